Context: an optimization exercise on an open-source flow, tuned for small area, a short achievable clock period and few clock cycles. The choices shown serve that exercise and are no tape-out recipe.
RTL that was checked went through simulation tests only; none was proved equivalent to the original.
The runs stand in the order in which they began. Some may have run side by side, so a run need not build on the results above it, and the first need not be the original design.
The series may have gaps, and a smaller design here may also do less where the tests do not look.
No functional check of the RTL was part of runs 2, 3, 6 to 8, 11 and 12.
Power figures rest on the tool's default switching activity, not on a simulated workload.

**flow/config.mk**
```make
export PLATFORM = sky130hd
export DESIGN_NAME = bunny24_cipher
export DESIGN_NICKNAME = bunny24_cipher
export VERILOG_FILES = /design/flow/design.v
export SDC_FILE = /design/flow/constraint.sdc
export NUM_CORES = 4
export LEC_CHECK = 0
export CAP_MARGIN = 20
export CORE_MARGIN = 2
export CORE_UTILIZATION = 40
export SLEW_MARGIN = 20
```
**flow/constraint.sdc**
```tcl
create_clock -name core_clock -period 8.0 [get_ports {clk}]
set_input_delay 1.6000 -clock core_clock [delete_from_list [all_inputs] [get_ports {clk}]]
set_output_delay 1.6000 -clock core_clock [all_outputs]
set_load 0.01 [all_outputs]
```
**flow/design.v**
```verilog
module bunny24_smap #(
  parameter POS = 0,
  parameter INV = 0
) (
  input  [5:0] v,
  output [5:0] y
);
  function automatic [5:0] sbox0(input [5:0] v);
    case (v)
      6'h00: sbox0 = 6'h00;
      6'h01: sbox0 = 6'h01;
      6'h02: sbox0 = 6'h2D;
      6'h03: sbox0 = 6'h36;
      6'h04: sbox0 = 6'h3B;
      6'h05: sbox0 = 6'h12;
      6'h06: sbox0 = 6'h1B;
      6'h07: sbox0 = 6'h1E;
      6'h08: sbox0 = 6'h30;
      6'h09: sbox0 = 6'h0A;
      6'h0A: sbox0 = 6'h09;
      6'h0B: sbox0 = 6'h31;
      6'h0C: sbox0 = 6'h20;
      6'h0D: sbox0 = 6'h3E;
      6'h0E: sbox0 = 6'h0F;
      6'h0F: sbox0 = 6'h0E;
      6'h10: sbox0 = 6'h18;
      6'h11: sbox0 = 6'h33;
      6'h12: sbox0 = 6'h05;
      6'h13: sbox0 = 6'h3A;
      6'h14: sbox0 = 6'h29;
      6'h15: sbox0 = 6'h38;
      6'h16: sbox0 = 6'h35;
      6'h17: sbox0 = 6'h23;
      6'h18: sbox0 = 6'h10;
      6'h19: sbox0 = 6'h32;
      6'h1A: sbox0 = 6'h1F;
      6'h1B: sbox0 = 6'h06;
      6'h1C: sbox0 = 6'h2A;
      6'h1D: sbox0 = 6'h26;
      6'h1E: sbox0 = 6'h07;
      6'h1F: sbox0 = 6'h1A;
      6'h20: sbox0 = 6'h0C;
      6'h21: sbox0 = 6'h3F;
      6'h22: sbox0 = 6'h34;
      6'h23: sbox0 = 6'h17;
      6'h24: sbox0 = 6'h2F;
      6'h25: sbox0 = 6'h3D;
      6'h26: sbox0 = 6'h1D;
      6'h27: sbox0 = 6'h2B;
      6'h28: sbox0 = 6'h39;
      6'h29: sbox0 = 6'h14;
      6'h2A: sbox0 = 6'h1C;
      6'h2B: sbox0 = 6'h27;
      6'h2C: sbox0 = 6'h37;
      6'h2D: sbox0 = 6'h02;
      6'h2E: sbox0 = 6'h3C;
      6'h2F: sbox0 = 6'h24;
      6'h30: sbox0 = 6'h08;
      6'h31: sbox0 = 6'h0B;
      6'h32: sbox0 = 6'h19;
      6'h33: sbox0 = 6'h11;
      6'h34: sbox0 = 6'h22;
      6'h35: sbox0 = 6'h16;
      6'h36: sbox0 = 6'h03;
      6'h37: sbox0 = 6'h2C;
      6'h38: sbox0 = 6'h15;
      6'h39: sbox0 = 6'h28;
      6'h3A: sbox0 = 6'h13;
      6'h3B: sbox0 = 6'h04;
      6'h3C: sbox0 = 6'h2E;
      6'h3D: sbox0 = 6'h25;
      6'h3E: sbox0 = 6'h0D;
      6'h3F: sbox0 = 6'h21;
      default: sbox0 = 6'h00;
    endcase
  endfunction
  function automatic [5:0] sbox1(input [5:0] v);
    case (v)
      6'h00: sbox1 = 6'h00;
      6'h01: sbox1 = 6'h01;
      6'h02: sbox1 = 6'h20;
      6'h03: sbox1 = 6'h33;
      6'h04: sbox1 = 6'h31;
      6'h05: sbox1 = 6'h03;
      6'h06: sbox1 = 6'h3F;
      6'h07: sbox1 = 6'h1F;
      6'h08: sbox1 = 6'h24;
      6'h09: sbox1 = 6'h04;
      6'h0A: sbox1 = 6'h3B;
      6'h0B: sbox1 = 6'h09;
      6'h0C: sbox1 = 6'h3E;
      6'h0D: sbox1 = 6'h2D;
      6'h0E: sbox1 = 6'h0F;
      6'h0F: sbox1 = 6'h0E;
      6'h10: sbox1 = 6'h07;
      6'h11: sbox1 = 6'h05;
      6'h12: sbox1 = 6'h36;
      6'h13: sbox1 = 6'h26;
      6'h14: sbox1 = 6'h08;
      6'h15: sbox1 = 6'h39;
      6'h16: sbox1 = 6'h17;
      6'h17: sbox1 = 6'h34;
      6'h18: sbox1 = 6'h1E;
      6'h19: sbox1 = 6'h3D;
      6'h1A: sbox1 = 6'h10;
      6'h1B: sbox1 = 6'h21;
      6'h1C: sbox1 = 6'h3A;
      6'h1D: sbox1 = 6'h2A;
      6'h1E: sbox1 = 6'h1A;
      6'h1F: sbox1 = 6'h18;
      6'h20: sbox1 = 6'h0D;
      6'h21: sbox1 = 6'h2B;
      6'h22: sbox1 = 6'h16;
      6'h23: sbox1 = 6'h22;
      6'h24: sbox1 = 6'h29;
      6'h25: sbox1 = 6'h3C;
      6'h26: sbox1 = 6'h1C;
      6'h27: sbox1 = 6'h1B;
      6'h28: sbox1 = 6'h37;
      6'h29: sbox1 = 6'h30;
      6'h2A: sbox1 = 6'h13;
      6'h2B: sbox1 = 6'h06;
      6'h2C: sbox1 = 6'h38;
      6'h2D: sbox1 = 6'h0C;
      6'h2E: sbox1 = 6'h32;
      6'h2F: sbox1 = 6'h14;
      6'h30: sbox1 = 6'h2F;
      6'h31: sbox1 = 6'h0A;
      6'h32: sbox1 = 6'h25;
      6'h33: sbox1 = 6'h12;
      6'h34: sbox1 = 6'h35;
      6'h35: sbox1 = 6'h23;
      6'h36: sbox1 = 6'h11;
      6'h37: sbox1 = 6'h15;
      6'h38: sbox1 = 6'h28;
      6'h39: sbox1 = 6'h2C;
      6'h3A: sbox1 = 6'h1D;
      6'h3B: sbox1 = 6'h0B;
      6'h3C: sbox1 = 6'h19;
      6'h3D: sbox1 = 6'h2E;
      6'h3E: sbox1 = 6'h02;
      6'h3F: sbox1 = 6'h27;
      default: sbox1 = 6'h00;
    endcase
  endfunction
  function automatic [5:0] sbox2(input [5:0] v);
    case (v)
      6'h00: sbox2 = 6'h00;
      6'h01: sbox2 = 6'h01;
      6'h02: sbox2 = 6'h26;
      6'h03: sbox2 = 6'h36;
      6'h04: sbox2 = 6'h25;
      6'h05: sbox2 = 6'h12;
      6'h06: sbox2 = 6'h2B;
      6'h07: sbox2 = 6'h0D;
      6'h08: sbox2 = 6'h14;
      6'h09: sbox2 = 6'h32;
      6'h0A: sbox2 = 6'h19;
      6'h0B: sbox2 = 6'h2E;
      6'h0C: sbox2 = 6'h2A;
      6'h0D: sbox2 = 6'h3A;
      6'h0E: sbox2 = 6'h0F;
      6'h0F: sbox2 = 6'h0E;
      6'h10: sbox2 = 6'h20;
      6'h11: sbox2 = 6'h33;
      6'h12: sbox2 = 6'h05;
      6'h13: sbox2 = 6'h07;
      6'h14: sbox2 = 6'h2F;
      6'h15: sbox2 = 6'h0A;
      6'h16: sbox2 = 6'h22;
      6'h17: sbox2 = 6'h16;
      6'h18: sbox2 = 6'h0C;
      6'h19: sbox2 = 6'h38;
      6'h1A: sbox2 = 6'h02;
      6'h1B: sbox2 = 6'h27;
      6'h1C: sbox2 = 6'h18;
      6'h1D: sbox2 = 6'h1A;
      6'h1E: sbox2 = 6'h3E;
      6'h1F: sbox2 = 6'h2D;
      6'h20: sbox2 = 6'h1C;
      6'h21: sbox2 = 6'h1B;
      6'h22: sbox2 = 6'h23;
      6'h23: sbox2 = 6'h35;
      6'h24: sbox2 = 6'h08;
      6'h25: sbox2 = 6'h39;
      6'h26: sbox2 = 6'h1F;
      6'h27: sbox2 = 6'h3F;
      6'h28: sbox2 = 6'h04;
      6'h29: sbox2 = 6'h24;
      6'h2A: sbox2 = 6'h10;
      6'h2B: sbox2 = 6'h21;
      6'h2C: sbox2 = 6'h0B;
      6'h2D: sbox2 = 6'h1D;
      6'h2E: sbox2 = 6'h37;
      6'h2F: sbox2 = 6'h30;
      6'h30: sbox2 = 6'h29;
      6'h31: sbox2 = 6'h3C;
      6'h32: sbox2 = 6'h15;
      6'h33: sbox2 = 6'h11;
      6'h34: sbox2 = 6'h17;
      6'h35: sbox2 = 6'h34;
      6'h36: sbox2 = 6'h03;
      6'h37: sbox2 = 6'h31;
      6'h38: sbox2 = 6'h09;
      6'h39: sbox2 = 6'h3B;
      6'h3A: sbox2 = 6'h1E;
      6'h3B: sbox2 = 6'h3D;
      6'h3C: sbox2 = 6'h2C;
      6'h3D: sbox2 = 6'h28;
      6'h3E: sbox2 = 6'h13;
      6'h3F: sbox2 = 6'h06;
      default: sbox2 = 6'h00;
    endcase
  endfunction
  function automatic [5:0] sbox3(input [5:0] v);
    case (v)
      6'h00: sbox3 = 6'h04;
      6'h01: sbox3 = 6'h05;
      6'h02: sbox3 = 6'h29;
      6'h03: sbox3 = 6'h32;
      6'h04: sbox3 = 6'h3F;
      6'h05: sbox3 = 6'h16;
      6'h06: sbox3 = 6'h1F;
      6'h07: sbox3 = 6'h1A;
      6'h08: sbox3 = 6'h34;
      6'h09: sbox3 = 6'h0E;
      6'h0A: sbox3 = 6'h0D;
      6'h0B: sbox3 = 6'h35;
      6'h0C: sbox3 = 6'h24;
      6'h0D: sbox3 = 6'h3A;
      6'h0E: sbox3 = 6'h0B;
      6'h0F: sbox3 = 6'h0A;
      6'h10: sbox3 = 6'h1C;
      6'h11: sbox3 = 6'h37;
      6'h12: sbox3 = 6'h01;
      6'h13: sbox3 = 6'h3E;
      6'h14: sbox3 = 6'h2D;
      6'h15: sbox3 = 6'h3C;
      6'h16: sbox3 = 6'h31;
      6'h17: sbox3 = 6'h27;
      6'h18: sbox3 = 6'h14;
      6'h19: sbox3 = 6'h36;
      6'h1A: sbox3 = 6'h1B;
      6'h1B: sbox3 = 6'h02;
      6'h1C: sbox3 = 6'h2E;
      6'h1D: sbox3 = 6'h22;
      6'h1E: sbox3 = 6'h03;
      6'h1F: sbox3 = 6'h1E;
      6'h20: sbox3 = 6'h08;
      6'h21: sbox3 = 6'h3B;
      6'h22: sbox3 = 6'h30;
      6'h23: sbox3 = 6'h13;
      6'h24: sbox3 = 6'h2B;
      6'h25: sbox3 = 6'h39;
      6'h26: sbox3 = 6'h19;
      6'h27: sbox3 = 6'h2F;
      6'h28: sbox3 = 6'h3D;
      6'h29: sbox3 = 6'h10;
      6'h2A: sbox3 = 6'h18;
      6'h2B: sbox3 = 6'h23;
      6'h2C: sbox3 = 6'h33;
      6'h2D: sbox3 = 6'h06;
      6'h2E: sbox3 = 6'h38;
      6'h2F: sbox3 = 6'h20;
      6'h30: sbox3 = 6'h0C;
      6'h31: sbox3 = 6'h0F;
      6'h32: sbox3 = 6'h1D;
      6'h33: sbox3 = 6'h15;
      6'h34: sbox3 = 6'h26;
      6'h35: sbox3 = 6'h12;
      6'h36: sbox3 = 6'h07;
      6'h37: sbox3 = 6'h28;
      6'h38: sbox3 = 6'h11;
      6'h39: sbox3 = 6'h2C;
      6'h3A: sbox3 = 6'h17;
      6'h3B: sbox3 = 6'h00;
      6'h3C: sbox3 = 6'h2A;
      6'h3D: sbox3 = 6'h21;
      6'h3E: sbox3 = 6'h09;
      6'h3F: sbox3 = 6'h25;
      default: sbox3 = 6'h00;
    endcase
  endfunction
  function automatic [5:0] isbox0(input [5:0] v);
    case (v)
      6'h00: isbox0 = 6'h00;
      6'h01: isbox0 = 6'h01;
      6'h02: isbox0 = 6'h2D;
      6'h03: isbox0 = 6'h36;
      6'h04: isbox0 = 6'h3B;
      6'h05: isbox0 = 6'h12;
      6'h06: isbox0 = 6'h1B;
      6'h07: isbox0 = 6'h1E;
      6'h08: isbox0 = 6'h30;
      6'h09: isbox0 = 6'h0A;
      6'h0A: isbox0 = 6'h09;
      6'h0B: isbox0 = 6'h31;
      6'h0C: isbox0 = 6'h20;
      6'h0D: isbox0 = 6'h3E;
      6'h0E: isbox0 = 6'h0F;
      6'h0F: isbox0 = 6'h0E;
      6'h10: isbox0 = 6'h18;
      6'h11: isbox0 = 6'h33;
      6'h12: isbox0 = 6'h05;
      6'h13: isbox0 = 6'h3A;
      6'h14: isbox0 = 6'h29;
      6'h15: isbox0 = 6'h38;
      6'h16: isbox0 = 6'h35;
      6'h17: isbox0 = 6'h23;
      6'h18: isbox0 = 6'h10;
      6'h19: isbox0 = 6'h32;
      6'h1A: isbox0 = 6'h1F;
      6'h1B: isbox0 = 6'h06;
      6'h1C: isbox0 = 6'h2A;
      6'h1D: isbox0 = 6'h26;
      6'h1E: isbox0 = 6'h07;
      6'h1F: isbox0 = 6'h1A;
      6'h20: isbox0 = 6'h0C;
      6'h21: isbox0 = 6'h3F;
      6'h22: isbox0 = 6'h34;
      6'h23: isbox0 = 6'h17;
      6'h24: isbox0 = 6'h2F;
      6'h25: isbox0 = 6'h3D;
      6'h26: isbox0 = 6'h1D;
      6'h27: isbox0 = 6'h2B;
      6'h28: isbox0 = 6'h39;
      6'h29: isbox0 = 6'h14;
      6'h2A: isbox0 = 6'h1C;
      6'h2B: isbox0 = 6'h27;
      6'h2C: isbox0 = 6'h37;
      6'h2D: isbox0 = 6'h02;
      6'h2E: isbox0 = 6'h3C;
      6'h2F: isbox0 = 6'h24;
      6'h30: isbox0 = 6'h08;
      6'h31: isbox0 = 6'h0B;
      6'h32: isbox0 = 6'h19;
      6'h33: isbox0 = 6'h11;
      6'h34: isbox0 = 6'h22;
      6'h35: isbox0 = 6'h16;
      6'h36: isbox0 = 6'h03;
      6'h37: isbox0 = 6'h2C;
      6'h38: isbox0 = 6'h15;
      6'h39: isbox0 = 6'h28;
      6'h3A: isbox0 = 6'h13;
      6'h3B: isbox0 = 6'h04;
      6'h3C: isbox0 = 6'h2E;
      6'h3D: isbox0 = 6'h25;
      6'h3E: isbox0 = 6'h0D;
      6'h3F: isbox0 = 6'h21;
      default: isbox0 = 6'h00;
    endcase
  endfunction
  function automatic [5:0] isbox1(input [5:0] v);
    case (v)
      6'h00: isbox1 = 6'h00;
      6'h01: isbox1 = 6'h01;
      6'h02: isbox1 = 6'h3E;
      6'h03: isbox1 = 6'h05;
      6'h04: isbox1 = 6'h09;
      6'h05: isbox1 = 6'h11;
      6'h06: isbox1 = 6'h2B;
      6'h07: isbox1 = 6'h10;
      6'h08: isbox1 = 6'h14;
      6'h09: isbox1 = 6'h0B;
      6'h0A: isbox1 = 6'h31;
      6'h0B: isbox1 = 6'h3B;
      6'h0C: isbox1 = 6'h2D;
      6'h0D: isbox1 = 6'h20;
      6'h0E: isbox1 = 6'h0F;
      6'h0F: isbox1 = 6'h0E;
      6'h10: isbox1 = 6'h1A;
      6'h11: isbox1 = 6'h36;
      6'h12: isbox1 = 6'h33;
      6'h13: isbox1 = 6'h2A;
      6'h14: isbox1 = 6'h2F;
      6'h15: isbox1 = 6'h37;
      6'h16: isbox1 = 6'h22;
      6'h17: isbox1 = 6'h16;
      6'h18: isbox1 = 6'h1F;
      6'h19: isbox1 = 6'h3C;
      6'h1A: isbox1 = 6'h1E;
      6'h1B: isbox1 = 6'h27;
      6'h1C: isbox1 = 6'h26;
      6'h1D: isbox1 = 6'h3A;
      6'h1E: isbox1 = 6'h18;
      6'h1F: isbox1 = 6'h07;
      6'h20: isbox1 = 6'h02;
      6'h21: isbox1 = 6'h1B;
      6'h22: isbox1 = 6'h23;
      6'h23: isbox1 = 6'h35;
      6'h24: isbox1 = 6'h08;
      6'h25: isbox1 = 6'h32;
      6'h26: isbox1 = 6'h13;
      6'h27: isbox1 = 6'h3F;
      6'h28: isbox1 = 6'h38;
      6'h29: isbox1 = 6'h24;
      6'h2A: isbox1 = 6'h1D;
      6'h2B: isbox1 = 6'h21;
      6'h2C: isbox1 = 6'h39;
      6'h2D: isbox1 = 6'h0D;
      6'h2E: isbox1 = 6'h3D;
      6'h2F: isbox1 = 6'h30;
      6'h30: isbox1 = 6'h29;
      6'h31: isbox1 = 6'h04;
      6'h32: isbox1 = 6'h2E;
      6'h33: isbox1 = 6'h03;
      6'h34: isbox1 = 6'h17;
      6'h35: isbox1 = 6'h34;
      6'h36: isbox1 = 6'h12;
      6'h37: isbox1 = 6'h28;
      6'h38: isbox1 = 6'h2C;
      6'h39: isbox1 = 6'h15;
      6'h3A: isbox1 = 6'h1C;
      6'h3B: isbox1 = 6'h0A;
      6'h3C: isbox1 = 6'h25;
      6'h3D: isbox1 = 6'h19;
      6'h3E: isbox1 = 6'h0C;
      6'h3F: isbox1 = 6'h06;
      default: isbox1 = 6'h00;
    endcase
  endfunction
  function automatic [5:0] isbox2(input [5:0] v);
    case (v)
      6'h00: isbox2 = 6'h00;
      6'h01: isbox2 = 6'h01;
      6'h02: isbox2 = 6'h1A;
      6'h03: isbox2 = 6'h36;
      6'h04: isbox2 = 6'h28;
      6'h05: isbox2 = 6'h12;
      6'h06: isbox2 = 6'h3F;
      6'h07: isbox2 = 6'h13;
      6'h08: isbox2 = 6'h24;
      6'h09: isbox2 = 6'h38;
      6'h0A: isbox2 = 6'h15;
      6'h0B: isbox2 = 6'h2C;
      6'h0C: isbox2 = 6'h18;
      6'h0D: isbox2 = 6'h07;
      6'h0E: isbox2 = 6'h0F;
      6'h0F: isbox2 = 6'h0E;
      6'h10: isbox2 = 6'h2A;
      6'h11: isbox2 = 6'h33;
      6'h12: isbox2 = 6'h05;
      6'h13: isbox2 = 6'h3E;
      6'h14: isbox2 = 6'h08;
      6'h15: isbox2 = 6'h32;
      6'h16: isbox2 = 6'h17;
      6'h17: isbox2 = 6'h34;
      6'h18: isbox2 = 6'h1C;
      6'h19: isbox2 = 6'h0A;
      6'h1A: isbox2 = 6'h1D;
      6'h1B: isbox2 = 6'h21;
      6'h1C: isbox2 = 6'h20;
      6'h1D: isbox2 = 6'h2D;
      6'h1E: isbox2 = 6'h3A;
      6'h1F: isbox2 = 6'h26;
      6'h20: isbox2 = 6'h10;
      6'h21: isbox2 = 6'h2B;
      6'h22: isbox2 = 6'h16;
      6'h23: isbox2 = 6'h22;
      6'h24: isbox2 = 6'h29;
      6'h25: isbox2 = 6'h04;
      6'h26: isbox2 = 6'h02;
      6'h27: isbox2 = 6'h1B;
      6'h28: isbox2 = 6'h3D;
      6'h29: isbox2 = 6'h30;
      6'h2A: isbox2 = 6'h0C;
      6'h2B: isbox2 = 6'h06;
      6'h2C: isbox2 = 6'h3C;
      6'h2D: isbox2 = 6'h1F;
      6'h2E: isbox2 = 6'h0B;
      6'h2F: isbox2 = 6'h14;
      6'h30: isbox2 = 6'h2F;
      6'h31: isbox2 = 6'h37;
      6'h32: isbox2 = 6'h09;
      6'h33: isbox2 = 6'h11;
      6'h34: isbox2 = 6'h35;
      6'h35: isbox2 = 6'h23;
      6'h36: isbox2 = 6'h03;
      6'h37: isbox2 = 6'h2E;
      6'h38: isbox2 = 6'h19;
      6'h39: isbox2 = 6'h25;
      6'h3A: isbox2 = 6'h0D;
      6'h3B: isbox2 = 6'h39;
      6'h3C: isbox2 = 6'h31;
      6'h3D: isbox2 = 6'h3B;
      6'h3E: isbox2 = 6'h1E;
      6'h3F: isbox2 = 6'h27;
      default: isbox2 = 6'h00;
    endcase
  endfunction
  function automatic [5:0] isbox3(input [5:0] v);
    case (v)
      6'h00: isbox3 = 6'h3B;
      6'h01: isbox3 = 6'h12;
      6'h02: isbox3 = 6'h1B;
      6'h03: isbox3 = 6'h1E;
      6'h04: isbox3 = 6'h00;
      6'h05: isbox3 = 6'h01;
      6'h06: isbox3 = 6'h2D;
      6'h07: isbox3 = 6'h36;
      6'h08: isbox3 = 6'h20;
      6'h09: isbox3 = 6'h3E;
      6'h0A: isbox3 = 6'h0F;
      6'h0B: isbox3 = 6'h0E;
      6'h0C: isbox3 = 6'h30;
      6'h0D: isbox3 = 6'h0A;
      6'h0E: isbox3 = 6'h09;
      6'h0F: isbox3 = 6'h31;
      6'h10: isbox3 = 6'h29;
      6'h11: isbox3 = 6'h38;
      6'h12: isbox3 = 6'h35;
      6'h13: isbox3 = 6'h23;
      6'h14: isbox3 = 6'h18;
      6'h15: isbox3 = 6'h33;
      6'h16: isbox3 = 6'h05;
      6'h17: isbox3 = 6'h3A;
      6'h18: isbox3 = 6'h2A;
      6'h19: isbox3 = 6'h26;
      6'h1A: isbox3 = 6'h07;
      6'h1B: isbox3 = 6'h1A;
      6'h1C: isbox3 = 6'h10;
      6'h1D: isbox3 = 6'h32;
      6'h1E: isbox3 = 6'h1F;
      6'h1F: isbox3 = 6'h06;
      6'h20: isbox3 = 6'h2F;
      6'h21: isbox3 = 6'h3D;
      6'h22: isbox3 = 6'h1D;
      6'h23: isbox3 = 6'h2B;
      6'h24: isbox3 = 6'h0C;
      6'h25: isbox3 = 6'h3F;
      6'h26: isbox3 = 6'h34;
      6'h27: isbox3 = 6'h17;
      6'h28: isbox3 = 6'h37;
      6'h29: isbox3 = 6'h02;
      6'h2A: isbox3 = 6'h3C;
      6'h2B: isbox3 = 6'h24;
      6'h2C: isbox3 = 6'h39;
      6'h2D: isbox3 = 6'h14;
      6'h2E: isbox3 = 6'h1C;
      6'h2F: isbox3 = 6'h27;
      6'h30: isbox3 = 6'h22;
      6'h31: isbox3 = 6'h16;
      6'h32: isbox3 = 6'h03;
      6'h33: isbox3 = 6'h2C;
      6'h34: isbox3 = 6'h08;
      6'h35: isbox3 = 6'h0B;
      6'h36: isbox3 = 6'h19;
      6'h37: isbox3 = 6'h11;
      6'h38: isbox3 = 6'h2E;
      6'h39: isbox3 = 6'h25;
      6'h3A: isbox3 = 6'h0D;
      6'h3B: isbox3 = 6'h21;
      6'h3C: isbox3 = 6'h15;
      6'h3D: isbox3 = 6'h28;
      6'h3E: isbox3 = 6'h13;
      6'h3F: isbox3 = 6'h04;
      default: isbox3 = 6'h00;
    endcase
  endfunction
  reg [5:0] r;
  always @(*) begin
    case ({INV[0], POS[1:0]})
      3'd0: r = sbox0(v);
      3'd1: r = sbox1(v);
      3'd2: r = sbox2(v);
      3'd3: r = sbox3(v);
      3'd4: r = isbox0(v);
      3'd5: r = isbox1(v);
      3'd6: r = isbox2(v);
      default: r = isbox3(v);
    endcase
  end
  assign y = r;
endmodule
module bunny24_sbox_layer #(
  parameter INV = 0
) (
  input  [23:0] in,
  output [23:0] out
);
  bunny24_smap #(.POS(0), .INV(INV)) u_s0 (.v(in[23:18]), .y(out[23:18]));
  bunny24_smap #(.POS(1), .INV(INV)) u_s1 (.v(in[17:12]), .y(out[17:12]));
  bunny24_smap #(.POS(2), .INV(INV)) u_s2 (.v(in[11:6]),  .y(out[11:6]));
  bunny24_smap #(.POS(3), .INV(INV)) u_s3 (.v(in[5:0]),   .y(out[5:0]));
endmodule
module bunny24_mix #(
  parameter INV = 0
) (
  input  [23:0] in,
  output [23:0] out
);
  function automatic [5:0] gmul(input [5:0] a, input [5:0] b);
    reg [5:0] acc;
    reg [5:0] x;
    integer k;
    begin
      acc = 6'h00;
      x = a;
      for (k = 0; k < 6; k = k + 1) begin
        if (b[k]) acc = acc ^ x;
        x = x[5] ? ({x[4:0], 1'b0} ^ 6'h1B) : {x[4:0], 1'b0};
      end
      gmul = acc;
    end
  endfunction
  function automatic [5:0] coef(input integer j, input integer i);
    reg [95:0] m;
    begin
      if (INV == 0)
        m = {6'h23, 6'h3B, 6'h38, 6'h3D,
             6'h0D, 6'h3C, 6'h16, 6'h18,
             6'h03, 6'h20, 6'h17, 6'h37,
             6'h2C, 6'h26, 6'h38, 6'h13};
      else
        m = {6'h1D, 6'h03, 6'h0B, 6'h19,
             6'h11, 6'h2F, 6'h3E, 6'h3D,
             6'h07, 6'h17, 6'h39, 6'h0C,
             6'h0A, 6'h3A, 6'h0D, 6'h29};
      coef = m[95 - 6 * (4 * j + i) -: 6];
    end
  endfunction
  wire [5:0] e [0:3];
  assign e[0] = in[23:18];
  assign e[1] = in[17:12];
  assign e[2] = in[11:6];
  assign e[3] = in[5:0];
  genvar gi;
  generate
    for (gi = 0; gi < 4; gi = gi + 1) begin : g_col
      assign out[23 - 6 * gi -: 6] = gmul(e[0], coef(0, gi)) ^ gmul(e[1], coef(1, gi)) ^
                                     gmul(e[2], coef(2, gi)) ^ gmul(e[3], coef(3, gi));
    end
  endgenerate
endmodule
module bunny24_cipher (
  input         clk,
  input         rst,         
  input         key_valid,
  input  [23:0] key_in,
  output        key_ready,
  input         in_valid,
  input  [1:0]  in_mode,
  input  [23:0] in_data,
  output        in_ready,
  output        out_valid,
  output [23:0] out_data,
  input         out_ready
);
  localparam [2:0] S_NOKEY = 3'd0,    
                   S_KEXP  = 3'd1,    
                   S_IDLE  = 3'd2,    
                   S_RUN   = 3'd3,    
                   S_DONE  = 3'd4;    
  reg  [2:0]  state;
  reg  [23:0] key_reg;                
  reg  [23:0] rk [0:15];              
  reg  [47:0] win;                    
  reg  [6:0]  widx;                   
  reg  [23:0] blk;                    
  reg  [1:0]  mode;
  reg  [3:0]  rnd;                    
  wire [23:0] key_sbox;
  bunny24_sbox_layer #(.INV(0)) u_key_sbox (.in(key_in), .out(key_sbox));
  wire [47:0] win_init = {key_in,
                          key_sbox[23:18] ^ key_in[17:12],
                          key_sbox[17:12] ^ key_in[11:6],
                          key_sbox[11:6]  ^ key_in[5:0],
                          key_sbox[5:0]   ^ key_in[23:18]};
  wire [5:0] w_im8 = win[47:42];
  wire [5:0] w_im1 = win[5:0];
  wire [5:0] w_rot = {w_im1[4:0], w_im1[5]};    
  wire [5:0] w_s1;
  wire [5:0] w_s2;
  bunny24_smap #(.POS(1), .INV(0)) u_ks_s1 (.v(w_rot), .y(w_s1));
  bunny24_smap #(.POS(2), .INV(0)) u_ks_s2 (.v(w_im1), .y(w_s2));
  reg [5:0] w_new;
  always @(*) begin
    if (widx[2:0] == 3'd0)
      w_new = w_im8 ^ w_s1 ^ 6'h2A;      
    else if (widx[2:0] == 3'd4)
      w_new = w_im8 ^ w_s2;              
    else
      w_new = w_im8 ^ w_im1;
  end
  reg  [2:0] wcol;
  reg  [1:0] welem;
  reg  [4:0] wbase;
  wire [4:0] wr   = wbase + {2'b00, wcol};
  wire       wuse = (wr < 5'd16);
  localparam [6:0] W_LAST = 7'd83;       
  wire        reduced = mode[1];
  wire        decrypt = mode[0];
  wire [23:0] kround  = reduced ? key_reg : rk[rnd];
  wire [23:0] f_sbox, f_mix;
  bunny24_sbox_layer #(.INV(0)) u_f_sbox (.in(blk), .out(f_sbox));
  bunny24_mix        #(.INV(0)) u_f_mix  (.in(f_sbox), .out(f_mix));
  wire [23:0] f_out = f_mix ^ kround;                   
  wire [23:0] i_mix, i_sbox;
  bunny24_mix        #(.INV(1)) u_i_mix  (.in(blk ^ kround), .out(i_mix));
  bunny24_sbox_layer #(.INV(1)) u_i_sbox (.in(i_mix), .out(i_sbox));
  wire [23:0] i_post = reduced ? key_reg : rk[0];
  wire        last   = decrypt ? (rnd == 4'd1) : (rnd == (reduced ? 4'd2 : 4'd15));
  wire [23:0] i_out  = last ? (i_sbox ^ i_post) : i_sbox;    
  wire [23:0] in_white = in_mode[1] ? key_reg : rk[0];
  assign key_ready = (state == S_NOKEY) || (state == S_IDLE);
  assign in_ready  = (state == S_IDLE);
  assign out_valid = (state == S_DONE);
  assign out_data  = blk;
  always @(posedge clk) begin
    if (rst) begin
      state <= S_NOKEY;
    end else begin
      case (state)
        S_NOKEY, S_IDLE: begin
          if (key_valid) begin
            key_reg <= key_in;
            win     <= win_init;
            widx    <= 7'd8;
            wcol    <= 3'd0;
            welem   <= 2'd0;
            wbase   <= 5'd0;
            state   <= S_KEXP;
          end else if (in_valid && state == S_IDLE) begin
            mode <= in_mode;
            if (in_mode[0]) begin
              blk <= in_data;
              rnd <= in_mode[1] ? 4'd2 : 4'd15;
            end else begin
              blk <= in_data ^ in_white;
              rnd <= 4'd1;
            end
            state <= S_RUN;
          end
        end
        S_KEXP: begin
          win <= {win[41:0], w_new};
          if (wuse)
            rk[wr[3:0]][23 - 6 * welem -: 6] <= w_new;
          widx <= widx + 7'd1;
          if (wcol == 3'd4) begin
            wcol  <= 3'd0;
            welem <= welem + 2'd1;
            if (welem == 2'd3)
              wbase <= wbase + 5'd5;
          end else begin
            wcol <= wcol + 3'd1;
          end
          if (widx == W_LAST)
            state <= S_IDLE;
        end
        S_RUN: begin
          blk <= decrypt ? i_out : f_out;
          rnd <= decrypt ? rnd - 4'd1 : rnd + 4'd1;
          if (last)
            state <= S_DONE;
        end
        S_DONE: begin
          if (out_ready)
            state <= S_IDLE;
        end
        default: state <= S_NOKEY;
      endcase
    end
  end
endmodule
```
**flow/run.sh**
```bash
#!/bin/bash
# synth_recipe.tcl (not shown) runs the flow's synth.tcl, then flattens the netlist and writes it again
# the make line also repeats each setting of config.mk as NAME=value (left out here)
make -C /OpenROAD-flow-scripts/flow DESIGN_CONFIG=/design/flow/config.mk WORK_HOME=/design/flow/orfs CLKGATE_MAP_FILE= SYNTH_SCRIPT=/design/flow/synth_recipe.tcl finish
```
==> flow_metrics.tcl, run 1 <==
set metrics [dict create \
    drive_gt1_share_pct 13.0 \
    fmax_ghz 0.133 \
    die_height_um 317 \
    post_drt_wl_per_cell_um 24.5 \
    rsz0062_at_grt "no" \
    ys_ff_latch 546 \
    worst_slack_ns 0.507 \
    io_pins 82 \
    fin_nets 3944 \
    antenna_left 0 \
    insertion_delay_ns 0.67 \
    grt_max_degree 73 \
    yosys_warnings 11 \
    status "timing/DRC/antenna clean" \
    cts_hold_buf 0 \
    row_count 114 \
    syn-num-nets 3916 \
    synthAdderAreaFrac_pct 3.88 \
    dr.pass1.iters 6 \
    ys_seq_area_share_pct 40.8 \
    start_util_pct 40.4 \
    h-tree-depth 2 \
    synth-xor-area-share_pct 11.7 \
    vias 30600 \
    via_per_inst 6.00 \
    grt_overflow_total 0 \
    synth.distinct_cells 122 \
    cts-root-buf "clkbuf_16" \
    ys_async_sr_fraction_pct 0 \
    dp_hpwl_mm 91.6 \
    grt_pass1_wl_mm 185 \
    synth_edf_count 503 \
    fillers 9015 \
    holdWs_ns 0.511 \
    post-cts-setup-buffers 0 \
    min_path_type "reg -> reg" \
    start_kind "flop" \
    place.gp.congestion 0.971 \
    worst_path_largest_cell_delay_ns 0.79 \
    fin_crit_ns 7.49 \
    synth_area_leaders "edfxtp_1 39%, xnor2_1 6.0%, mux4_2 6.0%" \
    synth_ff_type "edfxtp_1" \
    postSynthCellCount 3741 \
    path_max_fanout 21 \
    ys_top_cells_by_count "503 x edfxtp_1, 358 x nor2_1, 320 x nand2_1, 269 x xnor2_1, 237 x a21oi_1" \
    cts_buffer_depth 3 \
    synthSimpleGateAreaFrac_pct 12.3 \
    hold_viol 0 \
    cts_tree "built" \
    drv_cap 0 \
    drc 0 \
    die-area_um2 100000 \
    syn_area_um2 39200 \
    antenna_found_initial 5 \
    arrival_ns 8.00 \
    required_ns 8.50 \
    diodes 0 \
    synth-compound-area-share_pct 15.8 \
    synth_comb_area_leader "compound AO/OA/AOI/OAI gates" \
    yosysMostFrequentCell "edfxtp_1" \
    slew_headroom_pct 30.4 \
    seqCellArea_um2 16000 \
    syn_area_per_cell_um2 10.5 \
    critPathKind "reg -> reg" \
    slew_viol_final 0 \
    synth_top_cell_area_share_pct 38.6 \
    final_cell_count_no_fill 5094 \
    syn2layout_area_growth_pct 11.0 \
    setup_violations 0 \
    dp_cells 4984 \
    multiInputGateArea_um2 21600 \
    fin_tns_setup_ns 0 \
    synth.mux.area_fraction_pct 11.1 \
    path_clk_slew_ns 0.06 \
    portBuffers 81 \
    cts_buffers 59 \
    crit_path_end_kind "flop" \
    min_period_over_period_pct 93.7 \
    crit_slowest_cell "dfxtp_2" \
    synth_top_area_cell "edfxtp_1" \
    tightest_slew_ns 1.04 \
    dr.first_iter.drc_count 3831 \
    grt_pass1_vias 28200 \
    largest_reg_flops 384 \
    dieWidth_um 317 \
    fin_skew_ns 0.0519 \
    clkSinkCount 546 \
    pre_cts_slack_ns 0.412 \
    routed_wl_mm 125 \
    grt_util_all_layers_pct 24.4 \
    core_um2 96900 \
]
[repair_timing]
item | CTS | global route
endpoints found under the setup margin | 0 | 2
resized for setup | 0 | 2
endpoints found under the hold margin | 0 | 0
[path summary, 6_finish.rpt]
check | from | to | slack (ns) | depth (start not counted)
hold / removal | win[32] | win[38] | 0.51 | 2
setup / recovery | flop | u_f_mix.e[0][1] | 0.51 | 25
hold reg to reg | win[32] | win[38] | 0.51 | 2
setup reg to reg | flop | u_f_mix.e[0][1] | 0.51 | 25
[kinds of logic (layout without fill, tap and decap cells)]
kind of cell / count (synthesis) / count (layout)
muxes: 300 / 300
buffers and inverters: 378 / 455
AOI/OAI and AO/OA: 922 / 922
adders and majority gates: 121 / 121
xor gates and xnor gates: 428 / 428
and+or+nand+nor: 1046 / 1046
DFF: 546 / 546
[critical path: cells and delay by family, from the launching register on]
kind / cells / cell delay, ns
simple gates: 7 / 1.55
compound gates: 6 / 1.22
fa+ha+maj: 2 / 0.73
xor+xnor: 4 / 1.57
mux: 2 / 0.80
flops: 1 / 0.79
buf+inv: 4 / 0.65
[layer usage]
layer | global-route usage (%) | vias up | wire length (um) | share of wire [%]
met3 | 3.83 | 212 | 10000 | 8.0
met1 | 35.0 | 15000 | 54100 | 43
li1 | - | 14000 | - | -
met4 | 9.18 | 8 | 4950 | 4.0
met2 | 37.3 | 1317 | 55700 | 45
met5 | 0 | - | 48 | 0.038
[metrics by stage]
| step | utilization (%) | area [um2] |
|---|---|---|
| finish | 44.9 | 43500 |
| global route | 44.9 | 43500 |
| CTS | 44.9 | 43500 |
| detailed placement | 42.9 | 41600 |
| global placement | 42.9 | 41600 |
| floorplan | - | 39200 |
[layout make-up]
cell class | instances | share of cell area, %
Timing Repair Buffer | 233 | 4.68
Multi-Input combinational cell | 2817 | 49.6
Sequential cell | 546 | 36.7
Clock buffer | 68 | 3.52
Inverter | 112 | 0.967
Tap cell | 1276 | 3.67
Clock inverter | 42 | 0.832
[cell usage in the layout (no fill, tap or decap), types with 60 or more instances in the layout]
| cell type | netlist | routed |
|---|---|---|
| mux2i_1 | 161 | 156 |
| clkbuf_16 | 0 | 60 |
| nor2_1 | 358 | 357 |
| clkdlybuf4s50_1 | 0 | 80 |
| ha_1 | 119 | 119 |
| mux4_2 | 104 | 104 |
| nand2_1 | 320 | 320 |
| o21ai_0 | 192 | 192 |
| a21oi_1 | 237 | 234 |
| inv_1 | 94 | 93 |
| buf_4 | 22 | 145 |
| edfxtp_1 | 503 | 503 |
| xor2_1 | 95 | 94 |
| nor3_1 | 84 | 84 |
| xnor2_1 | 269 | 267 |
Testbench counts, summed over its fixed seeds: cycles 51,275.
Power of run 1 is not shown: the default activity estimate is doubtful for this run.
==> inputs of run 2 (changes only) <==
==> flow/design.v (replaced) <==
module bunny24_s0 (input [5:0] v, output reg [5:0] y);
  always @(*) begin
    case (v)
      6'h00: y = 6'h00;
      6'h01: y = 6'h01;
      6'h02: y = 6'h2D;
      6'h03: y = 6'h36;
      6'h04: y = 6'h3B;
      6'h05: y = 6'h12;
      6'h06: y = 6'h1B;
      6'h07: y = 6'h1E;
      6'h08: y = 6'h30;
      6'h09: y = 6'h0A;
      6'h0A: y = 6'h09;
      6'h0B: y = 6'h31;
      6'h0C: y = 6'h20;
      6'h0D: y = 6'h3E;
      6'h0E: y = 6'h0F;
      6'h0F: y = 6'h0E;
      6'h10: y = 6'h18;
      6'h11: y = 6'h33;
      6'h12: y = 6'h05;
      6'h13: y = 6'h3A;
      6'h14: y = 6'h29;
      6'h15: y = 6'h38;
      6'h16: y = 6'h35;
      6'h17: y = 6'h23;
      6'h18: y = 6'h10;
      6'h19: y = 6'h32;
      6'h1A: y = 6'h1F;
      6'h1B: y = 6'h06;
      6'h1C: y = 6'h2A;
      6'h1D: y = 6'h26;
      6'h1E: y = 6'h07;
      6'h1F: y = 6'h1A;
      6'h20: y = 6'h0C;
      6'h21: y = 6'h3F;
      6'h22: y = 6'h34;
      6'h23: y = 6'h17;
      6'h24: y = 6'h2F;
      6'h25: y = 6'h3D;
      6'h26: y = 6'h1D;
      6'h27: y = 6'h2B;
      6'h28: y = 6'h39;
      6'h29: y = 6'h14;
      6'h2A: y = 6'h1C;
      6'h2B: y = 6'h27;
      6'h2C: y = 6'h37;
      6'h2D: y = 6'h02;
      6'h2E: y = 6'h3C;
      6'h2F: y = 6'h24;
      6'h30: y = 6'h08;
      6'h31: y = 6'h0B;
      6'h32: y = 6'h19;
      6'h33: y = 6'h11;
      6'h34: y = 6'h22;
      6'h35: y = 6'h16;
      6'h36: y = 6'h03;
      6'h37: y = 6'h2C;
      6'h38: y = 6'h15;
      6'h39: y = 6'h28;
      6'h3A: y = 6'h13;
      6'h3B: y = 6'h04;
      6'h3C: y = 6'h2E;
      6'h3D: y = 6'h25;
      6'h3E: y = 6'h0D;
      6'h3F: y = 6'h21;
      default: y = 6'h00;
    endcase
  end
endmodule
module bunny24_s1 (input [5:0] v, output reg [5:0] y);
  always @(*) begin
    case (v)
      6'h00: y = 6'h00;
      6'h01: y = 6'h01;
      6'h02: y = 6'h20;
      6'h03: y = 6'h33;
      6'h04: y = 6'h31;
      6'h05: y = 6'h03;
      6'h06: y = 6'h3F;
      6'h07: y = 6'h1F;
      6'h08: y = 6'h24;
      6'h09: y = 6'h04;
      6'h0A: y = 6'h3B;
      6'h0B: y = 6'h09;
      6'h0C: y = 6'h3E;
      6'h0D: y = 6'h2D;
      6'h0E: y = 6'h0F;
      6'h0F: y = 6'h0E;
      6'h10: y = 6'h07;
      6'h11: y = 6'h05;
      6'h12: y = 6'h36;
      6'h13: y = 6'h26;
      6'h14: y = 6'h08;
      6'h15: y = 6'h39;
      6'h16: y = 6'h17;
      6'h17: y = 6'h34;
      6'h18: y = 6'h1E;
      6'h19: y = 6'h3D;
      6'h1A: y = 6'h10;
      6'h1B: y = 6'h21;
      6'h1C: y = 6'h3A;
      6'h1D: y = 6'h2A;
      6'h1E: y = 6'h1A;
      6'h1F: y = 6'h18;
      6'h20: y = 6'h0D;
      6'h21: y = 6'h2B;
      6'h22: y = 6'h16;
      6'h23: y = 6'h22;
      6'h24: y = 6'h29;
      6'h25: y = 6'h3C;
      6'h26: y = 6'h1C;
      6'h27: y = 6'h1B;
      6'h28: y = 6'h37;
      6'h29: y = 6'h30;
      6'h2A: y = 6'h13;
      6'h2B: y = 6'h06;
      6'h2C: y = 6'h38;
      6'h2D: y = 6'h0C;
      6'h2E: y = 6'h32;
      6'h2F: y = 6'h14;
      6'h30: y = 6'h2F;
      6'h31: y = 6'h0A;
      6'h32: y = 6'h25;
      6'h33: y = 6'h12;
      6'h34: y = 6'h35;
      6'h35: y = 6'h23;
      6'h36: y = 6'h11;
      6'h37: y = 6'h15;
      6'h38: y = 6'h28;
      6'h39: y = 6'h2C;
      6'h3A: y = 6'h1D;
      6'h3B: y = 6'h0B;
      6'h3C: y = 6'h19;
      6'h3D: y = 6'h2E;
      6'h3E: y = 6'h02;
      6'h3F: y = 6'h27;
      default: y = 6'h00;
    endcase
  end
endmodule
module bunny24_s2 (input [5:0] v, output reg [5:0] y);
  always @(*) begin
    case (v)
      6'h00: y = 6'h00;
      6'h01: y = 6'h01;
      6'h02: y = 6'h26;
      6'h03: y = 6'h36;
      6'h04: y = 6'h25;
      6'h05: y = 6'h12;
      6'h06: y = 6'h2B;
      6'h07: y = 6'h0D;
      6'h08: y = 6'h14;
      6'h09: y = 6'h32;
      6'h0A: y = 6'h19;
      6'h0B: y = 6'h2E;
      6'h0C: y = 6'h2A;
      6'h0D: y = 6'h3A;
      6'h0E: y = 6'h0F;
      6'h0F: y = 6'h0E;
      6'h10: y = 6'h20;
      6'h11: y = 6'h33;
      6'h12: y = 6'h05;
      6'h13: y = 6'h07;
      6'h14: y = 6'h2F;
      6'h15: y = 6'h0A;
      6'h16: y = 6'h22;
      6'h17: y = 6'h16;
      6'h18: y = 6'h0C;
      6'h19: y = 6'h38;
      6'h1A: y = 6'h02;
      6'h1B: y = 6'h27;
      6'h1C: y = 6'h18;
      6'h1D: y = 6'h1A;
      6'h1E: y = 6'h3E;
      6'h1F: y = 6'h2D;
      6'h20: y = 6'h1C;
      6'h21: y = 6'h1B;
      6'h22: y = 6'h23;
      6'h23: y = 6'h35;
      6'h24: y = 6'h08;
      6'h25: y = 6'h39;
      6'h26: y = 6'h1F;
      6'h27: y = 6'h3F;
      6'h28: y = 6'h04;
      6'h29: y = 6'h24;
      6'h2A: y = 6'h10;
      6'h2B: y = 6'h21;
      6'h2C: y = 6'h0B;
      6'h2D: y = 6'h1D;
      6'h2E: y = 6'h37;
      6'h2F: y = 6'h30;
      6'h30: y = 6'h29;
      6'h31: y = 6'h3C;
      6'h32: y = 6'h15;
      6'h33: y = 6'h11;
      6'h34: y = 6'h17;
      6'h35: y = 6'h34;
      6'h36: y = 6'h03;
      6'h37: y = 6'h31;
      6'h38: y = 6'h09;
      6'h39: y = 6'h3B;
      6'h3A: y = 6'h1E;
      6'h3B: y = 6'h3D;
      6'h3C: y = 6'h2C;
      6'h3D: y = 6'h28;
      6'h3E: y = 6'h13;
      6'h3F: y = 6'h06;
      default: y = 6'h00;
    endcase
  end
endmodule
module bunny24_s3 (input [5:0] v, output reg [5:0] y);
  always @(*) begin
    case (v)
      6'h00: y = 6'h04;
      6'h01: y = 6'h05;
      6'h02: y = 6'h29;
      6'h03: y = 6'h32;
      6'h04: y = 6'h3F;
      6'h05: y = 6'h16;
      6'h06: y = 6'h1F;
      6'h07: y = 6'h1A;
      6'h08: y = 6'h34;
      6'h09: y = 6'h0E;
      6'h0A: y = 6'h0D;
      6'h0B: y = 6'h35;
      6'h0C: y = 6'h24;
      6'h0D: y = 6'h3A;
      6'h0E: y = 6'h0B;
      6'h0F: y = 6'h0A;
      6'h10: y = 6'h1C;
      6'h11: y = 6'h37;
      6'h12: y = 6'h01;
      6'h13: y = 6'h3E;
      6'h14: y = 6'h2D;
      6'h15: y = 6'h3C;
      6'h16: y = 6'h31;
      6'h17: y = 6'h27;
      6'h18: y = 6'h14;
      6'h19: y = 6'h36;
      6'h1A: y = 6'h1B;
      6'h1B: y = 6'h02;
      6'h1C: y = 6'h2E;
      6'h1D: y = 6'h22;
      6'h1E: y = 6'h03;
      6'h1F: y = 6'h1E;
      6'h20: y = 6'h08;
      6'h21: y = 6'h3B;
      6'h22: y = 6'h30;
      6'h23: y = 6'h13;
      6'h24: y = 6'h2B;
      6'h25: y = 6'h39;
      6'h26: y = 6'h19;
      6'h27: y = 6'h2F;
      6'h28: y = 6'h3D;
      6'h29: y = 6'h10;
      6'h2A: y = 6'h18;
      6'h2B: y = 6'h23;
      6'h2C: y = 6'h33;
      6'h2D: y = 6'h06;
      6'h2E: y = 6'h38;
      6'h2F: y = 6'h20;
      6'h30: y = 6'h0C;
      6'h31: y = 6'h0F;
      6'h32: y = 6'h1D;
      6'h33: y = 6'h15;
      6'h34: y = 6'h26;
      6'h35: y = 6'h12;
      6'h36: y = 6'h07;
      6'h37: y = 6'h28;
      6'h38: y = 6'h11;
      6'h39: y = 6'h2C;
      6'h3A: y = 6'h17;
      6'h3B: y = 6'h00;
      6'h3C: y = 6'h2A;
      6'h3D: y = 6'h21;
      6'h3E: y = 6'h09;
      6'h3F: y = 6'h25;
      default: y = 6'h00;
    endcase
  end
endmodule
module bunny24_is0 (input [5:0] v, output reg [5:0] y);
  always @(*) begin
    case (v)
      6'h00: y = 6'h00;
      6'h01: y = 6'h01;
      6'h02: y = 6'h2D;
      6'h03: y = 6'h36;
      6'h04: y = 6'h3B;
      6'h05: y = 6'h12;
      6'h06: y = 6'h1B;
      6'h07: y = 6'h1E;
      6'h08: y = 6'h30;
      6'h09: y = 6'h0A;
      6'h0A: y = 6'h09;
      6'h0B: y = 6'h31;
      6'h0C: y = 6'h20;
      6'h0D: y = 6'h3E;
      6'h0E: y = 6'h0F;
      6'h0F: y = 6'h0E;
      6'h10: y = 6'h18;
      6'h11: y = 6'h33;
      6'h12: y = 6'h05;
      6'h13: y = 6'h3A;
      6'h14: y = 6'h29;
      6'h15: y = 6'h38;
      6'h16: y = 6'h35;
      6'h17: y = 6'h23;
      6'h18: y = 6'h10;
      6'h19: y = 6'h32;
      6'h1A: y = 6'h1F;
      6'h1B: y = 6'h06;
      6'h1C: y = 6'h2A;
      6'h1D: y = 6'h26;
      6'h1E: y = 6'h07;
      6'h1F: y = 6'h1A;
      6'h20: y = 6'h0C;
      6'h21: y = 6'h3F;
      6'h22: y = 6'h34;
      6'h23: y = 6'h17;
      6'h24: y = 6'h2F;
      6'h25: y = 6'h3D;
      6'h26: y = 6'h1D;
      6'h27: y = 6'h2B;
      6'h28: y = 6'h39;
      6'h29: y = 6'h14;
      6'h2A: y = 6'h1C;
      6'h2B: y = 6'h27;
      6'h2C: y = 6'h37;
      6'h2D: y = 6'h02;
      6'h2E: y = 6'h3C;
      6'h2F: y = 6'h24;
      6'h30: y = 6'h08;
      6'h31: y = 6'h0B;
      6'h32: y = 6'h19;
      6'h33: y = 6'h11;
      6'h34: y = 6'h22;
      6'h35: y = 6'h16;
      6'h36: y = 6'h03;
      6'h37: y = 6'h2C;
      6'h38: y = 6'h15;
      6'h39: y = 6'h28;
      6'h3A: y = 6'h13;
      6'h3B: y = 6'h04;
      6'h3C: y = 6'h2E;
      6'h3D: y = 6'h25;
      6'h3E: y = 6'h0D;
      6'h3F: y = 6'h21;
      default: y = 6'h00;
    endcase
  end
endmodule
module bunny24_is1 (input [5:0] v, output reg [5:0] y);
  always @(*) begin
    case (v)
      6'h00: y = 6'h00;
      6'h01: y = 6'h01;
      6'h02: y = 6'h3E;
      6'h03: y = 6'h05;
      6'h04: y = 6'h09;
      6'h05: y = 6'h11;
      6'h06: y = 6'h2B;
      6'h07: y = 6'h10;
      6'h08: y = 6'h14;
      6'h09: y = 6'h0B;
      6'h0A: y = 6'h31;
      6'h0B: y = 6'h3B;
      6'h0C: y = 6'h2D;
      6'h0D: y = 6'h20;
      6'h0E: y = 6'h0F;
      6'h0F: y = 6'h0E;
      6'h10: y = 6'h1A;
      6'h11: y = 6'h36;
      6'h12: y = 6'h33;
      6'h13: y = 6'h2A;
      6'h14: y = 6'h2F;
      6'h15: y = 6'h37;
      6'h16: y = 6'h22;
      6'h17: y = 6'h16;
      6'h18: y = 6'h1F;
      6'h19: y = 6'h3C;
      6'h1A: y = 6'h1E;
      6'h1B: y = 6'h27;
      6'h1C: y = 6'h26;
      6'h1D: y = 6'h3A;
      6'h1E: y = 6'h18;
      6'h1F: y = 6'h07;
      6'h20: y = 6'h02;
      6'h21: y = 6'h1B;
      6'h22: y = 6'h23;
      6'h23: y = 6'h35;
      6'h24: y = 6'h08;
      6'h25: y = 6'h32;
      6'h26: y = 6'h13;
      6'h27: y = 6'h3F;
      6'h28: y = 6'h38;
      6'h29: y = 6'h24;
      6'h2A: y = 6'h1D;
      6'h2B: y = 6'h21;
      6'h2C: y = 6'h39;
      6'h2D: y = 6'h0D;
      6'h2E: y = 6'h3D;
      6'h2F: y = 6'h30;
      6'h30: y = 6'h29;
      6'h31: y = 6'h04;
      6'h32: y = 6'h2E;
      6'h33: y = 6'h03;
      6'h34: y = 6'h17;
      6'h35: y = 6'h34;
      6'h36: y = 6'h12;
      6'h37: y = 6'h28;
      6'h38: y = 6'h2C;
      6'h39: y = 6'h15;
      6'h3A: y = 6'h1C;
      6'h3B: y = 6'h0A;
      6'h3C: y = 6'h25;
      6'h3D: y = 6'h19;
      6'h3E: y = 6'h0C;
      6'h3F: y = 6'h06;
      default: y = 6'h00;
    endcase
  end
endmodule
module bunny24_is2 (input [5:0] v, output reg [5:0] y);
  always @(*) begin
    case (v)
      6'h00: y = 6'h00;
      6'h01: y = 6'h01;
      6'h02: y = 6'h1A;
      6'h03: y = 6'h36;
      6'h04: y = 6'h28;
      6'h05: y = 6'h12;
      6'h06: y = 6'h3F;
      6'h07: y = 6'h13;
      6'h08: y = 6'h24;
      6'h09: y = 6'h38;
      6'h0A: y = 6'h15;
      6'h0B: y = 6'h2C;
      6'h0C: y = 6'h18;
      6'h0D: y = 6'h07;
      6'h0E: y = 6'h0F;
      6'h0F: y = 6'h0E;
      6'h10: y = 6'h2A;
      6'h11: y = 6'h33;
      6'h12: y = 6'h05;
      6'h13: y = 6'h3E;
      6'h14: y = 6'h08;
      6'h15: y = 6'h32;
      6'h16: y = 6'h17;
      6'h17: y = 6'h34;
      6'h18: y = 6'h1C;
      6'h19: y = 6'h0A;
      6'h1A: y = 6'h1D;
      6'h1B: y = 6'h21;
      6'h1C: y = 6'h20;
      6'h1D: y = 6'h2D;
      6'h1E: y = 6'h3A;
      6'h1F: y = 6'h26;
      6'h20: y = 6'h10;
      6'h21: y = 6'h2B;
      6'h22: y = 6'h16;
      6'h23: y = 6'h22;
      6'h24: y = 6'h29;
      6'h25: y = 6'h04;
      6'h26: y = 6'h02;
      6'h27: y = 6'h1B;
      6'h28: y = 6'h3D;
      6'h29: y = 6'h30;
      6'h2A: y = 6'h0C;
      6'h2B: y = 6'h06;
      6'h2C: y = 6'h3C;
      6'h2D: y = 6'h1F;
      6'h2E: y = 6'h0B;
      6'h2F: y = 6'h14;
      6'h30: y = 6'h2F;
      6'h31: y = 6'h37;
      6'h32: y = 6'h09;
      6'h33: y = 6'h11;
      6'h34: y = 6'h35;
      6'h35: y = 6'h23;
      6'h36: y = 6'h03;
      6'h37: y = 6'h2E;
      6'h38: y = 6'h19;
      6'h39: y = 6'h25;
      6'h3A: y = 6'h0D;
      6'h3B: y = 6'h39;
      6'h3C: y = 6'h31;
      6'h3D: y = 6'h3B;
      6'h3E: y = 6'h1E;
      6'h3F: y = 6'h27;
      default: y = 6'h00;
    endcase
  end
endmodule
module bunny24_is3 (input [5:0] v, output reg [5:0] y);
  always @(*) begin
    case (v)
      6'h00: y = 6'h3B;
      6'h01: y = 6'h12;
      6'h02: y = 6'h1B;
      6'h03: y = 6'h1E;
      6'h04: y = 6'h00;
      6'h05: y = 6'h01;
      6'h06: y = 6'h2D;
      6'h07: y = 6'h36;
      6'h08: y = 6'h20;
      6'h09: y = 6'h3E;
      6'h0A: y = 6'h0F;
      6'h0B: y = 6'h0E;
      6'h0C: y = 6'h30;
      6'h0D: y = 6'h0A;
      6'h0E: y = 6'h09;
      6'h0F: y = 6'h31;
      6'h10: y = 6'h29;
      6'h11: y = 6'h38;
      6'h12: y = 6'h35;
      6'h13: y = 6'h23;
      6'h14: y = 6'h18;
      6'h15: y = 6'h33;
      6'h16: y = 6'h05;
      6'h17: y = 6'h3A;
      6'h18: y = 6'h2A;
      6'h19: y = 6'h26;
      6'h1A: y = 6'h07;
      6'h1B: y = 6'h1A;
      6'h1C: y = 6'h10;
      6'h1D: y = 6'h32;
      6'h1E: y = 6'h1F;
      6'h1F: y = 6'h06;
      6'h20: y = 6'h2F;
      6'h21: y = 6'h3D;
      6'h22: y = 6'h1D;
      6'h23: y = 6'h2B;
      6'h24: y = 6'h0C;
      6'h25: y = 6'h3F;
      6'h26: y = 6'h34;
      6'h27: y = 6'h17;
      6'h28: y = 6'h37;
      6'h29: y = 6'h02;
      6'h2A: y = 6'h3C;
      6'h2B: y = 6'h24;
      6'h2C: y = 6'h39;
      6'h2D: y = 6'h14;
      6'h2E: y = 6'h1C;
      6'h2F: y = 6'h27;
      6'h30: y = 6'h22;
      6'h31: y = 6'h16;
      6'h32: y = 6'h03;
      6'h33: y = 6'h2C;
      6'h34: y = 6'h08;
      6'h35: y = 6'h0B;
      6'h36: y = 6'h19;
      6'h37: y = 6'h11;
      6'h38: y = 6'h2E;
      6'h39: y = 6'h25;
      6'h3A: y = 6'h0D;
      6'h3B: y = 6'h21;
      6'h3C: y = 6'h15;
      6'h3D: y = 6'h28;
      6'h3E: y = 6'h13;
      6'h3F: y = 6'h04;
      default: y = 6'h00;
    endcase
  end
endmodule
module bunny24_sfwd (input [23:0] in, output [23:0] out);
  bunny24_s0 u0 (.v(in[23:18]), .y(out[23:18]));
  bunny24_s1 u1 (.v(in[17:12]), .y(out[17:12]));
  bunny24_s2 u2 (.v(in[11:6]), .y(out[11:6]));
  bunny24_s3 u3 (.v(in[5:0]), .y(out[5:0]));
endmodule
module bunny24_sinv (input [23:0] in, output [23:0] out);
  bunny24_is0 u0 (.v(in[23:18]), .y(out[23:18]));
  bunny24_is1 u1 (.v(in[17:12]), .y(out[17:12]));
  bunny24_is2 u2 (.v(in[11:6]), .y(out[11:6]));
  bunny24_is3 u3 (.v(in[5:0]), .y(out[5:0]));
endmodule
module bunny24_mfwd (input [23:0] in, output [23:0] out);
  assign out[0] = in[0] ^ in[2] ^ in[4] ^ in[6] ^ in[7] ^ in[8] ^ in[9] ^ in[10] ^ in[11] ^ in[14] ^ in[15] ^ in[16] ^ in[18] ^ in[19] ^ in[20] ^ in[22] ^ in[23];
  assign out[1] = in[0] ^ in[1] ^ in[2] ^ in[3] ^ in[4] ^ in[5] ^ in[6] ^ in[14] ^ in[17] ^ in[21] ^ in[22];
  assign out[2] = in[1] ^ in[2] ^ in[3] ^ in[4] ^ in[5] ^ in[6] ^ in[7] ^ in[15] ^ in[18] ^ in[22] ^ in[23];
  assign out[3] = in[3] ^ in[5] ^ in[9] ^ in[10] ^ in[11] ^ in[12] ^ in[14] ^ in[15] ^ in[18] ^ in[20] ^ in[22];
  assign out[4] = in[0] ^ in[2] ^ in[6] ^ in[7] ^ in[8] ^ in[9] ^ in[12] ^ in[13] ^ in[14] ^ in[18] ^ in[20] ^ in[21] ^ in[22];
  assign out[5] = in[1] ^ in[3] ^ in[6] ^ in[7] ^ in[8] ^ in[9] ^ in[10] ^ in[13] ^ in[14] ^ in[15] ^ in[18] ^ in[19] ^ in[21] ^ in[22] ^ in[23];
  assign out[6] = in[1] ^ in[2] ^ in[5] ^ in[6] ^ in[8] ^ in[14] ^ in[19] ^ in[20] ^ in[23];
  assign out[7] = in[1] ^ in[3] ^ in[5] ^ in[6] ^ in[7] ^ in[8] ^ in[9] ^ in[12] ^ in[14] ^ in[15] ^ in[19] ^ in[21] ^ in[23];
  assign out[8] = in[2] ^ in[4] ^ in[6] ^ in[7] ^ in[8] ^ in[9] ^ in[10] ^ in[12] ^ in[13] ^ in[15] ^ in[16] ^ in[20] ^ in[22];
  assign out[9] = in[0] ^ in[1] ^ in[2] ^ in[3] ^ in[7] ^ in[9] ^ in[10] ^ in[11] ^ in[13] ^ in[16] ^ in[17] ^ in[18] ^ in[19] ^ in[20] ^ in[21];
  assign out[10] = in[0] ^ in[3] ^ in[4] ^ in[5] ^ in[6] ^ in[10] ^ in[11] ^ in[12] ^ in[17] ^ in[18] ^ in[21] ^ in[22] ^ in[23];
  assign out[11] = in[0] ^ in[1] ^ in[4] ^ in[5] ^ in[7] ^ in[11] ^ in[13] ^ in[18] ^ in[19] ^ in[22] ^ in[23];
  assign out[12] = in[1] ^ in[3] ^ in[7] ^ in[9] ^ in[10] ^ in[11] ^ in[13] ^ in[14] ^ in[16] ^ in[17] ^ in[18] ^ in[19] ^ in[20];
  assign out[13] = in[0] ^ in[1] ^ in[2] ^ in[3] ^ in[4] ^ in[7] ^ in[8] ^ in[9] ^ in[13] ^ in[15] ^ in[16] ^ in[18] ^ in[21];
  assign out[14] = in[0] ^ in[1] ^ in[2] ^ in[3] ^ in[4] ^ in[5] ^ in[8] ^ in[9] ^ in[10] ^ in[12] ^ in[14] ^ in[16] ^ in[17] ^ in[19] ^ in[22];
  assign out[15] = in[2] ^ in[4] ^ in[5] ^ in[7] ^ in[12] ^ in[14] ^ in[15] ^ in[16] ^ in[18] ^ in[19] ^ in[23];
  assign out[16] = in[1] ^ in[5] ^ in[7] ^ in[8] ^ in[9] ^ in[10] ^ in[11] ^ in[12] ^ in[14] ^ in[15] ^ in[18];
  assign out[17] = in[0] ^ in[2] ^ in[6] ^ in[8] ^ in[9] ^ in[10] ^ in[11] ^ in[12] ^ in[13] ^ in[15] ^ in[16] ^ in[18] ^ in[19];
  assign out[18] = in[1] ^ in[6] ^ in[11] ^ in[12] ^ in[15] ^ in[16] ^ in[17] ^ in[18] ^ in[19] ^ in[21] ^ in[22];
  assign out[19] = in[1] ^ in[2] ^ in[6] ^ in[7] ^ in[11] ^ in[13] ^ in[15] ^ in[18] ^ in[20] ^ in[21] ^ in[23];
  assign out[20] = in[0] ^ in[2] ^ in[3] ^ in[7] ^ in[8] ^ in[12] ^ in[14] ^ in[16] ^ in[19] ^ in[21] ^ in[22];
  assign out[21] = in[0] ^ in[3] ^ in[4] ^ in[8] ^ in[9] ^ in[11] ^ in[12] ^ in[13] ^ in[16] ^ in[19] ^ in[20] ^ in[21] ^ in[23];
  assign out[22] = in[4] ^ in[5] ^ in[9] ^ in[10] ^ in[11] ^ in[13] ^ in[14] ^ in[15] ^ in[16] ^ in[19] ^ in[20];
  assign out[23] = in[0] ^ in[5] ^ in[10] ^ in[11] ^ in[14] ^ in[15] ^ in[16] ^ in[17] ^ in[18] ^ in[20] ^ in[21];
endmodule
module bunny24_minv (input [23:0] in, output [23:0] out);
  assign out[0] = in[0] ^ in[1] ^ in[4] ^ in[9] ^ in[10] ^ in[11] ^ in[12] ^ in[13] ^ in[14] ^ in[16] ^ in[17] ^ in[18] ^ in[20] ^ in[21] ^ in[22];
  assign out[1] = in[2] ^ in[4] ^ in[5] ^ in[9] ^ in[15] ^ in[16] ^ in[19] ^ in[20] ^ in[23];
  assign out[2] = in[3] ^ in[5] ^ in[6] ^ in[10] ^ in[12] ^ in[16] ^ in[17] ^ in[20] ^ in[21];
  assign out[3] = in[0] ^ in[1] ^ in[6] ^ in[7] ^ in[9] ^ in[10] ^ in[12] ^ in[14] ^ in[16] ^ in[18] ^ in[20];
  assign out[4] = in[2] ^ in[4] ^ in[7] ^ in[8] ^ in[9] ^ in[12] ^ in[14] ^ in[15] ^ in[16] ^ in[18] ^ in[19] ^ in[20] ^ in[22];
  assign out[5] = in[0] ^ in[3] ^ in[5] ^ in[8] ^ in[9] ^ in[10] ^ in[12] ^ in[13] ^ in[15] ^ in[16] ^ in[17] ^ in[19] ^ in[20] ^ in[21] ^ in[23];
  assign out[6] = in[0] ^ in[3] ^ in[4] ^ in[5] ^ in[6] ^ in[7] ^ in[8] ^ in[11] ^ in[13] ^ in[14] ^ in[16] ^ in[18] ^ in[21];
  assign out[7] = in[1] ^ in[3] ^ in[9] ^ in[11] ^ in[12] ^ in[13] ^ in[15] ^ in[16] ^ in[17] ^ in[18] ^ in[19] ^ in[21] ^ in[22];
  assign out[8] = in[0] ^ in[2] ^ in[4] ^ in[10] ^ in[12] ^ in[13] ^ in[14] ^ in[16] ^ in[17] ^ in[19] ^ in[20] ^ in[22] ^ in[23];
  assign out[9] = in[0] ^ in[1] ^ in[4] ^ in[6] ^ in[7] ^ in[8] ^ in[12] ^ in[15] ^ in[16] ^ in[17] ^ in[18] ^ in[20] ^ in[23];
  assign out[10] = in[1] ^ in[2] ^ in[3] ^ in[4] ^ in[6] ^ in[9] ^ in[11] ^ in[12] ^ in[14] ^ in[17] ^ in[19];
  assign out[11] = in[2] ^ in[3] ^ in[4] ^ in[5] ^ in[6] ^ in[7] ^ in[10] ^ in[12] ^ in[13] ^ in[15] ^ in[20];
  assign out[12] = in[1] ^ in[2] ^ in[6] ^ in[8] ^ in[12] ^ in[13] ^ in[17] ^ in[18] ^ in[23];
  assign out[13] = in[0] ^ in[1] ^ in[3] ^ in[6] ^ in[7] ^ in[8] ^ in[9] ^ in[12] ^ in[14] ^ in[17] ^ in[18] ^ in[19] ^ in[23];
  assign out[14] = in[1] ^ in[2] ^ in[4] ^ in[6] ^ in[7] ^ in[8] ^ in[9] ^ in[10] ^ in[12] ^ in[13] ^ in[15] ^ in[19] ^ in[20];
  assign out[15] = in[0] ^ in[1] ^ in[3] ^ in[5] ^ in[7] ^ in[9] ^ in[10] ^ in[11] ^ in[12] ^ in[14] ^ in[16] ^ in[17] ^ in[20] ^ in[21] ^ in[23];
  assign out[16] = in[0] ^ in[4] ^ in[6] ^ in[10] ^ in[11] ^ in[15] ^ in[21] ^ in[22] ^ in[23];
  assign out[17] = in[0] ^ in[1] ^ in[5] ^ in[7] ^ in[11] ^ in[12] ^ in[16] ^ in[22] ^ in[23];
  assign out[18] = in[3] ^ in[6] ^ in[10] ^ in[11] ^ in[12] ^ in[14] ^ in[16] ^ in[17] ^ in[18] ^ in[20] ^ in[21];
  assign out[19] = in[0] ^ in[3] ^ in[4] ^ in[6] ^ in[7] ^ in[10] ^ in[13] ^ in[14] ^ in[15] ^ in[16] ^ in[19] ^ in[20] ^ in[22];
  assign out[20] = in[1] ^ in[4] ^ in[5] ^ in[6] ^ in[7] ^ in[8] ^ in[11] ^ in[14] ^ in[15] ^ in[16] ^ in[17] ^ in[18] ^ in[20] ^ in[21] ^ in[23];
  assign out[21] = in[0] ^ in[2] ^ in[3] ^ in[5] ^ in[7] ^ in[8] ^ in[9] ^ in[10] ^ in[11] ^ in[14] ^ in[15] ^ in[18] ^ in[19] ^ in[20] ^ in[22];
  assign out[22] = in[1] ^ in[4] ^ in[8] ^ in[9] ^ in[12] ^ in[14] ^ in[15] ^ in[17] ^ in[18] ^ in[19] ^ in[23];
  assign out[23] = in[2] ^ in[5] ^ in[9] ^ in[10] ^ in[13] ^ in[15] ^ in[16] ^ in[19] ^ in[20];
endmodule
module bunny24_cipher (
  input         clk,
  input         rst,         
  input         key_valid,
  input  [23:0] key_in,
  output        key_ready,
  input         in_valid,
  input  [1:0]  in_mode,
  input  [23:0] in_data,
  output        in_ready,
  output        out_valid,
  output [23:0] out_data,
  input         out_ready
);
  reg [23:0] in_q;               
  reg [1:0]  mode_q;
  reg        fire_q;             
  reg [23:0] key_q;
  reg        kfire_q;            
  reg        have_key;
  reg        kexp;               
  reg        kinit;              
  reg [4:0]  kcnt;               
  reg [23:0] key_reg;            
  reg [23:0] rk [0:15];          
  reg [47:0] win;                
  reg [23:0] a, b;               
  reg        av, adec, ared, bv, bdec, bred;
  reg [3:0]  akidx, bkidx;       
  reg [1:0]  atag, btag;         
  reg [23:0] obuf, sb0, sb1;     
  reg        ov, sb0v, sb1v;
  reg [1:0]  sb0t, sb1t;
  reg [1:0]  itag, otag;         
  reg [1:0]  cnt;                
  reg        in_ready_r, key_ready_r;
  wire [23:0] sf, mi, mf, si;
  bunny24_sfwd u_sf (.in(a), .out(sf));
  bunny24_minv u_mi (.in(a), .out(mi));
  bunny24_mfwd u_mf (.in(b), .out(mf));
  bunny24_sinv u_si (.in(b), .out(si));
  wire [23:0] h1     = adec ? mi : sf;
  wire [23:0] kround = bred ? key_reg : rk[bkidx];
  wire [23:0] nxt    = (bdec ? si : mf) ^ kround;
  wire        blast  = bv & (bdec ? (bkidx == 4'd0) : (bkidx == 4'd15));
  wire        bcont  = bv & ~blast;
  wire [3:0]  bkidx_n = bdec ? bkidx - 4'd1 : bkidx + 4'd1;
  wire [23:0] wkey = mode_q[1] ? key_reg : (mode_q[0] ? rk[15] : rk[0]);
  wire        fire_in  = in_valid & in_ready_r;
  wire        fire_key = key_valid & key_ready_r;
  wire        deliver  = ov & out_ready;
  wire        ofree    = ~ov | out_ready;
  wire [5:0]  w7   = sf[5:0] ^ a[23:18];
  wire [47:0] win0 = {a, sf[23:18] ^ a[17:12], sf[17:12] ^ a[11:6],
                      sf[11:6] ^ a[5:0], w7};
  wire [5:0]  g  = kcnt[0] ? sf[11:6] : (sf[17:12] ^ 6'h2A);
  wire [5:0]  e0 = win[47:42] ^ g;
  wire [5:0]  e1 = win[41:36] ^ e0;
  wire [5:0]  e2 = win[35:30] ^ e1;
  wire [5:0]  e3 = win[29:24] ^ e2;
  wire [23:0] lanes  = {e0, e1, e2, e3};
  wire        kchunk = kexp & ~kinit;
  wire        kdone  = kchunk & (kcnt == 5'd18);
  integer r, j, ip;
  always @(posedge clk) begin
    for (r = 0; r < 16; r = r + 1)
      for (j = 0; j < 4; j = j + 1) begin
        ip = 20 * (r / 5) + (r % 5) + 5 * j;
        if (kchunk && kcnt == ip / 4)
          rk[r][23 - 6 * j -: 6] <= lanes[23 - 6 * (ip % 4) -: 6];
      end
  end
  always @(posedge clk) begin
    in_q   <= in_data;
    mode_q <= in_mode;
    key_q  <= key_in;
  end
  always @(posedge clk) begin
    b     <= h1;
    bdec  <= adec;
    bred  <= ared;
    bkidx <= akidx;
    btag  <= atag;
    if (bcont) begin
      a     <= nxt;
      adec  <= bdec;
      ared  <= bred;
      akidx <= bkidx_n;
      atag  <= btag;
    end else if (fire_q) begin
      a     <= in_q ^ wkey;
      adec  <= mode_q[0];
      ared  <= mode_q[1];
      akidx <= (mode_q[1] ^ mode_q[0]) ? 4'd14 : 4'd1;
      atag  <= itag;
    end else begin
      adec <= 1'b0;
      if (kfire_q) begin
        a <= key_q;
      end else if (kinit) begin
        a[17:12] <= {w7[4:0], w7[5]};
        a[11:6]  <= w7;
      end else begin
        a[17:12] <= {e3[4:0], e3[5]};
        a[11:6]  <= e3;
      end
    end
    if (kfire_q)
      key_reg <= key_q;
    if (kinit)
      win <= win0;
    else
      win <= {win[23:0], lanes};
    kinit <= kfire_q;
    if (kfire_q)
      kcnt <= 5'd0;
    else if (kchunk)
      kcnt <= kcnt + 5'd1;
  end
  wire comp_o = blast & (btag == otag) & ofree;       
  wire comp_s = blast & ~comp_o;                      
  wire s0_o   = ~comp_o & sb0v & (sb0t == otag) & ofree;
  wire s1_o   = ~comp_o & ~s0_o & sb1v & (sb1t == otag) & ofree;
  always @(posedge clk) begin
    if (comp_o)
      obuf <= nxt;
    else if (s0_o)
      obuf <= sb0;
    else if (s1_o)
      obuf <= sb1;
    if (comp_s & ~sb0v) begin
      sb0  <= nxt;
      sb0t <= btag;
    end
    if (comp_s & sb0v) begin
      sb1  <= nxt;
      sb1t <= btag;
    end
  end
  wire av_n   = bcont | fire_q;
  wire [3:0] akidx_n = bcont ? bkidx_n : ((mode_q[1] ^ mode_q[0]) ? 4'd14 : 4'd1);
  wire adec_n = bcont ? bdec : mode_q[0];
  wire alast_n = av_n & (adec_n ? (akidx_n == 4'd0) : (akidx_n == 4'd15));
  wire alast  = av & (adec ? (akidx == 4'd0) : (akidx == 4'd15));
  wire kexp_n = kfire_q | (kexp & ~kdone);
  wire [1:0] cnt_n = cnt + {1'b0, fire_in} - {1'b0, deliver};
  always @(posedge clk) begin
    if (rst) begin
      fire_q      <= 1'b0;
      kfire_q     <= 1'b0;
      have_key    <= 1'b0;
      kexp        <= 1'b0;
      av          <= 1'b0;
      bv          <= 1'b0;
      ov          <= 1'b0;
      sb0v        <= 1'b0;
      sb1v        <= 1'b0;
      itag        <= 2'd0;
      otag        <= 2'd0;
      cnt         <= 2'd0;
      in_ready_r  <= 1'b0;
      key_ready_r <= 1'b1;
    end else begin
      fire_q   <= fire_in;
      kfire_q  <= fire_key;
      have_key <= have_key | fire_key;
      kexp     <= kexp_n;
      av       <= av_n;
      bv       <= av;
      if (fire_q)
        itag <= itag + 2'd1;
      if (comp_o | s0_o | s1_o) begin
        ov   <= 1'b1;
        otag <= otag + 2'd1;
      end else if (deliver)
        ov <= 1'b0;
      if (s0_o)
        sb0v <= 1'b0;
      else if (comp_s & ~sb0v)
        sb0v <= 1'b1;
      if (s1_o)
        sb1v <= 1'b0;
      else if (comp_s & sb0v)
        sb1v <= 1'b1;
      cnt <= cnt_n;
      in_ready_r  <= (have_key | fire_key) & ~fire_key & ~kexp_n & ~kfire_q &
                     (~av_n | alast_n) & (cnt_n != 2'd3);
      key_ready_r <= ~fire_in & ~fire_q & ~kexp_n & ~kfire_q & (~av_n | alast_n) &
                     (~av | alast);
    end
  end
  assign key_ready = key_ready_r;
  assign in_ready  = in_ready_r;
  assign out_valid = ov;
  assign out_data  = obuf;
endmodule
--- a/flow/config.mk
+++ b/flow/config.mk
@@ -10,2 +10,3 @@
 export CORE_UTILIZATION = 40
+export SETUP_SLACK_MARGIN = 4.5
 export SLEW_MARGIN = 20
==> run 2 against run 1 <==
Synthesized area is 6.0% lower. Via count is 4.9% lower. Critical path type unchanged. Sequential share of layout area increased by 5.1 points. Still clean on timing, DRC and antenna.
==> flow_metrics.tcl, run 2 <==
set metrics [dict create \
    status "timing/DRC/antenna clean" \
    fillers 7836 \
    vias 29100 \
    drc 0 \
    fin_crit_ns 3.94 \
    setup_violations 0 \
    synth-xor-area-share_pct 11.1 \
    cts_buffer_depth 3 \
    ys_async_sr_fraction_pct 0 \
    start_kind "flop" \
    dr.first_iter.drc_count 4722 \
    drv_cap 0 \
    core_um2 91400 \
    path_max_fanout 8 \
    required_ns 8.53 \
    row_count 111 \
    post_drt_wl_per_cell_um 27.6 \
    die_height_um 307 \
    dr.pass1.iters 6 \
    rr_endpoint "u_sf.u0.y[3]" \
    tightest_slew_ns 1.10 \
    start_util_pct 40.3 \
    syn-num-nets 3372 \
    multiInputGateArea_um2 18400 \
    synth_ff_type "edfxtp_1" \
    seqCellArea_um2 19400 \
    met3_usage_pct 6.88 \
    synth_top_cell_area_share_pct 41.0 \
    via_per_inst 6.10 \
    drive_gt1_share_pct 24.6 \
    grt_pass1_wl_mm 187 \
    ys_top_cells_by_count "503 x edfxtp_1, 277 x nand2_1, 225 x xnor2_1, 214 x dfxtp_1, 203 x nor2_1" \
    slew_viol_final 0 \
    path_clk_slew_ns 0.06 \
    clkSinkCount 717 \
    ys_seq_area_share_pct 52.7 \
    crit_path_end_kind "flop" \
    synth.distinct_cells 91 \
    synthSimpleGateAreaFrac_pct 8.75 \
    fmax_ghz 0.254 \
    syn2layout_area_growth_pct 26.1 \
    synth_top_area_cell "edfxtp_1" \
    largest_reg_flops 384 \
    setup.worst_path.start "bkidx[0]" \
    worstReg2RegStart "bkidx[0]" \
    syn_area_um2 36800 \
    groute.layer.met1.usage_pct 38.7 \
    dp_cells 4347 \
    cts_buffers 79 \
    endpoint "u_sf.u0.y[3]" \
    antenna_found_initial 5 \
    critPathKind "reg -> reg" \
    fin_skew_ns 0.0351 \
    synthAdderAreaFrac_pct 2.55 \
    arrival_ns 4.47 \
    slew_headroom_pct 26.0 \
    dp_hpwl_mm 81.1 \
    layout_common_cells "503 x edfxtp_1, 269 x nand2_1, 251 x buf_4" \
    final_cell_count_no_fill 4761 \
    synth_area_leaders "edfxtp_1 41%, dfxtp_1 12%, xnor2_1 5.4%" \
    place.gp.congestion 0.903 \
    final_common_cell "edfxtp_1" \
    synth-compound-area-share_pct 15.3 \
    rsz0062_at_grt "yes" \
    h-tree-depth 3 \
    grt_max_degree 70 \
    grt_pass1_vias 26900 \
    cts_tree "built" \
    fin_nets 3642 \
    synth.mux.area_fraction_pct 5.98 \
    gr-max-usage-layer "met2" \
    min_path_type "reg -> reg" \
    routed_wl_mm 132 \
    dpl_cell_area_um2 39100 \
    die-area_um2 94500 \
    grt_util_all_layers_pct 26.9 \
    synth_edf_count 503 \
    cts-root-buf "clkbuf_16" \
    fin_tns_setup_ns 0 \
    antenna_left 0 \
    ys_ff_latch 717 \
    hold_viol 0 \
    postLayoutCellArea_um2 46400 \
    syn_area_per_cell_um2 11.4 \
    holdWs_ns 0.340 \
    grt_overflow_total 0 \
    gr-usage-met2_pct 38.8 \
    yosysMostFrequentCell "edfxtp_1" \
    reg2reg_depth 16 \
    yosys_warnings 10 \
    portBuffers 81 \
    dieWidth_um 307 \
    r2r_slack_ns 4.06 \
    synth_comb_area_leader "compound AO/OA/AOI/OAI gates" \
    min_period_over_period_pct 49.2 \
    postSynthCellCount 3242 \
    insertion_delay_ns 0.66 \
    io_pins 82 \
]
==> run 2: worst max-delay path: stages, from the launching register on <==
cell	delay (ns)
dfxtp_4	0.40
inv_6	0.06
ha_4	0.21
buf_6	0.14
or3_4	0.37
buf_12	0.17
or4_4	0.50
o21ai_4	0.09
a31oi_4	0.09
xor2_2	0.20
mux2_4	0.36
ha_4	0.31
buf_6	0.11
nor2_1	0.07
nor2_1	0.14
a211oi_1	0.11
or4_1	0.49
==> run 2: kinds of logic (layout without fill, tap and decap cells) <==
logic type / count (synthesis) / count (layout)
multiplexers: 200 / 200
AND/OR/NAND/NOR: 718 / 719
other: 0 / 1
buffers and inverters: 328 / 656
AO/OA/AOI/OAI: 842 / 845
flip-flops: 717 / 717
adder cells (fa/ha/maj): 75 / 75
XOR/XNOR: 362 / 362
==> run 2: worst min-delay path by stage <==
stage,startpoint,endpoint,depth (start not counted)
finish,atag[1],btag[1],0
global route,ared,bred,0
CTS,atag[1],btag[1],0
detailed placement,atag[1],btag[1],0
global placement,atag[1],btag[1],0
floorplan,ared,bred,0
==> run 2: per-layer routing <==
| metal | share of wire, % | vias up |
|---|---|---|
| li1 | - | 12600 |
| met1 | 41 | 14300 |
| met2 | 42 | 1933 |
| met3 | 12 | 284 |
| met4 | 4.1 | 0 |
| met5 | 0 | - |
==> run 2: cell type report <==
| class | count | area share [%] |
|---|---|---|
| Antenna cell | 1 | 0.00539 |
| Clock buffer | 113 | 4.73 |
| Clock inverter | 30 | 0.730 |
| Inverter | 87 | 0.887 |
| Multi-Input combinational cell | 2201 | 39.7 |
| Sequential cell | 717 | 41.9 |
| Tap cell | 1186 | 3.20 |
| Timing Repair Buffer | 422 | 8.83 |
| Timing Repair inverter | 4 | 0.0512 |
==> run 2: what timing repair did <==
item / in CTS / in global routing
setup buffers: 185 / 67
pin swaps: 101 / 77
hold buffers: 0 / 0
cloned: 12 / 6
gates resized for setup: 339 / 170
setup endpoints to repair: 179 / 49
==> run 2: stage by stage <==
step	util [%]	worst slack (ns)
2_1_floorplan	-	4.16
3_3_place_gp	42.8	2.69
3_5_place_dp	42.8	2.69
4_1_cts	49.3	4.15
5_1_grt	50.8	3.95
6_report	50.8	4.06
Power of run 2 is not shown: the default activity estimate is doubtful for this run.
==> inputs of run 3 (changes only) <==
--- a/flow/config.mk
+++ b/flow/config.mk
@@ -10,3 +10,2 @@
 export CORE_UTILIZATION = 40
-export SETUP_SLACK_MARGIN = 4.5
 export SLEW_MARGIN = 20
==> run 3 against run 2 <==
Design area down 10%. Non-clock buffer count is 253 lower. Highest routed layer unchanged. Cell count is 5.4% lower. Critical path type unchanged. Clock-buffer cell count shrank 4. Sequential cell count did not move. Critical path depth decreased by 1. Still clean on timing, DRC and antenna. Utilization is 5.2 points lower. Global-route usage down 2.3 points. Sequential share of layout area grew 4.7 points. Worst setup slack got worse by 1.7 ns.
==> flow_metrics.tcl, run 3 <==
set metrics [dict create \
    h-tree-depth 3 \
    start_kind "flop" \
    dieWidth_um 307 \
    dr.pass1.iters 8 \
    grt_pass1_wl_mm 172 \
    synth_ff_type "edfxtp_1" \
    yosysMostFrequentCell "edfxtp_1" \
    ys_ff_latch 717 \
    post_drt_wl_per_cell_um 26.3 \
    cts-root-buf "clkbuf_16" \
    ctsResizeCount 0 \
    grt_overflow_total 0 \
    syn_area_um2 36800 \
    status "timing/DRC/antenna clean" \
    min_path_type "reg -> reg" \
    holdWs_ns 0.345 \
    fmax_ghz 0.178 \
    fin_tns_setup_ns 0 \
    cts_buffers 82 \
    fin_nets 3384 \
    hp-start "atag[1]" \
    core_um2 91400 \
    place.gp.congestion 0.935 \
    cts_buffer_depth 3 \
    post-cts-setup-buffers 0 \
    layout_common_cells "503 x edfxtp_1, 277 x nand2_1, 224 x xnor2_1" \
    grt_pass1_vias 25200 \
    diodes 0 \
    syn-num-nets 3372 \
    portBuffers 81 \
    crit_path_end_kind "flop" \
    vias 26900 \
    cts_tree "built" \
    routed_wl_mm 119 \
    synth_edf_count 503 \
    largest_reg_flops 384 \
    final_common_cell "edfxtp_1" \
    path_clk_slew_ns 0.06 \
    slew_headroom_pct 25.7 \
    setup.worst_path.start "bkidx[0]" \
    dp_hpwl_mm 81.2 \
    ys_top_cells_by_count "503 x edfxtp_1, 277 x nand2_1, 225 x xnor2_1, 214 x dfxtp_1, 203 x nor2_1" \
    start_util_pct 40.3 \
    slew_viol_final 0 \
    worstReg2RegStart "bkidx[0]" \
    antenna_found_initial 0 \
    synth_top_cell_area_share_pct 41.0 \
    drive_gt1_share_pct 10.1 \
    path_max_fanout 54 \
    ys_seq_area_share_pct 52.7 \
    via_per_inst 5.97 \
    yosys_warnings 10 \
    drc 0 \
    fin_crit_ns 5.61 \
    synth_top_area_cell "edfxtp_1" \
    dr.first_iter.drc_count 3444 \
    rsz0062_at_grt "no" \
    cts_hold_buf 0 \
    die-area_um2 94500 \
    row_count 111 \
    die_height_um 307 \
    io_pins 82 \
    synth_area_leaders "edfxtp_1 41%, dfxtp_1 12%, xnor2_1 5.4%" \
    ys_async_sr_fraction_pct 0 \
    insertion_delay_ns 0.65 \
    drv_cap 0 \
    clkSinkCount 717 \
    syn2layout_area_growth_pct 13.2 \
    antenna_left 0 \
    critPathKind "reg -> reg" \
    postSynthCellCount 3242 \
    setup_violations 0 \
    fin_skew_ns 0.0307 \
    min_period_over_period_pct 70.1 \
    tightest_slew_ns 1.11 \
    syn_area_per_cell_um2 11.4 \
    hold_viol 0 \
    grt_max_degree 55 \
    synth.distinct_cells 91 \
    arrival_ns 6.13 \
    required_ns 8.53 \
    grt_util_all_layers_pct 24.6 \
]
run 3: cell counts after synthesis:
No cell type changed its count.
run 3: worst max-delay path, cell delays in order (launching register included):
cell and delay [ns]:
dfxtp_1 0.38, inv_1 0.23, ha_4 0.66, or3_1 0.76, o21ai_4 0.24, a311oi_1 0.35, a31oi_1 0.23, xnor2_1 0.56
nand2_1 0.15, nand2_1 0.33, inv_1 0.34, ha_1 0.36, nor2_1 0.17, a211o_1 0.15, a21boi_1 0.06, or4_1 0.48
run 3: cells by family (layout without fill, tap and decap cells):
family                   count (synthesis)  count (layout)  synth area share, %
XOR/XNOR                               362             362                 11.1
buffers and inverters                  328             406                 3.61
flip-flops                             717             717                 52.7
AO/OA/AOI/OAI                          842             842                 15.3
adder cells (fa/ha/maj)                 75              75                 2.55
AND/OR/NAND/NOR                        718             718                 8.75
multiplexers                           200             200                 5.98
run 3: metrics by stage:
step | cell area, um2 | cells | util, % | setup slack [ns]
after floorplan | 36800 | 3242 | - | 3.58
after global placement | 39000 | 4355 | 42.6 | 2.60
after detailed placement | 39000 | 4355 | 42.6 | 2.58
after CTS | 41600 | 4505 | 45.5 | 2.59
after global routing | 41700 | 4506 | 45.6 | 2.02
final | 41700 | 4506 | 45.6 | 2.39
run 3: cell type report:
type	instances	area [um2]
Clock buffer	109	2280
Clock inverter	41	392
Fill cell	8425	49700
Inverter	87	327
Multi-Input combinational cell	2197	16300
Sequential cell	717	19400
Tap cell	1186	1480
Timing Repair Buffer	169	1500
run 3: path summary, 6_finish.rpt:
kind / slack [ns] / depth (start not counted) / end
setup / recovery: 2.39 / 15 / u_sf.u0.y[3]
hold / removal: 0.35 / 0 / btag[1]
setup reg to reg: 2.39 / 15 / u_sf.u0.y[3]
hold reg to reg: 0.35 / 0 / btag[1]
run 3: per-layer routing:
metal	track usage [%]	share of wire, %	vias up
met5	0	0	-
li1	-	-	12000
met2	36.8	43	1461
met1	35.6	43	13200
met4	8.52	3.4	0
met3	4.74	9.9	205
Power of run 3 is not shown: the default activity estimate is doubtful for this run.
==> inputs of run 4 (changes only) <==
==> flow/design.v (replaced) <==
module bunny24_s0 (input [5:0] v, output [5:0] y);
  localparam [63:0] T0 = 64'hE54E19FA44D64C56;
  localparam [63:0] T1 = 64'h1472389AFE8AE2F8;
  localparam [63:0] T2 = 64'h79A0DE7F6C44E08C;
  localparam [63:0] T3 = 64'h528745F39439E6D4;
  localparam [63:0] T4 = 64'h052C576E876B29F8;
  localparam [63:0] T5 = 64'hB290D9B632FA391C;
  assign y[0] = T0[v];
  assign y[1] = T1[v];
  assign y[2] = T2[v];
  assign y[3] = T3[v];
  assign y[4] = T4[v];
  assign y[5] = T5[v];
endmodule
module bunny24_s1 (input [5:0] v, output [5:0] y);
  localparam [63:0] T0 = 64'h9CF505930A636CFA;
  localparam [63:0] T1 = 64'hE82B4D8E714DD4E8;
  localparam [63:0] T2 = 64'hA695A96503CFF3C0;
  localparam [63:0] T3 = 64'h3F0330F3F330FCC0;
  localparam [63:0] T4 = 64'h14D8D7E4D7E414D8;
  localparam [63:0] T5 = 64'hA335533A3AAC355C;
  assign y[0] = T0[v];
  assign y[1] = T1[v];
  assign y[2] = T2[v];
  assign y[3] = T3[v];
  assign y[4] = T4[v];
  assign y[5] = T5[v];
endmodule
module bunny24_s2 (input [5:0] v, output [5:0] y);
  localparam [63:0] T0 = 64'h4BDD78EE881E44D2;
  localparam [63:0] T1 = 64'hC65050C66CFAFA6C;
  localparam [63:0] T2 = 64'h9C3663C9C99CC99C;
  localparam [63:0] T3 = 64'h3F0330F3F330FCC0;
  localparam [63:0] T4 = 64'h4EBEE4EB72822728;
  localparam [63:0] T5 = 64'h3AA3CAACCA533A5C;
  assign y[0] = T0[v];
  assign y[1] = T1[v];
  assign y[2] = T2[v];
  assign y[3] = T3[v];
  assign y[4] = T4[v];
  assign y[5] = T5[v];
endmodule
module bunny24_s3 (input [5:0] v, output [5:0] y);
  localparam [63:0] T0 = 64'hE54E19FA44D64C56;
  localparam [63:0] T1 = 64'h1472389AFE8AE2F8;
  localparam [63:0] T2 = 64'h865F218093BB1F73;
  localparam [63:0] T3 = 64'h528745F39439E6D4;
  localparam [63:0] T4 = 64'h052C576E876B29F8;
  localparam [63:0] T5 = 64'hB290D9B632FA391C;
  assign y[0] = T0[v];
  assign y[1] = T1[v];
  assign y[2] = T2[v];
  assign y[3] = T3[v];
  assign y[4] = T4[v];
  assign y[5] = T5[v];
endmodule
module bunny24_is0 (input [5:0] v, output [5:0] y);
  localparam [63:0] T0 = 64'hE54E19FA44D64C56;
  localparam [63:0] T1 = 64'h1472389AFE8AE2F8;
  localparam [63:0] T2 = 64'h79A0DE7F6C44E08C;
  localparam [63:0] T3 = 64'h528745F39439E6D4;
  localparam [63:0] T4 = 64'h052C576E876B29F8;
  localparam [63:0] T5 = 64'hB290D9B632FA391C;
  assign y[0] = T0[v];
  assign y[1] = T1[v];
  assign y[2] = T2[v];
  assign y[3] = T3[v];
  assign y[4] = T4[v];
  assign y[5] = T5[v];
endmodule
module bunny24_is1 (input [5:0] v, output [5:0] y);
  localparam [63:0] T0 = 64'h32197CCE89345E7A;
  localparam [63:0] T1 = 64'h885C00E7BDFFCA44;
  localparam [63:0] T2 = 64'hD73666889FB2D10C;
  localparam [63:0] T3 = 64'h6D8575926719DA54;
  localparam [63:0] T4 = 64'h2670D5EA67A70DA4;
  localparam [63:0] T5 = 64'h11A5DBAC3A7E3C44;
  assign y[0] = T0[v];
  assign y[1] = T1[v];
  assign y[2] = T2[v];
  assign y[3] = T3[v];
  assign y[4] = T4[v];
  assign y[5] = T5[v];
endmodule
module bunny24_is2 (input [5:0] v, output [5:0] y);
  localparam [63:0] T0 = 64'hBF7F61922C4664C2;
  localparam [63:0] T1 = 64'hE0E368CEC26BE0EC;
  localparam [63:0] T2 = 64'hC693BD24A5CCED48;
  localparam [63:0] T3 = 64'h6D8575926719DA54;
  localparam [63:0] T4 = 64'h791AB38545EA16EC;
  localparam [63:0] T5 = 64'hBAB3131AF8AB0B58;
  assign y[0] = T0[v];
  assign y[1] = T1[v];
  assign y[2] = T2[v];
  assign y[3] = T3[v];
  assign y[4] = T4[v];
  assign y[5] = T5[v];
endmodule
module bunny24_is3 (input [5:0] v, output [5:0] y);
  localparam [63:0] T0 = 64'h5EE491AF446DC465;
  localparam [63:0] T1 = 64'h412783A9EFA82E8F;
  localparam [63:0] T2 = 64'h970AEDF7C6440EC8;
  localparam [63:0] T3 = 64'h2578543F49936E4D;
  localparam [63:0] T4 = 64'h50C275E678B6928F;
  localparam [63:0] T5 = 64'h2B099D6B23AF93C1;
  assign y[0] = T0[v];
  assign y[1] = T1[v];
  assign y[2] = T2[v];
  assign y[3] = T3[v];
  assign y[4] = T4[v];
  assign y[5] = T5[v];
endmodule
module bunny24_sfwd (input [23:0] in, output [23:0] out);
  bunny24_s0 u0 (.v(in[23:18]), .y(out[23:18]));
  bunny24_s1 u1 (.v(in[17:12]), .y(out[17:12]));
  bunny24_s2 u2 (.v(in[11:6]), .y(out[11:6]));
  bunny24_s3 u3 (.v(in[5:0]), .y(out[5:0]));
endmodule
module bunny24_sinv (input [23:0] in, output [23:0] out);
  bunny24_is0 u0 (.v(in[23:18]), .y(out[23:18]));
  bunny24_is1 u1 (.v(in[17:12]), .y(out[17:12]));
  bunny24_is2 u2 (.v(in[11:6]), .y(out[11:6]));
  bunny24_is3 u3 (.v(in[5:0]), .y(out[5:0]));
endmodule
module bunny24_mfwd (input [23:0] in, output [23:0] out);
  assign out[0] = in[0] ^ in[2] ^ in[4] ^ in[6] ^ in[7] ^ in[8] ^ in[9] ^ in[10] ^ in[11] ^ in[14] ^ in[15] ^ in[16] ^ in[18] ^ in[19] ^ in[20] ^ in[22] ^ in[23];
  assign out[1] = in[0] ^ in[1] ^ in[2] ^ in[3] ^ in[4] ^ in[5] ^ in[6] ^ in[14] ^ in[17] ^ in[21] ^ in[22];
  assign out[2] = in[1] ^ in[2] ^ in[3] ^ in[4] ^ in[5] ^ in[6] ^ in[7] ^ in[15] ^ in[18] ^ in[22] ^ in[23];
  assign out[3] = in[3] ^ in[5] ^ in[9] ^ in[10] ^ in[11] ^ in[12] ^ in[14] ^ in[15] ^ in[18] ^ in[20] ^ in[22];
  assign out[4] = in[0] ^ in[2] ^ in[6] ^ in[7] ^ in[8] ^ in[9] ^ in[12] ^ in[13] ^ in[14] ^ in[18] ^ in[20] ^ in[21] ^ in[22];
  assign out[5] = in[1] ^ in[3] ^ in[6] ^ in[7] ^ in[8] ^ in[9] ^ in[10] ^ in[13] ^ in[14] ^ in[15] ^ in[18] ^ in[19] ^ in[21] ^ in[22] ^ in[23];
  assign out[6] = in[1] ^ in[2] ^ in[5] ^ in[6] ^ in[8] ^ in[14] ^ in[19] ^ in[20] ^ in[23];
  assign out[7] = in[1] ^ in[3] ^ in[5] ^ in[6] ^ in[7] ^ in[8] ^ in[9] ^ in[12] ^ in[14] ^ in[15] ^ in[19] ^ in[21] ^ in[23];
  assign out[8] = in[2] ^ in[4] ^ in[6] ^ in[7] ^ in[8] ^ in[9] ^ in[10] ^ in[12] ^ in[13] ^ in[15] ^ in[16] ^ in[20] ^ in[22];
  assign out[9] = in[0] ^ in[1] ^ in[2] ^ in[3] ^ in[7] ^ in[9] ^ in[10] ^ in[11] ^ in[13] ^ in[16] ^ in[17] ^ in[18] ^ in[19] ^ in[20] ^ in[21];
  assign out[10] = in[0] ^ in[3] ^ in[4] ^ in[5] ^ in[6] ^ in[10] ^ in[11] ^ in[12] ^ in[17] ^ in[18] ^ in[21] ^ in[22] ^ in[23];
  assign out[11] = in[0] ^ in[1] ^ in[4] ^ in[5] ^ in[7] ^ in[11] ^ in[13] ^ in[18] ^ in[19] ^ in[22] ^ in[23];
  assign out[12] = in[1] ^ in[3] ^ in[7] ^ in[9] ^ in[10] ^ in[11] ^ in[13] ^ in[14] ^ in[16] ^ in[17] ^ in[18] ^ in[19] ^ in[20];
  assign out[13] = in[0] ^ in[1] ^ in[2] ^ in[3] ^ in[4] ^ in[7] ^ in[8] ^ in[9] ^ in[13] ^ in[15] ^ in[16] ^ in[18] ^ in[21];
  assign out[14] = in[0] ^ in[1] ^ in[2] ^ in[3] ^ in[4] ^ in[5] ^ in[8] ^ in[9] ^ in[10] ^ in[12] ^ in[14] ^ in[16] ^ in[17] ^ in[19] ^ in[22];
  assign out[15] = in[2] ^ in[4] ^ in[5] ^ in[7] ^ in[12] ^ in[14] ^ in[15] ^ in[16] ^ in[18] ^ in[19] ^ in[23];
  assign out[16] = in[1] ^ in[5] ^ in[7] ^ in[8] ^ in[9] ^ in[10] ^ in[11] ^ in[12] ^ in[14] ^ in[15] ^ in[18];
  assign out[17] = in[0] ^ in[2] ^ in[6] ^ in[8] ^ in[9] ^ in[10] ^ in[11] ^ in[12] ^ in[13] ^ in[15] ^ in[16] ^ in[18] ^ in[19];
  assign out[18] = in[1] ^ in[6] ^ in[11] ^ in[12] ^ in[15] ^ in[16] ^ in[17] ^ in[18] ^ in[19] ^ in[21] ^ in[22];
  assign out[19] = in[1] ^ in[2] ^ in[6] ^ in[7] ^ in[11] ^ in[13] ^ in[15] ^ in[18] ^ in[20] ^ in[21] ^ in[23];
  assign out[20] = in[0] ^ in[2] ^ in[3] ^ in[7] ^ in[8] ^ in[12] ^ in[14] ^ in[16] ^ in[19] ^ in[21] ^ in[22];
  assign out[21] = in[0] ^ in[3] ^ in[4] ^ in[8] ^ in[9] ^ in[11] ^ in[12] ^ in[13] ^ in[16] ^ in[19] ^ in[20] ^ in[21] ^ in[23];
  assign out[22] = in[4] ^ in[5] ^ in[9] ^ in[10] ^ in[11] ^ in[13] ^ in[14] ^ in[15] ^ in[16] ^ in[19] ^ in[20];
  assign out[23] = in[0] ^ in[5] ^ in[10] ^ in[11] ^ in[14] ^ in[15] ^ in[16] ^ in[17] ^ in[18] ^ in[20] ^ in[21];
endmodule
module bunny24_minv (input [23:0] in, output [23:0] out);
  assign out[0] = in[0] ^ in[1] ^ in[4] ^ in[9] ^ in[10] ^ in[11] ^ in[12] ^ in[13] ^ in[14] ^ in[16] ^ in[17] ^ in[18] ^ in[20] ^ in[21] ^ in[22];
  assign out[1] = in[2] ^ in[4] ^ in[5] ^ in[9] ^ in[15] ^ in[16] ^ in[19] ^ in[20] ^ in[23];
  assign out[2] = in[3] ^ in[5] ^ in[6] ^ in[10] ^ in[12] ^ in[16] ^ in[17] ^ in[20] ^ in[21];
  assign out[3] = in[0] ^ in[1] ^ in[6] ^ in[7] ^ in[9] ^ in[10] ^ in[12] ^ in[14] ^ in[16] ^ in[18] ^ in[20];
  assign out[4] = in[2] ^ in[4] ^ in[7] ^ in[8] ^ in[9] ^ in[12] ^ in[14] ^ in[15] ^ in[16] ^ in[18] ^ in[19] ^ in[20] ^ in[22];
  assign out[5] = in[0] ^ in[3] ^ in[5] ^ in[8] ^ in[9] ^ in[10] ^ in[12] ^ in[13] ^ in[15] ^ in[16] ^ in[17] ^ in[19] ^ in[20] ^ in[21] ^ in[23];
  assign out[6] = in[0] ^ in[3] ^ in[4] ^ in[5] ^ in[6] ^ in[7] ^ in[8] ^ in[11] ^ in[13] ^ in[14] ^ in[16] ^ in[18] ^ in[21];
  assign out[7] = in[1] ^ in[3] ^ in[9] ^ in[11] ^ in[12] ^ in[13] ^ in[15] ^ in[16] ^ in[17] ^ in[18] ^ in[19] ^ in[21] ^ in[22];
  assign out[8] = in[0] ^ in[2] ^ in[4] ^ in[10] ^ in[12] ^ in[13] ^ in[14] ^ in[16] ^ in[17] ^ in[19] ^ in[20] ^ in[22] ^ in[23];
  assign out[9] = in[0] ^ in[1] ^ in[4] ^ in[6] ^ in[7] ^ in[8] ^ in[12] ^ in[15] ^ in[16] ^ in[17] ^ in[18] ^ in[20] ^ in[23];
  assign out[10] = in[1] ^ in[2] ^ in[3] ^ in[4] ^ in[6] ^ in[9] ^ in[11] ^ in[12] ^ in[14] ^ in[17] ^ in[19];
  assign out[11] = in[2] ^ in[3] ^ in[4] ^ in[5] ^ in[6] ^ in[7] ^ in[10] ^ in[12] ^ in[13] ^ in[15] ^ in[20];
  assign out[12] = in[1] ^ in[2] ^ in[6] ^ in[8] ^ in[12] ^ in[13] ^ in[17] ^ in[18] ^ in[23];
  assign out[13] = in[0] ^ in[1] ^ in[3] ^ in[6] ^ in[7] ^ in[8] ^ in[9] ^ in[12] ^ in[14] ^ in[17] ^ in[18] ^ in[19] ^ in[23];
  assign out[14] = in[1] ^ in[2] ^ in[4] ^ in[6] ^ in[7] ^ in[8] ^ in[9] ^ in[10] ^ in[12] ^ in[13] ^ in[15] ^ in[19] ^ in[20];
  assign out[15] = in[0] ^ in[1] ^ in[3] ^ in[5] ^ in[7] ^ in[9] ^ in[10] ^ in[11] ^ in[12] ^ in[14] ^ in[16] ^ in[17] ^ in[20] ^ in[21] ^ in[23];
  assign out[16] = in[0] ^ in[4] ^ in[6] ^ in[10] ^ in[11] ^ in[15] ^ in[21] ^ in[22] ^ in[23];
  assign out[17] = in[0] ^ in[1] ^ in[5] ^ in[7] ^ in[11] ^ in[12] ^ in[16] ^ in[22] ^ in[23];
  assign out[18] = in[3] ^ in[6] ^ in[10] ^ in[11] ^ in[12] ^ in[14] ^ in[16] ^ in[17] ^ in[18] ^ in[20] ^ in[21];
  assign out[19] = in[0] ^ in[3] ^ in[4] ^ in[6] ^ in[7] ^ in[10] ^ in[13] ^ in[14] ^ in[15] ^ in[16] ^ in[19] ^ in[20] ^ in[22];
  assign out[20] = in[1] ^ in[4] ^ in[5] ^ in[6] ^ in[7] ^ in[8] ^ in[11] ^ in[14] ^ in[15] ^ in[16] ^ in[17] ^ in[18] ^ in[20] ^ in[21] ^ in[23];
  assign out[21] = in[0] ^ in[2] ^ in[3] ^ in[5] ^ in[7] ^ in[8] ^ in[9] ^ in[10] ^ in[11] ^ in[14] ^ in[15] ^ in[18] ^ in[19] ^ in[20] ^ in[22];
  assign out[22] = in[1] ^ in[4] ^ in[8] ^ in[9] ^ in[12] ^ in[14] ^ in[15] ^ in[17] ^ in[18] ^ in[19] ^ in[23];
  assign out[23] = in[2] ^ in[5] ^ in[9] ^ in[10] ^ in[13] ^ in[15] ^ in[16] ^ in[19] ^ in[20];
endmodule
module bunny24_cipher (
  input         clk,
  input         rst,         
  input         key_valid,
  input  [23:0] key_in,
  output        key_ready,
  input         in_valid,
  input  [1:0]  in_mode,
  input  [23:0] in_data,
  output        in_ready,
  output        out_valid,
  output [23:0] out_data,
  input         out_ready
);
  reg [23:0] in_q;               
  reg [1:0]  mode_q;
  reg        fire_q;             
  reg        kfire_q;            
  reg        have_key;
  reg        kexp;               
  reg        kinit;              
  reg [4:0]  kcnt;               
  reg [23:0] key_reg;            
  reg [23:0] rk [0:15];          
  reg [47:0] win;                
  reg [23:0] a, b;               
  reg        av, adec, ared, bv, bdec, bred;
  reg [3:0]  akidx, bkidx;       
  reg [1:0]  atag, btag;         
  reg [23:0] obuf, sb0, sb1;     
  reg        ov, sb0v, sb1v;
  reg [1:0]  sb0t, sb1t;
  reg [1:0]  itag, otag;         
  reg [1:0]  cnt;                
  reg        in_ready_r, key_ready_r;
  wire [23:0] sf, mi, mf, si;
  bunny24_sfwd u_sf (.in(a), .out(sf));
  bunny24_minv u_mi (.in(a), .out(mi));
  bunny24_mfwd u_mf (.in(b), .out(mf));
  bunny24_sinv u_si (.in(b), .out(si));
  wire [23:0] h1     = adec ? mi : sf;
  wire [23:0] kround = bred ? key_reg : rk[bkidx];
  wire [23:0] nxt    = (bdec ? si : mf) ^ kround;
  wire        blast  = bv & (bdec ? (bkidx == 4'd0) : (bkidx == 4'd15));
  wire        bcont  = bv & ~blast;
  wire [3:0]  bkidx_n = bdec ? bkidx - 4'd1 : bkidx + 4'd1;
  wire [23:0] wkey = mode_q[1] ? key_reg : (mode_q[0] ? rk[15] : rk[0]);
  wire        fire_in  = in_valid & in_ready_r;
  wire        fire_key = key_valid & key_ready_r;
  wire        deliver  = ov & out_ready;
  wire        ofree    = ~ov | out_ready;
  wire [5:0]  w7   = sf[5:0] ^ a[23:18];
  wire [47:0] win0 = {a, sf[23:18] ^ a[17:12], sf[17:12] ^ a[11:6],
                      sf[11:6] ^ a[5:0], w7};
  wire [5:0]  g  = kcnt[0] ? sf[11:6] : (sf[17:12] ^ 6'h2A);
  wire [5:0]  e0 = win[47:42] ^ g;
  wire [5:0]  e1 = win[41:36] ^ e0;
  wire [5:0]  e2 = win[35:30] ^ e1;
  wire [5:0]  e3 = win[29:24] ^ e2;
  wire [23:0] lanes  = {e0, e1, e2, e3};
  wire        kchunk = kexp & ~kinit;
  wire        kdone  = kchunk & (kcnt == 5'd18);
  integer r, j, ip;
  always @(posedge clk) begin
    for (r = 0; r < 16; r = r + 1)
      for (j = 0; j < 4; j = j + 1) begin
        ip = 20 * (r / 5) + (r % 5) + 5 * j;
        if (kchunk && kcnt == ip / 4)
          rk[r][23 - 6 * j -: 6] <= lanes[23 - 6 * (ip % 4) -: 6];
      end
  end
  always @(posedge clk) begin
    in_q   <= in_data;
    mode_q <= in_mode;
  end
  always @(posedge clk) begin
    b     <= h1;
    bdec  <= adec;
    bred  <= ared;
    bkidx <= akidx;
    btag  <= atag;
    if (bcont) begin
      a     <= nxt;
      adec  <= bdec;
      ared  <= bred;
      akidx <= bkidx_n;
      atag  <= btag;
    end else if (fire_q) begin
      a     <= in_q ^ wkey;
      adec  <= mode_q[0];
      ared  <= mode_q[1];
      akidx <= (mode_q[1] ^ mode_q[0]) ? 4'd14 : 4'd1;
      atag  <= itag;
    end else begin
      adec <= 1'b0;
      if (kfire_q) begin
        a <= key_reg;
      end else if (kinit) begin
        a[17:12] <= {w7[4:0], w7[5]};
        a[11:6]  <= w7;
      end else begin
        a[17:12] <= {e3[4:0], e3[5]};
        a[11:6]  <= e3;
      end
    end
    if (fire_key)
      key_reg <= key_in;
    if (kinit)
      win <= win0;
    else
      win <= {win[23:0], lanes};
    kinit <= kfire_q;
    if (kfire_q)
      kcnt <= 5'd0;
    else if (kchunk)
      kcnt <= kcnt + 5'd1;
  end
  wire comp_o = blast & (btag == otag) & ofree;       
  wire comp_s = blast & ~comp_o;                      
  wire s0_o   = ~comp_o & sb0v & (sb0t == otag) & ofree;
  wire s1_o   = ~comp_o & ~s0_o & sb1v & (sb1t == otag) & ofree;
  always @(posedge clk) begin
    if (comp_o)
      obuf <= nxt;
    else if (s0_o)
      obuf <= sb0;
    else if (s1_o)
      obuf <= sb1;
    if (comp_s & ~sb0v) begin
      sb0  <= nxt;
      sb0t <= btag;
    end
    if (comp_s & sb0v) begin
      sb1  <= nxt;
      sb1t <= btag;
    end
  end
  wire av_n   = bcont | fire_q;
  wire [3:0] akidx_n = bcont ? bkidx_n : ((mode_q[1] ^ mode_q[0]) ? 4'd14 : 4'd1);
  wire adec_n = bcont ? bdec : mode_q[0];
  wire alast_n = av_n & (adec_n ? (akidx_n == 4'd0) : (akidx_n == 4'd15));
  wire alast  = av & (adec ? (akidx == 4'd0) : (akidx == 4'd15));
  wire kexp_n = kfire_q | (kexp & ~kdone);
  wire [1:0] cnt_n = cnt + {1'b0, fire_in} - {1'b0, deliver};
  always @(posedge clk) begin
    if (rst) begin
      fire_q      <= 1'b0;
      kfire_q     <= 1'b0;
      have_key    <= 1'b0;
      kexp        <= 1'b0;
      av          <= 1'b0;
      bv          <= 1'b0;
      ov          <= 1'b0;
      sb0v        <= 1'b0;
      sb1v        <= 1'b0;
      itag        <= 2'd0;
      otag        <= 2'd0;
      cnt         <= 2'd0;
      in_ready_r  <= 1'b0;
      key_ready_r <= 1'b1;
    end else begin
      fire_q   <= fire_in;
      kfire_q  <= fire_key;
      have_key <= have_key | fire_key;
      kexp     <= kexp_n;
      av       <= av_n;
      bv       <= av;
      if (fire_q)
        itag <= itag + 2'd1;
      if (comp_o | s0_o | s1_o) begin
        ov   <= 1'b1;
        otag <= otag + 2'd1;
      end else if (deliver)
        ov <= 1'b0;
      if (s0_o)
        sb0v <= 1'b0;
      else if (comp_s & ~sb0v)
        sb0v <= 1'b1;
      if (s1_o)
        sb1v <= 1'b0;
      else if (comp_s & sb0v)
        sb1v <= 1'b1;
      cnt <= cnt_n;
      in_ready_r  <= (have_key | fire_key) & ~fire_key & ~kexp_n & ~kfire_q &
                     (~av_n | alast_n) & (cnt_n != 2'd3);
      key_ready_r <= ~fire_in & ~fire_q & ~kexp_n & ~kfire_q & ~av_n &
                     (~av | alast);
    end
  end
  assign key_ready = key_ready_r;
  assign in_ready  = in_ready_r;
  assign out_valid = ov;
  assign out_data  = obuf;
endmodule
--- a/flow/config.mk
+++ b/flow/config.mk
@@ -10,2 +10,3 @@
 export CORE_UTILIZATION = 40
+export SETUP_SLACK_MARGIN = 4.5
 export SLEW_MARGIN = 20
==> run 4 against run 3 <==
Still clean on timing, DRC and antenna. Fmax grew 62%. Clock-buffer cell count shrank 29. Non-clock buffer count grew 21. Register-to-register slack gained 2.2 ns. First-iteration DRC count grew 2.4%. Worst hold slack gained 0.0019 ns. Critical path depth shrank 4. Synthesized area shrank 7.5%. Cell count shrank 7.0%. Design area shrank 6.6%. Sequential share of layout area shrank 0.33 points. Critical path type unchanged.
==> flow_metrics.tcl, run 4 <==
set metrics [dict create \
    via_per_inst 6.06 \
    synth_top_cell_area_share_pct 44.4 \
    layout_common_cells "503 x edfxtp_1, 287 x xnor2_1, 213 x nand2_1" \
    row_count 107 \
    clkSinkCount 645 \
    io_pins 82 \
    grt_max_degree 51 \
    die_height_um 296 \
    routed_wl_mm 118 \
    slew_viol_final 0 \
    multiInputGateArea_um2 15400 \
    cts_hold_buf 0 \
    final_cell_count_no_fill 4191 \
    path_cells "ha_1, buf_4, and3_2, buf_4, a22o_1, a221oi_1, nand4_1, nor3_4, a21oi_2, xor2_2, a21o_1" \
    dr.first_iter.drc_count 3525 \
    critPathKind "reg -> reg" \
    ys_seq_area_share_pct 52.7 \
    rsz0062_at_grt "no" \
    yosys_warnings 2 \
    antenna_left 0 \
    hold_viol 0 \
    yosysMostFrequentCell "edfxtp_1" \
    die-area_um2 87500 \
    slew_headroom_pct 23.5 \
    whs_path_depth 0 \
    drv_cap 0 \
    fin_crit_ns 3.45 \
    ys_top_cells_by_count "503 x edfxtp_1, 293 x xnor2_1, 214 x nand2_1, 182 x o21ai_0, 181 x clkbuf_1" \
    worstReg2RegStart "bkidx[0]" \
    fin_skew_ns 0.0388 \
    synth_area_leaders "edfxtp_1 44%, dfxtp_1 8.3%, xnor2_1 7.5%" \
    crit_slowest_cell "and3_2" \
    synth_top_area_cell "edfxtp_1" \
    insertion_delay_ns 0.65 \
    required_ns 8.39 \
    fillers 7694 \
    synth_ff_type "edfxtp_1" \
    fin_nets 3128 \
    antenna_found_initial 9 \
    syn2layout_area_growth_pct 14.2 \
    grt_pass1_wl_mm 168 \
    dpl_cell_area_um2 36100 \
    rr_endpoint "obuf[20]" \
    syn-num-nets 3114 \
    cp.buffers_inverters 2 \
    diodes 0 \
    place.gp.congestion 0.912 \
    dr.pass1.iters 6 \
    ys_async_sr_fraction_pct 0 \
    reg2reg_depth 11 \
    crit_path_end_kind "flop" \
    seqCellArea_um2 18000 \
    fmax_ghz 0.290 \
    fin_tns_setup_ns 0 \
    cts_buffers 60 \
    tightest_slew_ns 1.15 \
    dp_cells 4058 \
    start_util_pct 40.2 \
    synth.distinct_cells 87 \
    grt_overflow_total 0 \
    largest_reg_flops 384 \
    grt_pass1_vias 23800 \
    setup_violations 0 \
    cts_tree "built" \
    drive_gt1_share_pct 14.4 \
    post_drt_wl_per_cell_um 28.1 \
    worst_path_largest_cell_delay_ns 0.39 \
    arrival_ns 3.84 \
    core_um2 84700 \
    critPathTopFamily "simple AND/OR/NAND/NOR gates" \
    path_max_fanout 23 \
    cts_buffer_depth 3 \
    postSynthCellCount 2987 \
    start_kind "flop" \
    portBuffers 81 \
    final_common_cell "edfxtp_1" \
    min_period_over_period_pct 43.2 \
    drc 0 \
    postLayoutCellArea_um2 38900 \
    synth_edf_count 503 \
    vias 25400 \
    r2r_slack_ns 4.55 \
    path_clk_slew_ns 0.07 \
    dp_hpwl_mm 80.5 \
    status "timing/DRC/antenna clean" \
    min_path_type "reg -> reg" \
    syn_area_um2 34100 \
    cts-root-buf "clkbuf_16" \
    grt_util_all_layers_pct 26.3 \
    dieWidth_um 296 \
    min_to "bred" \
    path_common_cell "buf_4" \
    h-tree-depth 2 \
    hp-start "ared" \
    ys_ff_latch 645 \
    syn_area_per_cell_um2 11.4 \
]
run 4: layer usage:
layer / part of all wire (%) / GRT usage, %
met5: 0 / 0
met4: 3.6 / 9.03
met3: 10 / 4.18
met2: 45 / 41.0
met1: 41 / 37.4
run 4: repair_timing:
item,CTS,global route
pin swaps,6,3
setup buffers,18,6
endpoints found under the setup margin,362,142
gates resized for setup,86,49
run 4: worst register-to-register path, delay by kind of cell (launching register included):
family	cells	cell delay, ns
xor+xnor	1	0.25
flops	1	0.37
buf+inv	2	0.51
compound gates	4	0.88
fa+ha+maj	1	0.22
simple gates	3	0.98
run 4: how the worst max path moves through the flow:
| stage | startpoint | endpoint | slack [ns] | cells past startpoint |
|---|---|---|---|---|
| 5_1_grt | bkidx[3] | obuf[8] | 4.50 | 11 |
| 3_3_place_gp | a[12] | rk[4][12] | 3.08 | 8 |
| 6_report | bkidx[0] | obuf[20] | 4.55 | 11 |
| 3_5_place_dp | a[12] | a[8] | 3.43 | 11 |
| 4_1_cts | bkidx[2] | a[22] | 4.39 | 12 |
| 2_1_floorplan | a[12] | a[14] | 4.43 | 11 |
run 4: cells by family (layout without fill, tap and decap cells):
family	Yosys count	in the layout	synth area share [%]
AO/OA/AOI/OAI	721	721	14.1
AND/OR/NAND/NOR	653	653	9.08
flip-flops	645	645	52.7
XOR/XNOR	394	394	10.9
buffers and inverters	318	378	3.61
multiplexers	183	183	6.98
adder cells (fa/ha/maj)	73	73	2.67
run 4: layout make-up:
cell class                      count  share of cell area [%]
Tap cell                         1144                    3.68
Inverter                           80                   0.859
Clock buffer                       80                    4.16
Timing Repair Buffer              190                    4.41
Clock inverter                     28                    1.00
Sequential cell                   645                    46.2
Multi-Input combinational cell   2024                    39.6
run 4: through the flow:
stage	setup slack, ns	hold WS (ns)	util [%]
3_3_place_gp	3.08	0.329	42.6
2_1_floorplan	4.43	0.323	-
6_report	4.55	0.347	45.9
4_1_cts	4.39	0.349	45.6
5_1_grt	4.50	0.360	45.9
3_5_place_dp	3.43	0.328	42.6
Testbench counts for the RTL of run 4, summed over its fixed seeds: cycles 42,244.
Power of run 4 is not shown: the default activity estimate is doubtful for this run.
==> inputs of run 5 (changes only) <==
--- a/flow/config.mk
+++ b/flow/config.mk
@@ -10,3 +10,3 @@
 export CORE_UTILIZATION = 40
-export SETUP_SLACK_MARGIN = 4.5
+export SETUP_SLACK_MARGIN = 5
 export SLEW_MARGIN = 20
==> run 5 against run 4 <==
Register-to-register slack better by 0.26 ns. Sequential cell count unchanged. Synthesized cell count unchanged. First-iteration DRC count up 4.2%. Fmax up 8.2%. Clock-buffer cell count down 8. Still clean on timing, DRC and antenna. Global-route usage up 0.29 points. Clock skew up 0.00080 ns. Non-clock buffer count up 88. Synthesized area unchanged. Design area up 5.2%. Critical path type unchanged.
==> flow_metrics.tcl, run 5 <==
set metrics [dict create \
    die_height_um 296 \
    place.gp.congestion 0.918 \
    clkSinkCount 645 \
    setup.worst_path.start "a[0]" \
    via_per_inst 6.02 \
    slew_headroom_pct 27.9 \
    drive_gt1_share_pct 21.1 \
    row_count 107 \
    dieWidth_um 296 \
    synth_comb_area_leader "compound AO/OA/AOI/OAI gates" \
    post_drt_wl_per_cell_um 27.8 \
    synth_top_area_cell "edfxtp_1" \
    syn_area_per_cell_um2 11.4 \
    min_path_type "reg -> reg" \
    antenna_found_initial 5 \
    synth.mux.area_fraction_pct 6.98 \
    routed_wl_mm 119 \
    path_cells "inv_2, ha_4, or3b_4, mux2_2, mux4_2, xnor2_2, nand2_2, or3_4, a21oi_2, a221oi_1" \
    grt_util_all_layers_pct 26.6 \
    cts_buffer_depth 3 \
    hp-start "atag[0]" \
    ys_ff_latch 645 \
    r2r_slack_ns 4.81 \
    synthSimpleGateAreaFrac_pct 9.08 \
    tightest_slew_ns 1.08 \
    cts_buffers 61 \
    path_max_fanout 4 \
    synthAdderAreaFrac_pct 2.67 \
    path_clk_slew_ns 0.07 \
    dp_hpwl_mm 77.8 \
    insertion_delay_ns 0.66 \
    die-area_um2 87500 \
    yosys_warnings 2 \
    dr.pass1.iters 7 \
    start_kind "flop" \
    fillers 7421 \
    fin_nets 3221 \
    layout_common_cells "503 x edfxtp_1, 273 x xnor2_1, 208 x nand2_1" \
    grt_overflow_total 0 \
    worst_path_largest_cell_delay_ns 0.59 \
    hold_viol 0 \
    reg2reg_depth 10 \
    status "timing/DRC/antenna clean" \
    synth_edf_count 503 \
    portBuffers 81 \
    pre_cts_slack_ns 3.50 \
    postSynthCellCount 2987 \
    cts_tree "built" \
    critPathKind "reg -> reg" \
    synth.distinct_cells 87 \
    start_util_pct 40.2 \
    required_ns 8.48 \
    worst_slack_ns 4.81 \
    synth-compound-area-share_pct 14.1 \
    synth-xor-area-share_pct 10.9 \
    ys_async_sr_fraction_pct 0 \
    drv_cap 0 \
    slew_viol_final 0 \
    fin_crit_ns 3.19 \
    fin_skew_ns 0.0396 \
    ys_seq_area_share_pct 52.7 \
    largest_reg_flops 384 \
    final_common_cell "edfxtp_1" \
    endpoint "a[15]" \
    synth_top_cell_area_share_pct 44.4 \
    cts_hold_buf 0 \
    dr.first_iter.drc_count 3672 \
    ys_top_cells_by_count "503 x edfxtp_1, 293 x xnor2_1, 214 x nand2_1, 182 x o21ai_0, 181 x clkbuf_1" \
    core_um2 84700 \
    rr_endpoint "a[15]" \
    fin_tns_setup_ns 0 \
    syn-num-nets 3114 \
    h-tree-depth 2 \
    yosysMostFrequentCell "edfxtp_1" \
    grt_pass1_vias 24300 \
    io_pins 82 \
    fmax_ghz 0.313 \
    crit_path_end_kind "flop" \
    syn_area_um2 34100 \
    drc 0 \
    rsz0062_at_grt "yes" \
    crit_slowest_cell "mux4_2" \
    setup_violations 0 \
    antenna_left 0 \
    synth_area_leaders "edfxtp_1 44%, dfxtp_1 8.3%, xnor2_1 7.5%" \
    grt_max_degree 55 \
    holdWs_ns 0.352 \
    worstReg2RegStart "a[0]" \
    vias 25800 \
    grt_pass1_wl_mm 170 \
    min_period_over_period_pct 39.9 \
    cts-root-buf "clkbuf_16" \
    arrival_ns 3.67 \
    syn2layout_area_growth_pct 20.2 \
    synth_ff_type "edfxtp_1" \
]
run 5: cell families after synthesis:
group / after synthesis
simple gates: 653
buf+inv: 318
flops: 645
fa+ha+maj: 73
compound gates: 721
xor+xnor: 394
mux: 183
run 5: worst min-delay path by stage:
| stage | endpoint | slack [ns] | depth (start not counted) |
|---|---|---|---|
| 2_1_floorplan | bred | 0.32 | 0 |
| 3_3_place_gp | btag[0] | 0.33 | 0 |
| 3_5_place_dp | btag[1] | 0.34 | 0 |
| 4_1_cts | btag[0] | 0.35 | 0 |
| 5_1_grt | btag[0] | 0.36 | 0 |
| 6_report | btag[0] | 0.35 | 0 |
run 5: what timing repair did:
item / CTS / global route
hold endpoints to repair: 0 / 0
cloned: 4 / 3
pin swaps: 39 / 28
endpoints found under the setup margin: 628 / 299
resized for setup: 275 / 124
setup buffers: 76 / 39
run 5: metrics by stage:
step | area, um2 | instances | util, %
2_1_floorplan | 34300 | 2987 | -
3_3_place_gp | 36200 | 4052 | 42.7
3_5_place_dp | 36200 | 4052 | 42.7
4_1_cts | 40000 | 4247 | 47.3
5_1_grt | 40900 | 4290 | 48.3
6_report | 40900 | 4291 | 48.3
run 5: per-layer routing:
layer	part of all wire [%]	routed length, um	vias up	GRT usage [%]
met4	4.8	5730	0	10.7
met1	40	47200	12800	36.6
li1	-	-	11200	-
met2	46	54800	1529	42.2
met3	9.6	11500	270	3.96
met5	0	0	-	0
run 5: final cells by class:
type                       count  area (um2)  share of cell area [%]
multi-input combinational   2028       16300                    39.8
inverter                      80         382                   0.933
clock buffer                  72        1640                    4.01
tap                         1144        1430                    3.50
antenna                        1        2.50                 0.00611
clock inverter                43         478                    1.17
sequential                   645       18000                    44.0
timing repair buffer         278        2660                    6.50
run 5: worst max-delay path: cells and delay by family, from the launching register on:
family          cells  cell delay (ns)
flops               1             0.55
fa+ha+maj           1             0.19
xor+xnor            1             0.21
simple gates        3             0.88
buf+inv             1             0.14
compound gates      2             0.20
mux                 2             0.86
Power of run 5 is not shown: the default activity estimate is doubtful for this run.
==> inputs of run 6 (changes only) <==
--- a/flow/design.v
+++ b/flow/design.v
@@ -190,5 +190,2 @@
 );
-  reg [23:0] in_q;               
-  reg [1:0]  mode_q;
-  reg        fire_q;             
   reg        kfire_q;            
@@ -197,3 +194,3 @@
   reg        kinit;              
-  reg [4:0]  kcnt;               
+  reg [3:0]  kcnt;               
   reg [23:0] key_reg;            
@@ -219,2 +216,3 @@
   wire [23:0] nxt    = (bdec ? si : mf) ^ kround;
+  wire        alast  = av & (adec ? (akidx == 4'd0) : (akidx == 4'd15));
   wire        blast  = bv & (bdec ? (bkidx == 4'd0) : (bkidx == 4'd15));
@@ -222,3 +220,3 @@
   wire [3:0]  bkidx_n = bdec ? bkidx - 4'd1 : bkidx + 4'd1;
-  wire [23:0] wkey = mode_q[1] ? key_reg : (mode_q[0] ? rk[15] : rk[0]);
+  wire [23:0] wkey = in_mode[1] ? key_reg : (in_mode[0] ? rk[15] : rk[0]);
   wire        fire_in  = in_valid & in_ready_r;
@@ -230,10 +228,17 @@
                       sf[11:6] ^ a[5:0], w7};
-  wire [5:0]  g  = kcnt[0] ? sf[11:6] : (sf[17:12] ^ 6'h2A);
-  wire [5:0]  e0 = win[47:42] ^ g;
-  wire [5:0]  e1 = win[41:36] ^ e0;
-  wire [5:0]  e2 = win[35:30] ^ e1;
-  wire [5:0]  e3 = win[29:24] ^ e2;
-  wire [23:0] lanes  = {e0, e1, e2, e3};
+  wire [5:0]  x7r = {win[4:0], win[5]};        
+  wire [5:0]  t1, t2;
+  bunny24_s1 u_ks1 (.v(x7r), .y(t1));
+  wire [5:0]  n0 = win[47:42] ^ t1 ^ 6'h2A;
+  wire [5:0]  n1 = win[41:36] ^ n0;
+  wire [5:0]  n2 = win[35:30] ^ n1;
+  wire [5:0]  n3 = win[29:24] ^ n2;
+  bunny24_s2 u_ks2 (.v(n3), .y(t2));
+  wire [5:0]  n4 = win[23:18] ^ t2;
+  wire [5:0]  n5 = win[17:12] ^ n4;
+  wire [5:0]  n6 = win[11:6] ^ n5;
+  wire [5:0]  n7 = win[5:0] ^ n6;
+  wire [47:0] lanes  = {n0, n1, n2, n3, n4, n5, n6, n7};
   wire        kchunk = kexp & ~kinit;
-  wire        kdone  = kchunk & (kcnt == 5'd18);
+  wire        kdone  = kchunk & (kcnt == 4'd9);
   integer r, j, ip;
@@ -243,4 +248,4 @@
         ip = 20 * (r / 5) + (r % 5) + 5 * j;
-        if (kchunk && kcnt == ip / 4)
-          rk[r][23 - 6 * j -: 6] <= lanes[23 - 6 * (ip % 4) -: 6];
+        if (kchunk && kcnt == ip / 8)
+          rk[r][23 - 6 * j -: 6] <= lanes[47 - 6 * (ip % 8) -: 6];
       end
@@ -248,4 +253,13 @@
   always @(posedge clk) begin
-    in_q   <= in_data;
-    mode_q <= in_mode;
+    if (fire_key)
+      key_reg <= key_in;
+    if (kinit)
+      win <= win0;
+    else
+      win <= lanes;
+    kinit <= kfire_q;
+    if (kfire_q)
+      kcnt <= 4'd0;
+    else if (kchunk)
+      kcnt <= kcnt + 4'd1;
   end
@@ -263,31 +277,9 @@
       atag  <= btag;
-    end else if (fire_q) begin
-      a     <= in_q ^ wkey;
-      adec  <= mode_q[0];
-      ared  <= mode_q[1];
-      akidx <= (mode_q[1] ^ mode_q[0]) ? 4'd14 : 4'd1;
-      atag  <= itag;
     end else begin
-      adec <= 1'b0;
-      if (kfire_q) begin
-        a <= key_reg;
-      end else if (kinit) begin
-        a[17:12] <= {w7[4:0], w7[5]};
-        a[11:6]  <= w7;
-      end else begin
-        a[17:12] <= {e3[4:0], e3[5]};
-        a[11:6]  <= e3;
-      end
+      a     <= kfire_q ? key_reg : (in_data ^ wkey);
+      adec  <= in_mode[0];
+      ared  <= in_mode[1];
+      akidx <= (in_mode[1] ^ in_mode[0]) ? 4'd14 : 4'd1;
+      atag  <= itag;
     end
-    if (fire_key)
-      key_reg <= key_in;
-    if (kinit)
-      win <= win0;
-    else
-      win <= {win[23:0], lanes};
-    kinit <= kfire_q;
-    if (kfire_q)
-      kcnt <= 5'd0;
-    else if (kchunk)
-      kcnt <= kcnt + 5'd1;
   end
@@ -313,7 +305,3 @@
   end
-  wire av_n   = bcont | fire_q;
-  wire [3:0] akidx_n = bcont ? bkidx_n : ((mode_q[1] ^ mode_q[0]) ? 4'd14 : 4'd1);
-  wire adec_n = bcont ? bdec : mode_q[0];
-  wire alast_n = av_n & (adec_n ? (akidx_n == 4'd0) : (akidx_n == 4'd15));
-  wire alast  = av & (adec ? (akidx == 4'd0) : (akidx == 4'd15));
+  wire av_n   = bcont | fire_in;
   wire kexp_n = kfire_q | (kexp & ~kdone);
@@ -322,3 +310,2 @@
     if (rst) begin
-      fire_q      <= 1'b0;
       kfire_q     <= 1'b0;
@@ -337,3 +324,2 @@
     end else begin
-      fire_q   <= fire_in;
       kfire_q  <= fire_key;
@@ -343,3 +329,3 @@
       bv       <= av;
-      if (fire_q)
+      if (fire_in)
         itag <= itag + 2'd1;
@@ -359,6 +345,5 @@
       cnt <= cnt_n;
-      in_ready_r  <= (have_key | fire_key) & ~fire_key & ~kexp_n & ~kfire_q &
-                     (~av_n | alast_n) & (cnt_n != 2'd3);
-      key_ready_r <= ~fire_in & ~fire_q & ~kexp_n & ~kfire_q & ~av_n &
-                     (~av | alast);
+      in_ready_r  <= have_key & ~fire_key & ~kexp_n & ~kfire_q &
+                     (~av | alast) & (cnt_n != 2'd3);
+      key_ready_r <= ~fire_in & ~kexp_n & ~kfire_q & ~av_n & (~av | alast);
     end
==> run 6 against run 5 <==
Sequential share of layout area fell by 2.5 points. Still clean. Synthesized cell count rose by 4.7%. First-iteration DRC count fell by 11%. Via count rose by 2.0%. Utilization rose by 1.3 points. Register-to-register slack got worse by 0.80 ns. Worst hold slack got worse by 0.025 ns. Fmax fell by 20%. Critical path depth rose by 7. Critical path type unchanged. Design area rose by 1.5%. Die area fell by 0.48%.
==> flow_metrics.tcl, run 6 <==
set metrics [dict create \
    status "timing/DRC/antenna clean" \
    vias 26300 \
    slew_viol_final 0 \
    syn2layout_area_growth_pct 22.6 \
    clkSinkCount 617 \
    hold_viol 0 \
    grt_util_all_layers_pct 26.1 \
    layout_common_cells "484 x edfxtp_1, 305 x xnor2_1, 252 x nand2_1" \
    core_um2 83800 \
    ys_async_sr_fraction_pct 0 \
    cts_tree "built" \
    path_max_fanout 9 \
    synth_area_leaders "edfxtp_1 43%, xnor2_1 8.8%, dfxtp_1 7.9%" \
    dr.pass1.iters 5 \
    slew_headroom_pct 28.2 \
    cts_buffers 69 \
    final_common_cell "edfxtp_1" \
    die-area_um2 87100 \
    whs_path_depth 0 \
    synth_top_cell_area_share_pct 42.9 \
    syn-num-nets 3263 \
    drv_cap 0 \
    place.gp.congestion 0.911 \
    ys_ff_latch 617 \
    min_path_type "reg -> reg" \
    synth.distinct_cells 89 \
    synth_top_area_cell "edfxtp_1" \
    post_drt_wl_per_cell_um 26.1 \
    min_to "bred" \
    largest_reg_flops 384 \
    io_pins 82 \
    worstReg2RegStart "win[5]" \
    grt_pass1_wl_mm 167 \
    routed_wl_mm 117 \
    rsz0062_at_grt "yes" \
    fin_crit_ns 3.99 \
    reg2reg_depth 17 \
    ys_top_cells_by_count "484 x edfxtp_1, 341 x xnor2_1, 254 x nand2_1, 231 x o21ai_0, 198 x clkbuf_1" \
    grt_overflow_total 0 \
    tightest_slew_ns 1.08 \
    dr.first_iter.drc_count 3253 \
    die_height_um 295 \
    grt_pass1_vias 24200 \
    fin_skew_ns 0.0487 \
    arrival_ns 4.48 \
    cts-root-buf "clkbuf_16" \
    antenna_left 0 \
    drive_gt1_share_pct 20.4 \
    dp_hpwl_mm 73.8 \
    cts_buffer_depth 3 \
    cts_hold_buf 0 \
    row_count 106 \
    r2r_slack_ns 4.01 \
    start_util_pct 40.4 \
    fin_tns_setup_ns 0 \
    synth_edf_count 484 \
    hp-start "ared" \
    synth_ff_type "edfxtp_1" \
    insertion_delay_ns 0.64 \
    dieWidth_um 295 \
    postSynthCellCount 3127 \
    ys_seq_area_share_pct 50.7 \
    required_ns 8.49 \
    crit_path_end_kind "flop" \
    critPathKind "reg -> reg" \
    fin_nets 3405 \
    h-tree-depth 3 \
    yosys_warnings 2 \
    grt_max_degree 72 \
    rr_endpoint "win[6]" \
    fmax_ghz 0.250 \
    min_period_over_period_pct 49.9 \
    dp_cells 4163 \
    final_cell_count_no_fill 4459 \
    syn_area_per_cell_um2 10.8 \
    path_clk_slew_ns 0.06 \
    setup.worst_path.start "win[5]" \
    yosysMostFrequentCell "edfxtp_1" \
    start_kind "flop" \
    portBuffers 81 \
    drc 0 \
    via_per_inst 5.91 \
    syn_area_um2 33900 \
    setup_violations 0 \
    antenna_found_initial 2 \
]
-- run 6: critical path, cell delays in order, from the launching register on --
cell        delay, ns
dfxtp_4          0.37
clkinvlp_4       0.14
ha_4             0.20
or3b_4           0.40
a32oi_4          0.26
a2bb2oi_2        0.20
o311ai_4         0.16
xor2_4           0.21
buf_4            0.16
buf_6            0.12
ha_2             0.20
and2_1           0.14
o311ai_1         0.34
o311ai_2         0.22
o21ai_4          0.14
buf_12           0.17
xnor2_4          0.11
mux2_2           0.30
-- run 6: logic make-up after synthesis --
logic type / after synthesis / synth area share [%]
XOR/XNOR: 449 / 12.1
flip-flops: 617 / 50.7
AND/OR/NAND/NOR: 677 / 9.30
buffers and inverters: 328 / 3.75
adder cells (fa/ha/maj): 83 / 3.05
AO/OA/AOI/OAI: 824 / 15.5
multiplexers: 149 / 5.57
-- run 6: timing repair --
action	in CTS	in global routing
pin swaps	55	41
setup buffers	94	62
setup endpoints to repair	496	326
resized for setup	280	113
gates cloned	12	1
-- run 6: stage by stage --
stage	util [%]	setup WS [ns]	area, um2	hold slack [ns]
finish	49.6	4.01	41500	0.327
global route	49.6	3.90	41500	0.331
CTS	48.3	4.02	40500	0.326
detailed placement	43.0	3.35	36000	0.313
global placement	43.0	3.41	36000	0.311
floorplan	-	3.92	34300	0.310
-- run 6: metal layers --
metal / track usage, % / up-vias / routed length (um)
met2: 39.4 / 1424 / 51300
met1: 36.8 / 13000 / 48700
met3: 5.41 / 209 / 12000
met5: 0 / - / 13
met4: 9.73 / 2 / 4600
li1: - / 11800 / -
-- run 6: how the worst max path moves through the flow --
stage | slack [ns] | cells after the start | to
global route | 3.90 | 14 | win[2]
CTS | 4.02 | 14 | win[2]
global placement | 3.41 | 15 | win[0]
detailed placement | 3.35 | 13 | win[7]
finish | 4.01 | 17 | win[6]
floorplan | 3.92 | 16 | win[8]
-- run 6: final cells by class --
cell class | instances | area (um2)
diodes | 1 | 2.50
clock buffers | 93 | 1930
clock inverters | 33 | 370
fillers | 7447 | 42300
inverters | 80 | 374
multi-input cells | 2191 | 17200
flip-flops and latches | 617 | 17300
well taps | 1134 | 1420
repair buffers | 310 | 2990
Power of run 6 is left out: the tool's default activity adds up to more than one toggle a clock period on the data nets, which glitch-free logic cannot reach.
==> inputs of run 7 (changes only) <==
--- a/flow/design.v
+++ b/flow/design.v
@@ -194,3 +194,3 @@
   reg        kinit;              
-  reg [3:0]  kcnt;               
+  reg [4:0]  kcnt;               
   reg [23:0] key_reg;            
@@ -228,6 +228,8 @@
                       sf[11:6] ^ a[5:0], w7};
-  wire [5:0]  x7r = {win[4:0], win[5]};        
+  wire [5:0]  x7r = {win[4:0], win[5]};
   wire [5:0]  t1, t2;
   bunny24_s1 u_ks1 (.v(x7r), .y(t1));
-  wire [5:0]  n0 = win[47:42] ^ t1 ^ 6'h2A;
+  bunny24_s2 u_ks2 (.v(win[5:0]), .y(t2));
+  wire [5:0]  g  = kcnt[0] ? t2 : (t1 ^ 6'h2A);
+  wire [5:0]  n0 = win[47:42] ^ g;
   wire [5:0]  n1 = win[41:36] ^ n0;
@@ -235,10 +237,5 @@
   wire [5:0]  n3 = win[29:24] ^ n2;
-  bunny24_s2 u_ks2 (.v(n3), .y(t2));
-  wire [5:0]  n4 = win[23:18] ^ t2;
-  wire [5:0]  n5 = win[17:12] ^ n4;
-  wire [5:0]  n6 = win[11:6] ^ n5;
-  wire [5:0]  n7 = win[5:0] ^ n6;
-  wire [47:0] lanes  = {n0, n1, n2, n3, n4, n5, n6, n7};
+  wire [23:0] lanes  = {n0, n1, n2, n3};
   wire        kchunk = kexp & ~kinit;
-  wire        kdone  = kchunk & (kcnt == 4'd9);
+  wire        kdone  = kchunk & (kcnt == 5'd18);
   integer r, j, ip;
@@ -248,4 +245,4 @@
         ip = 20 * (r / 5) + (r % 5) + 5 * j;
-        if (kchunk && kcnt == ip / 8)
-          rk[r][23 - 6 * j -: 6] <= lanes[47 - 6 * (ip % 8) -: 6];
+        if (kchunk && kcnt == ip / 4)
+          rk[r][23 - 6 * j -: 6] <= lanes[23 - 6 * (ip % 4) -: 6];
       end
@@ -258,8 +255,8 @@
     else
-      win <= lanes;
+      win <= {win[23:0], lanes};
     kinit <= kfire_q;
     if (kfire_q)
-      kcnt <= 4'd0;
+      kcnt <= 5'd0;
     else if (kchunk)
-      kcnt <= kcnt + 4'd1;
+      kcnt <= kcnt + 5'd1;
   end
==> run 7 against run 6 <==
Fmax grew 32%. Die area grew 1.5%. Routed wire length shrank 1.5%. First-iteration DRC count grew 14%. Critical path depth shrank 5. Global-route usage shrank 0.97 points. Clock-buffer cell count shrank 3.
==> flow_metrics.tcl, run 7 <==
set metrics [dict create \
    die-area_um2 88400 \
    final_common_cell "edfxtp_1" \
    grt_pass1_wl_mm 167 \
    place.gp.congestion 0.901 \
    routed_wl_mm 115 \
    fmax_ghz 0.330 \
    insertion_delay_ns 0.63 \
    start_util_pct 40.4 \
    fin_tns_setup_ns 0 \
    critPathKind "reg -> reg" \
    fin_crit_ns 3.03 \
    antenna_found_initial 3 \
    dr.pass1.iters 8 \
    core_um2 85100 \
    grt_util_all_layers_pct 25.1 \
    synth.distinct_cells 80 \
    clkSinkCount 618 \
    die_height_um 297 \
    h-tree-depth 3 \
    syn_area_per_cell_um2 11.0 \
    ys_top_cells_by_count "484 x edfxtp_1, 297 x xnor2_1, 220 x o21ai_0, 203 x nand2_1, 202 x a21oi_1" \
    fin_skew_ns 0.0337 \
    dieWidth_um 297 \
    drc 0 \
    required_ns 8.51 \
    drive_gt1_share_pct 18.8 \
    holdWs_ns 0.326 \
    syn-num-nets 3278 \
    grt_max_degree 71 \
    hold_viol 0 \
    post_drt_wl_per_cell_um 26.0 \
    portBuffers 81 \
    dp_cells 4188 \
    ys_async_sr_fraction_pct 0 \
    crit_path_end_kind "flop" \
    yosys_warnings 2 \
    synth_top_area_cell "edfxtp_1" \
    arrival_ns 3.54 \
    ys_ff_latch 618 \
    via_per_inst 5.94 \
    dp_hpwl_mm 72.4 \
    largest_reg_flops 384 \
    slew_viol_final 0 \
    min_period_over_period_pct 37.9 \
    rsz0062_at_grt "yes" \
    row_count 107 \
    status "timing/DRC/antenna clean" \
    io_pins 82 \
    cts_tree "built" \
    yosysMostFrequentCell "edfxtp_1" \
    setup_violations 0 \
    grt_overflow_total 0 \
    path_clk_slew_ns 0.06 \
    postSynthCellCount 3141 \
    seqCellArea_um2 17300 \
    cts-root-buf "clkbuf_16" \
    antenna_left 0 \
    vias 26300 \
    synth_area_leaders "edfxtp_1 42%, dfxtp_1 7.8%, xnor2_1 7.6%" \
    syn_area_um2 34400 \
    synth_edf_count 484 \
    cts_buffers 69 \
    syn2layout_area_growth_pct 19.8 \
    dr.first_iter.drc_count 3699 \
    fillers 7664 \
    tightest_slew_ns 1.05 \
    grt_pass1_vias 24300 \
    synth_top_cell_area_share_pct 42.2 \
    multiInputGateArea_um2 17000 \
    start_kind "flop" \
    synth_ff_type "edfxtp_1" \
    layout_common_cells "484 x edfxtp_1, 278 x xnor2_1, 209 x o21ai_0" \
    cts_buffer_depth 3 \
    slew_headroom_pct 29.6 \
    fin_nets 3360 \
    path_max_fanout 18 \
    final_cell_count_no_fill 4425 \
    drv_cap 0 \
    ys_seq_area_share_pct 50.0 \
    min_path_type "reg -> reg" \
]
-- run 7: repair_timing --
item | CTS | global route
setup buffers | 62 | 38
endpoints found under the setup margin | 569 | 326
pin swaps | 29 | 44
hold buffers | 0 | 0
resized for setup | 214 | 97
cloned | 7 | 1
-- run 7: layout make-up --
cell class | count | share of cell area (%)
clock buffer | 90 | 4.63
inverter | 88 | 1.03
timing repair buffer | 269 | 6.76
multi-input combinational | 2177 | 41.1
tap | 1144 | 3.47
clock inverter | 36 | 1.05
antenna | 3 | 0.0182
sequential | 618 | 41.9
-- run 7: per-stage QoR --
stage	utilization, %	cell area (um2)	worst slack, ns
6_report	48.4	41200	4.97
5_1_grt	48.4	41200	4.92
4_1_cts	47.5	40400	4.95
3_5_place_dp	43.0	36600	3.92
3_3_place_gp	43.0	36600	4.04
2_1_floorplan	-	34700	4.80
-- run 7: layer usage --
metal	vias to the layer above	track usage [%]	share of wire (%)
li1	11800	-	-
met1	12900	36.4	42
met2	1403	37.8	44
met3	201	4.98	10
met4	0	7.65	3.2
met5	-	0	0
-- run 7: final timing paths --
check / from / end / slack (ns) / depth (start not counted)
setup reg to reg: win[1] / win[6] / 4.97 / 12
hold / removal: atag[0] / btag[0] / 0.33 / 0
setup / recovery: win[1] / win[6] / 4.97 / 12
hold reg to reg: atag[0] / btag[0] / 0.33 / 0
-- run 7: cells by family (layout without fill, tap and decap cells) --
family                     after synthesis  count (layout)  share of synthesized area, %
adders and majority gates               83              83                          3.01
buffers and inverters                  348             483                          3.97
xor gates and xnor gates               402             402                          10.9
and+or+nand+nor                        658             659                          8.78
AOI/OAI and AO/OA                      827             828                          15.7
muxes                                  205             205                          7.60
other                                    0               3                             0
DFF                                    618             618                          50.0
-- run 7: worst max-delay path: stages, from the launching register on --
cell and delay, ns:
dfxtp_4 0.43, buf_4 0.14, buf_6 0.19, mux2_2 0.38, o221ai_1 0.21, o311a_1 0.24, a22oi_2 0.13, xnor2_4 0.34
xor2_4 0.13, buf_4 0.17, xor2_4 0.14, buf_4 0.17, mux2_2 0.25
Power of run 7 is not shown: the default activity estimate is doubtful for this run.
==> inputs of run 8 (changes only) <==
--- a/flow/design.v
+++ b/flow/design.v
@@ -190,2 +190,4 @@
 );
+  localparam NP = 2;             
+  localparam NT = 6;             
   reg        kfire_q;            
@@ -198,32 +200,7 @@
   reg [47:0] win;                
-  reg [23:0] a, b;               
-  reg        av, adec, ared, bv, bdec, bred;
-  reg [3:0]  akidx, bkidx;       
-  reg [1:0]  atag, btag;         
-  reg [23:0] obuf, sb0, sb1;     
-  reg        ov, sb0v, sb1v;
-  reg [1:0]  sb0t, sb1t;
-  reg [1:0]  itag, otag;         
-  reg [1:0]  cnt;                
-  reg        in_ready_r, key_ready_r;
-  wire [23:0] sf, mi, mf, si;
-  bunny24_sfwd u_sf (.in(a), .out(sf));
-  bunny24_minv u_mi (.in(a), .out(mi));
-  bunny24_mfwd u_mf (.in(b), .out(mf));
-  bunny24_sinv u_si (.in(b), .out(si));
-  wire [23:0] h1     = adec ? mi : sf;
-  wire [23:0] kround = bred ? key_reg : rk[bkidx];
-  wire [23:0] nxt    = (bdec ? si : mf) ^ kround;
-  wire        alast  = av & (adec ? (akidx == 4'd0) : (akidx == 4'd15));
-  wire        blast  = bv & (bdec ? (bkidx == 4'd0) : (bkidx == 4'd15));
-  wire        bcont  = bv & ~blast;
-  wire [3:0]  bkidx_n = bdec ? bkidx - 4'd1 : bkidx + 4'd1;
-  wire [23:0] wkey = in_mode[1] ? key_reg : (in_mode[0] ? rk[15] : rk[0]);
-  wire        fire_in  = in_valid & in_ready_r;
-  wire        fire_key = key_valid & key_ready_r;
-  wire        deliver  = ov & out_ready;
-  wire        ofree    = ~ov | out_ready;
-  wire [5:0]  w7   = sf[5:0] ^ a[23:18];
-  wire [47:0] win0 = {a, sf[23:18] ^ a[17:12], sf[17:12] ^ a[11:6],
-                      sf[11:6] ^ a[5:0], w7};
+  reg         in_ready_r, key_ready_r;
+  wire [23:0] a0, sf0;           
+  wire [5:0]  w7   = sf0[5:0] ^ a0[23:18];
+  wire [47:0] win0 = {a0, sf0[23:18] ^ a0[17:12], sf0[17:12] ^ a0[11:6],
+                      sf0[11:6] ^ a0[5:0], w7};
   wire [5:0]  x7r = {win[4:0], win[5]};
@@ -249,2 +226,3 @@
   end
+  wire fire_key = key_valid & key_ready_r;
   always @(posedge clk) begin
@@ -262,46 +240,95 @@
   end
-  always @(posedge clk) begin
-    b     <= h1;
-    bdec  <= adec;
-    bred  <= ared;
-    bkidx <= akidx;
-    btag  <= atag;
-    if (bcont) begin
-      a     <= nxt;
-      adec  <= bdec;
-      ared  <= bred;
-      akidx <= bkidx_n;
-      atag  <= btag;
-    end else begin
-      a     <= kfire_q ? key_reg : (in_data ^ wkey);
-      adec  <= in_mode[0];
-      ared  <= in_mode[1];
-      akidx <= (in_mode[1] ^ in_mode[0]) ? 4'd14 : 4'd1;
-      atag  <= itag;
+  reg  [NP-1:0] ent;             
+  reg  [2:0]  itag;              
+  wire        fire_in = in_valid & in_ready_r;
+  wire [23:0] wkey    = in_mode[1] ? key_reg : (in_mode[0] ? rk[15] : rk[0]);
+  wire [23:0] win_blk = in_data ^ wkey;
+  wire [NP-1:0] av_v, alast_v, av_n_v, blast_v;
+  wire [2:0]    btag_v [0:NP-1];
+  wire [23:0]   nxt_v  [0:NP-1];
+  wire [23:0]   a_v    [0:NP-1];
+  wire [23:0]   sf_v   [0:NP-1];
+  genvar p;
+  generate
+    for (p = 0; p < NP; p = p + 1) begin : g_pipe
+      reg [23:0] a, b;
+      reg        av, adec, ared, bv, bdec, bred;
+      reg [3:0]  akidx, bkidx;   
+      reg [2:0]  atag, btag;
+      wire [23:0] sf, mi, mf, si;
+      bunny24_sfwd u_sf (.in(a), .out(sf));
+      bunny24_minv u_mi (.in(a), .out(mi));
+      bunny24_mfwd u_mf (.in(b), .out(mf));
+      bunny24_sinv u_si (.in(b), .out(si));
+      wire [23:0] h1     = adec ? mi : sf;
+      wire [23:0] kround = bred ? key_reg : rk[bkidx];
+      wire [23:0] nxt    = (bdec ? si : mf) ^ kround;
+      wire        alast  = av & (adec ? (akidx == 4'd0) : (akidx == 4'd15));
+      wire        blast  = bv & (bdec ? (bkidx == 4'd0) : (bkidx == 4'd15));
+      wire        bcont  = bv & ~blast;
+      wire [3:0]  bkidx_n = bdec ? bkidx - 4'd1 : bkidx + 4'd1;
+      wire        av_n   = bcont | (fire_in & ent[p]);
+      always @(posedge clk) begin
+        b     <= h1;
+        bdec  <= adec;
+        bred  <= ared;
+        bkidx <= akidx;
+        btag  <= atag;
+        if (bcont) begin
+          a     <= nxt;
+          adec  <= bdec;
+          ared  <= bred;
+          akidx <= bkidx_n;
+          atag  <= btag;
+        end else begin
+          a     <= (p == 0 && kfire_q) ? key_reg : win_blk;
+          adec  <= in_mode[0];
+          ared  <= in_mode[1];
+          akidx <= (in_mode[1] ^ in_mode[0]) ? 4'd14 : 4'd1;
+          atag  <= itag;
+        end
+        if (rst) begin
+          av <= 1'b0;
+          bv <= 1'b0;
+        end else begin
+          av <= av_n;
+          bv <= av;
+        end
+      end
+      assign av_v[p]    = av;
+      assign alast_v[p] = alast;
+      assign av_n_v[p]  = av_n;
+      assign blast_v[p] = blast;
+      assign btag_v[p]  = btag;
+      assign nxt_v[p]   = nxt;
+      assign a_v[p]     = a;
+      assign sf_v[p]    = sf;
     end
-  end
-  wire comp_o = blast & (btag == otag) & ofree;       
-  wire comp_s = blast & ~comp_o;                      
-  wire s0_o   = ~comp_o & sb0v & (sb0t == otag) & ofree;
-  wire s1_o   = ~comp_o & ~s0_o & sb1v & (sb1t == otag) & ofree;
+  endgenerate
+  assign a0  = a_v[0];
+  assign sf0 = sf_v[0];
+  reg [23:0] res [0:NT-1];
+  reg [NT-1:0] resv;
+  reg [23:0] obuf;
+  reg        ov;
+  reg [2:0]  otag;               
+  reg [2:0]  cnt;                
+  wire deliver = ov & out_ready;
+  wire ofree   = ~ov | out_ready;
+  wire take    = resv[otag] & ofree;
+  integer t, q;
   always @(posedge clk) begin
-    if (comp_o)
-      obuf <= nxt;
-    else if (s0_o)
-      obuf <= sb0;
-    else if (s1_o)
-      obuf <= sb1;
-    if (comp_s & ~sb0v) begin
-      sb0  <= nxt;
-      sb0t <= btag;
-    end
-    if (comp_s & sb0v) begin
-      sb1  <= nxt;
-      sb1t <= btag;
-    end
+    if (take)
+      obuf <= res[otag];
+    for (t = 0; t < NT; t = t + 1)
+      for (q = 0; q < NP; q = q + 1)
+        if (blast_v[q] && btag_v[q] == t)
+          res[t] <= nxt_v[q];
   end
-  wire av_n   = bcont | fire_in;
   wire kexp_n = kfire_q | (kexp & ~kdone);
-  wire [1:0] cnt_n = cnt + {1'b0, fire_in} - {1'b0, deliver};
+  wire [2:0] cnt_n = cnt + {2'b00, fire_in} - {2'b00, deliver};
+  wire [NP-1:0] afree = ~av_v | alast_v;    
+  wire [NP-1:0] ent_n = afree & ~(afree - 1'b1);
   always @(posedge clk) begin
+    ent <= ent_n;
     if (rst) begin
@@ -310,10 +337,7 @@
       kexp        <= 1'b0;
-      av          <= 1'b0;
-      bv          <= 1'b0;
       ov          <= 1'b0;
-      sb0v        <= 1'b0;
-      sb1v        <= 1'b0;
-      itag        <= 2'd0;
-      otag        <= 2'd0;
-      cnt         <= 2'd0;
+      resv        <= {NT{1'b0}};
+      itag        <= 3'd0;
+      otag        <= 3'd0;
+      cnt         <= 3'd0;
       in_ready_r  <= 1'b0;
@@ -324,23 +348,20 @@
       kexp     <= kexp_n;
-      av       <= av_n;
-      bv       <= av;
       if (fire_in)
-        itag <= itag + 2'd1;
-      if (comp_o | s0_o | s1_o) begin
+        itag <= (itag == NT - 1) ? 3'd0 : itag + 3'd1;
+      if (take) begin
         ov   <= 1'b1;
-        otag <= otag + 2'd1;
+        otag <= (otag == NT - 1) ? 3'd0 : otag + 3'd1;
       end else if (deliver)
         ov <= 1'b0;
-      if (s0_o)
-        sb0v <= 1'b0;
-      else if (comp_s & ~sb0v)
-        sb0v <= 1'b1;
-      if (s1_o)
-        sb1v <= 1'b0;
-      else if (comp_s & sb0v)
-        sb1v <= 1'b1;
+      for (t = 0; t < NT; t = t + 1)
+        if (take && otag == t)
+          resv[t] <= 1'b0;
+        else
+          for (q = 0; q < NP; q = q + 1)
+            if (blast_v[q] && btag_v[q] == t)
+              resv[t] <= 1'b1;
       cnt <= cnt_n;
       in_ready_r  <= have_key & ~fire_key & ~kexp_n & ~kfire_q &
-                     (~av | alast) & (cnt_n != 2'd3);
-      key_ready_r <= ~fire_in & ~kexp_n & ~kfire_q & ~av_n & (~av | alast);
+                     (|afree) & (cnt_n != NT);
+      key_ready_r <= ~fire_in & ~kexp_n & ~kfire_q & ~(|av_n_v) & (&afree);
     end
==> run 8 against run 7 <==
Synthesized cell count up 76%. Register-to-register slack got worse by 0.06 ns. Global-route usage up 4.3 points. Design area up 55%. Routed wire length up 85%. Clock-buffer cell count is 26 higher. Synthesized area grew 56%. Critical path type unchanged.
==> flow_metrics.tcl, run 8 <==
set metrics [dict create \
    status "timing/DRC/antenna clean" \
    fmax_ghz 0.324 \
    post_drt_wl_per_cell_um 28.7 \
    arrival_ns 3.51 \
    insertion_delay_ns 0.72 \
    yosys_warnings 3 \
    ys_ff_latch 789 \
    required_ns 8.42 \
    critPathKind "reg -> reg" \
    critPathTopFamily "compound AO/OA/AOI/OAI gates" \
    worstReg2RegStart "g_pipe[1].bkidx[1]" \
    synth_edf_count 576 \
    grt_overflow_total 0 \
    cp.buffers_inverters 3 \
    cts_buffer_depth 3 \
    crit_path_end_kind "flop" \
    synth_area_leaders "edfxtp_1 32%, xnor2_1 8.5%, dfxtp_1 8.0%" \
    cts_buffers 87 \
    path_clk_slew_ns 0.07 \
    start_kind "flop" \
    min_period_over_period_pct 38.6 \
    slew_viol_final 0 \
    fin_nets 5784 \
    grt_pass1_wl_mm 300 \
    largest_reg_flops 384 \
    drive_gt1_share_pct 19.2 \
    cts_tree "built" \
    vias 47700 \
    h-tree-depth 3 \
    worst_path_largest_cell_delay_ns 0.54 \
    ys_seq_area_share_pct 40.3 \
    cts_hold_buf 0 \
    final_common_cell "edfxtp_1" \
    yosysMostFrequentCell "edfxtp_1" \
    setup_violations 0 \
    path_max_fanout 12 \
    cts-root-buf "clkbuf_16" \
    syn2layout_area_growth_pct 19.5 \
    hold_viol 0 \
    synth_top_cell_area_share_pct 32.3 \
    ys_async_sr_fraction_pct 0 \
    drv_cap 0 \
    die-area_um2 137000 \
    path_cells "buf_4, ha_4, buf_6, a222oi_1, inv_1, a221oi_4, a21oi_2, o32ai_4, xnor2_4, o21ai_0" \
    ys_top_cells_by_count "576 x edfxtp_1, 521 x xnor2_1, 433 x a21oi_1, 422 x nor2_1, 401 x nand2_1" \
    dr.first_iter.drc_count 8204 \
    synth.distinct_cells 89 \
    dieWidth_um 370 \
    grt_util_all_layers_pct 29.4 \
    start_util_pct 40.2 \
    dp_hpwl_mm 133 \
    rsz0062_at_grt "yes" \
    clkSinkCount 789 \
    portBuffers 81 \
    place.gp.congestion 0.994 \
    fin_skew_ns 0.0795 \
    fin_crit_ns 3.09 \
    fillers 12100 \
    via_per_inst 6.43 \
    routed_wl_mm 213 \
    io_pins 82 \
    drc 0 \
    setup.worst_path.start "g_pipe[1].bkidx[1]" \
    slew_headroom_pct 29.1 \
    die_height_um 370 \
    fin_tns_setup_ns 0 \
    grt_pass1_vias 43300 \
    grt_max_degree 66 \
    layout_common_cells "576 x edfxtp_1, 477 x xnor2_1, 406 x a21oi_1" \
    syn-num-nets 5731 \
    tightest_slew_ns 1.06 \
    postSynthCellCount 5523 \
    syn_area_um2 53500 \
    antenna_left 0 \
    hp-start "g_pipe[1].atag[1]" \
    core_um2 133000 \
    antenna_found_initial 6 \
    synth_top_area_cell "edfxtp_1" \
    synth_ff_type "edfxtp_1" \
    crit_slowest_cell "o32ai_4" \
    syn_area_per_cell_um2 9.69 \
    dr.pass1.iters 13 \
    min_path_type "reg -> reg" \
    row_count 134 \
]
## run 8: cell families after synthesis
family,synth area share [%]
multiplexers,8.10
flip-flops,40.3
AND/OR/NAND/NOR,10.2
AO/OA/AOI/OAI,20.6
adder cells (fa/ha/maj),3.67
XOR/XNOR,12.3
buffers and inverters,4.81
## run 8: through the flow
stage	util [%]	hold slack, ns	cells	area (um2)	worst slack [ns]
6_report	48.0	0.327	7419	64000	4.91
5_1_grt	48.0	0.332	7414	63900	4.85
4_1_cts	46.8	0.328	7322	62300	4.87
3_5_place_dp	42.0	0.312	7009	55900	3.49
3_3_place_gp	42.0	0.310	7009	55900	3.56
2_1_floorplan	-	0.310	5523	53800	4.85
## run 8: timing repair
action                     CTS  global route
pin swaps                   65            61
gates resized for setup    400           191
cloned                      12             8
setup buffers              142            84
setup endpoints to repair  770           387
## run 8: layer usage
layer | part of all wire [%] | vias up | global-route usage, %
li1 | - | 20600 | -
met1 | 39 | 22900 | 39.4
met2 | 42 | 3491 | 42.5
met3 | 14 | 773 | 9.99
met4 | 5.9 | 14 | 13.4
met5 | 0.18 | - | 0.280
## run 8: area by class of cell
type / count / area (um2) / share of cell area [%]
Multi-Input combinational cell: 4100 / 31700 / 49.6
Sequential cell: 789 / 21700 / 33.9
Timing Repair Buffer: 464 / 4880 / 7.63
Clock buffer: 116 / 2370 / 3.71
Tap cell: 1768 / 2210 / 3.46
Inverter: 133 / 597 / 0.933
Clock inverter: 43 / 484 / 0.757
Antenna cell: 5 / 12.5 / 0.0196
Timing Repair inverter: 1 / 7.51 / 0.0117
## run 8: worst paths after layout
path / to / slack (ns) / depth (start not counted)
setup reg to reg: res[0][3] / 4.91 / 10
setup / recovery: res[0][3] / 4.91 / 10
hold reg to reg: g_pipe[1].btag[1] / 0.33 / 0
hold / removal: g_pipe[1].btag[1] / 0.33 / 0
Power of run 8 is not shown: the default activity estimate is doubtful for this run.
==> inputs of run 9 (changes only) <==
--- a/flow/design.v
+++ b/flow/design.v
@@ -328,2 +328,4 @@
   wire kexp_n = kfire_q | (kexp & ~kdone);
+  wire [4:0] kcnt_n = kfire_q ? 5'd0 : (kchunk ? kcnt + 5'd1 : kcnt);
+  wire early_ok = in_valid & ~fire_in & (in_mode[1] | (~in_mode[0] & (kcnt_n >= 5'd4)));
   wire [2:0] cnt_n = cnt + {2'b00, fire_in} - {2'b00, deliver};
@@ -363,3 +365,3 @@
       cnt <= cnt_n;
-      in_ready_r  <= have_key & ~fire_key & ~kexp_n & ~kfire_q &
+      in_ready_r  <= have_key & ~fire_key & (~kexp_n | early_ok) & ~kfire_q &
                      (|afree) & (cnt_n != NT);
==> run 9 against run 8 <==
Cell count unchanged. First-iteration DRC count down 1.9%. Routed wire length down 0.93%. Utilization up 0.25 points. Worst setup slack worse by 0.044 ns. Sequential cell count unchanged. Synthesized cell count down 0.29%. Register-to-register slack worse by 0.04 ns. Clock-buffer cell count down 8. Die area down 0.29%. Sequential share of layout area down 0.13 points. Fmax down 1.4%. Critical path type is now in -> reg. Highest routed layer unchanged.
==> flow_metrics.tcl, run 9 <==
set metrics [dict create \
    ys_ff_latch 789 \
    postSynthCellCount 5507 \
    antenna_found_initial 5 \
    grt_util_all_layers_pct 29.3 \
    clkSinkCount 789 \
    drt-met1-wl_mm 82.7 \
    yosysMostFrequentCell "edfxtp_1" \
    routed_wl_mm 211 \
    synth-xor-area-share_pct 12.1 \
    min_to "g_pipe[0].btag[1]" \
    synthAdderAreaFrac_pct 3.60 \
    syn2layout_area_growth_pct 20.3 \
    die_height_um 369 \
    drive_gt1_share_pct 19.5 \
    place.gp.congestion 0.937 \
    post_drt_wl_per_cell_um 28.4 \
    row_count 134 \
    grt_pass1_wl_mm 298 \
    cts_tree "built" \
    reg2reg_depth 12 \
    setup_violations 0 \
    synth.mux.area_fraction_pct 8.49 \
    rr_endpoint "win[0]" \
    ys_async_sr_fraction_pct 0 \
    arrival_ns 3.75 \
    fin_nets 5786 \
    min_period_over_period_pct 39.2 \
    synthSimpleGateAreaFrac_pct 10.2 \
    r2r_slack_ns 4.87 \
    synth-compound-area-share_pct 20.5 \
    synth_top_area_cell "edfxtp_1" \
    core_um2 133000 \
    vias 47400 \
    syn_area_um2 53400 \
    antenna_left 0 \
    io_pins 82 \
    fmax_ghz 0.319 \
    start_util_pct 40.1 \
    drc 0 \
    final_common_cell "edfxtp_1" \
    status "timing/DRC/antenna clean" \
    worst_slack_ns 4.87 \
    cts-root-buf "clkbuf_16" \
    min_path_type "reg -> reg" \
    dp_hpwl_mm 133 \
    cts_buffer_depth 3 \
    fin_tns_setup_ns 0 \
    dr.pass1.iters 14 \
    synth_comb_area_leader "compound AO/OA/AOI/OAI gates" \
    tightest_slew_ns 1.09 \
    cts_buffers 85 \
    grt_max_degree 70 \
    ys_top_cells_by_count "576 x edfxtp_1, 511 x xnor2_1, 418 x nand2_1, 418 x o21ai_0, 406 x nor2_1" \
    synth_ff_type "edfxtp_1" \
    start_kind "primary input" \
    syn_area_per_cell_um2 9.69 \
    ys_seq_area_share_pct 40.4 \
    final_util_pct 48.3 \
    via_per_inst 6.39 \
    synth_top_cell_area_share_pct 32.4 \
    path_max_fanout 19 \
    layout_common_cells "576 x edfxtp_1, 462 x xnor2_1, 413 x nand2_1" \
    portBuffers 81 \
    h-tree-depth 3 \
    grt_overflow_total 0 \
    synth_edf_count 576 \
    grt_pass1_vias 42900 \
    yosys_warnings 3 \
    pre_cts_slack_ns 3.39 \
    drv_cap 0 \
    synth_area_leaders "edfxtp_1 32%, xnor2_1 8.4%, dfxtp_1 8.0%" \
    wl_met3_mm 29.2 \
    syn-num-nets 5714 \
    worstReg2RegStart "win[0]" \
    hp-start "g_pipe[0].atag[1]" \
    whs_path_depth 0 \
    top_layer_used "met5" \
    met2_length_mm 88.4 \
    fin_crit_ns 3.13 \
    largest_reg_flops 384 \
    required_ns 8.62 \
    hold_viol 0 \
    slew_headroom_pct 27.1 \
    slew_viol_final 0 \
    crit_path_end_kind "flop" \
    die-area_um2 136000 \
    path_clk_slew_ns 0.07 \
    cts_hold_buf 0 \
    dieWidth_um 369 \
    rsz0062_at_grt "yes" \
    synth.distinct_cells 82 \
    dr.first_iter.drc_count 8046 \
    critPathKind "in -> reg" \
    fin_skew_ns 0.0428 \
    insertion_delay_ns 0.71 \
]
## run 9: cell count changes in the layout (fill, tap and decap cells not counted), sizes merged, moves of 16 or more
cell    before  now
a22oi      113   79
a211oi      77   96
nor2       422  406
xor2       159  177
a21oi      433  386
nand2b      67   83
o211ai      69   90
buf        368  386
mux2i      190  206
o21ai      404  421
nand2      401  418
## run 9: worst max-delay path: stages
cell and delay, ns:
buf_6 0.32, buf_4 0.40, mux2i_1 0.25, o21ai_0 0.13, xor2_1 0.70, nor2_1 0.16
a21oi_1 0.16
## run 9: cells by family after synthesis
family	Yosys count
AND/OR/NAND/NOR	1221
XOR/XNOR	709
multiplexers	352
adder cells (fa/ha/maj)	153
buffers and inverters	630
flip-flops	789
AO/OA/AOI/OAI	1653
## run 9: per-stage QoR
stage          instances  cell area, um2  hold slack, ns
2_1_floorplan       5507           53700           0.310
3_3_place_gp        6999           55900           0.311
3_5_place_dp        6999           55900           0.318
4_1_cts             7302           62200           0.327
5_1_grt             7417           64200           0.333
6_report            7419           64200           0.327
## run 9: final cells by class
class                      count  area (um2)
fill                       11900       68700
multi-input combinational   4089       31700
sequential                   789       21700
timing repair buffer         478        4970
clock buffer                 108        2320
tap                         1768        2210
clock inverter                49         687
inverter                     135         622
timing repair inverter         1        5.00
antenna                        2        5.00
## run 9: routing by layer
layer / up-vias / global-route usage (%)
li1: 20500 / -
met1: 22900 / 40.1
met2: 3376 / 42.6
met3: 620 / 9.25
met4: 10 / 11.8
met5: - / 0.463
## run 9: what timing repair did
action | CTS | global route
hold endpoints to repair | 0 | 0
resized for setup | 437 | 211
setup buffers | 138 | 103
gates cloned | 8 | 12
pin swaps | 66 | 59
endpoints found under the setup margin | 849 | 495
## run 9: how the worst max path moves through the flow
stage                  startpoint              end  slack (ns)  cells past startpoint
2_1_floorplan           out_ready       in_ready_r        4.69                     10
3_3_place_gp   g_pipe[1].bkidx[0]        res[0][6]        3.53                     11
3_5_place_dp   g_pipe[1].bkidx[0]        res[5][6]        3.39                     11
4_1_cts                    win[0]        rk[6][12]        4.87                     10
5_1_grt                    win[0]           win[0]        4.80                     11
6_report               in_mode[0]  g_pipe[1].a[10]        4.87                      7
Testbench counts for the RTL of run 9, summed over its fixed seeds: cycles 22,484.
Power of run 9 is not shown: the default activity estimate is doubtful for this run.
==> inputs of run 10 (changes only) <==
--- a/flow/config.mk
+++ b/flow/config.mk
@@ -10,2 +10,3 @@
 export CORE_UTILIZATION = 40
+export CTS_BUF_LIST = sky130_fd_sc_hd__clkbuf_4 sky130_fd_sc_hd__clkbuf_8
 export SETUP_SLACK_MARGIN = 5
==> run 10 against run 9 <==
Clock-buffer cell count grew 76. Global-route usage grew 0.16 points. Cell count grew 1.1%. Utilization shrank 0.33 points. Worst hold slack lost 0.0013 ns. Sequential share of layout area grew 0.23 points. Synthesized cell count is the same. First-iteration DRC count shrank 1.0%. Non-clock buffer count shrank 7. Fmax grew 0.31%. Critical path depth shrank 6. Worst setup slack gained 0.0096 ns. Critical path type is now reg -> out. Critical endpoint is now out_data[16]. Largest cell class unchanged.
==> flow_metrics.tcl, run 10 <==
set metrics [dict create \
    dr.pass1.iters 9 \
    h-tree-depth 4 \
    worst_path_largest_cell_delay_ns 0.47 \
    grt_util_all_layers_pct 29.4 \
    grt_max_degree 70 \
    synth_area_leaders "edfxtp_1 32%, xnor2_1 8.4%, dfxtp_1 8.0%" \
    fin_nets 5828 \
    dp_hpwl_mm 133 \
    dr.first_iter.drc_count 7965 \
    min_period_over_period_pct 39.0 \
    antenna_left 0 \
    cts_hold_buf 0 \
    postSynthCellCount 5507 \
    io_pins 82 \
    place.gp.congestion 0.937 \
    clkSinkCount 789 \
    required_ns 6.40 \
    antenna_found_initial 5 \
    cts-root-buf "clkbuf_8" \
    cts_tree "built" \
    cp.buffers_inverters 1 \
    met3_usage_pct 8.71 \
    grt_pass1_wl_mm 299 \
    synth_top_area_cell "edfxtp_1" \
    gr-max-usage-layer "met2" \
    row_count 134 \
    final_common_cell "edfxtp_1" \
    synth.distinct_cells 82 \
    via_per_inst 6.35 \
    die-area_um2 136000 \
    insertion_delay_ns 0.89 \
    fmax_ghz 0.320 \
    ys_top_cells_by_count "576 x edfxtp_1, 511 x xnor2_1, 418 x nand2_1, 418 x o21ai_0, 406 x nor2_1" \
    multiInputGateArea_um2 31700 \
    cts_buffers 134 \
    setup_violations 0 \
    fillers 12000 \
    synth_edf_count 576 \
    yosysMostFrequentCell "edfxtp_1" \
    start_util_pct 40.1 \
    ys_ff_latch 789 \
    syn2layout_area_growth_pct 19.5 \
    largest_reg_flops 384 \
    min_path_type "reg -> reg" \
    layout_common_cells "576 x edfxtp_1, 463 x xnor2_1, 413 x nand2_1" \
    synth_top_cell_area_share_pct 32.4 \
    crit_path_end_kind "output port" \
    drv_cap 0 \
    critPathTopFamily "flip-flops" \
    grt_overflow_total 0 \
    hold_viol 0 \
    portBuffers 81 \
    start_kind "flop" \
    status "timing/DRC/antenna clean" \
    ys_seq_area_share_pct 40.4 \
    synth_ff_type "edfxtp_1" \
    path_max_fanout 1 \
    syn-num-nets 5714 \
    slew_headroom_pct 27.5 \
    syn_area_per_cell_um2 9.69 \
    fin_tns_setup_ns 0 \
    fin_crit_ns 3.12 \
    core_um2 133000 \
    grt_pass1_vias 43200 \
    fin_skew_ns 0.0497 \
    syn_area_um2 53400 \
    drive_gt1_share_pct 20.9 \
    gr-usage-met2_pct 42.5 \
    routed_wl_mm 210 \
    cts_buffer_depth 3 \
    tightest_slew_ns 1.09 \
    crit_slowest_cell "edfxtp_1" \
    yosys_warnings 3 \
    vias 47600 \
    seqCellArea_um2 21700 \
    die_height_um 369 \
    path_clk_slew_ns 0.07 \
    critPathKind "reg -> out" \
    drc 0 \
    rsz0062_at_grt "yes" \
    slew_viol_final 0 \
    dieWidth_um 369 \
    post_drt_wl_per_cell_um 28.0 \
    arrival_ns 1.52 \
    path_cells "buf_2" \
    groute.layer.met1.usage_pct 40.4 \
    ys_async_sr_fraction_pct 0 \
]
[run 10: cell type report]
class                   instances  share of cell area, %
flip-flops and latches        789                   34.0
diodes                          2                0.00785
clock inverters                61                  0.698
clock buffers                 184                   3.63
well taps                    1768                   3.47
inverters                     135                  0.977
multi-input cells            4089                   49.7
repair buffers                471                   7.43
repair inverters                1                0.00785
[run 10: cell families after synthesis]
family                     synth area share, %
AOI/OAI and AO/OA                         20.5
xor gates and xnor gates                  12.1
adders and majority gates                 3.60
buffers and inverters                     4.73
DFF                                       40.4
muxes                                     8.49
and+or+nand+nor                           10.2
[run 10: per-layer routing]
layer  part of all wire (%)  up-vias
met5                  0.075        -
met3                     14      548
met2                     42     3487
met1                     39    22900
li1                       -    20600
met4                    4.7        4
[run 10: path summary, 6_finish.rpt]
| path | start | end | slack (ns) | depth (start not counted) |
|---|---|---|---|---|
| setup / recovery | obuf[16] | out_data[16] | 4.88 | 1 |
| hold / removal | g_pipe[0].atag[1] | g_pipe[0].btag[1] | 0.33 | 0 |
| setup reg to reg | g_pipe[0].bkidx[1] | res[3][4] | 4.90 | 13 |
| hold reg to reg | g_pipe[0].atag[1] | g_pipe[0].btag[1] | 0.33 | 0 |
[run 10: timing repair]
action                     4_1_cts  5_1_grt
setup buffers                  141       97
hold endpoints to repair         0        0
setup endpoints to repair      864      497
gates cloned                     8        7
pin swaps                       60       48
gates resized for setup        518      196
[run 10: through the flow]
| step | hold slack, ns | util (%) | instances | setup slack [ns] | area, um2 |
|---|---|---|---|---|---|
| detailed placement | 0.318 | 42.1 | 6999 | 3.39 | 55900 |
| floorplan | 0.310 | - | 5507 | 4.69 | 53700 |
| CTS | 0.328 | 46.6 | 7393 | 4.82 | 61900 |
| finish | 0.326 | 48.0 | 7500 | 4.88 | 63800 |
| global route | 0.334 | 48.0 | 7499 | 4.84 | 63800 |
| global placement | 0.311 | 42.1 | 6999 | 3.53 | 55900 |
Power of run 10 is not shown: the default activity estimate is doubtful for this run.
==> inputs of run 11 (changes only) <==
==> flow/design.v: back to that of run 7 <==
--- a/flow/config.mk
+++ b/flow/config.mk
@@ -10,4 +10,4 @@
 export CORE_UTILIZATION = 40
-export CTS_BUF_LIST = sky130_fd_sc_hd__clkbuf_4 sky130_fd_sc_hd__clkbuf_8
 export SETUP_SLACK_MARGIN = 5
 export SLEW_MARGIN = 20
+export TNS_END_PERCENT = 0
==> run 11 against run 10 <==
Still clean. Register-to-register slack worse by 0.11 ns. Clock-buffer cell count decreased by 87. Non-clock buffer count is 237 lower. Cell count fell by 42%. Routed wire length decreased by 47%. Utilization fell by 0.83 points. Sequential share of layout area increased by 9.0 points. Worst hold slack gained 0.0011 ns. Die area down 35%. Design area fell by 37%. Via count fell by 45%. Critical endpoint is now a[13].
==> flow_metrics.tcl, run 11 <==
set metrics [dict create \
    worst_path_largest_cell_delay_ns 0.43 \
    hp-start "atag[1]" \
    critPathKind "reg -> reg" \
    start_kind "flop" \
    drv_cap 0 \
    fmax_ghz 0.312 \
    largest_reg_flops 384 \
    path_max_fanout 54 \
    die_height_um 297 \
    ys_top_cells_by_count "484 x edfxtp_1, 297 x xnor2_1, 220 x o21ai_0, 203 x nand2_1, 202 x a21oi_1" \
    dpl_cell_area_um2 36500 \
    postSynthCellCount 3141 \
    clkSinkCount 618 \
    grt_max_degree 70 \
    start_util_pct 40.4 \
    slew_viol_final 0 \
    required_ns 8.48 \
    grt_pass1_wl_mm 160 \
    cp.buffers_inverters 3 \
    synth_area_leaders "edfxtp_1 42%, dfxtp_1 7.8%, xnor2_1 7.6%" \
    ys_ff_latch 618 \
    row_count 107 \
    core_um2 85100 \
    h-tree-depth 3 \
    ys_async_sr_fraction_pct 0 \
    tightest_slew_ns 0.973 \
    synth.distinct_cells 80 \
    dp_hpwl_mm 71.4 \
    cts_buffer_depth 3 \
    antenna_left 0 \
    hold_viol 0 \
    antenna_found_initial 3 \
    yosysMostFrequentCell "edfxtp_1" \
    yosys_warnings 2 \
    final_common_cell "edfxtp_1" \
    cts_hold_buf 0 \
    layout_common_cells "484 x edfxtp_1, 278 x xnor2_1, 209 x o21ai_0" \
    dr.first_iter.drc_count 3381 \
    vias 26100 \
    path_cells "buf_12, inv_1, buf_4, o21ai_0, a21oi_1, a31oi_1, a311o_1, o221ai_1, xnor2_2, o21ai_0" \
    rsz0062_at_grt "yes" \
    arrival_ns 3.69 \
    synth_ff_type "edfxtp_1" \
    drc 0 \
    routed_wl_mm 111 \
    syn_area_per_cell_um2 11.0 \
    synth_top_cell_area_share_pct 42.2 \
    syn_area_um2 34400 \
    setup_violations 0 \
    cts_buffers 68 \
    dieWidth_um 297 \
    via_per_inst 5.95 \
    slew_headroom_pct 34.9 \
    portBuffers 81 \
    r2r_slack_ns 4.79 \
    cts-root-buf "clkbuf_16" \
    drive_gt1_share_pct 15.6 \
    ys_seq_area_share_pct 50.0 \
    syn-num-nets 3278 \
    die-area_um2 88400 \
    min_path_type "reg -> reg" \
    holdWs_ns 0.327 \
    syn2layout_area_growth_pct 16.7 \
    path_common_cell "o21ai_0" \
    post_drt_wl_per_cell_um 25.3 \
    synth_edf_count 484 \
    place.gp.congestion 0.921 \
    grt_util_all_layers_pct 23.9 \
    critPathTopFamily "compound AO/OA/AOI/OAI gates" \
    postLayoutCellArea_um2 40100 \
    fin_tns_setup_ns 0 \
    setup.worst_path.start "bkidx[3]" \
    crit_path_end_kind "flop" \
    insertion_delay_ns 0.62 \
    status "timing/DRC/antenna clean" \
    crit_slowest_cell "dfxtp_4" \
    cts_tree "built" \
    fin_crit_ns 3.21 \
    grt_pass1_vias 23800 \
    min_period_over_period_pct 40.1 \
    path_clk_slew_ns 0.06 \
    fin_skew_ns 0.0225 \
    fin_nets 3323 \
    synth_top_area_cell "edfxtp_1" \
    dr.pass1.iters 6 \
    worstReg2RegStart "bkidx[3]" \
    io_pins 82 \
    grt_overflow_total 0 \
]
[run 11: changes by cell type after synthesis, sizes merged, moves of 79 or more]
cell and change:
a221oi -79, mux2i -113, a21oi -184, o21ai -199, dfxtp -79, nor2 -213
nand2 -215, edfxtp -92, clkbuf -114, xor2 -87, xnor2 -217, buf -121
[run 11: final timing paths]
kind	to	depth (start not counted)
max	a[13]	10
min	btag[1]	0
max reg2reg	a[13]	10
min reg2reg	btag[1]	0
[run 11: metrics by stage]
step,instances,worst slack [ns],util [%]
floorplan,3141,4.78,-
global placement,4192,3.62,42.8
detailed placement,4192,3.53,42.8
CTS,4349,4.75,46.4
global route,4386,4.75,47.1
finish,4387,4.79,47.1
[run 11: area by class of cell]
| class | instances | area [um2] |
|---|---|---|
| antenna | 1 | 2.50 |
| clock buffer | 97 | 1970 |
| clock inverter | 29 | 315 |
| fill | 7841 | 45000 |
| inverter | 88 | 372 |
| multi-input combinational | 2176 | 16500 |
| sequential | 618 | 17300 |
| tap | 1144 | 1430 |
| timing repair buffer | 234 | 2280 |
[run 11: logic make-up (layout without fill, tap and decap cells)]
| group | count (synthesis) | count (layout) | synth area share (%) |
|---|---|---|---|
| xor gates and xnor gates | 402 | 402 | 10.9 |
| DFF | 618 | 618 | 50.0 |
| other | 0 | 1 | 0 |
| and+or+nand+nor | 658 | 659 | 8.78 |
| AOI/OAI and AO/OA | 827 | 827 | 15.7 |
| muxes | 205 | 205 | 7.60 |
| adders and majority gates | 83 | 83 | 3.01 |
| buffers and inverters | 348 | 448 | 3.97 |
[run 11: routing by layer]
metal  routed length [um]  global-route usage [%]  part of all wire, %  vias to the layer above
met4                 3130                    6.48                  2.8                        2
li1                     -                       -                    -                    11700
met5                    7                       0               0.0063                        -
met1                48700                    35.6                   44                    12900
met2                49300                    36.1                   45                     1288
met3                 9590                    3.48                  8.7                      172
[run 11: what timing repair did]
item,in CTS,in global routing
setup buffers,31,32
cloned,0,4
resized for setup,100,69
setup endpoints to repair,590,529
pin swaps,13,21
Power of run 11 is not shown: the default activity estimate is doubtful for this run.
==> inputs of run 12 (changes only) <==
--- a/flow/config.mk
+++ b/flow/config.mk
@@ -7,2 +7,3 @@
 export LEC_CHECK = 0
+export ABC_AREA = 1
 export CAP_MARGIN = 20
@@ -12,2 +13 @@
 export SLEW_MARGIN = 20
-export TNS_END_PERCENT = 0
==> run 12 against run 11 <==
Highest routed layer unchanged. Design area increased by 0.26%. Via count increased by 14%. Die area increased by 0.45%. Critical path type unchanged. Clock-buffer cell count decreased by 10. Still clean. First-iteration DRC count increased by 9.9%. Worst setup slack improved by 0.19 ns.
==> flow_metrics.tcl, run 12 <==
set metrics [dict create \
    critPathKind "reg -> reg" \
    portBuffers 81 \
    synth_area_leaders "edfxtp_1 42%, nand2_1 11%, dfxtp_1 7.8%" \
    final_common_cell "nand2_1" \
    postLayoutCellArea_um2 40200 \
    ys_seq_area_share_pct 49.8 \
    start_util_pct 40.5 \
    grt_pass1_vias 27300 \
    vias 29700 \
    hp-start "ared" \
    cts_hold_buf 0 \
    grt_max_degree 72 \
    synth_top_cell_area_share_pct 42.1 \
    required_ns 8.34 \
    r2r_slack_ns 4.99 \
    setup_violations 0 \
    yosysMostFrequentCell "nand2_1" \
    synth.mux.area_fraction_pct 0.116 \
    multiInputGateArea_um2 16000 \
    path_max_fanout 19 \
    cts_buffers 68 \
    largest_reg_flops 384 \
    min_period_over_period_pct 37.7 \
    clkSinkCount 618 \
    row_count 107 \
    pre_cts_slack_ns 3.11 \
    dp_hpwl_mm 80.6 \
    dieWidth_um 298 \
    tightest_slew_ns 1.17 \
    hold_viol 0 \
    antenna_found_initial 7 \
    layout_common_cells "1,013 x nand2_1, 484 x edfxtp_1, 296 x nand3_1" \
    syn_area_um2 34600 \
    fin_nets 4200 \
    ys_ff_latch 618 \
    synth_comb_area_leader "simple AND/OR/NAND/NOR gates" \
    synth.distinct_cells 59 \
    syn-num-nets 4086 \
    syn2layout_area_growth_pct 16.4 \
    drive_gt1_share_pct 10.6 \
    slew_viol_final 0 \
    grt_overflow_total 0 \
    synth-xor-area-share_pct 8.85 \
    synth_ff_type "edfxtp_1" \
    h-tree-depth 3 \
    fin_skew_ns 0.0362 \
    drc 0 \
    min_path_type "reg -> reg" \
    die_height_um 298 \
    worst_slack_ns 4.99 \
    final_util_pct 47.1 \
    post_drt_wl_per_cell_um 23.3 \
    synth_top_area_cell "edfxtp_1" \
    rsz0062_at_grt "yes" \
    grt_util_all_layers_pct 26.6 \
    antenna_left 0 \
    arrival_ns 3.35 \
    path_clk_slew_ns 0.06 \
    dr.pass1.iters 6 \
    synth-compound-area-share_pct 11.5 \
    fin_crit_ns 3.01 \
    status "timing/DRC/antenna clean" \
    fillers 8131 \
    drv_cap 0 \
    start_kind "flop" \
    via_per_inst 5.65 \
    grt_pass1_wl_mm 178 \
    insertion_delay_ns 0.63 \
    die-area_um2 88800 \
    ys_top_cells_by_count "1,041 x nand2_1, 484 x edfxtp_1, 306 x nand3_1, 296 x o21ai_0, 281 x inv_1" \
    ys_async_sr_fraction_pct 0 \
    io_pins 82 \
    synth_edf_count 484 \
    fmax_ghz 0.332 \
    dpl_cell_area_um2 36500 \
    seqCellArea_um2 17300 \
    core_um2 85400 \
    cts_tree "built" \
    routed_wl_mm 123 \
    yosys_warnings 2 \
    crit_path_end_kind "flop" \
    postSynthCellCount 3949 \
    place.gp.congestion 0.932 \
    syn_area_per_cell_um2 8.75 \
    fin_tns_setup_ns 0 \
    synthSimpleGateAreaFrac_pct 21.0 \
    cts-root-buf "clkbuf_16" \
    synthAdderAreaFrac_pct 2.97 \
    setup.worst_path.start "win[3]" \
    worstReg2RegStart "win[3]" \
    slew_headroom_pct 22.1 \
    dr.first_iter.drc_count 3717 \
    cts_buffer_depth 3 \
]
## run 12: changes by cell type in the layout (fill, tap and decap cells not counted), moves of 35 or more
cell     delta
a21oi_1    -67
a22oi_1    -37
inv_1     +191
mux2_2     -76
mux2i_1    -86
mux4_2     -36
nand2_1   +812
nand3_1   +235
nand4_1    +43
nor2b_1    -35
o21ai_0    +76
xnor2_1   -131
xor2_1    +112
## run 12: cell type report
class,instances,share of cell area (%)
flip-flops and latches,618,42.9
multi-input cells,2845,39.8
repair buffers,223,5.21
clock buffers,87,4.53
well taps,1144,3.56
inverters,305,3.04
clock inverters,38,0.889
repair inverters,2,0.0373
diodes,2,0.0124
## run 12: path summary, 6_finish.rpt
| kind | end | cells after the start |
|---|---|---|
| worst max-delay path | rk[8][22] | 13 |
| worst min register to register | bred | 0 |
| worst max register to register | rk[8][22] | 13 |
| worst min-delay path | bred | 0 |
## run 12: cell families (layout without fill, tap and decap cells)
group | after synthesis | in the layout
mux | 4 | 4
buf+inv | 495 | 655
simple gates | 1740 | 1749
other cells | 0 | 2
fa+ha+maj | 82 | 82
flops | 618 | 618
xor+xnor | 346 | 346
compound gates | 664 | 664
## run 12: critical path, stage by stage, from the launching register on
cell and delay [ns]:
dfxtp_4 0.42, nor2_1 0.52, nand3_1 0.14, nand2_1 0.09
inv_1 0.04, nand4_1 0.07, nand3_1 0.18, nand2_1 0.17
nand2_2 0.12, nand2_8 0.17, nand2_1 0.11, nand3_1 0.12
nand3_2 0.21, and2_2 0.36
## run 12: per-layer routing
metal	up-vias	global-route usage [%]	routed length [um]
met5	-	0	41
met4	6	7.49	3440
met3	208	4.72	12600
met2	1581	40.6	53600
met1	14300	38.6	53100
li1	13700	-	-
## run 12: through the flow
| stage | hold slack, ns | cells |
|---|---|---|
| final | 0.327 | 5264 |
| after floorplan | 0.310 | 3949 |
| after global placement | 0.312 | 5047 |
| after global routing | 0.336 | 5263 |
| after detailed placement | 0.314 | 5047 |
| after CTS | 0.327 | 5223 |
## run 12: repair_timing
| item | in CTS | in global routing |
|---|---|---|
| pin swaps | 8 | 11 |
| gates resized for setup | 150 | 95 |
| setup endpoints to repair | 618 | 391 |
| gates cloned | 9 | 5 |
| setup buffers | 42 | 34 |
Power of run 12 is not shown: the default activity estimate is doubtful for this run.
==> inputs of run 13 (changes only) <==
--- a/flow/design.v
+++ b/flow/design.v
@@ -190,2 +190,5 @@
 );
+  localparam NP = 3;             
+  localparam NT = 8;             
+  localparam TW = 4;             
   reg        kfire_q;            
@@ -195,2 +198,4 @@
   reg [4:0]  kcnt;               
+  reg        kwr;                
+  reg [4:0]  kcnt_d;             
   reg [23:0] key_reg;            
@@ -198,32 +203,7 @@
   reg [47:0] win;                
-  reg [23:0] a, b;               
-  reg        av, adec, ared, bv, bdec, bred;
-  reg [3:0]  akidx, bkidx;       
-  reg [1:0]  atag, btag;         
-  reg [23:0] obuf, sb0, sb1;     
-  reg        ov, sb0v, sb1v;
-  reg [1:0]  sb0t, sb1t;
-  reg [1:0]  itag, otag;         
-  reg [1:0]  cnt;                
-  reg        in_ready_r, key_ready_r;
-  wire [23:0] sf, mi, mf, si;
-  bunny24_sfwd u_sf (.in(a), .out(sf));
-  bunny24_minv u_mi (.in(a), .out(mi));
-  bunny24_mfwd u_mf (.in(b), .out(mf));
-  bunny24_sinv u_si (.in(b), .out(si));
-  wire [23:0] h1     = adec ? mi : sf;
-  wire [23:0] kround = bred ? key_reg : rk[bkidx];
-  wire [23:0] nxt    = (bdec ? si : mf) ^ kround;
-  wire        alast  = av & (adec ? (akidx == 4'd0) : (akidx == 4'd15));
-  wire        blast  = bv & (bdec ? (bkidx == 4'd0) : (bkidx == 4'd15));
-  wire        bcont  = bv & ~blast;
-  wire [3:0]  bkidx_n = bdec ? bkidx - 4'd1 : bkidx + 4'd1;
-  wire [23:0] wkey = in_mode[1] ? key_reg : (in_mode[0] ? rk[15] : rk[0]);
-  wire        fire_in  = in_valid & in_ready_r;
-  wire        fire_key = key_valid & key_ready_r;
-  wire        deliver  = ov & out_ready;
-  wire        ofree    = ~ov | out_ready;
-  wire [5:0]  w7   = sf[5:0] ^ a[23:18];
-  wire [47:0] win0 = {a, sf[23:18] ^ a[17:12], sf[17:12] ^ a[11:6],
-                      sf[11:6] ^ a[5:0], w7};
+  reg         in_ready_r, key_ready_r;
+  wire [23:0] a0, sf0;           
+  wire [5:0]  w7   = sf0[5:0] ^ a0[23:18];
+  wire [47:0] win0 = {a0, sf0[23:18] ^ a0[17:12], sf0[17:12] ^ a0[11:6],
+                      sf0[11:6] ^ a0[5:0], w7};
   wire [5:0]  x7r = {win[4:0], win[5]};
@@ -245,6 +225,7 @@
         ip = 20 * (r / 5) + (r % 5) + 5 * j;
-        if (kchunk && kcnt == ip / 4)
-          rk[r][23 - 6 * j -: 6] <= lanes[23 - 6 * (ip % 4) -: 6];
+        if (kwr && kcnt_d == ip / 4)
+          rk[r][23 - 6 * j -: 6] <= win[23 - 6 * (ip % 4) -: 6];
       end
   end
+  wire fire_key = key_valid & key_ready_r;
   always @(posedge clk) begin
@@ -257,2 +238,4 @@
     kinit <= kfire_q;
+    kwr    <= kchunk & ~rst;
+    kcnt_d <= kcnt;
     if (kfire_q)
@@ -262,46 +245,117 @@
   end
-  always @(posedge clk) begin
-    b     <= h1;
-    bdec  <= adec;
-    bred  <= ared;
-    bkidx <= akidx;
-    btag  <= atag;
-    if (bcont) begin
-      a     <= nxt;
-      adec  <= bdec;
-      ared  <= bred;
-      akidx <= bkidx_n;
-      atag  <= btag;
-    end else begin
-      a     <= kfire_q ? key_reg : (in_data ^ wkey);
-      adec  <= in_mode[0];
-      ared  <= in_mode[1];
-      akidx <= (in_mode[1] ^ in_mode[0]) ? 4'd14 : 4'd1;
-      atag  <= itag;
+  reg  [NP-1:0] ente, entd;      
+  reg  [TW-1:0] itag;            
+  wire        fire_in = in_valid & in_ready_r;
+  wire [23:0] win_blk = in_mode[1] ? (in_data ^ key_reg) :
+                        (in_mode[0] ? (in_data ^ rk[15]) : (in_data ^ rk[0]));
+  wire [NP-1:0] av_v, alast_v, av_n_v, blast_v;
+  wire [TW-1:0] btag_v [0:NP-1];
+  wire [23:0]   nxt_v  [0:NP-1];
+  wire [23:0]   a_v    [0:NP-1];
+  wire [23:0]   sf_v   [0:NP-1];
+  genvar p;
+  generate
+    for (p = 0; p < NP; p = p + 1) begin : g_pipe
+      localparam ANY = (p == 0);
+      localparam DEC = (p == 2);
+      reg [23:0] a, b;
+      reg        av, adec, ared, bv, bdec, bred;
+      reg [3:0]  akidx, bkidx;   
+      reg [TW-1:0] atag, btag;
+      wire [23:0] h1, sf, h2;
+      if (ANY) begin : g_any
+        wire [23:0] mi, mf, si;
+        bunny24_sfwd u_sf (.in(a), .out(sf));
+        bunny24_minv u_mi (.in(a), .out(mi));
+        bunny24_mfwd u_mf (.in(b), .out(mf));
+        bunny24_sinv u_si (.in(b), .out(si));
+        assign h1 = adec ? mi : sf;
+        assign h2 = bdec ? si : mf;
+      end else if (DEC) begin : g_dec
+        bunny24_minv u_mi (.in(a), .out(h1));
+        bunny24_sinv u_si (.in(b), .out(h2));
+        assign sf = 24'd0;
+      end else begin : g_enc
+        bunny24_sfwd u_sf (.in(a), .out(h1));
+        bunny24_mfwd u_mf (.in(b), .out(h2));
+        assign sf = h1;
+      end
+      wire [23:0] kround = bred ? key_reg : rk[bkidx];
+      wire [23:0] nxt    = h2 ^ kround;
+      wire        alast  = av & (akidx == (adec ? 4'd0 : 4'd15));
+      wire        blast  = bv & (bkidx == (bdec ? 4'd0 : 4'd15));
+      wire        bcont  = bv & ~blast;
+      wire [3:0]  bkidx_n = bdec ? bkidx - 4'd1 : bkidx + 4'd1;
+      wire        av_n   = bcont | (fire_in & (in_mode[0] ? entd[p] : ente[p]));
+      always @(posedge clk) begin
+        b     <= h1;
+        bdec  <= ANY ? adec : DEC;
+        bred  <= ared;
+        bkidx <= akidx;
+        btag  <= atag;
+        if (bcont) begin
+          a     <= nxt;
+          adec  <= ANY ? bdec : DEC;
+          ared  <= bred;
+          akidx <= bkidx_n;
+          atag  <= btag;
+        end else begin
+          a     <= (p == 0 && kfire_q) ? key_reg : win_blk;
+          adec  <= ANY ? in_mode[0] : DEC;
+          ared  <= in_mode[1];
+          akidx <= (in_mode[1] ^ in_mode[0]) ? 4'd14 : 4'd1;
+          atag  <= itag;
+        end
+        if (rst) begin
+          av <= 1'b0;
+          bv <= 1'b0;
+        end else begin
+          av <= av_n;
+          bv <= av;
+        end
+      end
+      assign av_v[p]    = av;
+      assign alast_v[p] = alast;
+      assign av_n_v[p]  = av_n;
+      assign blast_v[p] = blast;
+      assign btag_v[p]  = btag;
+      assign nxt_v[p]   = nxt;
+      assign a_v[p]     = a;
+      assign sf_v[p]    = sf;
     end
-  end
-  wire comp_o = blast & (btag == otag) & ofree;       
-  wire comp_s = blast & ~comp_o;                      
-  wire s0_o   = ~comp_o & sb0v & (sb0t == otag) & ofree;
-  wire s1_o   = ~comp_o & ~s0_o & sb1v & (sb1t == otag) & ofree;
+  endgenerate
+  assign a0  = a_v[0];
+  assign sf0 = sf_v[0];
+  reg [23:0] res [0:NT-1];
+  reg [NT-1:0] resv;
+  reg [23:0] obuf;
+  reg        ov;
+  reg [TW-1:0] otag;             
+  reg [TW-1:0] cnt;              
+  wire deliver = ov & out_ready;
+  wire ofree   = ~ov | out_ready;
+  wire take    = resv[otag] & ofree;
+  integer t, q;
   always @(posedge clk) begin
-    if (comp_o)
-      obuf <= nxt;
-    else if (s0_o)
-      obuf <= sb0;
-    else if (s1_o)
-      obuf <= sb1;
-    if (comp_s & ~sb0v) begin
-      sb0  <= nxt;
-      sb0t <= btag;
-    end
-    if (comp_s & sb0v) begin
-      sb1  <= nxt;
-      sb1t <= btag;
-    end
+    if (take)
+      obuf <= res[otag];
+    for (t = 0; t < NT; t = t + 1)
+      for (q = 0; q < NP; q = q + 1)
+        if (blast_v[q] && btag_v[q] == t)
+          res[t] <= nxt_v[q];
   end
-  wire av_n   = bcont | fire_in;
   wire kexp_n = kfire_q | (kexp & ~kdone);
-  wire [1:0] cnt_n = cnt + {1'b0, fire_in} - {1'b0, deliver};
+  wire kbusy_n = kexp_n | kchunk;          
+  wire [4:0] kcnt_n = kfire_q ? 5'd0 : (kchunk ? kcnt + 5'd1 : kcnt);
+  wire early_ok = in_valid & ~fire_in & (in_mode[1] | (~in_mode[0] & (kcnt_n >= 5'd5)));
+  wire [TW-1:0] cnt_n = cnt + fire_in - deliver;
+  wire [NP-1:0] afree = ~av_v | alast_v;    
+  wire [NP-1:0] ente_n = afree[1] ? 3'b010 : {2'b00, afree[0]};
+  wire [NP-1:0] entd_n = afree[2] ? 3'b100 : {2'b00, afree[0]};
+  wire free_e = afree[1] | afree[0], free_d = afree[2] | afree[0];
+  wire free_ok = (free_e & free_d) |
+                 (in_valid & ~fire_in & (in_mode[0] ? free_d : free_e));
   always @(posedge clk) begin
+    ente <= ente_n;
+    entd <= entd_n;
     if (rst) begin
@@ -310,10 +364,7 @@
       kexp        <= 1'b0;
-      av          <= 1'b0;
-      bv          <= 1'b0;
       ov          <= 1'b0;
-      sb0v        <= 1'b0;
-      sb1v        <= 1'b0;
-      itag        <= 2'd0;
-      otag        <= 2'd0;
-      cnt         <= 2'd0;
+      resv        <= {NT{1'b0}};
+      itag        <= 0;
+      otag        <= 0;
+      cnt         <= 0;
       in_ready_r  <= 1'b0;
@@ -324,23 +375,20 @@
       kexp     <= kexp_n;
-      av       <= av_n;
-      bv       <= av;
       if (fire_in)
-        itag <= itag + 2'd1;
-      if (comp_o | s0_o | s1_o) begin
+        itag <= (itag == NT - 1) ? 0 : itag + 1'b1;
+      if (take) begin
         ov   <= 1'b1;
-        otag <= otag + 2'd1;
+        otag <= (otag == NT - 1) ? 0 : otag + 1'b1;
       end else if (deliver)
         ov <= 1'b0;
-      if (s0_o)
-        sb0v <= 1'b0;
-      else if (comp_s & ~sb0v)
-        sb0v <= 1'b1;
-      if (s1_o)
-        sb1v <= 1'b0;
-      else if (comp_s & sb0v)
-        sb1v <= 1'b1;
+      for (t = 0; t < NT; t = t + 1)
+        if (take && otag == t)
+          resv[t] <= 1'b0;
+        else
+          for (q = 0; q < NP; q = q + 1)
+            if (blast_v[q] && btag_v[q] == t)
+              resv[t] <= 1'b1;
       cnt <= cnt_n;
-      in_ready_r  <= have_key & ~fire_key & ~kexp_n & ~kfire_q &
-                     (~av | alast) & (cnt_n != 2'd3);
-      key_ready_r <= ~fire_in & ~kexp_n & ~kfire_q & ~av_n & (~av | alast);
+      in_ready_r  <= have_key & ~fire_key & (~kbusy_n | early_ok) & ~kfire_q &
+                     free_ok & (cnt_n != NT);
+      key_ready_r <= ~fire_in & ~kbusy_n & ~kfire_q & ~(|av_n_v) & (&afree);
     end
--- a/flow/config.mk
+++ b/flow/config.mk
@@ -11,2 +11,3 @@
 export CORE_UTILIZATION = 40
+export CTS_BUF_LIST = sky130_fd_sc_hd__clkbuf_4 sky130_fd_sc_hd__clkbuf_8
 export SETUP_SLACK_MARGIN = 5
==> run 13 against run 12 <==
Via count increased by 130%. Synthesized area rose by 88%. Sequential cell count increased by 302. Cell count grew 110%. Register-to-register slack got worse by 0.09 ns. Sequential share of layout area down 10 points. Critical path depth decreased by 12. Routed wire length rose to 2.8 times the previous value. Non-clock buffer count up 199. Utilization down 0.24 points. Worst hold slack lost 0.010 ns. Design area grew 89%.
==> flow_metrics.tcl, run 13 <==
set metrics [dict create \
    via_per_inst 6.26 \
    post_drt_wl_per_cell_um 31.2 \
    cts_buffers 167 \
    synth_edf_count 624 \
    setup.worst_path.start "in_ready_r" \
    path_clk_slew_ns 0.07 \
    syn2layout_area_growth_pct 16.8 \
    start_util_pct 40.1 \
    ys_ff_latch 920 \
    crit_path_end_kind "output port" \
    fin_skew_ns 0.0755 \
    arrival_ns 1.54 \
    grt_util_all_layers_pct 39.2 \
    postSynthCellCount 8487 \
    synth_top_area_cell "edfxtp_1" \
    tightest_slew_ns 1.41 \
    holdWs_ns 0.317 \
    reg2reg_depth 10 \
    pre_cts_slack_ns 3.75 \
    grt_overflow_total 0 \
    cts_hold_buf 0 \
    status "timing/DRC/antenna clean" \
    slew_headroom_pct 5.83 \
    seqCellArea_um2 24800 \
    cp.buffers_inverters 1 \
    ys_async_sr_fraction_pct 0 \
    io_pins 82 \
    slew_viol_final 0 \
    portBuffers 81 \
    setup_violations 0 \
    antenna_left 0 \
    yosys_warnings 3 \
    dr.first_iter.drc_count 11400 \
    grt_pass1_vias 62400 \
    ys_seq_area_share_pct 37.9 \
    largest_reg_flops 384 \
    syn_area_per_cell_um2 7.67 \
    rsz0062_at_grt "yes" \
    yosysMostFrequentCell "nand2_1" \
    worst_slack_ns 4.86 \
    drc 0 \
    start_kind "flop" \
    synth_area_leaders "edfxtp_1 29%, nand2_1 10%, dfxtp_1 9.1%" \
    cts_tree "built" \
    core_um2 162000 \
    syn-num-nets 8700 \
    die-area_um2 166000 \
    grt_max_degree 75 \
    path_max_fanout 3 \
    dp_hpwl_mm 234 \
    h-tree-depth 4 \
    cts_buffer_depth 3 \
    hold_viol 0 \
    r2r_slack_ns 4.90 \
    critPathKind "reg -> out" \
    clkSinkCount 920 \
    fin_crit_ns 3.14 \
    grt_pass1_wl_mm 468 \
    synth.distinct_cells 82 \
    cts-root-buf "clkbuf_8" \
    required_ns 6.40 \
    crit_slowest_cell "dfxtp_4" \
    dr.pass1.iters 10 \
    fmax_ghz 0.318 \
    drv_cap 0 \
    worstReg2RegStart "g_pipe[1].bkidx[3]" \
    routed_wl_mm 343 \
    fin_tns_setup_ns 0 \
    vias 68900 \
    dieWidth_um 407 \
    endpoint "in_ready" \
    place.gp.congestion 1.07 \
    drive_gt1_share_pct 15.2 \
    path_cells "buf_6" \
    worst_path_largest_cell_delay_ns 0.45 \
    rr_endpoint "res[5][17]" \
    ys_top_cells_by_count "1,745 x nand2_1, 1,132 x nand3_1, 863 x inv_1, 624 x edfxtp_1, 576 x o21ai_0" \
    layout_common_cells "1,688 x nand2_1, 1,090 x nand3_1, 813 x inv_1" \
    final_common_cell "nand2_1" \
    die_height_um 407 \
    row_count 148 \
    syn_area_um2 65100 \
    synth_top_cell_area_share_pct 28.8 \
    crit_cells 1 \
    min_period_over_period_pct 39.3 \
    antenna_found_initial 27 \
    fillers 16100 \
    insertion_delay_ns 1.00 \
    min_path_type "reg -> reg" \
    synth_ff_type "edfxtp_1" \
    critPathTopFamily "flip-flops" \
    fin_nets 8889 \
    multiInputGateArea_um2 37200 \
]
[run 13: timing repair]
item,CTS,global route
endpoints found under the setup margin,519,309
gates resized for setup,480,292
cloned,12,16
pin swaps,57,52
setup buffers,96,96
[run 13: worst min path at each step]
stage                         end          startpoint  slack (ns)  cells past startpoint
2_1_floorplan      g_pipe[0].bred      g_pipe[0].ared        0.31                      0
3_3_place_gp    g_pipe[0].btag[0]   g_pipe[0].atag[0]        0.31                      0
3_5_place_dp    g_pipe[2].btag[0]   g_pipe[2].atag[0]        0.31                      0
4_1_cts         g_pipe[0].btag[1]   g_pipe[0].atag[1]        0.33                      0
5_1_grt         g_pipe[0].btag[0]   g_pipe[0].atag[0]        0.33                      0
6_report       g_pipe[1].bkidx[3]  g_pipe[1].akidx[3]        0.32                      0
[run 13: routing by layer]
metal | GRT usage (%) | up-vias | share of wire, %
li1 | - | 29500 | -
met5 | 0 | - | 0.11
met1 | 48.3 | 32500 | 36
met4 | 26.9 | 28 | 8.5
met3 | 14.8 | 1334 | 15
met2 | 56.4 | 5559 | 41
[run 13: through the flow]
stage	instances	utilization [%]	area, um2
final	11000	46.9	76000
after global routing	11000	46.9	76000
after CTS	10900	45.5	73800
after detailed placement	10500	41.9	68000
after global placement	10500	41.9	68000
after floorplan	8487	-	65100
[run 13: layout make-up]
cell class / count / share of cell area (%)
multi-input combinational: 6232 / 48.9
clock buffer: 231 / 3.79
timing repair inverter: 7 / 0.0494
tap: 2175 / 3.58
timing repair buffer: 422 / 5.32
inverter: 926 / 4.93
antenna: 11 / 0.0362
sequential: 920 / 32.6
clock inverter: 77 / 0.708
[run 13: cell families after synthesis]
logic type / synth area share (%)
AO/OA/AOI/OAI: 14.5
XOR/XNOR: 9.92
adder cells (fa/ha/maj): 3.05
buffers and inverters: 8.44
flip-flops: 37.9
multiplexers: 0.0154
AND/OR/NAND/NOR: 26.2
Testbench counts for the RTL of run 13, summed over its fixed seeds: cycles 18,282.
Power of run 13 is not shown: the default activity estimate is doubtful for this run.
==> inputs of run 14 (changes only) <==
--- a/flow/design.v
+++ b/flow/design.v
@@ -190,5 +190,4 @@
 );
-  localparam NP = 3;             
-  localparam NT = 8;             
-  localparam TW = 4;             
+  localparam NP = 2;             
+  localparam NT = 6;             
   reg        kfire_q;            
@@ -245,4 +244,4 @@
   end
-  reg  [NP-1:0] ente, entd;      
-  reg  [TW-1:0] itag;            
+  reg  [NP-1:0] ent;             
+  reg  [2:0]  itag;              
   wire        fire_in = in_valid & in_ready_r;
@@ -251,3 +250,3 @@
   wire [NP-1:0] av_v, alast_v, av_n_v, blast_v;
-  wire [TW-1:0] btag_v [0:NP-1];
+  wire [2:0]    btag_v [0:NP-1];
   wire [23:0]   nxt_v  [0:NP-1];
@@ -258,4 +257,2 @@
     for (p = 0; p < NP; p = p + 1) begin : g_pipe
-      localparam ANY = (p == 0);
-      localparam DEC = (p == 2);
       reg [23:0] a, b;
@@ -263,31 +260,19 @@
       reg [3:0]  akidx, bkidx;   
-      reg [TW-1:0] atag, btag;
-      wire [23:0] h1, sf, h2;
-      if (ANY) begin : g_any
-        wire [23:0] mi, mf, si;
-        bunny24_sfwd u_sf (.in(a), .out(sf));
-        bunny24_minv u_mi (.in(a), .out(mi));
-        bunny24_mfwd u_mf (.in(b), .out(mf));
-        bunny24_sinv u_si (.in(b), .out(si));
-        assign h1 = adec ? mi : sf;
-        assign h2 = bdec ? si : mf;
-      end else if (DEC) begin : g_dec
-        bunny24_minv u_mi (.in(a), .out(h1));
-        bunny24_sinv u_si (.in(b), .out(h2));
-        assign sf = 24'd0;
-      end else begin : g_enc
-        bunny24_sfwd u_sf (.in(a), .out(h1));
-        bunny24_mfwd u_mf (.in(b), .out(h2));
-        assign sf = h1;
-      end
+      reg [2:0]  atag, btag;
+      wire [23:0] sf, mi, mf, si;
+      bunny24_sfwd u_sf (.in(a), .out(sf));
+      bunny24_minv u_mi (.in(a), .out(mi));
+      bunny24_mfwd u_mf (.in(b), .out(mf));
+      bunny24_sinv u_si (.in(b), .out(si));
+      wire [23:0] h1     = adec ? mi : sf;
       wire [23:0] kround = bred ? key_reg : rk[bkidx];
-      wire [23:0] nxt    = h2 ^ kround;
-      wire        alast  = av & (akidx == (adec ? 4'd0 : 4'd15));
-      wire        blast  = bv & (bkidx == (bdec ? 4'd0 : 4'd15));
+      wire [23:0] nxt    = (bdec ? si : mf) ^ kround;
+      wire        alast  = av & (adec ? (akidx == 4'd0) : (akidx == 4'd15));
+      wire        blast  = bv & (bdec ? (bkidx == 4'd0) : (bkidx == 4'd15));
       wire        bcont  = bv & ~blast;
       wire [3:0]  bkidx_n = bdec ? bkidx - 4'd1 : bkidx + 4'd1;
-      wire        av_n   = bcont | (fire_in & (in_mode[0] ? entd[p] : ente[p]));
+      wire        av_n   = bcont | (fire_in & ent[p]);
       always @(posedge clk) begin
         b     <= h1;
-        bdec  <= ANY ? adec : DEC;
+        bdec  <= adec;
         bred  <= ared;
@@ -297,3 +282,3 @@
           a     <= nxt;
-          adec  <= ANY ? bdec : DEC;
+          adec  <= bdec;
           ared  <= bred;
@@ -303,3 +288,3 @@
           a     <= (p == 0 && kfire_q) ? key_reg : win_blk;
-          adec  <= ANY ? in_mode[0] : DEC;
+          adec  <= in_mode[0];
           ared  <= in_mode[1];
@@ -332,4 +317,4 @@
   reg        ov;
-  reg [TW-1:0] otag;             
-  reg [TW-1:0] cnt;              
+  reg [2:0]  otag;               
+  reg [2:0]  cnt;                
   wire deliver = ov & out_ready;
@@ -350,12 +335,7 @@
   wire early_ok = in_valid & ~fire_in & (in_mode[1] | (~in_mode[0] & (kcnt_n >= 5'd5)));
-  wire [TW-1:0] cnt_n = cnt + fire_in - deliver;
+  wire [2:0] cnt_n = cnt + {2'b00, fire_in} - {2'b00, deliver};
   wire [NP-1:0] afree = ~av_v | alast_v;    
-  wire [NP-1:0] ente_n = afree[1] ? 3'b010 : {2'b00, afree[0]};
-  wire [NP-1:0] entd_n = afree[2] ? 3'b100 : {2'b00, afree[0]};
-  wire free_e = afree[1] | afree[0], free_d = afree[2] | afree[0];
-  wire free_ok = (free_e & free_d) |
-                 (in_valid & ~fire_in & (in_mode[0] ? free_d : free_e));
+  wire [NP-1:0] ent_n = afree & ~(afree - 1'b1);
   always @(posedge clk) begin
-    ente <= ente_n;
-    entd <= entd_n;
+    ent <= ent_n;
     if (rst) begin
@@ -366,5 +346,5 @@
       resv        <= {NT{1'b0}};
-      itag        <= 0;
-      otag        <= 0;
-      cnt         <= 0;
+      itag        <= 3'd0;
+      otag        <= 3'd0;
+      cnt         <= 3'd0;
       in_ready_r  <= 1'b0;
@@ -376,6 +356,6 @@
       if (fire_in)
-        itag <= (itag == NT - 1) ? 0 : itag + 1'b1;
+        itag <= (itag == NT - 1) ? 3'd0 : itag + 3'd1;
       if (take) begin
         ov   <= 1'b1;
-        otag <= (otag == NT - 1) ? 0 : otag + 1'b1;
+        otag <= (otag == NT - 1) ? 3'd0 : otag + 3'd1;
       end else if (deliver)
@@ -391,3 +371,3 @@
       in_ready_r  <= have_key & ~fire_key & (~kbusy_n | early_ok) & ~kfire_q &
-                     free_ok & (cnt_n != NT);
+                     (|afree) & (cnt_n != NT);
       key_ready_r <= ~fire_in & ~kbusy_n & ~kfire_q & ~(|av_n_v) & (&afree);
==> run 14 against run 13 <==
Sequential cell count is 125 lower. Synthesized cell count is 16% lower. Critical endpoint is now res[2][4]. Critical path depth is 11 higher. Utilization is 0.35 points lower. Non-clock buffer count is 80 lower. Worst hold slack better by 0.0097 ns.
==> flow_metrics.tcl, run 14 <==
set metrics [dict create \
    status "timing/DRC/antenna clean" \
    dp_cells 8789 \
    critPathTopFamily "simple AND/OR/NAND/NOR gates" \
    syn2layout_area_growth_pct 15.3 \
    cp.buffers_inverters 2 \
    p_per_area_nw_per_um2 446 \
    slew_viol_final 0 \
    fin_crit_ns 3.04 \
    yosysMostFrequentCell "nand2_1" \
    min_period_over_period_pct 38.0 \
    path_max_fanout 15 \
    fillers 13300 \
    crit_path_end_kind "flop" \
    drt-met1-wl_mm 90.5 \
    setup_violations 0 \
    synth_edf_count 576 \
    dieWidth_um 374 \
    clkSinkCount 795 \
    grt_pass1_vias 50500 \
    final_common_cell "nand2_1" \
    worst_path_largest_cell_delay_ns 0.40 \
    dr.pass1.iters 8 \
    dr.first_iter.drc_count 8484 \
    drc 0 \
    met2_length_mm 100 \
    layout_common_cells "1,848 x nand2_1, 675 x nand3_1, 576 x edfxtp_1" \
    h-tree-depth 4 \
    synth_top_area_cell "edfxtp_1" \
    tightest_slew_ns 1.31 \
    start_util_pct 40.3 \
    synth_area_leaders "edfxtp_1 32%, nand2_1 13%, dfxtp_1 8.0%" \
    fin_nets 7508 \
    grt_pass1_wl_mm 336 \
    dpl_cell_area_um2 57300 \
    final_util_pct 46.5 \
    die-area_um2 140000 \
    final_cell_count_no_fill 9203 \
    io_pins 82 \
    min_path_type "reg -> reg" \
    core_um2 136000 \
    antenna_left 0 \
    antenna_found_initial 3 \
    cts-root-buf "clkbuf_8" \
    critPathKind "reg -> reg" \
    hold_viol 0 \
    fmax_ghz 0.329 \
    cts_buffer_depth 3 \
    required_ns 8.58 \
    slew_headroom_pct 12.7 \
    path_clk_slew_ns 0.06 \
    wl_met3_mm 28.8 \
    post_drt_wl_per_cell_um 25.4 \
    start_kind "flop" \
    ys_async_sr_fraction_pct 0 \
    yosys_warnings 3 \
    row_count 135 \
    insertion_delay_ns 0.87 \
    syn_area_per_cell_um2 7.64 \
    rsz0062_at_grt "yes" \
    cts_buffers 142 \
    seqCellArea_um2 21800 \
    vias 54600 \
    postSynthCellCount 7162 \
    synth_top_cell_area_share_pct 31.6 \
    fin_tns_setup_ns 0 \
    p_leak_nw 26.4 \
    postLayoutCellArea_um2 63100 \
    top_layer_used "met5" \
    cts_hold_buf 0 \
    grt_overflow_total 0 \
    largest_reg_flops 384 \
    routed_wl_mm 234 \
    syn-num-nets 7366 \
    ys_seq_area_share_pct 39.6 \
    ys_ff_latch 795 \
    path_common_cell "nand2_1" \
    syn_area_um2 54700 \
    portBuffers 81 \
    synth.distinct_cells 69 \
    via_per_inst 5.93 \
    die_height_um 374 \
    grt_util_all_layers_pct 32.2 \
    drv_cap 0 \
    ys_top_cells_by_count "1,894 x nand2_1, 714 x nand3_1, 601 x inv_1, 576 x edfxtp_1, 486 x o21ai_0" \
    place.gp.congestion 1.01 \
    crit_slowest_cell "a21oi_1" \
    drive_gt1_share_pct 13.4 \
    multiInputGateArea_um2 30500 \
    arrival_ns 3.62 \
    grt_max_degree 68 \
    synth_ff_type "edfxtp_1" \
    dp_hpwl_mm 161 \
    path_cells "ha_2, nand2_1, buf_4, inv_2, a21oi_1, nand2_1, nor2_4, nand3_1, o21ai_1, nand2_2, nand3_1, nand2_1" \
    cts_tree "built" \
    ir_drop_uv 228 \
    fin_skew_ns 0.0511 \
]
[run 14: final cells by class]
cell class | instances | area share, %
Timing Repair Buffer | 342 | 4.63
Timing Repair inverter | 5 | 0.0516
Inverter | 660 | 4.24
Clock buffer | 212 | 4.16
Multi-Input combinational cell | 5358 | 48.4
Antenna cell | 2 | 0.00793
Sequential cell | 795 | 34.5
Clock inverter | 48 | 0.462
Tap cell | 1781 | 3.53
[run 14: cells by family after synthesis]
| group | Yosys count | share of synthesized area [%] |
|---|---|---|
| adder cells (fa/ha/maj) | 149 | 3.42 |
| AO/OA/AOI/OAI | 1216 | 13.4 |
| flip-flops | 795 | 39.6 |
| buffers and inverters | 1014 | 7.29 |
| AND/OR/NAND/NOR | 3335 | 25.7 |
| XOR/XNOR | 649 | 10.5 |
| multiplexers | 4 | 0.0732 |
[run 14: per-layer routing]
layer  up-vias  GRT usage, %
met5         -             0
met4         2          17.6
met3       638          7.74
met2      3714          48.6
met1     25700          42.3
li1      24500             -
[run 14: power breakdown]
part | total (W) | internal [W] | switching [W]
registers | 0.00658 | 0.00553 | 0.00105
logic | 0.0176 | 0.00603 | 0.0116
clock network | 0.00397 | 0.00214 | 0.00183
total | 0.0282 | 0.0137 | 0.0145
[run 14: metrics by stage]
| step | hold slack [ns] | setup WS, ns | power, W |
|---|---|---|---|
| 2_1_floorplan | 0.310 | 4.70 | 0.0175 |
| 3_3_place_gp | 0.311 | 3.35 | 0.0223 |
| 3_5_place_dp | 0.313 | 3.68 | 0.0223 |
| 4_1_cts | 0.326 | 4.95 | 0.0270 |
| 5_1_grt | 0.329 | 4.91 | 0.0299 |
| 6_report | 0.326 | 4.96 | 0.0282 |
[run 14: path summary, 6_finish.rpt]
path	startpoint	endpoint	slack, ns	cells after the start
max	g_pipe[1].bkidx[1]	res[2][4]	4.96	12
min	g_pipe[1].atag[2]	g_pipe[1].btag[2]	0.33	0
max reg2reg	g_pipe[1].bkidx[1]	res[2][4]	4.96	12
min reg2reg	g_pipe[1].atag[2]	g_pipe[1].btag[2]	0.33	0
[run 14: repair_timing]
item / 4_1_cts / 5_1_grt
pin swaps: 34 / 35
gates cloned: 7 / 3
endpoints found under the hold margin: 0 / 0
gates resized for setup: 403 / 183
setup buffers: 57 / 85
setup endpoints to repair: 399 / 351
Testbench counts for the RTL of run 14, summed over its fixed seeds: cycles 22,580.
==> inputs of run 15 (changes only) <==
==> flow/design.v: back to that of run 13 <==
--- a/flow/config.mk
+++ b/flow/config.mk
@@ -12,3 +12,3 @@
 export CTS_BUF_LIST = sky130_fd_sc_hd__clkbuf_4 sky130_fd_sc_hd__clkbuf_8
-export SETUP_SLACK_MARGIN = 5
+export SETUP_SLACK_MARGIN = 4.9
 export SLEW_MARGIN = 20
==> run 15 against run 14 <==
Clock skew rose by 0.020 ns. Worst hold slack got worse by 0.0030 ns. Design area grew 19%. Worst setup slack got worse by 0.16 ns. Still clean. Routed wire length grew 46%. Cell count grew 19%. Register-to-register slack lost 0.16 ns. Via count is 25% higher. Critical path depth up 6.
==> flow_metrics.tcl, run 15 <==
set metrics [dict create \
    largest_reg_flops 384 \
    yosysMostFrequentCell "nand2_1" \
    postSynthCellCount 8487 \
    synth.distinct_cells 82 \
    tightest_slew_ns 1.29 \
    crit_path_end_kind "flop" \
    dr.pass1.iters 7 \
    antenna_found_initial 23 \
    cts-root-buf "clkbuf_8" \
    clkSinkCount 920 \
    antenna_left 0 \
    final_common_cell "nand2_1" \
    layout_common_cells "1,698 x nand2_1, 1,102 x nand3_1, 826 x inv_1" \
    synth_top_cell_area_share_pct 28.8 \
    core_um2 162000 \
    final_cell_count_no_fill 11000 \
    hold_viol 0 \
    grt_pass1_vias 62000 \
    synth_ff_type "edfxtp_1" \
    drive_gt1_share_pct 14.0 \
    die_height_um 407 \
    required_ns 8.69 \
    die-area_um2 166000 \
    via_per_inst 6.21 \
    start_util_pct 40.1 \
    row_count 148 \
    synth_edf_count 624 \
    portBuffers 81 \
    fin_tns_setup_ns 0 \
    io_pins 82 \
    start_kind "flop" \
    syn-num-nets 8700 \
    routed_wl_mm 341 \
    critPathKind "reg -> reg" \
    cts_tree "built" \
    place.gp.congestion 1.07 \
    syn_area_um2 65100 \
    fin_crit_ns 3.20 \
    cts_buffer_depth 3 \
    yosys_warnings 3 \
    grt_pass1_wl_mm 467 \
    path_max_fanout 13 \
    dp_hpwl_mm 235 \
    fin_nets 8845 \
    syn_area_per_cell_um2 7.67 \
    min_path_type "reg -> reg" \
    cts_hold_buf 0 \
    min_period_over_period_pct 40.0 \
    ys_seq_area_share_pct 37.9 \
    arrival_ns 3.90 \
    grt_max_degree 74 \
    fmax_ghz 0.312 \
    ys_async_sr_fraction_pct 0 \
    slew_viol_final 0 \
    insertion_delay_ns 0.96 \
    drv_cap 0 \
    dr.first_iter.drc_count 10600 \
    grt_util_all_layers_pct 39.2 \
    syn2layout_area_growth_pct 15.4 \
    synth_top_area_cell "edfxtp_1" \
    synth_area_leaders "edfxtp_1 29%, nand2_1 10%, dfxtp_1 9.1%" \
    drc 0 \
    vias 68100 \
    status "timing/DRC/antenna clean" \
    post_drt_wl_per_cell_um 31.1 \
    grt_overflow_total 0 \
    fin_skew_ns 0.0710 \
    ys_ff_latch 920 \
    dieWidth_um 407 \
    h-tree-depth 4 \
    cts_buffers 166 \
    slew_headroom_pct 14.2 \
    rsz0062_at_grt "yes" \
    path_clk_slew_ns 0.06 \
    dp_cells 10500 \
    ys_top_cells_by_count "1,745 x nand2_1, 1,132 x nand3_1, 863 x inv_1, 624 x edfxtp_1, 576 x o21ai_0" \
    setup_violations 0 \
]
## run 15: worst max-delay path, stage by stage, from the launching register on
cell and delay, ns:
dfxtp_4 0.39, inv_2 0.07, ha_2 0.22, inv_4 0.08, nor2_4 0.04, buf_4 0.23, inv_6 0.25, o22ai_1 0.19
nor2_1 0.14, nand2_1 0.11, nor3_4 0.46, nor2_2 0.09, nor2_4 0.18, buf_12 0.13, nand2_4 0.09, nand3_1 0.10
nand2_1 0.06, inv_1 0.05, nand2_1 0.05
## run 15: area by class of cell
class / instances / area, um2
Antenna cell: 20 / 50.0
Timing Repair Buffer: 384 / 3610
Timing Repair inverter: 3 / 17.5
Tap cell: 2175 / 2720
Multi-Input combinational cell: 6231 / 36800
Inverter: 926 / 3680
Fill cell: 16200 / 87100
Clock buffer: 248 / 2990
Sequential cell: 920 / 24700
Clock inverter: 61 / 526
## run 15: repair_timing
| action | CTS | global route |
|---|---|---|
| endpoints found under the hold margin | 0 | 0 |
| setup buffers | 112 | 50 |
| pin swaps | 59 | 38 |
| gates cloned | 14 | 7 |
| setup endpoints to repair | 545 | 307 |
| gates resized for setup | 387 | 213 |
## run 15: path summary, 6_finish.rpt
check / from / end / slack, ns / cells past startpoint
worst max-delay path: g_pipe[1].bkidx[0] / res[4][9] / 4.80 / 18
worst min-delay path: g_pipe[0].atag[2] / g_pipe[0].btag[2] / 0.32 / 0
worst max register to register: g_pipe[1].bkidx[0] / res[4][9] / 4.80 / 18
worst min register to register: g_pipe[0].atag[2] / g_pipe[0].btag[2] / 0.32 / 0
## run 15: layer usage
layer / share of wire, % / track usage, % / up-vias
li1: - / - / 29400
met5: 0.13 / 0.747 / -
met4: 8.5 / 27.1 / 18
met3: 14 / 13.8 / 1255
met2: 41 / 57.8 / 5241
met1: 36 / 47.7 / 32200
## run 15: cells by family after synthesis
kind of cell | after synthesis | share of synthesized area [%]
AOI/OAI and AO/OA | 1554 | 14.5
buffers and inverters | 1354 | 8.44
muxes | 1 | 0.0154
and+or+nand+nor | 3771 | 26.2
DFF | 920 | 37.9
xor gates and xnor gates | 729 | 9.92
adders and majority gates | 158 | 3.05
## run 15: metrics by stage
stage | hold WS (ns) | setup WS, ns | cell area [um2] | utilization (%)
finish | 0.323 | 4.80 | 75100 | 46.3
floorplan | 0.310 | 4.92 | 65100 | -
global route | 0.334 | 4.82 | 75100 | 46.3
detailed placement | 0.312 | 3.72 | 68000 | 41.9
CTS | 0.324 | 4.82 | 73700 | 45.4
global placement | 0.310 | 3.80 | 68000 | 41.9
Testbench counts for the RTL of run 15, summed over its fixed seeds: cycles 18,282.
Power of run 15 is not shown: the default activity estimate is doubtful for this run.

==> afterwards: timing with drivers on the ports <==
No port has a modelled driver above. Below, the same layouts with a new extraction and two added sets of constraints. Step 1 sets driving cells, clkbuf_16 on the clock port and buf_2 on the other inputs (assumed; they add their load-dependent delay and slew). Step 2 times the ports against the registers' clock, not the clock port: input delays grow and output delays shrink by t, the midpoint of the rising clock arrivals with the driver on. Three values: ideal ports, drivers, drivers and shift; two values: the first two.
run | shift t [ns] | setup slack, ns | hold WS [ns] | slew at the worst register clock pin (ns)
run 1 | 0.709 | 0.507 / 0.507 / 0.507 | 0.511 / 0.511 / 0.511 | 0.07 / 0.07
run 2 | 0.714 | 4.064 / 4.064 / 3.789 | 0.340 / 0.340 / 0.340 | 0.07 / 0.07
run 3 | 0.698 | 2.394 / 2.394 / 2.394 | 0.345 / 0.345 / 0.345 | 0.07 / 0.07
run 4 | 0.695 | 4.546 / 4.546 / 3.900 | 0.347 / 0.347 / 0.347 | 0.07 / 0.07
run 5 | 0.699 | 4.809 / 4.809 / 4.352 | 0.352 / 0.352 / 0.352 | 0.07 / 0.07
run 6 | 0.686 | 4.007 / 4.007 / 4.007 | 0.327 / 0.327 / 0.327 | 0.06 / 0.06
run 7 | 0.680 | 4.970 / 4.954 / 4.486 | 0.326 / 0.326 / 0.326 | 0.07 / 0.07
run 8 | 0.770 | 4.912 / 4.882 / 4.113 | 0.327 / 0.327 / 0.327 | 0.07 / 0.07
run 9 | 0.776 | 4.867 / 4.869 / 4.138 | 0.327 / 0.327 / 0.327 | 0.08 / 0.08
run 10 | 0.940 | 4.877 / 4.804 / 4.099 | 0.326 / 0.326 / 0.326 | 0.07 / 0.07
run 11 | 0.670 | 4.794 / 4.746 / 4.362 | 0.327 / 0.327 / 0.327 | 0.06 / 0.06
run 12 | 0.669 | 4.988 / 4.957 / 4.464 | 0.327 / 0.327 / 0.327 | 0.07 / 0.07
run 13 | 1.039 | 4.857 / 4.777 / 4.031 | 0.317 / 0.317 / 0.317 | 0.07 / 0.07
run 14 | 0.927 | 4.962 / 4.919 / 4.138 | 0.326 / 0.326 / 0.326 | 0.07 / 0.07
run 15 | 1.011 | 4.798 / 4.792 / 3.941 | 0.323 / 0.323 / 0.323 | 0.07 / 0.07
After both steps setup and hold are still met in every run listed. For run 15, which loses most, drivers alone change the setup slack by -0.006 ns; drivers and shift together by -0.857 ns.
